This is an optimization exercise on Yosys and OpenROAD, whose aim is small area, a short achievable clock period and few clock cycles, not a production implementation. Where RTL was checked, it was by simulation tests only, not by an equivalence proof against the original. Runs are listed by start time; runs that overlapped did not see each other's results, and the first one shown may already differ from the original design. Some runs may be left out. An edit can pass the tests and still lose a function that they never use. The RTL of run 4 was laid out without a check of its function.

===== flow/config.mk =====
export PLATFORM = sky130hd
export DESIGN_NAME = qdpa
export DESIGN_NICKNAME = qdpa
export VERILOG_FILES = /design/flow/design.v
export SDC_FILE = /design/flow/constraint.sdc
export NUM_CORES = 4
export LEC_CHECK = 0
export CAP_MARGIN = 20
export CORE_MARGIN = 2
export CORE_UTILIZATION = 30
export PLACE_DENSITY = 0.45
export SLEW_MARGIN = 20

===== flow/constraint.sdc =====
create_clock -name core_clock -period 18.0 [get_ports {clk}]
set_input_delay 3.6000 -clock core_clock [delete_from_list [all_inputs] [get_ports {clk}]]
set_output_delay 3.6000 -clock core_clock [all_outputs]
set_load 0.01 [all_outputs]

===== flow/design.v =====
module qdpa (
    input  wire        clk,
    input  wire        rst_n,
    input  wire        host_we,
    input  wire [3:0]  host_addr,      
    input  wire [31:0] host_wdata,
    output reg  [31:0] host_rdata,
    output wire        busy,
    output wire        irq,
    output wire        mem_req,
    output wire [29:0] mem_addr,       
    input  wire        mem_ack,
    input  wire [31:0] mem_rdata,
    input  wire        mem_err
);
    localparam [31:0] ID_VAL  = 32'h51445041;
    localparam [31:0] VER_VAL = 32'h00010000;
    localparam [3:0] A_ID = 4'h0, A_VER = 4'h1, A_CTRL = 4'h2, A_STATUS = 4'h3,
                     A_CMD = 4'h4, A_N = 4'h5, A_WADDR = 4'h6, A_AADDR = 4'h7,
                     A_RESULT = 4'h8;
    localparam [3:0] E_NONE = 4'd0, E_ILLEGAL = 4'd1, E_BADLEN = 4'd2,
                     E_RANGE = 4'd3, E_BUS = 4'd4;
    localparam [1:0] M_PAIR2 = 2'd0, M_QUAD4 = 2'd1, M_SEQ = 2'd2;
    reg        ie;
    reg        st_busy, st_done, st_err, st_ign;
    reg [3:0]  st_code;
    reg [31:0] r_n, r_waddr, r_aaddr, r_result;
    assign busy = st_busy;
    assign irq  = ie & (st_done | st_err);
    always @(*) begin
        case (host_addr)
            A_ID:     host_rdata = ID_VAL;
            A_VER:    host_rdata = VER_VAL;
            A_CTRL:   host_rdata = {31'd0, ie};
            A_STATUS: host_rdata = {20'd0, st_code, 4'd0, st_ign, st_err, st_done, st_busy};
            A_N:      host_rdata = r_n;
            A_WADDR:  host_rdata = r_waddr;
            A_AADDR:  host_rdata = r_aaddr;
            A_RESULT: host_rdata = r_result;
            default:  host_rdata = 32'd0;
        endcase
    end
    wire [31:0] cmd   = host_wdata;
    wire [3:0]  c_op  = cmd[3:0];
    wire [1:0]  c_md  = cmd[5:4];
    wire        c_rsv = |cmd[15:6];
    wire        c_imm = |cmd[31:16];
    wire is_nop  = !c_rsv && c_op == 4'h0 && c_md == 2'd0 && !c_imm;
    wire is_dot  = !c_rsv && c_op == 4'h1 && c_md != 2'd3 && !c_imm;
    wire is_isum = !c_rsv && c_op == 4'h2 && c_md == 2'd0 && !c_imm;
    wire is_cvth = !c_rsv && c_op == 4'h3 && c_md == 2'd0;
    wire is_nibd = !c_rsv && c_op == 4'h4 && c_md == 2'd0 && cmd[31:24] == 8'd0;
    wire is_clr  = !c_rsv && c_op == 4'h5 && c_md == 2'd0 && !c_imm;
    wire [26:0] n_blocks  = r_n[31:5];
    wire        bad_len   = (r_n == 32'd0) || (r_n[4:0] != 5'd0);
    wire [36:0] w_end_dot = {5'd0, r_waddr} + 37'd18 * {10'd0, n_blocks};
    wire [36:0] a_end_dot = {5'd0, r_aaddr} + 37'd34 * {10'd0, n_blocks};
    wire [36:0] w_end_one = {5'd0, r_waddr} + 37'd18;
    wire [36:0] a_end_one = {5'd0, r_aaddr} + 37'd34;
    localparam [36:0] TOP = 37'h1_0000_0000;
    wire range_dot = (w_end_dot > TOP) || (a_end_dot > TOP);
    wire range_one = (w_end_one > TOP) || (a_end_one > TOP);
    wire [15:0] h   = cmd[31:16];
    reg  [31:0] cvth_val;
    reg  [3:0]  cv_p;
    wire [22:0] cv_sub = {h[9:0], 13'd0} << (4'd10 - cv_p);
    integer k;
    always @(*) begin
        cv_p = 4'd0;
        for (k = 0; k < 10; k = k + 1)
            if (h[k]) cv_p = k[3:0];
        if (h[14:10] == 5'd0 && h[9:0] == 10'd0)
            cvth_val = {h[15], 31'd0};
        else if (h[14:10] == 5'd0)
            cvth_val = {h[15], {4'd0, cv_p} + 8'd103, cv_sub};
        else if (h[14:10] != 5'd31)
            cvth_val = {h[15], {3'd0, h[14:10]} + 8'd112, h[9:0], 13'd0};
        else if (h[9:0] == 10'd0)
            cvth_val = {h[15], 8'hFF, 23'd0};
        else
            cvth_val = {h[15], 8'hFF, 1'b1, h[8:0], 13'd0};
    end
    wire [7:0]  nb_b     = cmd[23:16];
    wire [15:0] nib_lo   = {12'd0, nb_b[3:0]} - 16'd8;
    wire [15:0] nib_hi   = {12'd0, nb_b[7:4]} - 16'd8;
    wire cmd_wr = host_we && host_addr == A_CMD && !st_busy;
    wire go     = rst_n && cmd_wr &&
                  ((is_dot && !bad_len && !range_dot) || (is_isum && !range_one));
    reg        e_isum;
    reg [1:0]  e_mode;
    reg        f_run;           
    reg        f_ph;            
    reg [29:0] ptr_w, ptr_a;
    reg [5:0]  pos_w, pos_a;    
    reg [7:0]  l_w, l_a;        
    reg [26:0] f_rem;           
    reg [1:0]  f_k;             
    reg        f_b0;            
    reg        u_v, u_a;
    reg [5:0]  u_q;
    reg [31:0] u_d;
    reg [4:0]  u_tag;
    reg        u_b0;
    reg [15:0] qp0, qp1, qp2, qp3, qp4, qp5, qp6, qp7;
    reg [15:0] wcur, acur, pend_w, pend_a;
    reg        sc_pend;         
    reg signed [17:0] isum;
    reg        is_v;
    reg [4:0]  is_tag;
    reg [31:0] s0, s1, s2, s3;
    reg        q_act;
    reg [1:0]  q_step;
    reg [4:0]  q_tag;
    reg        p_v, p_fin;
    reg [1:0]  p_dst;
    reg [40:0] p_t;
    wire       f_ok     = f_ph ? !is_v : !sc_pend;
    assign     mem_req  = f_run && f_ok;
    assign     mem_addr = f_ph ? ptr_a : ptr_w;
    wire       ack      = mem_req && mem_ack;
    wire [5:0] f_pos    = f_ph ? pos_a : pos_w;
    wire       odd_o    = f_ph ? r_aaddr[0] : r_waddr[0];
    wire [7:0] f_l      = f_ph ? l_a : l_w;
    wire [31:0] unit_in = odd_o ? {mem_rdata[23:0], f_l} : mem_rdata;
    wire       f_last   = f_ph ? ($signed(f_pos) >= 6'sd15) : ($signed(f_pos) >= 6'sd7);
    wire [2:0] f_rs     = (f_rem[26:3] != 24'd0) ? 3'd7 : f_rem[2:0];
    function [5:0] pos0(input [1:0] o);
        pos0 = (o == 2'd0) ? 6'd0 : (o == 2'd3) ? 6'h3E : 6'h3F;
    endfunction
    wire signed [5:0] uq = u_q;
    wire [15:0] h0 = u_d[15:0];
    wire [15:0] h1 = u_d[31:16];
    wire w_u = u_v && !u_a;
    wire a_u = u_v && u_a;
    wire l0 = u_a ? (uq >= 6'sd1) : (uq >= 6'sd1 && uq <= 6'sd8);
    wire l1 = u_a ? (uq >= 6'sd0 && uq <= 6'sd15) : (uq >= 6'sd0 && uq <= 6'sd7);
    wire sh1 = u_v && (l0 ^ l1);
    wire sh2 = u_v && l0 && l1;
    wire [15:0] x1 = u_a ? qp0 : (l0 ? h0 : h1);
    wire [15:0] x2 = u_a ? qp1 : h1;
    wire [15:0] wt0 = qp0;
    wire [15:0] wt1 = l0 ? qp1 : qp0;
    wire        hi0 = uq >= 6'sd9;
    wire        hi1 = uq >= 6'sd8;
    wire [3:0]  n00 = hi0 ? wt0[7:4]  : wt0[3:0];
    wire [3:0]  n01 = hi0 ? wt0[15:12] : wt0[11:8];
    wire [3:0]  n10 = hi1 ? wt1[7:4]  : wt1[3:0];
    wire [3:0]  n11 = hi1 ? wt1[15:12] : wt1[11:8];
    wire signed [11:0] pr00 = $signed({~n00[3], n00[2:0]}) * $signed(h0[7:0]);
    wire signed [11:0] pr01 = $signed({~n01[3], n01[2:0]}) * $signed(h0[15:8]);
    wire signed [11:0] pr10 = $signed({~n10[3], n10[2:0]}) * $signed(h1[7:0]);
    wire signed [11:0] pr11 = $signed({~n11[3], n11[2:0]}) * $signed(h1[15:8]);
    wire signed [12:0] lane0 = l0 ? (pr00 + pr01) : 13'sd0;
    wire signed [12:0] lane1 = l1 ? (pr10 + pr11) : 13'sd0;
    wire signed [17:0] isum_base = (uq <= 6'sd1) ? 18'sd0 : isum;
    wire signed [17:0] isum_nx = isum_base + lane0 + lane1;
    wire        c_v;
    wire [31:0] c_val;
    wire [4:0]  c_tag;
    wire        sc_take, is_take, c_take;
    wire        fin_dot  = p_v && p_fin;
    wire        fin_isum = is_v && e_isum;
    wire        abort    = ack && mem_err;
    wire        clr      = !rst_n || go || abort || fin_dot || fin_isum;
    qdpa_contrib u_contrib (
        .clk(clk), .clr(clr),
        .sc_v(sc_pend), .hw(wcur), .ha(acur), .sc_take(sc_take),
        .is_v(is_v && !e_isum), .isum(isum), .is_tag(is_tag), .is_take(is_take),
        .c_take(c_take), .c_v(c_v), .c(c_val), .c_tag(c_tag)
    );
    wire [4:0] ev   = q_act ? q_tag : c_tag;
    wire [1:0] stp  = q_act ? q_step : 2'd0;
    wire [1:0] kmod = ev[4:3];
    wire [2:0] rs   = ev[2:0];
    wire [1:0] nbm  = r_n[6:5];
    wire       nbo  = r_n[5];
    wire single = (e_mode != M_SEQ) && rs == 3'd1 && nbo;
    wire inrem  = (rs <= {1'b0, nbm});
    wire qp0e   = inrem && nbm[1] && rs == {1'b0, nbm};
    wire qp1e   = inrem && nbm[1] && rs == {1'b0, nbm} - 3'd1 && !single;
    wire rfin   = rs == 3'd1;
    reg [2:0] o_a;      
    reg [1:0] o_b;      
    reg [1:0] o_d;
    reg       o_last, o_fin;
    always @(*) begin
        o_a = 3'd0; o_b = 2'd0; o_d = 2'd0; o_last = 1'b1; o_fin = 1'b0;
        if (e_mode == M_SEQ || single) begin
            o_fin = rfin;
        end else if (e_mode == M_PAIR2) begin
            if (kmod[0]) begin
                if (stp == 2'd0) begin
                    o_a = 3'd1; o_d = 2'd1; o_last = !(rs <= 3'd2);
                end else begin
                    o_b = 2'd1; o_fin = rfin;
                end
            end
        end else if (qp0e) begin
            o_a = 3'd4; o_d = 2'd1;
        end else if (qp1e) begin
            case (stp)
                2'd0: begin o_a = 3'd4; o_d = 2'd2; o_last = 1'b0; end
                2'd1: begin o_a = 3'd1; o_b = 2'd2; o_d = 2'd1; o_last = 1'b0; end
                default: begin o_b = 2'd1; o_fin = rfin; end
            endcase
        end else begin
            case (stp)
                2'd0: begin o_a = {1'b0, kmod}; o_d = kmod;
                            o_last = !(kmod == 2'd3 && rs <= 3'd4); end
                2'd1: begin o_b = 2'd1; o_last = 1'b0; end
                2'd2: begin o_a = 3'd2; o_b = 2'd3; o_d = 2'd2; o_last = 1'b0; end
                default: begin o_b = 2'd2; o_fin = rfin; end
            endcase
        end
    end
    reg [31:0] op_a, op_b;
    always @(*) begin
        case (o_a)
            3'd0: op_a = s0;
            3'd1: op_a = s1;
            3'd2: op_a = s2;
            3'd3: op_a = s3;
            default: op_a = 32'd0;
        endcase
        case (o_b)
            2'd0: op_b = c_val;
            2'd1: op_b = s1;
            2'd2: op_b = s2;
            default: op_b = s3;
        endcase
    end
    wire        issue = !p_v && (q_act || c_v);
    assign      c_take = issue && !q_act;
    wire [40:0] fa_t;
    wire [31:0] fa_r;
    qdpa_fadd_s1 u_fa1 (.a(op_a), .b(op_b), .t(fa_t));
    qdpa_fadd_s2 u_fa2 (.t(p_t), .r(fa_r));
    always @(posedge clk) begin
        u_v <= 1'b0;
        if (ack) begin
            u_v   <= 1'b1;
            u_a   <= f_ph;
            u_q   <= f_pos;
            u_d   <= unit_in;
            u_tag <= {f_k, f_rs};
            u_b0  <= f_b0;
            if (f_ph) begin
                ptr_a <= ptr_a + 30'd1;
                l_a   <= mem_rdata[31:24];
                if (f_last) begin
                    pos_a <= f_pos - 6'd15;
                    f_rem <= f_rem - 27'd1;
                    f_k   <= f_k + 2'd1;
                    f_ph  <= 1'b0;
                    f_b0  <= 1'b0;
                    if (f_rem == 27'd1) f_run <= 1'b0;
                end else begin
                    pos_a <= f_pos + 6'd2;
                end
            end else begin
                ptr_w <= ptr_w + 30'd1;
                l_w   <= mem_rdata[31:24];
                if (f_last) begin
                    pos_w <= f_pos - 6'd7;
                    f_ph  <= 1'b1;
                end else begin
                    pos_w <= f_pos + 6'd2;
                end
            end
        end
        if (sh1) begin
            qp0 <= qp1; qp1 <= qp2; qp2 <= qp3; qp3 <= qp4;
            qp4 <= qp5; qp5 <= qp6; qp6 <= qp7; qp7 <= x1;
        end else if (sh2) begin
            qp0 <= qp2; qp1 <= qp3; qp2 <= qp4; qp3 <= qp5;
            qp4 <= qp6; qp5 <= qp7; qp6 <= x1; qp7 <= x2;
        end
        if (w_u) begin
            if (uq == -6'sd1) wcur <= h1;
            if (uq == 6'sd0)  wcur <= h0;
            if (uq == 6'sd1 && !u_b0) wcur <= pend_w;
            if (uq == 6'sd8)  pend_w <= h1;
        end
        if (a_u) begin
            if (uq == -6'sd1) acur <= h1;
            if (uq == 6'sd0)  acur <= h0;
            if (uq == 6'sd1 && !u_b0) acur <= pend_a;
            if (uq == 6'sd16) pend_a <= h1;
            if (uq == -6'sd1 || uq == 6'sd0 || (uq == 6'sd1 && !u_b0)) sc_pend <= 1'b1;
            isum <= isum_nx;
            if (uq >= 6'sd15) begin
                is_v   <= 1'b1;
                is_tag <= u_tag;
            end
        end
        if (sc_take) sc_pend <= 1'b0;
        if (is_take) is_v <= 1'b0;
        if (p_v) begin
            case (p_dst)
                2'd0: s0 <= fa_r;
                2'd1: s1 <= fa_r;
                2'd2: s2 <= fa_r;
                default: s3 <= fa_r;
            endcase
        end
        p_v <= 1'b0;
        if (issue) begin
            p_v   <= 1'b1;
            p_t   <= fa_t;
            p_dst <= o_d;
            p_fin <= o_fin;
            if (!q_act) q_tag <= c_tag;
            q_act  <= !o_last;
            q_step <= stp + 2'd1;
        end
        if (clr) begin
            f_run   <= 1'b0;
            u_v     <= 1'b0;
            is_v    <= 1'b0;
            sc_pend <= 1'b0;
            q_act   <= 1'b0;
            p_v     <= 1'b0;
        end
        if (go) begin
            f_run  <= 1'b1;
            f_ph   <= 1'b0;
            ptr_w  <= r_waddr[31:2];
            ptr_a  <= r_aaddr[31:2];
            pos_w  <= pos0(r_waddr[1:0]);
            pos_a  <= pos0(r_aaddr[1:0]);
            f_rem  <= is_isum ? 27'd1 : n_blocks;
            f_k    <= 2'd0;
            f_b0   <= 1'b1;
            e_isum <= is_isum;
            e_mode <= is_isum ? M_SEQ : c_md;
            s0 <= 32'd0; s1 <= 32'd0; s2 <= 32'd0; s3 <= 32'd0;
        end
    end
    always @(posedge clk) begin
        if (!rst_n) begin
            ie       <= 1'b0;
            st_busy  <= 1'b0;
            st_done  <= 1'b0;
            st_err   <= 1'b0;
            st_ign   <= 1'b0;
            st_code  <= E_NONE;
            r_n      <= 32'd0;
            r_waddr  <= 32'd0;
            r_aaddr  <= 32'd0;
            r_result <= 32'd0;
        end else begin
            if (host_we) begin
                case (host_addr)
                    A_CTRL: ie <= host_wdata[0];
                    A_STATUS: begin
                        if (host_wdata[1]) st_done <= 1'b0;
                        if (host_wdata[2]) begin st_err <= 1'b0; st_code <= E_NONE; end
                        if (host_wdata[3]) st_ign <= 1'b0;
                    end
                    A_CMD, A_N, A_WADDR, A_AADDR: begin
                        if (st_busy) begin
                            st_ign <= 1'b1;
                        end else begin
                            case (host_addr)
                                A_N:     r_n     <= host_wdata;
                                A_WADDR: r_waddr <= host_wdata;
                                A_AADDR: r_aaddr <= host_wdata;
                                default: begin
                                    st_done <= 1'b0;
                                    st_err  <= 1'b0;
                                    st_code <= E_NONE;
                                    if (is_nop) begin
                                        st_done <= 1'b1;
                                    end else if (is_clr) begin
                                        st_ign   <= 1'b0;
                                        r_result <= 32'd0;
                                        st_done  <= 1'b1;
                                    end else if (is_cvth) begin
                                        r_result <= cvth_val;
                                        st_done  <= 1'b1;
                                    end else if (is_nibd) begin
                                        r_result <= {nib_hi, nib_lo};
                                        st_done  <= 1'b1;
                                    end else if (is_dot) begin
                                        if (bad_len) begin
                                            st_err <= 1'b1; st_code <= E_BADLEN;
                                        end else if (range_dot) begin
                                            st_err <= 1'b1; st_code <= E_RANGE;
                                        end else begin
                                            st_busy <= 1'b1;
                                        end
                                    end else if (is_isum) begin
                                        if (range_one) begin
                                            st_err <= 1'b1; st_code <= E_RANGE;
                                        end else begin
                                            st_busy <= 1'b1;
                                        end
                                    end else begin
                                        st_err <= 1'b1; st_code <= E_ILLEGAL;
                                    end
                                end
                            endcase
                        end
                    end
                    default: ;
                endcase
            end
            if (st_busy) begin
                if (abort) begin
                    st_busy <= 1'b0;
                    st_err  <= 1'b1;
                    st_code <= E_BUS;
                end else if (fin_isum) begin
                    st_busy  <= 1'b0;
                    st_done  <= 1'b1;
                    r_result <= {{14{isum[17]}}, isum};
                end else if (fin_dot) begin
                    st_busy  <= 1'b0;
                    st_done  <= 1'b1;
                    r_result <= fa_r;
                end
            end
        end
    end
endmodule
module qdpa_contrib (
    input  wire        clk,
    input  wire        clr,           
    input  wire        sc_v,          
    input  wire [15:0] hw,
    input  wire [15:0] ha,
    output wire        sc_take,
    input  wire        is_v,
    input  wire signed [17:0] isum,
    input  wire [4:0]  is_tag,
    output wire        is_take,
    input  wire        c_take,        
    output reg         c_v,
    output reg  [31:0] c,
    output reg  [4:0]  c_tag
);
    localparam [31:0] CANON_NAN = 32'h7FC00000;
    localparam [2:0] C_IDLE = 3'd0, C_S = 3'd1, C_SW = 3'd2, C_P = 3'd3,
                     C_N = 3'd4, C_O = 3'd5;
    reg [2:0]  st;
    reg [1:0]  cnt;
    reg [21:0] m;         
    reg [39:0] acc;
    reg [15:0] q;         
    reg [11:0] qa;        
    reg [7:0]  ex;
    reg        f_nan, f_inf, f_zero, f_ssa;   
    reg        p_sgn, p_izero;                
    reg [4:0]  tag;
    wire [4:0] ew = hw[14:10];
    wire [4:0] ea = ha[14:10];
    wire [9:0] mw = hw[9:0];
    wire [9:0] ma = ha[9:0];
    wire w_nan  = (ew == 5'd31) && (mw != 10'd0);
    wire a_nan  = (ea == 5'd31) && (ma != 10'd0);
    wire w_inf  = (ew == 5'd31) && (mw == 10'd0);
    wire a_inf  = (ea == 5'd31) && (ma == 10'd0);
    wire w_zero = (ew == 5'd0) && (mw == 10'd0);
    wire a_zero = (ea == 5'd0) && (ma == 10'd0);
    wire [4:0] xw = (ew == 5'd0) ? 5'd1 : ew;
    wire [4:0] xa = (ea == 5'd0) ? 5'd1 : ea;
    assign sc_take = (st == C_IDLE) && sc_v;
    assign is_take = (st == C_SW) && is_v;
    wire [3:0]  dig  = (st == C_S) ? qa[11:8] : q[15:12];
    wire [25:0] pm   = m * dig;
    wire [39:0] step = {acc[35:0], 4'd0} + {14'd0, pm};
    wire [17:0] mag = isum[17] ? -isum : isum;
    reg [1:0] lzn;
    always @(*) begin
        if (acc[39])      lzn = 2'd0;
        else if (acc[38]) lzn = 2'd1;
        else if (acc[37]) lzn = 2'd2;
        else              lzn = 2'd3;
    end
    wire [39:0] nrm   = acc << lzn;
    wire [7:0]  bexp  = ex - {6'd0, lzn};
    wire        guard = nrm[15];
    wire        stk   = |nrm[14:0];
    wire        rup   = guard & (stk | nrm[16]);
    wire [30:0] mag_r = {bexp, nrm[38:16]} + {30'd0, rup};
    wire        sgn   = p_sgn ^ f_ssa;
    reg [31:0] c_val;
    always @(*) begin
        if (f_nan)
            c_val = CANON_NAN;
        else if (f_inf)
            c_val = p_izero ? CANON_NAN : {sgn, 8'hFF, 23'd0};
        else if (f_zero || p_izero)
            c_val = {sgn, 31'd0};
        else
            c_val = {sgn, mag_r};
    end
    always @(posedge clk) begin
        if (clr) begin
            st  <= C_IDLE;
            c_v <= 1'b0;
        end else begin
            if (c_take) c_v <= 1'b0;
            case (st)
                C_IDLE: if (sc_v) begin
                    m     <= {11'd0, ew != 5'd0, mw};
                    qa    <= {1'b0, ea != 5'd0, ma};
                    acc   <= 40'd0;
                    cnt   <= 2'd0;
                    ex    <= 8'd116 + {3'd0, xw} + {3'd0, xa};
                    f_nan <= w_nan || a_nan || (w_inf && a_zero) || (a_inf && w_zero);
                    f_inf <= w_inf || a_inf;
                    f_zero <= w_zero || a_zero;
                    f_ssa <= hw[15] ^ ha[15];
                    st    <= C_S;
                end
                C_S: begin
                    acc <= step;
                    qa  <= {qa[7:0], 4'd0};
                    cnt <= cnt + 2'd1;
                    if (cnt == 2'd2) begin
                        m  <= step[21:0];
                        st <= C_SW;
                    end
                end
                C_SW: if (is_v) begin
                    q       <= mag[15:0];
                    p_sgn   <= isum[17];
                    p_izero <= (isum == 18'sd0);
                    tag     <= is_tag;
                    acc     <= 40'd0;
                    cnt     <= 2'd0;
                    st      <= C_P;
                end
                C_P: begin
                    acc <= step;
                    q   <= {q[11:0], 4'd0};
                    cnt <= cnt + 2'd1;
                    if (cnt == 2'd3) st <= C_N;
                end
                C_N: begin
                    if (f_nan || f_inf || f_zero || p_izero || acc[39:36] != 4'd0) begin
                        st <= C_O;
                    end else begin
                        acc <= {acc[35:0], 4'd0};
                        ex  <= ex - 8'd4;
                    end
                end
                default: begin  
                    if (!c_v || c_take) begin
                        c     <= c_val;
                        c_tag <= tag;
                        c_v   <= 1'b1;
                        st    <= C_IDLE;
                    end
                end
            endcase
        end
    end
endmodule
module qdpa_fadd_s1 (
    input  wire [31:0] a,
    input  wire [31:0] b,
    output wire [40:0] t       
);
    wire        sa = a[31];
    wire        sb = b[31];
    wire [7:0]  ea = a[30:23];
    wire [7:0]  eb = b[30:23];
    wire [22:0] fa = a[22:0];
    wire [22:0] fb = b[22:0];
    wire a_nan = (ea == 8'hFF) && (fa != 23'd0);
    wire b_nan = (eb == 8'hFF) && (fb != 23'd0);
    wire a_inf = (ea == 8'hFF) && (fa == 23'd0);
    wire b_inf = (eb == 8'hFF) && (fb == 23'd0);
    wire nan = a_nan || b_nan || (a_inf && b_inf && (sa != sb));
    wire inf = a_inf || b_inf;
    wire isg = a_inf ? sa : sb;
    wire [23:0] ma = {ea != 8'd0, fa};
    wire [23:0] mb = {eb != 8'd0, fb};
    wire [7:0]  xa = (ea == 8'd0) ? 8'd1 : ea;
    wire [7:0]  xb = (eb == 8'd0) ? 8'd1 : eb;
    wire        a_big = {xa, ma} >= {xb, mb};
    wire        s_big = a_big ? sa : sb;
    wire        s_sml = a_big ? sb : sa;
    wire [7:0]  x_big = a_big ? xa : xb;
    wire [7:0]  x_sml = a_big ? xb : xa;
    wire [23:0] m_big = a_big ? ma : mb;
    wire [23:0] m_sml = a_big ? mb : ma;
    wire [7:0]  d     = x_big - x_sml;
    wire [26:0] ext  = {m_sml, 3'b000};
    wire        far  = d >= 8'd27;
    wire [4:0]  d5   = d[4:0];
    wire [26:0] shr  = ext >> d5;
    wire [26:0] msk  = ~({27{1'b1}} << d5);
    wire        stk  = |(ext & msk);
    wire [26:0] sml_al = far ? {26'd0, |m_sml} : {shr[26:1], shr[0] | stk};
    wire [27:0] big_ext = {1'b0, m_big, 3'b000};
    wire [27:0] sml_ext = {1'b0, sml_al};
    wire [27:0] sum     = (s_big == s_sml) ? big_ext + sml_ext : big_ext - sml_ext;
    assign t = {nan, inf, isg, sa & sb, s_big, x_big, sum};
endmodule
module qdpa_fadd_s2 (
    input  wire [40:0] t,
    output reg  [31:0] r
);
    localparam [31:0] CANON_NAN = 32'h7FC00000;
    wire        nan   = t[40];
    wire        inf   = t[39];
    wire        isg   = t[38];
    wire        zsg   = t[37];
    wire        s_big = t[36];
    wire [7:0]  x_big = t[35:28];
    wire [27:0] sum   = t[27:0];
    reg [4:0]  lz;
    reg [26:0] nrm;
    reg [8:0]  xn;
    integer i;
    always @(*) begin
        lz = 5'd0;
        for (i = 0; i <= 26; i = i + 1)
            if (sum[i]) lz = 5'd26 - i[4:0];
        if (sum[27]) begin
            nrm = {sum[27:2], sum[1] | sum[0]};
            xn  = {1'b0, x_big} + 9'd1;
        end else if ({3'd0, lz} < x_big) begin
            nrm = sum[26:0] << lz;
            xn  = {1'b0, x_big} - {4'd0, lz};
        end else begin
            nrm = sum[26:0] << (x_big[4:0] - 5'd1);
            xn  = 9'd1;
        end
    end
    wire        rup   = nrm[2] & (nrm[1] | nrm[0] | nrm[3]);
    wire [24:0] mr    = {1'b0, nrm[26:3]} + {24'd0, rup};
    wire [23:0] mfin  = mr[24] ? mr[24:1] : mr[23:0];
    wire [8:0]  xfin  = mr[24] ? xn + 9'd1 : xn;
    wire [7:0]  efld  = mfin[23] ? xfin[7:0] : 8'd0;
    always @(*) begin
        if (nan)
            r = CANON_NAN;
        else if (inf)
            r = {isg, 8'hFF, 23'd0};
        else if (sum == 28'd0)
            r = {zsg, 31'd0};
        else if (xfin >= 9'd255)
            r = {s_big, 8'hFF, 23'd0};
        else
            r = {s_big, efld, mfin[22:0]};
    end
endmodule

===== flow/run.sh =====
#!/bin/bash
# synth_recipe.tcl (not shown) runs the flow's synth.tcl, then flattens the netlist and writes it again
# the make line also repeats each setting of config.mk as NAME=value (left out here)
make -C /OpenROAD-flow-scripts/flow DESIGN_CONFIG=/design/flow/config.mk WORK_HOME=/design/flow/orfs CLKGATE_MAP_FILE= SYNTH_SCRIPT=/design/flow/synth_recipe.tcl finish

==> impl_metrics.yaml, run 1 <==
status:
  status: "timing/DRC/antenna clean"
logic_synthesis:
  syn_avg_cell_area_sq_um: 8.74
  synthTopCellsByArea: "edfxtp_1 (25%), dfxtp_1 (8.1%), ha_1 (7.0%)"
  ys_async_sr_fraction: 0
  synth_area_sq_mm: 0.0687
  synth_cell_types: 103
  synth_most_common_cell: "nand2_1"
  synthTopCellsByCount: "nand2_1 (1107), nor2_1 (634), a21oi_1 (608)"
  ys.flop_type: "edfxtp_1"
  yosysSeqAreaShare: 0.334
  postSynthCellCount: 7852
  ys_warn_count: 3
  synth_fp_nets: 8507
  synth_edf_count: 577
  synth_seq_cells: 856
  synth.top_cell.area_share: 0.252
  yosys.area.top_type: "edfxtp_1"
sta:
  worstMarginPinSlew_ns: 1.15
  finClkSkew_ns: 0.108
  min_period_over_period: 0.741
  max-slew-margin-rel: 0.213
  drv_slew: 0
  setup_viol_count_final: 0
  timing.setup.tns_ns: 0
  hold_viol: 0
  min_period_ns: 13.34
  grt_setup_unrepaired: "no"
  max_freq_mhz: 75.0
routing:
  drt-pass1-iter-count: 8
  wl_per_cell_um: 23.3
  totalWireLength_mm: 255
  drc: 0
  viasPerCell: 5.44
  drtIter0Drc: 4891
  num_vias: 59400
  ant_nets: 0
clocking:
  clock_latency_ns: 0.78
  cts_tree: "done"
  numCtsBuffers: 105
  numClockSinks: 856
  clk_pin_slew_ns: 0.06
  hold_buffers: 0
  h-tree-depth: 3
  clockBufferDepth: 3
  cts-root-buf: "clkbuf_16"
  post_cts_buffers: 0
  cts_resized: 0
global_routing:
  grt_remaining_overflow: 0
  grt_pass1_wl_mm: 378
  grt_pass1_vias: 57300
  grt_use_total: 0.213
  grt_antenna_before_repair: 13
  grt_max_degree: 94
worst_setup_path:
  critical_path_required_ns: 18.44
  slowest_delay_ns: 0.78
  cp-start-kind: "flop"
  cp_max_fo: 47
  cpMostUsedCell: "a21oi_1"
  slowest_stage: "dfxtp_1"
  end_kind: "flop"
  arrival_ns: 13.78
  path_class: "reg -> reg"
placed_design:
  place_hpwl_mm: 192
  gp_congestion: 0.931
  port_buffers: 137
die:
  fp.dieH_um: 482
  die_w_um: 482
  fp.coreArea_sq_mm: 0.227
  io-pin-count: 138
  start_util: 0.302
  dieArea_sq_mm: 0.233
  std_cell_rows: 175
min_path:
  hold_path_class: "reg -> reg"
layout:
  drive_gt1_frac: 0.0912
  fin_nets: 8472
  area.growth.synth_to_final_pct: 12.0
flow_run:
  drv_cap: 0
==> metrics by stage <==
stage               hold WS, ns   util  setup slack [ns]  cell area (sq um)  cells
floorplan                 0.400      -              7.09              68700   7852
global placement          0.401  0.323              5.03              73400  10700
detailed placement        0.405  0.323              4.95              73400  10700
CTS                       0.415  0.338              4.82              76800  10900
global route              0.423  0.338              3.65              76900  10900
finish                    0.397  0.338              4.66              76900  10900
==> state kept, by name, indices dropped and copies added, names as in the netlist, 18 cells and up <==
register,cells
s2,32
s3,32
u_d,32
isum,18
f_rem,27
ptr_a,30
u_contrib.acc,40
r_aaddr,32
r_n,32
s0,32
r_result,32
r_waddr,32
ptr_w,30
u_contrib.m,22
s1,32
p_t,41
u_contrib.c,32
==> final timing paths <==
| kind | start | to | slack, ns | depth (start not counted) |
|---|---|---|---|---|
| setup / recovery | q_act | p_t[27] | 4.66 | 50 |
| hold / removal | u_contrib.tag[3] | u_contrib.c_tag[3] | 0.40 | 0 |
| setup reg to reg | q_act | p_t[27] | 4.66 | 50 |
| hold reg to reg | u_contrib.tag[3] | u_contrib.c_tag[3] | 0.40 | 0 |
==> metal layers <==
layer  GRT usage  vias to the layer above  share of wire
met4      0.0632                        4          0.032
li1            -                    28100              -
met1       0.296                    29300           0.46
met2       0.345                     1706           0.46
met5           0                        -       0.000090
met3      0.0257                      339          0.051
==> placed cells by master, fill, tap and decap left out, types with 99 or more instances in the layout <==
cell type	n
dfxtp_1	278
edfxtp_1	577
inv_1	470
nand2_1	1106
mux2_2	274
nor3_1	148
nand3_1	191
nor2_1	628
fa_1	198
nor2b_1	99
xor2_1	126
buf_4	131
xnor2_1	215
mux2i_1	194
a21oi_1	608
clkdlybuf4s50_1	136
clkbuf_16	108
ha_1	384
o21ai_0	413
==> cell families (layout without fill, tap and decap cells) <==
group / Yosys count / in the layout / share of synthesized area
simple gates: 2769 / 2769 / 0.185
compound gates: 1917 / 1917 / 0.178
buf+inv: 887 / 942 / 0.0492
flops: 856 / 856 / 0.334
fa+ha+maj: 582 / 582 / 0.128
mux: 494 / 494 / 0.0811
xor+xnor: 347 / 347 / 0.0451
other cells: 0 / 1 / 0
==> area by class of cell <==
type                            count  area (sq um)
Antenna cell                        1          2.50
Fill cell                       23600        151000
Timing Repair Buffer              270          2400
Multi-Input combinational cell   6109         42600
Inverter                          475          1780
Sequential cell                   856         22900
Tap cell                         3009          3760
Clock inverter                     53           495
Clock buffer                      144          2950
==> worst max-delay path, delay by kind of cell, from the launching register on <==
kind / cells / cell delay, ns
flip-flops: 1 / 0.78
buffers and inverters: 5 / 1.56
multiplexers: 2 / 0.52
AND/OR/NAND/NOR: 9 / 2.55
AO/OA/AOI/OAI: 29 / 6.10
adder cells (fa/ha/maj): 5 / 1.47
Testbench counts, summed over its fixed seeds: cycles 30,165.
Power of run 1 is not shown: the default activity estimate is doubtful for this run.
==> run 2, diff against run 1 <==
--- a/flow/design.v
+++ b/flow/design.v
@@ -54,11 +54,8 @@
     wire [26:0] n_blocks  = r_n[31:5];
     wire        bad_len   = (r_n == 32'd0) || (r_n[4:0] != 5'd0);
-    wire [36:0] w_end_dot = {5'd0, r_waddr} + 37'd18 * {10'd0, n_blocks};
-    wire [36:0] a_end_dot = {5'd0, r_aaddr} + 37'd34 * {10'd0, n_blocks};
-    wire [36:0] w_end_one = {5'd0, r_waddr} + 37'd18;
-    wire [36:0] a_end_one = {5'd0, r_aaddr} + 37'd34;
-    localparam [36:0] TOP = 37'h1_0000_0000;
-    wire range_dot = (w_end_dot > TOP) || (a_end_dot > TOP);
-    wire range_one = (w_end_one > TOP) || (a_end_one > TOP);
+    wire [34:0] w_rng = {3'd0, r_waddr} + {4'd0, n_blocks, 4'd0} + {7'd0, n_blocks, 1'b0} + 35'h2FFFFFFFF;
+    wire [34:0] a_rng = {3'd0, r_aaddr} + {3'd0, n_blocks, 5'd0} + {7'd0, n_blocks, 1'b0} + 35'h2FFFFFFFF;
+    wire range_dot = w_rng[34] || a_rng[34];
+    wire range_one = (r_waddr > 32'hFFFFFFEE) || (r_aaddr > 32'hFFFFFFDE);
     wire [15:0] h   = cmd[31:16];
     reg  [31:0] cvth_val;
@@ -112,7 +109,8 @@
     reg [1:0]  q_step;
     reg [4:0]  q_tag;
-    reg        p_v, p_fin;
-    reg [1:0]  p_dst;
-    reg [40:0] p_t;
+    reg        p1_v, p1_fin, p2_v, p2_fin;
+    reg [1:0]  p1_dst, p2_dst;
+    reg [64:0] p1_t;
+    reg [41:0] p2_u;
     wire       f_ok     = f_ph ? !is_v : !sc_pend;
     assign     mem_req  = f_run && f_ok;
@@ -123,6 +121,17 @@
     wire [7:0] f_l      = f_ph ? l_a : l_w;
     wire [31:0] unit_in = odd_o ? {mem_rdata[23:0], f_l} : mem_rdata;
+    wire [29:0] addr_inc = mem_addr + 30'd1;
     wire       f_last   = f_ph ? ($signed(f_pos) >= 6'sd15) : ($signed(f_pos) >= 6'sd7);
     wire [2:0] f_rs     = (f_rem[26:3] != 24'd0) ? 3'd7 : f_rem[2:0];
+    reg  [26:0] f_rem_dec;
+    reg         f_bw;
+    integer j;
+    always @(*) begin
+        f_bw = 1'b1;
+        for (j = 0; j < 27; j = j + 1) begin
+            f_rem_dec[j] = f_rem[j] ^ f_bw;
+            f_bw = f_bw & ~f_rem[j];
+        end
+    end
     function [5:0] pos0(input [1:0] o);
         pos0 = (o == 2'd0) ? 6'd0 : (o == 2'd3) ? 6'h3E : 6'h3F;
@@ -147,20 +156,22 @@
     wire [3:0]  n10 = hi1 ? wt1[7:4]  : wt1[3:0];
     wire [3:0]  n11 = hi1 ? wt1[15:12] : wt1[11:8];
-    wire signed [11:0] pr00 = $signed({~n00[3], n00[2:0]}) * $signed(h0[7:0]);
-    wire signed [11:0] pr01 = $signed({~n01[3], n01[2:0]}) * $signed(h0[15:8]);
-    wire signed [11:0] pr10 = $signed({~n10[3], n10[2:0]}) * $signed(h1[7:0]);
-    wire signed [11:0] pr11 = $signed({~n11[3], n11[2:0]}) * $signed(h1[15:8]);
-    wire signed [12:0] lane0 = l0 ? (pr00 + pr01) : 13'sd0;
-    wire signed [12:0] lane1 = l1 ? (pr10 + pr11) : 13'sd0;
+    wire signed [7:0] a00 = l0 ? h0[7:0]  : 8'd0;
+    wire signed [7:0] a01 = l0 ? h0[15:8] : 8'd0;
+    wire signed [7:0] a10 = l1 ? h1[7:0]  : 8'd0;
+    wire signed [7:0] a11 = l1 ? h1[15:8] : 8'd0;
+    wire signed [3:0] w00 = {~n00[3], n00[2:0]};
+    wire signed [3:0] w01 = {~n01[3], n01[2:0]};
+    wire signed [3:0] w10 = {~n10[3], n10[2:0]};
+    wire signed [3:0] w11 = {~n11[3], n11[2:0]};
     wire signed [17:0] isum_base = (uq <= 6'sd1) ? 18'sd0 : isum;
-    wire signed [17:0] isum_nx = isum_base + lane0 + lane1;
+    wire signed [17:0] isum_nx = isum_base + w00 * a00 + w01 * a01 + w10 * a10 + w11 * a11;
     wire        c_v;
     wire [31:0] c_val;
     wire [4:0]  c_tag;
     wire        sc_take, is_take, c_take;
-    wire        fin_dot  = p_v && p_fin;
+    wire        fin_dot  = p2_v && p2_fin;
     wire        fin_isum = is_v && e_isum;
     wire        abort    = ack && mem_err;
-    wire        clr      = !rst_n || go || abort || fin_dot || fin_isum;
+    wire        clr      = !rst_n || abort || fin_dot || fin_isum;
     qdpa_contrib u_contrib (
         .clk(clk), .clr(clr),
@@ -230,10 +241,12 @@
         endcase
     end
-    wire        issue = !p_v && (q_act || c_v);
+    wire        issue = !p1_v && !p2_v && (q_act || c_v);
     assign      c_take = issue && !q_act;
-    wire [40:0] fa_t;
+    wire [64:0] fa_t;
+    wire [41:0] fa_u;
     wire [31:0] fa_r;
     qdpa_fadd_s1 u_fa1 (.a(op_a), .b(op_b), .t(fa_t));
-    qdpa_fadd_s2 u_fa2 (.t(p_t), .r(fa_r));
+    qdpa_fadd_s2 u_fa2 (.t(p1_t), .u(fa_u));
+    qdpa_fadd_s3 u_fa3 (.u(p2_u), .r(fa_r));
     always @(posedge clk) begin
         u_v <= 1'b0;
@@ -246,9 +259,9 @@
             u_b0  <= f_b0;
             if (f_ph) begin
-                ptr_a <= ptr_a + 30'd1;
+                ptr_a <= addr_inc;
                 l_a   <= mem_rdata[31:24];
                 if (f_last) begin
                     pos_a <= f_pos - 6'd15;
-                    f_rem <= f_rem - 27'd1;
+                    f_rem <= f_rem_dec;
                     f_k   <= f_k + 2'd1;
                     f_ph  <= 1'b0;
@@ -259,5 +272,5 @@
                 end
             end else begin
-                ptr_w <= ptr_w + 30'd1;
+                ptr_w <= addr_inc;
                 l_w   <= mem_rdata[31:24];
                 if (f_last) begin
@@ -296,6 +309,6 @@
         if (sc_take) sc_pend <= 1'b0;
         if (is_take) is_v <= 1'b0;
-        if (p_v) begin
-            case (p_dst)
+        if (p2_v) begin
+            case (p2_dst)
                 2'd0: s0 <= fa_r;
                 2'd1: s1 <= fa_r;
@@ -304,10 +317,14 @@
             endcase
         end
-        p_v <= 1'b0;
+        p2_v   <= p1_v;
+        p2_u   <= fa_u;
+        p2_dst <= p1_dst;
+        p2_fin <= p1_fin;
+        p1_v   <= 1'b0;
         if (issue) begin
-            p_v   <= 1'b1;
-            p_t   <= fa_t;
-            p_dst <= o_d;
-            p_fin <= o_fin;
+            p1_v   <= 1'b1;
+            p1_t   <= fa_t;
+            p1_dst <= o_d;
+            p1_fin <= o_fin;
             if (!q_act) q_tag <= c_tag;
             q_act  <= !o_last;
@@ -320,8 +337,9 @@
             sc_pend <= 1'b0;
             q_act   <= 1'b0;
-            p_v     <= 1'b0;
+            p1_v    <= 1'b0;
+            p2_v    <= 1'b0;
         end
-        if (go) begin
-            f_run  <= 1'b1;
+        if (go) f_run <= 1'b1;
+        if (cmd_wr) begin
             f_ph   <= 1'b0;
             ptr_w  <= r_waddr[31:2];
@@ -329,9 +347,9 @@
             pos_w  <= pos0(r_waddr[1:0]);
             pos_a  <= pos0(r_aaddr[1:0]);
-            f_rem  <= is_isum ? 27'd1 : n_blocks;
+            f_rem  <= (c_op[1]) ? 27'd1 : n_blocks;
             f_k    <= 2'd0;
             f_b0   <= 1'b1;
-            e_isum <= is_isum;
-            e_mode <= is_isum ? M_SEQ : c_md;
+            e_isum <= c_op[1];
+            e_mode <= c_op[1] ? M_SEQ : c_md;
             s0 <= 32'd0; s1 <= 32'd0; s2 <= 32'd0; s3 <= 32'd0;
         end
@@ -427,5 +445,5 @@
     input  wire        clk,
     input  wire        clr,           
-    input  wire        sc_v,          
+    input  wire        sc_v,
     input  wire [15:0] hw,
     input  wire [15:0] ha,
@@ -435,5 +453,5 @@
     input  wire [4:0]  is_tag,
     output wire        is_take,
-    input  wire        c_take,        
+    input  wire        c_take,
     output reg         c_v,
     output reg  [31:0] c,
@@ -446,10 +464,9 @@
     reg [1:0]  cnt;
     reg [21:0] m;         
-    reg [39:0] acc;
+    reg [37:0] acc;
     reg [15:0] q;         
-    reg [11:0] qa;        
     reg [7:0]  ex;
-    reg        f_nan, f_inf, f_zero, f_ssa;   
-    reg        p_sgn, p_izero;                
+    reg        f_nan, f_inf, f_zero, f_ssa;
+    reg        p_sgn, p_izero;
     reg [4:0]  tag;
     wire [4:0] ew = hw[14:10];
@@ -465,23 +482,34 @@
     wire [4:0] xw = (ew == 5'd0) ? 5'd1 : ew;
     wire [4:0] xa = (ea == 5'd0) ? 5'd1 : ea;
+    wire [11:0] siga = {1'b0, ea != 5'd0, ma};
     assign sc_take = (st == C_IDLE) && sc_v;
     assign is_take = (st == C_SW) && is_v;
-    wire [3:0]  dig  = (st == C_S) ? qa[11:8] : q[15:12];
+    reg [3:0] dig;
+    always @(*) begin
+        if (st == C_S)
+            case (cnt)
+                2'd0: dig = siga[11:8];
+                2'd1: dig = siga[7:4];
+                default: dig = siga[3:0];
+            endcase
+        else
+            dig = q[15:12];
+    end
     wire [25:0] pm   = m * dig;
-    wire [39:0] step = {acc[35:0], 4'd0} + {14'd0, pm};
+    wire [37:0] step = {acc[33:0], 4'd0} + {12'd0, pm};
     wire [17:0] mag = isum[17] ? -isum : isum;
     reg [1:0] lzn;
     always @(*) begin
-        if (acc[39])      lzn = 2'd0;
-        else if (acc[38]) lzn = 2'd1;
-        else if (acc[37]) lzn = 2'd2;
+        if (acc[37])      lzn = 2'd0;
+        else if (acc[36]) lzn = 2'd1;
+        else if (acc[35]) lzn = 2'd2;
         else              lzn = 2'd3;
     end
-    wire [39:0] nrm   = acc << lzn;
+    wire [37:0] nrm   = acc << lzn;
     wire [7:0]  bexp  = ex - {6'd0, lzn};
-    wire        guard = nrm[15];
-    wire        stk   = |nrm[14:0];
-    wire        rup   = guard & (stk | nrm[16]);
-    wire [30:0] mag_r = {bexp, nrm[38:16]} + {30'd0, rup};
+    wire        guard = nrm[13];
+    wire        stk   = |nrm[12:0];
+    wire        rup   = guard & (stk | nrm[14]);
+    wire [30:0] mag_r = {bexp, nrm[36:14]} + {30'd0, rup};
     wire        sgn   = p_sgn ^ f_ssa;
     reg [31:0] c_val;
@@ -504,18 +532,16 @@
             case (st)
                 C_IDLE: if (sc_v) begin
-                    m     <= {11'd0, ew != 5'd0, mw};
-                    qa    <= {1'b0, ea != 5'd0, ma};
-                    acc   <= 40'd0;
-                    cnt   <= 2'd0;
-                    ex    <= 8'd116 + {3'd0, xw} + {3'd0, xa};
-                    f_nan <= w_nan || a_nan || (w_inf && a_zero) || (a_inf && w_zero);
-                    f_inf <= w_inf || a_inf;
+                    m      <= {11'd0, ew != 5'd0, mw};
+                    acc    <= 38'd0;
+                    cnt    <= 2'd0;
+                    ex     <= 8'd114 + {3'd0, xw} + {3'd0, xa};
+                    f_nan  <= w_nan || a_nan || (w_inf && a_zero) || (a_inf && w_zero);
+                    f_inf  <= w_inf || a_inf;
                     f_zero <= w_zero || a_zero;
-                    f_ssa <= hw[15] ^ ha[15];
-                    st    <= C_S;
+                    f_ssa  <= hw[15] ^ ha[15];
+                    st     <= C_S;
                 end
                 C_S: begin
                     acc <= step;
-                    qa  <= {qa[7:0], 4'd0};
                     cnt <= cnt + 2'd1;
                     if (cnt == 2'd2) begin
@@ -529,5 +555,5 @@
                     p_izero <= (isum == 18'sd0);
                     tag     <= is_tag;
-                    acc     <= 40'd0;
+                    acc     <= 38'd0;
                     cnt     <= 2'd0;
                     st      <= C_P;
@@ -540,12 +566,12 @@
                 end
                 C_N: begin
-                    if (f_nan || f_inf || f_zero || p_izero || acc[39:36] != 4'd0) begin
+                    if (f_nan || f_inf || f_zero || p_izero || acc[37:34] != 4'd0) begin
                         st <= C_O;
                     end else begin
-                        acc <= {acc[35:0], 4'd0};
+                        acc <= {acc[33:0], 4'd0};
                         ex  <= ex - 8'd4;
                     end
                 end
-                default: begin  
+                default: begin
                     if (!c_v || c_take) begin
                         c     <= c_val;
@@ -562,5 +588,5 @@
     input  wire [31:0] a,
     input  wire [31:0] b,
-    output wire [40:0] t       
+    output wire [64:0] t
 );
     wire        sa = a[31];
@@ -570,23 +596,26 @@
     wire [22:0] fa = a[22:0];
     wire [22:0] fb = b[22:0];
-    wire a_nan = (ea == 8'hFF) && (fa != 23'd0);
-    wire b_nan = (eb == 8'hFF) && (fb != 23'd0);
-    wire a_inf = (ea == 8'hFF) && (fa == 23'd0);
-    wire b_inf = (eb == 8'hFF) && (fb == 23'd0);
-    wire nan = a_nan || b_nan || (a_inf && b_inf && (sa != sb));
+    wire a_max = (ea == 8'hFF);
+    wire b_max = (eb == 8'hFF);
+    wire a_fz  = (fa == 23'd0);
+    wire b_fz  = (fb == 23'd0);
+    wire a_inf = a_max && a_fz;
+    wire b_inf = b_max && b_fz;
+    wire nan = (a_max && !a_fz) || (b_max && !b_fz) || (a_inf && b_inf && (sa != sb));
     wire inf = a_inf || b_inf;
     wire isg = a_inf ? sa : sb;
-    wire [23:0] ma = {ea != 8'd0, fa};
-    wire [23:0] mb = {eb != 8'd0, fb};
-    wire [7:0]  xa = (ea == 8'd0) ? 8'd1 : ea;
-    wire [7:0]  xb = (eb == 8'd0) ? 8'd1 : eb;
-    wire        a_big = {xa, ma} >= {xb, mb};
+    wire        ha = ea != 8'd0;
+    wire        hb = eb != 8'd0;
+    wire [7:0]  xa = {ea[7:1], ea[0] | !ha};
+    wire [7:0]  xb = {eb[7:1], eb[0] | !hb};
+    wire [8:0]  dab = {1'b0, xa} - {1'b0, xb};
+    wire [8:0]  dba = {1'b0, xb} - {1'b0, xa};
+    wire        a_big = {xa, ha, fa} >= {xb, hb, fb};
+    wire [7:0]  d     = a_big ? dab[7:0] : dba[7:0];
     wire        s_big = a_big ? sa : sb;
     wire        s_sml = a_big ? sb : sa;
     wire [7:0]  x_big = a_big ? xa : xb;
-    wire [7:0]  x_sml = a_big ? xb : xa;
-    wire [23:0] m_big = a_big ? ma : mb;
-    wire [23:0] m_sml = a_big ? mb : ma;
-    wire [7:0]  d     = x_big - x_sml;
+    wire [23:0] m_big = a_big ? {ha, fa} : {hb, fb};
+    wire [23:0] m_sml = a_big ? {hb, fb} : {ha, fa};
     wire [26:0] ext  = {m_sml, 3'b000};
     wire        far  = d >= 8'd27;
@@ -596,21 +625,17 @@
     wire        stk  = |(ext & msk);
     wire [26:0] sml_al = far ? {26'd0, |m_sml} : {shr[26:1], shr[0] | stk};
-    wire [27:0] big_ext = {1'b0, m_big, 3'b000};
-    wire [27:0] sml_ext = {1'b0, sml_al};
-    wire [27:0] sum     = (s_big == s_sml) ? big_ext + sml_ext : big_ext - sml_ext;
-    assign t = {nan, inf, isg, sa & sb, s_big, x_big, sum};
+    assign t = {nan, inf, isg, sa & sb, s_big, s_big != s_sml, x_big, m_big, sml_al};
 endmodule
 module qdpa_fadd_s2 (
-    input  wire [40:0] t,
-    output reg  [31:0] r
+    input  wire [64:0] t,
+    output wire [41:0] u
 );
-    localparam [31:0] CANON_NAN = 32'h7FC00000;
-    wire        nan   = t[40];
-    wire        inf   = t[39];
-    wire        isg   = t[38];
-    wire        zsg   = t[37];
-    wire        s_big = t[36];
-    wire [7:0]  x_big = t[35:28];
-    wire [27:0] sum   = t[27:0];
+    wire        sub    = t[59];
+    wire [7:0]  x_big  = t[58:51];
+    wire [23:0] m_big  = t[50:27];
+    wire [26:0] sml_al = t[26:0];
+    wire [27:0] big_ext = {1'b0, m_big, 3'b000};
+    wire [27:0] sml_ext = {1'b0, sml_al};
+    wire [27:0] sum     = sub ? big_ext - sml_ext : big_ext + sml_ext;
     reg [4:0]  lz;
     reg [26:0] nrm;
@@ -632,4 +657,19 @@
         end
     end
+    assign u = {t[64:60], sum == 28'd0, xn, nrm};
+endmodule
+module qdpa_fadd_s3 (
+    input  wire [41:0] u,
+    output reg  [31:0] r
+);
+    localparam [31:0] CANON_NAN = 32'h7FC00000;
+    wire        nan   = u[41];
+    wire        inf   = u[40];
+    wire        isg   = u[39];
+    wire        zsg   = u[38];
+    wire        s_big = u[37];
+    wire        zero  = u[36];
+    wire [8:0]  xn    = u[35:27];
+    wire [26:0] nrm   = u[26:0];
     wire        rup   = nrm[2] & (nrm[1] | nrm[0] | nrm[3]);
     wire [24:0] mr    = {1'b0, nrm[26:3]} + {24'd0, rup};
@@ -642,5 +682,5 @@
         else if (inf)
             r = {isg, 8'hFF, 23'd0};
-        else if (sum == 28'd0)
+        else if (zero)
             r = {zsg, 31'd0};
         else if (xfin >= 9'd255)
==> impl_metrics.yaml, run 2 <==
status:
  status: "timing/DRC/antenna clean"
global_routing:
  grt_pass1_wl_mm: 334
  grt_remaining_overflow: 0
  grt_antenna_before_repair: 12
  grt_pass1_vias: 51500
  grt_max_degree: 92
  grt_use_total: 0.195
layout:
  fill_cells: 22300
  final_cell_mix: "nand2_1 (1001), inv_1 (630), edfxtp_1 (587)"
  fin_nets: 7918
  drive_gt1_frac: 0.0819
  largest-register: "p1_t"
  area.growth.synth_to_final_pct: 12.6
  largest_reg_flops: 65
  largestRegisters: "p1_t (65), p2_u (42), u_contrib.acc (38)"
  final_common_cell: "nand2_1"
die:
  std_cell_rows: 171
  fp.dieH_um: 472
  dieArea_sq_mm: 0.223
  start_util: 0.302
  fp.coreArea_sq_mm: 0.218
  die_w_um: 472
  io-pin-count: 138
worst_setup_path:
  path_class: "in -> out"
  reg2reg_depth: 31
  end_kind: "output pin"
  critical_path_required_ns: 14.40
  cp-start-kind: "input pin"
  cp_max_fo: 22
  arrival_ns: 7.03
logic_synthesis:
  synth_area_sq_mm: 0.0658
  synth_seq_cells: 912
  ys_warn_count: 4
  ys_async_sr_fraction: 0
  synthTopCellsByArea: "edfxtp_1 (27%), dfxtp_1 (9.9%), fa_1 (8.5%)"
  synth_most_common_cell: "nand2_1"
  syn_avg_cell_area_sq_um: 9.16
  yosysSeqAreaShare: 0.367
  postSynthCellCount: 7185
  synth_fp_nets: 7932
  synth_cell_types: 105
  synthTopCellsByCount: "nand2_1 (1003), inv_1 (632), edfxtp_1 (587), nor2_1 (587), a21oi_1 (549)"
  yosys.area.top_type: "edfxtp_1"
  ys.flop_type: "edfxtp_1"
  synth_edf_count: 587
  synth.top_cell.area_share: 0.268
clocking:
  clockBufferDepth: 3
  clock_latency_ns: 0.77
  cts_tree: "done"
  clk_pin_slew_ns: 0.05
  h-tree-depth: 3
  cts_resized: 0
  post_cts_buffers: 0
  hold_buffers: 0
  numClockSinks: 912
  numCtsBuffers: 109
  cts-root-buf: "clkbuf_16"
sta:
  grt_setup_unrepaired: "no"
  min_period_ns: 10.63
  finClkSkew_ns: 0.0459
  drv_slew: 0
  timing.setup.tns_ns: 0
  worstMarginPinSlew_ns: 1.14
  max-slew-margin-rel: 0.242
  setup_viol_count_final: 0
  max_freq_mhz: 94.1
  min_period_over_period: 0.590
  hold_viol: 0
routing:
  num_vias: 53100
  totalWireLength_mm: 223
  viasPerCell: 5.24
  ant_nets: 0
  drtIter0Drc: 4426
  drc: 0
  wl_per_cell_um: 22.1
  drt-pass1-iter-count: 9
min_path:
  worstHoldPathCells: 0
  hold_path_class: "reg -> reg"
placed_design:
  gp_congestion: 0.934
  place_hpwl_mm: 167
  port_buffers: 137
flow_run:
  drv_cap: 0
-- run 2: worst paths after layout --
| check | slack [ns] | endpoint | start |
|---|---|---|---|
| min reg2reg | 0.34 | p2_dst[1] | p1_dst[1] |
| max | 7.37 | host_rdata[10] | host_addr[2] |
| min | 0.34 | p2_dst[1] | p1_dst[1] |
| max reg2reg | 8.39 | p1_t[0] | q_act |
-- run 2: logic make-up (layout without fill, tap and decap cells) --
family                   Yosys count  in the layout  synth area share
AND/OR/NAND/NOR                 2380           2380             0.163
other                              0              4                 0
AO/OA/AOI/OAI                   1519           1519             0.142
flip-flops                       912            912             0.367
multiplexers                     492            492            0.0822
buffers and inverters           1012           1094            0.0593
XOR/XNOR                         196            196            0.0264
adder cells (fa/ha/maj)          674            674             0.160
-- run 2: worst max-delay path: stages --
cell,delay (ns)
clkdlybuf4s50_1,0.75
nor3_2,0.85
and2_1,0.77
a222oi_1,0.24
o21ai_0,0.19
clkdlybuf4s50_1,0.62
-- run 2: per-layer routing --
| layer | track usage | vias to the layer above | share of wire |
|---|---|---|---|
| met1 | 0.272 | 26300 | 0.46 |
| met2 | 0.314 | 1467 | 0.46 |
| met3 | 0.0249 | 320 | 0.054 |
| met4 | 0.0587 | 0 | 0.029 |
| li1 | - | 25100 | - |
| met5 | 0 | - | 0 |
-- run 2: area by class of cell --
cell class	count	area (sq um)	share of cell area
clock inverter	43	477	0.00644
tap	2854	3570	0.0482
sequential	912	24100	0.326
inverter	635	2390	0.0323
clock buffer	164	3170	0.0428
multi-input combinational	5261	38100	0.514
antenna	4	10.0	0.000135
timing repair buffer	252	2250	0.0304
-- run 2: metrics by stage --
stage          instances  hold slack [ns]  area [sq um]  utilization  setup slack (ns)
2_1_floorplan       7185            0.323         65800            -              9.17
4_1_cts            10100            0.342         74100        0.340              7.37
6_report           10100            0.340         74100        0.340              7.37
3_3_place_gp        9912            0.327         70400        0.323              7.43
3_5_place_dp        9914            0.327         70400        0.324              7.39
5_1_grt            10100            0.343         74100        0.340              7.09
Testbench counts for the RTL of run 2, summed over its fixed seeds: cycles 30,345.
Power of run 2 is not shown: the default activity estimate is doubtful for this run.
==> run 3, diff against run 2 <==
--- a/flow/design.v
+++ b/flow/design.v
@@ -54,7 +54,21 @@
     wire [26:0] n_blocks  = r_n[31:5];
     wire        bad_len   = (r_n == 32'd0) || (r_n[4:0] != 5'd0);
-    wire [34:0] w_rng = {3'd0, r_waddr} + {4'd0, n_blocks, 4'd0} + {7'd0, n_blocks, 1'b0} + 35'h2FFFFFFFF;
-    wire [34:0] a_rng = {3'd0, r_aaddr} + {3'd0, n_blocks, 5'd0} + {7'd0, n_blocks, 1'b0} + 35'h2FFFFFFFF;
-    wire range_dot = w_rng[34] || a_rng[34];
+    function rng34(input [34:0] x, input [34:0] y, input [34:0] z);
+        reg [34:0] s1, c1, s2, c2;
+        reg        cy;
+        integer    i;
+        begin
+            s1 = x ^ y ^ z;
+            c1 = {(x[33:0] & y[33:0]) | (x[33:0] & z[33:0]) | (y[33:0] & z[33:0]), 1'b0};
+            s2 = s1 ^ c1 ^ 35'h2FFFFFFFF;
+            c2 = {(s1[33:0] & c1[33:0]) | ((s1[33:0] | c1[33:0]) & 34'h2FFFFFFFF), 1'b0};
+            cy = 1'b0;
+            for (i = 0; i < 34; i = i + 1)
+                cy = (s2[i] & c2[i]) | ((s2[i] | c2[i]) & cy);
+            rng34 = s2[34] ^ c2[34] ^ cy;
+        end
+    endfunction
+    wire range_dot = rng34({3'd0, r_waddr}, {4'd0, n_blocks, 4'd0}, {7'd0, n_blocks, 1'b0}) ||
+                     rng34({3'd0, r_aaddr}, {3'd0, n_blocks, 5'd0}, {7'd0, n_blocks, 1'b0});
     wire range_one = (r_waddr > 32'hFFFFFFEE) || (r_aaddr > 32'hFFFFFFDE);
     wire [15:0] h   = cmd[31:16];
@@ -156,14 +170,20 @@
     wire [3:0]  n10 = hi1 ? wt1[7:4]  : wt1[3:0];
     wire [3:0]  n11 = hi1 ? wt1[15:12] : wt1[11:8];
-    wire signed [7:0] a00 = l0 ? h0[7:0]  : 8'd0;
-    wire signed [7:0] a01 = l0 ? h0[15:8] : 8'd0;
-    wire signed [7:0] a10 = l1 ? h1[7:0]  : 8'd0;
-    wire signed [7:0] a11 = l1 ? h1[15:8] : 8'd0;
-    wire signed [3:0] w00 = {~n00[3], n00[2:0]};
-    wire signed [3:0] w01 = {~n01[3], n01[2:0]};
-    wire signed [3:0] w10 = {~n10[3], n10[2:0]};
-    wire signed [3:0] w11 = {~n11[3], n11[2:0]};
-    wire signed [17:0] isum_base = (uq <= 6'sd1) ? 18'sd0 : isum;
-    wire signed [17:0] isum_nx = isum_base + w00 * a00 + w01 * a01 + w10 * a10 + w11 * a11;
+    wire [7:0] a00 = l0 ? h0[7:0]  : 8'd0;
+    wire [7:0] a01 = l0 ? h0[15:8] : 8'd0;
+    wire [7:0] a10 = l1 ? h1[7:0]  : 8'd0;
+    wire [7:0] a11 = l1 ? h1[15:8] : 8'd0;
+    function [17:0] bw(input [3:0] n, input [7:0] a);
+        reg [7:0] r0, r1, r2, r3;
+        begin
+            r0 = {~(n[0] & a[7]), {7{n[0]}} & a[6:0]};
+            r1 = {~(n[1] & a[7]), {7{n[1]}} & a[6:0]};
+            r2 = {~(n[2] & a[7]), {7{n[2]}} & a[6:0]};
+            r3 = {~n[3] & a[7], ~({7{~n[3]}} & a[6:0])};
+            bw = {10'd0, r0} + {9'd0, r1, 1'b0} + {8'd0, r2, 2'b0} + {7'd0, r3, 3'b0};
+        end
+    endfunction
+    wire [17:0] isum_base = (uq <= 6'sd1) ? 18'd0 : isum;
+    wire [17:0] isum_nx = isum_base + bw(n00, a00) + bw(n01, a01) + bw(n10, a10) + bw(n11, a11) + 18'd254496;
     wire        c_v;
     wire [31:0] c_val;
@@ -506,10 +526,26 @@
         else              lzn = 2'd3;
     end
-    wire [37:0] nrm   = acc << lzn;
+    reg [23:0] fr;      
+    reg        stk;
+    always @(*) begin
+        case (lzn)
+            2'd0: begin fr = acc[36:13]; stk = |acc[12:0]; end
+            2'd1: begin fr = acc[35:12]; stk = |acc[11:0]; end
+            2'd2: begin fr = acc[34:11]; stk = |acc[10:0]; end
+            default: begin fr = acc[33:10]; stk = |acc[9:0]; end
+        endcase
+    end
     wire [7:0]  bexp  = ex - {6'd0, lzn};
-    wire        guard = nrm[13];
-    wire        stk   = |nrm[12:0];
-    wire        rup   = guard & (stk | nrm[14]);
-    wire [30:0] mag_r = {bexp, nrm[36:14]} + {30'd0, rup};
+    wire        rup   = fr[0] & (stk | fr[1]);
+    reg  [30:0] mag_r;
+    reg         icy;
+    integer     b;
+    always @(*) begin
+        icy = rup;
+        for (b = 0; b < 31; b = b + 1) begin
+            mag_r[b] = ((b < 23) ? fr[b + 1] : bexp[b - 23]) ^ icy;
+            icy      = icy & ((b < 23) ? fr[b + 1] : bexp[b - 23]);
+        end
+    end
     wire        sgn   = p_sgn ^ f_ssa;
     reg [31:0] c_val;
@@ -637,6 +673,7 @@
     wire [27:0] big_ext = {1'b0, m_big, 3'b000};
     wire [27:0] sml_ext = {1'b0, sml_al};
-    wire [27:0] sum     = sub ? big_ext - sml_ext : big_ext + sml_ext;
+    wire [27:0] sum     = big_ext + (sml_ext ^ {28{sub}}) + {27'd0, sub};
     reg [4:0]  lz;
+    reg [4:0]  sh;
     reg [26:0] nrm;
     reg [8:0]  xn;
@@ -646,13 +683,16 @@
         for (i = 0; i <= 26; i = i + 1)
             if (sum[i]) lz = 5'd26 - i[4:0];
+        if ({3'd0, lz} < x_big) begin
+            sh = lz;
+            xn = {1'b0, x_big} - {4'd0, lz};
+        end else begin
+            sh = x_big[4:0] - 5'd1;
+            xn = 9'd1;
+        end
         if (sum[27]) begin
             nrm = {sum[27:2], sum[1] | sum[0]};
             xn  = {1'b0, x_big} + 9'd1;
-        end else if ({3'd0, lz} < x_big) begin
-            nrm = sum[26:0] << lz;
-            xn  = {1'b0, x_big} - {4'd0, lz};
         end else begin
-            nrm = sum[26:0] << (x_big[4:0] - 5'd1);
-            xn  = 9'd1;
+            nrm = sum[26:0] << sh;
         end
     end
--- a/flow/config.mk
+++ b/flow/config.mk
@@ -8,5 +8,5 @@
 export CAP_MARGIN = 20
 export CORE_MARGIN = 2
-export CORE_UTILIZATION = 30
-export PLACE_DENSITY = 0.45
+export CORE_UTILIZATION = 55
+export PLACE_DENSITY = 0.65
 export SLEW_MARGIN = 20
==> impl_metrics.yaml, run 3 <==
logic_synthesis:
  synthTopCellsByArea: "edfxtp_1 (28%), dfxtp_1 (10%), ha_1 (7.1%)"
  yosys.area.top_type: "edfxtp_1"
  synth_seq_cells: 912
  postSynthCellCount: 6941
  yosysSeqAreaShare: 0.378
  synth_most_common_cell: "nand2_1"
  synth_edf_count: 587
  syn_avg_cell_area_sq_um: 9.21
  ys_warn_count: 4
  ys_async_sr_fraction: 0
  synth_area_sq_mm: 0.0639
  synth_cell_types: 110
  synth_fp_nets: 7577
  synth.top_cell.area_share: 0.276
  ys.flop_type: "edfxtp_1"
  synthTopCellsByCount: "nand2_1 (955), edfxtp_1 (587), nor2_1 (567)"
sta:
  worstMarginPinSlew_ns: 1.10
  min_period_ns: 10.33
  timing.setup.tns_ns: 0
  finClkSkew_ns: 0.0353
  hold_viol: 0
  max-slew-margin-rel: 0.257
  drv_slew: 0
  setup_viol_count_final: 0
  max_freq_mhz: 96.8
  grt_setup_unrepaired: "no"
  min_period_over_period: 0.574
placed_design:
  place_hpwl_mm: 142
  gp_congestion: 0.966
  port_buffers: 137
global_routing:
  grt_max_degree: 108
  grt_antenna_before_repair: 6
  grt_pass1_wl_mm: 292
  grt_use_total: 0.315
  grt_remaining_overflow: 0
  grt_pass1_vias: 49100
worst_setup_path:
  critical_path_required_ns: 18.43
  r2r_setup_slack_ns: 7.67
  slowest_delay_ns: 0.69
  arrival_ns: 10.76
  cp-start-kind: "flop"
  cpMostUsedCell: "buf_4"
  end_kind: "flop"
  reg2reg_depth: 29
  slowest_stage: "o21ai_2"
  cp_max_fo: 47
  path_class: "reg -> reg"
routing:
  totalWireLength_mm: 191
  drtIter0Drc: 4821
  wl_per_cell_um: 22.5
  wl_met1_mm: 83.2
  viasPerCell: 6.18
  route.met3.wl_mm: 13.4
  drt-pass1-iter-count: 6
  ant_nets: 0
  num_vias: 52500
  drc: 0
  routed.top_layer: "met5"
  wl_met2_mm: 87.8
layout:
  drive_gt1_frac: 0.0831
  ff_latch_area_sq_mm: 0.0241
  final_core_util: 0.606
  final_cell_mix: "nand2_1 (953), edfxtp_1 (587), nor2_1 (561)"
  largestRegisters: "p1_t (65), p2_u (42), u_contrib.acc (38)"
  largest-register: "p1_t"
  largest_reg_flops: 65
  multi_input_area_sq_mm: 0.0367
  fin_nets: 7522
  final_common_cell: "nand2_1"
  area.growth.synth_to_final_pct: 9.77
  fill_cells: 9954
clocking:
  numCtsBuffers: 100
  post_cts_buffers: 0
  clk_pin_slew_ns: 0.06
  cts_resized: 0
  cts_tree: "done"
  h-tree-depth: 3
  cts-root-buf: "clkbuf_16"
  hold_buffers: 0
  clockBufferDepth: 3
  clock_latency_ns: 0.72
  numClockSinks: 912
die:
  fp.coreArea_sq_mm: 0.116
  dieArea_sq_mm: 0.119
  die_w_um: 345
  io-pin-count: 138
  fp.dieH_um: 345
  std_cell_rows: 125
  start_util: 0.552
status:
  status: "timing/DRC/antenna clean"
min_path:
  worstHoldPathCells: 0
  hold_path_class: "reg -> reg"
flow_run:
  drv_cap: 0
-- run 3: changes by cell type in the layout (fill, tap and decap cells not counted), moves of 24 or more --
| cell | change |
|---|---|
| mux2_2 | +27 |
| a21boi_0 | +95 |
| a21oi_1 | -63 |
| o21bai_1 | +24 |
| o21ai_0 | -53 |
| fa_1 | -80 |
| mux2i_1 | -89 |
| a211oi_1 | +40 |
| nand2_1 | -48 |
| nand3b_1 | +26 |
| inv_1 | -162 |
| or3_1 | -32 |
| ha_1 | -31 |
-- run 3: final timing paths --
kind              startpoint  endpoint
setup reg to reg       q_act  p1_t[26]
hold / removal      p1_t[64]  p2_u[41]
hold reg to reg     p1_t[64]  p2_u[41]
setup / recovery       q_act  p1_t[26]
-- run 3: kinds of logic after synthesis --
| family | count (synthesis) | synth area share |
|---|---|---|
| AND/OR/NAND/NOR | 2299 | 0.163 |
| AO/OA/AOI/OAI | 1674 | 0.171 |
| flip-flops | 912 | 0.378 |
| buffers and inverters | 861 | 0.0524 |
| adder cells (fa/ha/maj) | 569 | 0.135 |
| multiplexers | 421 | 0.0724 |
| XOR/XNOR | 205 | 0.0283 |
-- run 3: layer usage --
metal | vias to the layer above | global-route usage
met5 | - | 0
li1 | 24700 | -
met3 | 354 | 0.0442
met1 | 25600 | 0.439
met4 | 4 | 0.116
met2 | 1930 | 0.502
-- run 3: through the flow --
stage | setup slack [ns] | hold slack, ns | instance area [sq um] | instances
CTS | 7.76 | 0.342 | 70100 | 8494
global route | 7.01 | 0.348 | 70200 | 8495
detailed placement | 7.82 | 0.328 | 66600 | 8307
finish | 7.67 | 0.342 | 70200 | 8497
global placement | 7.81 | 0.325 | 66600 | 8307
floorplan | 6.73 | 0.323 | 63900 | 6941
-- run 3: worst max-delay path, delay by kind of cell, from the launching register on --
family          cells  cell delay, ns
flops               1            0.66
compound gates      8            2.79
buf+inv             5            1.68
fa+ha+maj           2            0.50
simple gates       10            2.76
mux                 4            1.66
-- run 3: cell type report --
| class | count | share of cell area |
|---|---|---|
| timing repair buffer | 232 | 0.0299 |
| tap | 1524 | 0.0272 |
| antenna | 2 | 0.0000713 |
| clock buffer | 134 | 0.0404 |
| inverter | 472 | 0.0254 |
| clock inverter | 53 | 0.00943 |
| sequential | 912 | 0.344 |
| multi-input combinational | 5168 | 0.524 |
Testbench counts for the RTL of run 3, summed over its fixed seeds: cycles 30,345.
Power of run 3 is not shown: the default activity estimate is doubtful for this run.
==> run 4, diff against run 3 <==
--- a/flow/design.v
+++ b/flow/design.v
@@ -123,8 +123,4 @@
     reg [1:0]  q_step;
     reg [4:0]  q_tag;
-    reg        p1_v, p1_fin, p2_v, p2_fin;
-    reg [1:0]  p1_dst, p2_dst;
-    reg [64:0] p1_t;
-    reg [41:0] p2_u;
     wire       f_ok     = f_ph ? !is_v : !sc_pend;
     assign     mem_req  = f_run && f_ok;
@@ -187,8 +183,13 @@
     wire [17:0] isum_nx = isum_base + bw(n00, a00) + bw(n01, a01) + bw(n10, a10) + bw(n11, a11) + 18'd254496;
     wire        c_v;
-    wire [31:0] c_val;
+    wire [37:0] c_acc;
+    wire [7:0]  c_ex;
+    wire [3:0]  c_fl;
     wire [4:0]  c_tag;
     wire        sc_take, is_take, c_take;
-    wire        fin_dot  = p2_v && p2_fin;
+    wire        fu_idle, fu_done;
+    wire [31:0] fa_r;
+    reg         o_fin;
+    wire        fin_dot  = fu_done && o_fin;
     wire        fin_isum = is_v && e_isum;
     wire        abort    = ack && mem_err;
@@ -198,5 +199,5 @@
         .sc_v(sc_pend), .hw(wcur), .ha(acur), .sc_take(sc_take),
         .is_v(is_v && !e_isum), .isum(isum), .is_tag(is_tag), .is_take(is_take),
-        .c_take(c_take), .c_v(c_v), .c(c_val), .c_tag(c_tag)
+        .p_take(c_take), .p_v(c_v), .p_acc(c_acc), .p_ex(c_ex), .p_fl(c_fl), .p_tag(c_tag)
     );
     wire [4:0] ev   = q_act ? q_tag : c_tag;
@@ -214,7 +215,7 @@
     reg [1:0] o_b;      
     reg [1:0] o_d;
-    reg       o_last, o_fin;
+    reg       o_last;
     always @(*) begin
-        o_a = 3'd0; o_b = 2'd0; o_d = 2'd0; o_last = 1'b1; o_fin = 1'b0;
+        o_a = 3'd0; o_b = 2'd1; o_d = 2'd0; o_last = 1'b1; o_fin = 1'b0;
         if (e_mode == M_SEQ || single) begin
             o_fin = rfin;
@@ -235,12 +236,18 @@
                 default: begin o_b = 2'd1; o_fin = rfin; end
             endcase
-        end else begin
+        end else if (kmod == 2'd1) begin
+            if (stp == 2'd0) begin
+                o_a = 3'd1; o_d = 2'd1; o_last = !(rs <= 3'd6);
+            end else begin
+                o_b = 2'd1;
+            end
+        end else if (kmod == 2'd3) begin
             case (stp)
-                2'd0: begin o_a = {1'b0, kmod}; o_d = kmod;
-                            o_last = !(kmod == 2'd3 && rs <= 3'd4); end
-                2'd1: begin o_b = 2'd1; o_last = 1'b0; end
-                2'd2: begin o_a = 3'd2; o_b = 2'd3; o_d = 2'd2; o_last = 1'b0; end
+                2'd0: begin o_a = 3'd3; o_d = 2'd3; o_last = !(rs <= 3'd4); end
+                2'd1: begin o_a = 3'd2; o_b = 2'd3; o_d = 2'd2; o_last = 1'b0; end
                 default: begin o_b = 2'd2; o_fin = rfin; end
             endcase
+        end else begin
+            o_a = {1'b0, kmod}; o_d = kmod;
         end
     end
@@ -255,18 +262,17 @@
         endcase
         case (o_b)
-            2'd0: op_b = c_val;
-            2'd1: op_b = s1;
             2'd2: op_b = s2;
-            default: op_b = s3;
+            2'd3: op_b = s3;
+            default: op_b = s1;
         endcase
     end
-    wire        issue = !p1_v && !p2_v && (q_act || c_v);
-    assign      c_take = issue && !q_act;
-    wire [64:0] fa_t;
-    wire [41:0] fa_u;
-    wire [31:0] fa_r;
-    qdpa_fadd_s1 u_fa1 (.a(op_a), .b(op_b), .t(fa_t));
-    qdpa_fadd_s2 u_fa2 (.t(p1_t), .u(fa_u));
-    qdpa_fadd_s3 u_fa3 (.u(p2_u), .r(fa_r));
+    wire go_p   = fu_idle && !q_act && c_v;
+    wire go_add = fu_idle && q_act;
+    assign c_take = go_p;
+    qdpa_fadd32 u_fu (
+        .clk(clk), .clr(clr), .go_add(go_add), .go_p(go_p),
+        .a(op_a), .b(op_b), .pacc(c_acc), .pex(c_ex), .pfl(c_fl),
+        .idle(fu_idle), .done(fu_done), .r(fa_r)
+    );
     always @(posedge clk) begin
         u_v <= 1'b0;
@@ -329,6 +335,11 @@
         if (sc_take) sc_pend <= 1'b0;
         if (is_take) is_v <= 1'b0;
-        if (p2_v) begin
-            case (p2_dst)
+        if (go_p) begin
+            q_act  <= 1'b1;
+            q_tag  <= c_tag;
+            q_step <= 2'd0;
+        end
+        if (fu_done) begin
+            case (o_d)
                 2'd0: s0 <= fa_r;
                 2'd1: s1 <= fa_r;
@@ -336,18 +347,6 @@
                 default: s3 <= fa_r;
             endcase
-        end
-        p2_v   <= p1_v;
-        p2_u   <= fa_u;
-        p2_dst <= p1_dst;
-        p2_fin <= p1_fin;
-        p1_v   <= 1'b0;
-        if (issue) begin
-            p1_v   <= 1'b1;
-            p1_t   <= fa_t;
-            p1_dst <= o_d;
-            p1_fin <= o_fin;
-            if (!q_act) q_tag <= c_tag;
             q_act  <= !o_last;
-            q_step <= stp + 2'd1;
+            q_step <= q_step + 2'd1;
         end
         if (clr) begin
@@ -357,6 +356,4 @@
             sc_pend <= 1'b0;
             q_act   <= 1'b0;
-            p1_v    <= 1'b0;
-            p2_v    <= 1'b0;
         end
         if (go) f_run <= 1'b1;
@@ -473,8 +470,10 @@
     input  wire [4:0]  is_tag,
     output wire        is_take,
-    input  wire        c_take,
-    output reg         c_v,
-    output reg  [31:0] c,
-    output reg  [4:0]  c_tag
+    input  wire        p_take,
+    output wire        p_v,
+    output wire [37:0] p_acc,
+    output wire [7:0]  p_ex,
+    output wire [3:0]  p_fl,       
+    output wire [4:0]  p_tag
 );
     localparam [31:0] CANON_NAN = 32'h7FC00000;
@@ -519,51 +518,14 @@
     wire [37:0] step = {acc[33:0], 4'd0} + {12'd0, pm};
     wire [17:0] mag = isum[17] ? -isum : isum;
-    reg [1:0] lzn;
-    always @(*) begin
-        if (acc[37])      lzn = 2'd0;
-        else if (acc[36]) lzn = 2'd1;
-        else if (acc[35]) lzn = 2'd2;
-        else              lzn = 2'd3;
-    end
-    reg [23:0] fr;      
-    reg        stk;
-    always @(*) begin
-        case (lzn)
-            2'd0: begin fr = acc[36:13]; stk = |acc[12:0]; end
-            2'd1: begin fr = acc[35:12]; stk = |acc[11:0]; end
-            2'd2: begin fr = acc[34:11]; stk = |acc[10:0]; end
-            default: begin fr = acc[33:10]; stk = |acc[9:0]; end
-        endcase
-    end
-    wire [7:0]  bexp  = ex - {6'd0, lzn};
-    wire        rup   = fr[0] & (stk | fr[1]);
-    reg  [30:0] mag_r;
-    reg         icy;
-    integer     b;
-    always @(*) begin
-        icy = rup;
-        for (b = 0; b < 31; b = b + 1) begin
-            mag_r[b] = ((b < 23) ? fr[b + 1] : bexp[b - 23]) ^ icy;
-            icy      = icy & ((b < 23) ? fr[b + 1] : bexp[b - 23]);
-        end
-    end
-    wire        sgn   = p_sgn ^ f_ssa;
-    reg [31:0] c_val;
-    always @(*) begin
-        if (f_nan)
-            c_val = CANON_NAN;
-        else if (f_inf)
-            c_val = p_izero ? CANON_NAN : {sgn, 8'hFF, 23'd0};
-        else if (f_zero || p_izero)
-            c_val = {sgn, 31'd0};
-        else
-            c_val = {sgn, mag_r};
-    end
+    wire sgn = p_sgn ^ f_ssa;
+    assign p_v   = (st == C_O);
+    assign p_acc = acc;
+    assign p_ex  = ex;
+    assign p_fl  = {f_nan || (f_inf && p_izero), f_inf && !p_izero, f_zero || p_izero, sgn};
+    assign p_tag = tag;
     always @(posedge clk) begin
         if (clr) begin
             st  <= C_IDLE;
-            c_v <= 1'b0;
         end else begin
-            if (c_take) c_v <= 1'b0;
             case (st)
                 C_IDLE: if (sc_v) begin
@@ -571,5 +533,5 @@
                     acc    <= 38'd0;
                     cnt    <= 2'd0;
-                    ex     <= 8'd114 + {3'd0, xw} + {3'd0, xa};
+                    ex     <= 8'd113 + {3'd0, xw} + {3'd0, xa};
                     f_nan  <= w_nan || a_nan || (w_inf && a_zero) || (a_inf && w_zero);
                     f_inf  <= w_inf || a_inf;
@@ -602,34 +564,69 @@
                 end
                 C_N: begin
-                    if (f_nan || f_inf || f_zero || p_izero || acc[37:34] != 4'd0) begin
+                    if (f_nan || f_inf || f_zero || p_izero || acc[37:36] != 2'd0) begin
                         st <= C_O;
-                    end else begin
+                    end else if (acc[37:34] == 4'd0) begin
                         acc <= {acc[33:0], 4'd0};
                         ex  <= ex - 8'd4;
+                    end else begin
+                        acc <= {acc[35:0], 2'd0};
+                        ex  <= ex - 8'd2;
                     end
                 end
-                default: begin
-                    if (!c_v || c_take) begin
-                        c     <= c_val;
-                        c_tag <= tag;
-                        c_v   <= 1'b1;
-                        st    <= C_IDLE;
-                    end
-                end
+                default: if (p_take) st <= C_IDLE;
             endcase
         end
     end
 endmodule
-module qdpa_fadd_s1 (
-    input  wire [31:0] a,
+module qdpa_fadd32 (
+    input  wire        clk,
+    input  wire        clr,
+    input  wire        go_add,      
+    input  wire        go_p,        
+    input  wire [31:0] a,           
     input  wire [31:0] b,
-    output wire [64:0] t
+    input  wire [37:0] pacc,        
+    input  wire [7:0]  pex,         
+    input  wire [3:0]  pfl,         
+    output wire        idle,
+    output wire        done,
+    output reg  [31:0] r
 );
+    localparam [31:0] CANON_NAN = 32'h7FC00000;
+    localparam [2:0] F_IDLE = 3'd0, F_AL = 3'd1, F_AD = 3'd2, F_NO = 3'd3, F_RO = 3'd4;
+    reg [2:0]  st;
+    reg        fused;
+    reg [27:0] x;
+    reg [26:0] y;
+    reg [8:0]  e;
+    reg [7:0]  xs;
+    reg        f_nan, f_inf, f_isg, f_zsg, f_sbig, f_sub, f_zero;
+    assign idle = (st == F_IDLE);
+    assign done = (st == F_RO) && !fused;
+    wire        sub_e = f_sub && (st == F_AD);
+    wire [27:0] sum   = x + ({1'b0, y} ^ {28{sub_e}}) + {27'd0, sub_e};
+    wire [24:0] mr   = sum[27:3];
+    wire [23:0] mfin = mr[24] ? mr[24:1] : mr[23:0];
+    wire [8:0]  xfin = mr[24] ? e + 9'd1 : e;
+    wire [7:0]  efld = mfin[23] ? xfin[7:0] : 8'd0;
+    always @(*) begin
+        if (f_nan)
+            r = CANON_NAN;
+        else if (f_inf)
+            r = {f_isg, 8'hFF, 23'd0};
+        else if (f_zero)
+            r = {f_zsg, 31'd0};
+        else if (xfin >= 9'd255)
+            r = {f_sbig, 8'hFF, 23'd0};
+        else
+            r = {f_sbig, efld, mfin[22:0]};
+    end
+    wire [31:0] bb = (st == F_RO) ? r : b;
     wire        sa = a[31];
-    wire        sb = b[31];
+    wire        sb = bb[31];
     wire [7:0]  ea = a[30:23];
-    wire [7:0]  eb = b[30:23];
+    wire [7:0]  eb = bb[30:23];
     wire [22:0] fa = a[22:0];
-    wire [22:0] fb = b[22:0];
+    wire [22:0] fb = bb[22:0];
     wire a_max = (ea == 8'hFF);
     wire b_max = (eb == 8'hFF);
@@ -638,94 +635,90 @@
     wire a_inf = a_max && a_fz;
     wire b_inf = b_max && b_fz;
-    wire nan = (a_max && !a_fz) || (b_max && !b_fz) || (a_inf && b_inf && (sa != sb));
-    wire inf = a_inf || b_inf;
-    wire isg = a_inf ? sa : sb;
+    wire s_nan = (a_max && !a_fz) || (b_max && !b_fz) || (a_inf && b_inf && (sa != sb));
+    wire s_inf = a_inf || b_inf;
+    wire s_isg = a_inf ? sa : sb;
     wire        ha = ea != 8'd0;
     wire        hb = eb != 8'd0;
     wire [7:0]  xa = {ea[7:1], ea[0] | !ha};
     wire [7:0]  xb = {eb[7:1], eb[0] | !hb};
-    wire [8:0]  dab = {1'b0, xa} - {1'b0, xb};
-    wire [8:0]  dba = {1'b0, xb} - {1'b0, xa};
     wire        a_big = {xa, ha, fa} >= {xb, hb, fb};
-    wire [7:0]  d     = a_big ? dab[7:0] : dba[7:0];
-    wire        s_big = a_big ? sa : sb;
-    wire        s_sml = a_big ? sb : sa;
-    wire [7:0]  x_big = a_big ? xa : xb;
-    wire [23:0] m_big = a_big ? {ha, fa} : {hb, fb};
-    wire [23:0] m_sml = a_big ? {hb, fb} : {ha, fa};
-    wire [26:0] ext  = {m_sml, 3'b000};
+    wire [7:0]  d    = e[7:0] - xs;
     wire        far  = d >= 8'd27;
-    wire [4:0]  d5   = d[4:0];
-    wire [26:0] shr  = ext >> d5;
-    wire [26:0] msk  = ~({27{1'b1}} << d5);
-    wire        stk  = |(ext & msk);
-    wire [26:0] sml_al = far ? {26'd0, |m_sml} : {shr[26:1], shr[0] | stk};
-    assign t = {nan, inf, isg, sa & sb, s_big, s_big != s_sml, x_big, m_big, sml_al};
-endmodule
-module qdpa_fadd_s2 (
-    input  wire [64:0] t,
-    output wire [41:0] u
-);
-    wire        sub    = t[59];
-    wire [7:0]  x_big  = t[58:51];
-    wire [23:0] m_big  = t[50:27];
-    wire [26:0] sml_al = t[26:0];
-    wire [27:0] big_ext = {1'b0, m_big, 3'b000};
-    wire [27:0] sml_ext = {1'b0, sml_al};
-    wire [27:0] sum     = big_ext + (sml_ext ^ {28{sub}}) + {27'd0, sub};
     reg [4:0]  lz;
-    reg [4:0]  sh;
-    reg [26:0] nrm;
-    reg [8:0]  xn;
     integer i;
     always @(*) begin
         lz = 5'd0;
         for (i = 0; i <= 26; i = i + 1)
-            if (sum[i]) lz = 5'd26 - i[4:0];
-        if ({3'd0, lz} < x_big) begin
-            sh = lz;
-            xn = {1'b0, x_big} - {4'd0, lz};
-        end else begin
-            sh = x_big[4:0] - 5'd1;
-            xn = 9'd1;
-        end
-        if (sum[27]) begin
-            nrm = {sum[27:2], sum[1] | sum[0]};
-            xn  = {1'b0, x_big} + 9'd1;
+            if (x[i]) lz = 5'd26 - i[4:0];
+    end
+    wire        lz_ok = {4'd0, lz} < e;
+    wire [4:0]  sh    = lz_ok ? lz : (e[4:0] - 5'd1);
+    function [26:0] rev27(input [26:0] v);
+        integer k;
+        for (k = 0; k < 27; k = k + 1) rev27[k] = v[26 - k];
+    endfunction
+    wire        in_al  = (st == F_AL);
+    wire [26:0] sh_in  = in_al ? y : rev27(x[26:0]);
+    wire [4:0]  amt    = in_al ? d[4:0] : sh;
+    wire [26:0] sh_out = sh_in >> amt;
+    wire [26:0] msk    = ~({27{1'b1}} << d[4:0]);
+    wire        stk    = |(y & msk);
+    wire [26:0] nl     = rev27(sh_out);
+    wire [26:0] nrm    = x[27] ? {x[27:2], x[1] | x[0]} : nl;
+    wire        rup    = nrm[2] & (nrm[1] | nrm[0] | nrm[3]);
+    wire [26:0] pn   = pacc[37] ? {pacc[37:12], |pacc[11:0]} : {pacc[36:11], |pacc[10:0]};
+    wire        prup = pn[2] & (pn[1] | pn[0] | pn[3]);
+    wire start = go_add || (st == F_RO && fused);
+    always @(posedge clk) begin
+        if (clr) begin
+            st <= F_IDLE;
         end else begin
-            nrm = sum[26:0] << sh;
+            if (start) begin
+                x      <= {1'b0, a_big ? {ha, fa} : {hb, fb}, 3'b000};
+                y      <= {a_big ? {hb, fb} : {ha, fa}, 3'b000};
+                e      <= {1'b0, a_big ? xa : xb};
+                xs     <= a_big ? xb : xa;
+                f_sbig <= a_big ? sa : sb;
+                f_sub  <= sa != sb;
+                f_nan  <= s_nan;
+                f_inf  <= s_inf;
+                f_isg  <= s_isg;
+                f_zsg  <= sa & sb;
+                fused  <= 1'b0;
+                st     <= F_AL;
+            end else if (go_p) begin
+                x      <= {1'b0, pn};
+                y      <= {23'd0, prup, 3'b000};
+                e      <= {1'b0, pex} + {8'd0, pacc[37]};
+                f_sbig <= pfl[0];
+                f_nan  <= pfl[3];
+                f_inf  <= pfl[2];
+                f_zero <= pfl[1];
+                f_isg  <= pfl[0];
+                f_zsg  <= pfl[0];
+                fused  <= 1'b1;
+                st     <= F_RO;
+            end else begin
+                case (st)
+                    F_AL: begin
+                        y  <= far ? {26'd0, |y} : {sh_out[26:1], sh_out[0] | stk};
+                        st <= F_AD;
+                    end
+                    F_AD: begin
+                        x      <= sum;
+                        f_zero <= (sum == 28'd0);
+                        st     <= F_NO;
+                    end
+                    F_NO: begin
+                        x  <= {1'b0, nrm};
+                        y  <= {23'd0, rup, 3'b000};
+                        e  <= x[27] ? e + 9'd1 : (lz_ok ? e - {4'd0, lz} : 9'd1);
+                        st <= F_RO;
+                    end
+                    F_RO: st <= F_IDLE;
+                    default: ;
+                endcase
+            end
         end
     end
-    assign u = {t[64:60], sum == 28'd0, xn, nrm};
-endmodule
-module qdpa_fadd_s3 (
-    input  wire [41:0] u,
-    output reg  [31:0] r
-);
-    localparam [31:0] CANON_NAN = 32'h7FC00000;
-    wire        nan   = u[41];
-    wire        inf   = u[40];
-    wire        isg   = u[39];
-    wire        zsg   = u[38];
-    wire        s_big = u[37];
-    wire        zero  = u[36];
-    wire [8:0]  xn    = u[35:27];
-    wire [26:0] nrm   = u[26:0];
-    wire        rup   = nrm[2] & (nrm[1] | nrm[0] | nrm[3]);
-    wire [24:0] mr    = {1'b0, nrm[26:3]} + {24'd0, rup};
-    wire [23:0] mfin  = mr[24] ? mr[24:1] : mr[23:0];
-    wire [8:0]  xfin  = mr[24] ? xn + 9'd1 : xn;
-    wire [7:0]  efld  = mfin[23] ? xfin[7:0] : 8'd0;
-    always @(*) begin
-        if (nan)
-            r = CANON_NAN;
-        else if (inf)
-            r = {isg, 8'hFF, 23'd0};
-        else if (zero)
-            r = {zsg, 31'd0};
-        else if (xfin >= 9'd255)
-            r = {s_big, 8'hFF, 23'd0};
-        else
-            r = {s_big, efld, mfin[22:0]};
-    end
 endmodule
==> flow/flow/run.sh (new file) <==
#!/bin/bash
# Own layout flow: the standard layout (standard.sh, standard synthesis
# unchanged) with its timing repair steps aiming at a 9 ns setup target
# (SETUP_SLACK_MARGIN 9 on the design's 18 ns clock) and drive-2 port
# buffers. The clock period and the constraints are the design's.
set -euo pipefail
export SETUP_SLACK_MARGIN=9
export TNS_END_PERCENT=20
export BUFFER_PORTS_ARGS="-buffer_cell sky130_fd_sc_hd__buf_2"
bash standard.sh > standard.log 2>&1
==> flow/standard.sh (new file) <==
#!/bin/bash
# synth_recipe.tcl (not shown) runs the flow's synth.tcl, then flattens the netlist and writes it again
# the make line also repeats each setting of config.mk as NAME=value (left out here)
make -C /OpenROAD-flow-scripts/flow DESIGN_CONFIG=/design/flow/config.mk WORK_HOME=/design/flow/orfs CLKGATE_MAP_FILE= SYNTH_SCRIPT=/design/flow/synth_recipe.tcl "${@:-finish}"
removed: flow/run.sh
==> impl_metrics.yaml, run 4 <==
logic_synthesis:
  ys_warn_count: 3
  yosysSeqAreaShare: 0.364
  ys.flop_type: "edfxtp_1"
  synth_cell_types: 95
  synthTopCellsByCount: "nand2_1 (983), edfxtp_1 (562), a21oi_1 (530)"
  syn_avg_cell_area_sq_um: 9.02
  synth.top_cell.area_share: 0.274
  synth_fp_nets: 7444
  synth_edf_count: 562
  synthTopCellsByArea: "edfxtp_1 (27%), dfxtp_1 (9.1%), ha_1 (6.7%)"
  synth_most_common_cell: "nand2_1"
  synth_seq_cells: 842
  postSynthCellCount: 6841
  synth_area_sq_mm: 0.0617
  ys_async_sr_fraction: 0
  yosys.area.top_type: "edfxtp_1"
status:
  status: "timing/DRC/antenna clean"
sta:
  max_freq_mhz: 112
  setup_viol_count_final: 0
  hold_viol: 0
  finClkSkew_ns: 0.0293
  worstMarginPinSlew_ns: 1.21
  timing.setup.tns_ns: 0
  drv_slew: 0
  max-slew-margin-rel: 0.185
  grt_setup_unrepaired: "yes"
  min_period_ns: 8.92
  min_period_over_period: 0.496
placed_design:
  gp_congestion: 1.05
  place_hpwl_mm: 158
  port_buffers: 137
global_routing:
  grt_max_degree: 104
  grt_use_total: 0.361
  grt_antenna_before_repair: 16
  grt_pass1_wl_mm: 319
  grt_remaining_overflow: 0
  grt_pass1_vias: 50200
clocking:
  hold_buffers: 0
  clk_pin_slew_ns: 0.06
  numClockSinks: 842
  cts-root-buf: "clkbuf_16"
  clock_latency_ns: 0.71
  clockBufferDepth: 3
  cts_tree: "done"
  numCtsBuffers: 96
  h-tree-depth: 3
worst_setup_path:
  cp-start-kind: "input pin"
  end_kind: "output pin"
  path_class: "in -> out"
  arrival_ns: 5.32
  critical_path_required_ns: 14.40
  cp_max_fo: 45
  reg2reg_depth: 32
routing:
  viasPerCell: 6.41
  ant_nets: 0
  totalWireLength_mm: 215
  drt-pass1-iter-count: 10
  drtIter0Drc: 6042
  num_vias: 53600
  drc: 0
  wl_per_cell_um: 25.7
die:
  die_w_um: 339
  dieArea_sq_mm: 0.115
  io-pin-count: 138
  fp.coreArea_sq_mm: 0.111
  std_cell_rows: 122
  start_util: 0.556
  fp.dieH_um: 339
min_path:
  worstHoldPathCells: 0
  hold_path_class: "reg -> reg"
layout:
  final_common_cell: "nand2_1"
  largest-register: "u_contrib.acc"
  fin_nets: 7391
  largest_reg_flops: 38
  final_cell_mix: "nand2_1 (978), edfxtp_1 (562), a21oi_1 (526)"
  drive_gt1_frac: 0.106
  area.growth.synth_to_final_pct: 9.08
flow_run:
  drv_cap: 0
-- run 4: cell types whose count changed in the layout (fill, tap and decap cells not counted), moves of 57 or more --
cell             previous run  this run
a21boi_0                  107        12
clkdlybuf4s50_1           135         0
o21ai_0                   300       401
nor2_1                    561       436
buf_2                       1       135
mux2i_1                   186       243
-- run 4: logic make-up (layout without fill, tap and decap cells) --
group / count (synthesis) / in the layout / share of synthesized area
fa+ha+maj: 537 / 537 / 0.133
mux: 447 / 447 / 0.0779
xor+xnor: 183 / 183 / 0.0261
compound gates: 1791 / 1791 / 0.183
simple gates: 2189 / 2191 / 0.162
other cells: 0 / 3 / 0
flops: 842 / 842 / 0.364
buf+inv: 852 / 879 / 0.0534
-- run 4: layout make-up --
cell class	count	area, sq um
Sequential cell	842	22500
Timing Repair Buffer	255	1620
Antenna cell	3	7.51
Clock inverter	54	692
Fill cell	9662	43700
Clock buffer	126	2640
Tap cell	1488	1860
Multi-Input combinational cell	5149	36300
Inverter	444	1670
-- run 4: repair_timing --
item	CTS	global route
setup buffers	0	11
gates cloned	0	3
gates resized for setup	8	25
hold endpoints to repair	0	0
setup endpoints to repair	36	56
pin swaps	0	2
-- run 4: final timing paths --
kind                     start            end  slack [ns]
hold reg to reg       u_tag[3]      is_tag[3]        0.41
hold / removal        u_tag[3]      is_tag[3]        0.41
setup / recovery  host_addr[0]  host_rdata[1]        9.08
setup reg to reg        u_q[1]       isum[16]        9.40
-- run 4: critical path, stage by stage --
cell and delay [ns]:
buf_4 0.26, nor3_1 0.23, buf_4 0.22, and2_2 0.47
a22oi_1 0.16, o21ai_0 0.17, buf_2 0.20
-- run 4: layer usage --
layer / vias to the layer above / share of wire / GRT usage
li1: 24600 / - / -
met1: 25900 / 0.40 / 0.478
met2: 2576 / 0.44 / 0.556
met3: 617 / 0.087 / 0.0646
met4: 14 / 0.067 / 0.208
met5: - / 0.00040 / 0
-- run 4: per-stage QoR --
stage                     utilization  cell area (sq um)  hold WS [ns]  worst slack (ns)  std cells
after floorplan                     -              61700         0.400              9.12       6841
after global placement          0.573              63600         0.406              8.64       8163
after detailed placement        0.573              63600         0.405              8.43       8163
after CTS                       0.604              67000         0.414              8.87       8343
after global routing            0.606              67300         0.417              8.91       8358
final                           0.606              67300         0.413              9.08       8361
Power of run 4 is not shown: the default activity estimate is doubtful for this run.
==> run 5, diff against run 4 <==
--- a/flow/design.v
+++ b/flow/design.v
@@ -116,5 +116,6 @@
     reg [15:0] wcur, acur, pend_w, pend_a;
     reg        sc_pend;         
-    reg signed [17:0] isum;
+    reg [17:0] isum_s, isum_c;   
+    wire signed [17:0] isum = isum_s + isum_c;
     reg        is_v;
     reg [4:0]  is_tag;
@@ -170,5 +171,5 @@
     wire [7:0] a10 = l1 ? h1[7:0]  : 8'd0;
     wire [7:0] a11 = l1 ? h1[15:8] : 8'd0;
-    function [17:0] bw(input [3:0] n, input [7:0] a);
+    function [71:0] bw(input [3:0] n, input [7:0] a);
         reg [7:0] r0, r1, r2, r3;
         begin
@@ -177,9 +178,34 @@
             r2 = {~(n[2] & a[7]), {7{n[2]}} & a[6:0]};
             r3 = {~n[3] & a[7], ~({7{~n[3]}} & a[6:0])};
-            bw = {10'd0, r0} + {9'd0, r1, 1'b0} + {8'd0, r2, 2'b0} + {7'd0, r3, 3'b0};
+            bw = {{7'd0, r3, 3'b0}, {8'd0, r2, 2'b0}, {9'd0, r1, 1'b0}, {10'd0, r0}};
         end
     endfunction
-    wire [17:0] isum_base = (uq <= 6'sd1) ? 18'd0 : isum;
-    wire [17:0] isum_nx = isum_base + bw(n00, a00) + bw(n01, a01) + bw(n10, a10) + bw(n11, a11) + 18'd254496;
+    function [35:0] csa(input [17:0] x, input [17:0] y, input [17:0] z);
+        csa = {((x & y) | (x & z) | (y & z)) << 1, x ^ y ^ z};
+    endfunction
+    wire [71:0] b00 = bw(n00, a00);
+    wire [71:0] b01 = bw(n01, a01);
+    wire [71:0] b10 = bw(n10, a10);
+    wire [71:0] b11 = bw(n11, a11);
+    wire        fresh = (uq <= 6'sd1);
+    wire [17:0] bs = fresh ? 18'd0 : isum_s;
+    wire [17:0] bc = fresh ? 18'd0 : isum_c;
+    wire [35:0] t1a = csa(b00[17:0],  b00[35:18], b00[53:36]);
+    wire [35:0] t1b = csa(b00[71:54], b01[17:0],  b01[35:18]);
+    wire [35:0] t1c = csa(b01[53:36], b01[71:54], b10[17:0]);
+    wire [35:0] t1d = csa(b10[35:18], b10[53:36], b10[71:54]);
+    wire [35:0] t1e = csa(b11[17:0],  b11[35:18], b11[53:36]);
+    wire [35:0] t1f = csa(b11[71:54], 18'd254496, bs);
+    wire [35:0] t2a = csa(t1a[17:0], t1a[35:18], t1b[17:0]);
+    wire [35:0] t2b = csa(t1b[35:18], t1c[17:0], t1c[35:18]);
+    wire [35:0] t2c = csa(t1d[17:0], t1d[35:18], t1e[17:0]);
+    wire [35:0] t2d = csa(t1e[35:18], t1f[17:0], t1f[35:18]);
+    wire [35:0] t3a = csa(t2a[17:0], t2a[35:18], t2b[17:0]);
+    wire [35:0] t3b = csa(t2b[35:18], t2c[17:0], t2c[35:18]);
+    wire [35:0] t3c = csa(t2d[17:0], t2d[35:18], bc);
+    wire [35:0] t4a = csa(t3a[17:0], t3a[35:18], t3b[17:0]);
+    wire [35:0] t4b = csa(t3b[35:18], t3c[17:0], t3c[35:18]);
+    wire [35:0] t5  = csa(t4a[17:0], t4a[35:18], t4b[17:0]);
+    wire [35:0] t6  = csa(t5[17:0], t5[35:18], t4b[35:18]);
     wire        c_v;
     wire [37:0] c_acc;
@@ -202,5 +228,5 @@
     );
     wire [4:0] ev   = q_act ? q_tag : c_tag;
-    wire [1:0] stp  = q_act ? q_step : 2'd0;
+    wire [1:0] stp  = q_act ? q_step + 2'd1 : 2'd0;
     wire [1:0] kmod = ev[4:3];
     wire [2:0] rs   = ev[2:0];
@@ -212,42 +238,45 @@
     wire qp1e   = inrem && nbm[1] && rs == {1'b0, nbm} - 3'd1 && !single;
     wire rfin   = rs == 3'd1;
-    reg [2:0] o_a;      
-    reg [1:0] o_b;      
-    reg [1:0] o_d;
+    reg [2:0] d_a;      
+    reg [1:0] d_b;      
+    reg [1:0] d_d;
+    reg       d_last, d_fin;
+    reg [2:0] o_a;
+    reg [1:0] o_b, o_d;
     reg       o_last;
     always @(*) begin
-        o_a = 3'd0; o_b = 2'd1; o_d = 2'd0; o_last = 1'b1; o_fin = 1'b0;
+        d_a = 3'd0; d_b = 2'd1; d_d = 2'd0; d_last = 1'b1; d_fin = 1'b0;
         if (e_mode == M_SEQ || single) begin
-            o_fin = rfin;
+            d_fin = rfin;
         end else if (e_mode == M_PAIR2) begin
             if (kmod[0]) begin
                 if (stp == 2'd0) begin
-                    o_a = 3'd1; o_d = 2'd1; o_last = !(rs <= 3'd2);
+                    d_a = 3'd1; d_d = 2'd1; d_last = !(rs <= 3'd2);
                 end else begin
-                    o_b = 2'd1; o_fin = rfin;
+                    d_b = 2'd1; d_fin = rfin;
                 end
             end
         end else if (qp0e) begin
-            o_a = 3'd4; o_d = 2'd1;
+            d_a = 3'd4; d_d = 2'd1;
         end else if (qp1e) begin
             case (stp)
-                2'd0: begin o_a = 3'd4; o_d = 2'd2; o_last = 1'b0; end
-                2'd1: begin o_a = 3'd1; o_b = 2'd2; o_d = 2'd1; o_last = 1'b0; end
-                default: begin o_b = 2'd1; o_fin = rfin; end
+                2'd0: begin d_a = 3'd4; d_d = 2'd2; d_last = 1'b0; end
+                2'd1: begin d_a = 3'd1; d_b = 2'd2; d_d = 2'd1; d_last = 1'b0; end
+                default: begin d_b = 2'd1; d_fin = rfin; end
             endcase
         end else if (kmod == 2'd1) begin
             if (stp == 2'd0) begin
-                o_a = 3'd1; o_d = 2'd1; o_last = !(rs <= 3'd6);
+                d_a = 3'd1; d_d = 2'd1; d_last = !(rs <= 3'd6);
             end else begin
-                o_b = 2'd1;
+                d_b = 2'd1;
             end
         end else if (kmod == 2'd3) begin
             case (stp)
-                2'd0: begin o_a = 3'd3; o_d = 2'd3; o_last = !(rs <= 3'd4); end
-                2'd1: begin o_a = 3'd2; o_b = 2'd3; o_d = 2'd2; o_last = 1'b0; end
-                default: begin o_b = 2'd2; o_fin = rfin; end
+                2'd0: begin d_a = 3'd3; d_d = 2'd3; d_last = !(rs <= 3'd4); end
+                2'd1: begin d_a = 3'd2; d_b = 2'd3; d_d = 2'd2; d_last = 1'b0; end
+                default: begin d_b = 2'd2; d_fin = rfin; end
             endcase
         end else begin
-            o_a = {1'b0, kmod}; o_d = kmod;
+            d_a = {1'b0, kmod}; d_d = kmod;
         end
     end
@@ -327,5 +356,6 @@
             if (uq == 6'sd16) pend_a <= h1;
             if (uq == -6'sd1 || uq == 6'sd0 || (uq == 6'sd1 && !u_b0)) sc_pend <= 1'b1;
-            isum <= isum_nx;
+            isum_s <= t6[17:0];
+            isum_c <= t6[35:18];
             if (uq >= 6'sd15) begin
                 is_v   <= 1'b1;
@@ -335,4 +365,11 @@
         if (sc_take) sc_pend <= 1'b0;
         if (is_take) is_v <= 1'b0;
+        if (go_p || (fu_done && !o_last)) begin
+            o_a    <= d_a;
+            o_b    <= d_b;
+            o_d    <= d_d;
+            o_last <= d_last;
+            o_fin  <= d_fin;
+        end
         if (go_p) begin
             q_act  <= 1'b1;
==> flow/flow/run.sh (replaced) <==
#!/bin/bash
# Own layout flow: the standard layout (standard.sh, standard synthesis
# unchanged) with its timing repair steps aiming at an 8 ns setup target
# (SETUP_SLACK_MARGIN 10 on the design's 18 ns clock) and drive-2 port
# buffers. The clock period and the constraints are the design's.
set -euo pipefail
export SETUP_SLACK_MARGIN=10
export TNS_END_PERCENT=100
export BUFFER_PORTS_ARGS="-buffer_cell sky130_fd_sc_hd__buf_2"
bash standard.sh > standard.log 2>&1
--- a/flow/config.mk
+++ b/flow/config.mk
@@ -8,5 +8,5 @@
 export CAP_MARGIN = 20
 export CORE_MARGIN = 2
-export CORE_UTILIZATION = 55
-export PLACE_DENSITY = 0.65
+export CORE_UTILIZATION = 45
+export PLACE_DENSITY = 0.55
 export SLEW_MARGIN = 20
==> impl_metrics.yaml, run 5 <==
placed_design:
  place_hpwl_mm: 160
  place_inst: 8688
  port_buffers: 137
  gp_congestion: 1.03
routing:
  drtIter0Drc: 4931
  viasPerCell: 5.94
  totalWireLength_mm: 217
  num_vias: 53000
  drt-pass1-iter-count: 6
  wl_per_cell_um: 24.4
  drc: 0
  ant_nets: 0
global_routing:
  grt_antenna_before_repair: 6
  grt_use_total: 0.302
  grt_max_degree: 125
  grt_pass1_vias: 50700
  grt_remaining_overflow: 0
  grt_pass1_wl_mm: 325
clocking:
  clock_latency_ns: 0.71
  clk_pin_slew_ns: 0.06
  h-tree-depth: 3
  cts_tree: "done"
  numClockSinks: 867
  numCtsBuffers: 100
  cts-root-buf: "clkbuf_16"
  hold_buffers: 0
  clockBufferDepth: 3
worst_setup_path:
  critical_path_required_ns: 14.40
  arrival_ns: 4.88
  r2r-start: "u_fu.st[0]"
  reg2reg_depth: 34
  cp_max_fo: 6
  end_kind: "output pin"
  path_class: "in -> out"
  r2r-end: "u_fu.y[3]"
  cp-start-kind: "input pin"
  r2r_setup_slack_ns: 10.22
layout:
  fin_cells: 8922
  largest-register: "u_contrib.acc"
  largest_reg_flops: 38
  drive_gt1_frac: 0.110
  fin_nets: 7663
  final_cell_mix: "nand2_1 (1273), edfxtp_1 (587), nor2_1 (545)"
  final_common_cell: "nand2_1"
  area.growth.synth_to_final_pct: 12.0
sta:
  timing.setup.tns_ns: 0
  max-slew-margin-rel: 0.184
  setup_viol_count_final: 0
  min_period_over_period: 0.471
  min_period_ns: 8.48
  hold_viol: 0
  drv_slew: 0
  max_freq_mhz: 118
  finClkSkew_ns: 0.0298
  grt_setup_unrepaired: "yes"
  worstMarginPinSlew_ns: 1.21
logic_synthesis:
  synthTopCellsByCount: "nand2_1 (1293), edfxtp_1 (587), nor2_1 (552)"
  yosys.area.top_type: "edfxtp_1"
  synth_seq_cells: 867
  synth_fa_ha_area_frac: 0.140
  ys.flop_type: "edfxtp_1"
  synth_fp_nets: 7648
  muxShareOfSynthArea: 0.0550
  synthTopCellsByArea: "edfxtp_1 (28%), dfxtp_1 (9.0%), nand2_1 (7.8%)"
  syn_avg_cell_area_sq_um: 8.86
  postSynthCellCount: 7026
  synth.top_cell.area_share: 0.283
  synth_cell_types: 107
  yosysSeqAreaShare: 0.373
  ys_warn_count: 3
  synth_area_sq_mm: 0.0622
  ys_async_sr_fraction: 0
  synth_compound_gate_area_share: 0.173
  synth_comb_area_leader: "simple AND/OR/NAND/NOR gates"
  synth_xor_area_frac: 0.0249
  synthSimpleGateAreaFrac: 0.180
  synth_most_common_cell: "nand2_1"
  synth_edf_count: 587
flow_run:
  drv_cap: 0
die:
  die_w_um: 376
  std_cell_rows: 136
  start_util: 0.453
  fp.coreArea_sq_mm: 0.137
  io-pin-count: 138
  fp.dieH_um: 376
  dieArea_sq_mm: 0.141
min_path:
  hold_path_class: "reg -> reg"
  min-delay-start: "is_tag[0]"
  hold-path-endpoint: "u_contrib.tag[0]"
  worstHoldPathCells: 0
status:
  status: "timing/DRC/antenna clean"
[run 5: cell types whose count changed in the layout (fill, tap and decap cells not counted), sizes merged, moves of 44 or more]
cell / delta
mux2: -90
a21boi: +88
nor2: +101
inv: +44
o21ai: -101
buf: +56
nand2: +310
[run 5: critical path, stage by stage]
cell	delay (ns)
buf_12	0.11
buf_12	0.13
nor4b_4	0.30
buf_6	0.16
buf_8	0.14
buf_12	0.12
a221o_1	0.17
buf_2	0.14
[run 5: repair_timing]
action	4_1_cts	5_1_grt
gates cloned	9	4
pin swaps	18	24
setup buffers	19	13
gates resized for setup	107	78
setup endpoints to repair	97	112
[run 5: metal layers]
layer,global-route usage,vias to the layer above,share of wire
li1,-,24800,-
met4,0.136,6,0.050
met5,0,-,0.00019
met3,0.0401,440,0.066
met2,0.475,1984,0.45
met1,0.414,25700,0.43
[run 5: per-stage QoR]
step	setup WS, ns	hold slack (ns)	utilization	area, sq um
finish	9.52	0.413	0.507	69700
global route	9.52	0.426	0.507	69700
CTS	9.55	0.417	0.503	69100
detailed placement	8.08	0.405	0.473	64900
global placement	8.10	0.401	0.473	64900
floorplan	9.76	0.400	-	62400
[run 5: worst max-delay path by stage]
stage / slack, ns / endpoint / depth (start not counted) / from
floorplan: 9.76 / host_rdata[21] / 6 / host_addr[0]
global placement: 8.10 / host_rdata[5] / 6 / host_addr[0]
detailed placement: 8.08 / host_rdata[7] / 6 / host_addr[0]
CTS: 9.55 / host_rdata[30] / 8 / host_addr[0]
global route: 9.52 / host_rdata[22] / 9 / host_addr[1]
finish: 9.52 / host_rdata[24] / 8 / host_addr[1]
[run 5: layout make-up]
cell class,instances,area [sq um]
fillers,12900,67700
clock inverters,64,646
well taps,1794,2240
flip-flops and latches,867,23200
multi-input cells,5272,36400
repair buffers,316,2580
diodes,2,5.00
inverters,484,1820
clock buffers,123,2700
[run 5: cell families (layout without fill, tap and decap cells)]
kind of cell	count (synthesis)	in the layout
and+or+nand+nor	2548	2549
other	0	2
muxes	325	325
xor gates and xnor gates	175	175
buffers and inverters	888	987
DFF	867	867
adders and majority gates	553	553
AOI/OAI and AO/OA	1670	1670
Testbench counts for the RTL of run 5, summed over its fixed seeds: cycles 31,150.
Power of run 5 is not shown: the default activity estimate is doubtful for this run.
==> run 6, diff against run 5 <==
--- a/flow/design.v
+++ b/flow/design.v
@@ -555,5 +555,6 @@
     wire [37:0] step = {acc[33:0], 4'd0} + {12'd0, pm};
     wire [17:0] mag = isum[17] ? -isum : isum;
-    wire sgn = p_sgn ^ f_ssa;
+    wire sgn  = p_sgn ^ f_ssa;
+    wire spec = f_nan || f_inf || f_zero || p_izero;
     assign p_v   = (st == C_O);
     assign p_acc = acc;
@@ -598,15 +599,16 @@
                     q   <= {q[11:0], 4'd0};
                     cnt <= cnt + 2'd1;
-                    if (cnt == 2'd3) st <= C_N;
+                    if (cnt == 2'd3)
+                        st <= (spec || step[37:36] != 2'd0) ? C_O : C_N;
                 end
                 C_N: begin
-                    if (f_nan || f_inf || f_zero || p_izero || acc[37:36] != 2'd0) begin
-                        st <= C_O;
-                    end else if (acc[37:34] == 4'd0) begin
+                    if (acc[37:34] == 4'd0) begin
                         acc <= {acc[33:0], 4'd0};
                         ex  <= ex - 8'd4;
+                        if (acc[33:32] != 2'd0) st <= C_O;
                     end else begin
                         acc <= {acc[35:0], 2'd0};
                         ex  <= ex - 8'd2;
+                        st  <= C_O;
                     end
                 end
@@ -631,5 +633,6 @@
 );
     localparam [31:0] CANON_NAN = 32'h7FC00000;
-    localparam [2:0] F_IDLE = 3'd0, F_AL = 3'd1, F_AD = 3'd2, F_NO = 3'd3, F_RO = 3'd4;
+    localparam [2:0] F_IDLE = 3'd0, F_AL = 3'd1, F_AD = 3'd2, F_NO = 3'd3, F_RO = 3'd4,
+                     F_S2 = 3'd5;
     reg [2:0]  st;
     reg        fused;
@@ -659,5 +662,5 @@
             r = {f_sbig, efld, mfin[22:0]};
     end
-    wire [31:0] bb = (st == F_RO) ? r : b;
+    wire [31:0] bb = (st == F_S2) ? {f_sbig, xs, y[22:0]} : b;
     wire        sa = a[31];
     wire        sb = bb[31];
@@ -704,7 +707,9 @@
     wire [26:0] nrm    = x[27] ? {x[27:2], x[1] | x[0]} : nl;
     wire        rup    = nrm[2] & (nrm[1] | nrm[0] | nrm[3]);
+    wire [26:0] nrf    = sum[27] ? {sum[27:2], sum[1] | sum[0]} : sum[26:0];
+    wire        rupf   = nrf[2] & (nrf[1] | nrf[0] | nrf[3]);
     wire [26:0] pn   = pacc[37] ? {pacc[37:12], |pacc[11:0]} : {pacc[36:11], |pacc[10:0]};
     wire        prup = pn[2] & (pn[1] | pn[0] | pn[3]);
-    wire start = go_add || (st == F_RO && fused);
+    wire start = go_add || (st == F_S2);
     always @(posedge clk) begin
         if (clr) begin
@@ -743,7 +748,14 @@
                     end
                     F_AD: begin
-                        x      <= sum;
                         f_zero <= (sum == 28'd0);
-                        st     <= F_NO;
+                        if (sum[27] || sum[26]) begin
+                            x  <= {1'b0, nrf};
+                            y  <= {23'd0, rupf, 3'b000};
+                            e  <= e + {8'd0, sum[27]};
+                            st <= F_RO;
+                        end else begin
+                            x  <= sum;
+                            st <= F_NO;
+                        end
                     end
                     F_NO: begin
@@ -753,5 +765,14 @@
                         st <= F_RO;
                     end
-                    F_RO: st <= F_IDLE;
+                    F_RO: begin
+                        if (fused) begin
+                            f_sbig  <= r[31];
+                            xs      <= r[30:23];
+                            y[22:0] <= r[22:0];
+                            st      <= F_S2;
+                        end else begin
+                            st <= F_IDLE;
+                        end
+                    end
                     default: ;
                 endcase
==> impl_metrics.yaml, run 6 <==
status:
  status: "timing/DRC/antenna clean"
layout:
  final_common_cell: "nand2_1"
  ff_latch_area_sq_mm: 0.0232
  drive_gt1_frac: 0.0942
  area.growth.synth_to_final_pct: 10.3
  fin_nets: 7757
  largest_reg_flops: 38
  final_cell_mix: "nand2_1 (1244), edfxtp_1 (587), a21oi_1 (576)"
  fill_cells: 13300
  largest-register: "u_contrib.acc"
  multi_input_area_sq_mm: 0.0368
global_routing:
  grt_pass1_wl_mm: 347
  grt_use_total: 0.323
  grt_max_degree: 105
  grt_antenna_before_repair: 3
  grt_pass1_vias: 52500
  grt_remaining_overflow: 0
worst_setup_path:
  cp-start-kind: "input pin"
  r2r-start: "u_fu.st[2]"
  cp_max_fo: 8
  r2r_setup_slack_ns: 10.50
  slowest_stage: "or2_4"
  worstPathCellList: "buf_16 -> or2_4 -> nor2_4 -> buf_8 -> a21oi_2 -> o221ai_1 -> buf_2"
  reg2reg_depth: 21
  arrival_ns: 4.81
  slowest_delay_ns: 0.26
  setup.worst_path.end: "host_rdata[22]"
  cp-startpoint: "host_addr[1]"
  r2r-end: "u_fu.x[21]"
  end_kind: "output pin"
  critical_path_required_ns: 14.40
  path_class: "in -> out"
routing:
  wl_per_cell_um: 25.8
  drtIter0Drc: 5597
  drc: 0
  num_vias: 55000
  viasPerCell: 6.05
  drt-pass1-iter-count: 8
  totalWireLength_mm: 235
  ant_nets: 0
logic_synthesis:
  synth_fp_nets: 7791
  synth_edf_count: 587
  synth_comb_area_leader: "compound AO/OA/AOI/OAI gates"
  ys_async_sr_fraction: 0
  synth_compound_gate_area_share: 0.183
  syn_avg_cell_area_sq_um: 8.80
  yosysSeqAreaShare: 0.368
  synthSimpleGateAreaFrac: 0.180
  synth_xor_area_frac: 0.0243
  synth_area_sq_mm: 0.0631
  yosys.area.top_type: "edfxtp_1"
  synthTopCellsByArea: "edfxtp_1 (28%), dfxtp_1 (8.9%), fa_1 (7.6%)"
  ys_warn_count: 3
  synth.top_cell.area_share: 0.280
  synth_seq_cells: 867
  synth_fa_ha_area_frac: 0.139
  postSynthCellCount: 7167
  synth_cell_types: 102
  muxShareOfSynthArea: 0.0487
  synthTopCellsByCount: "nand2_1 (1249), edfxtp_1 (587), a21oi_1 (584)"
  synth_most_common_cell: "nand2_1"
  ys.flop_type: "edfxtp_1"
sta:
  hold_viol: 0
  drv_slew: 0
  finClkSkew_ns: 0.0554
  min_period_over_period: 0.467
  timing.setup.tns_ns: 0
  grt_setup_unrepaired: "yes"
  max_freq_mhz: 119
  min_period_ns: 8.41
  max-slew-margin-rel: 0.249
  setup_viol_count_final: 0
  hold_ws_ns: 0.419
  worstMarginPinSlew_ns: 1.13
die:
  io-pin-count: 138
  fp.coreArea_sq_mm: 0.139
  start_util: 0.452
  die_w_um: 378
  fp.dieH_um: 378
  dieArea_sq_mm: 0.143
  std_cell_rows: 137
placed_design:
  place_hpwl_mm: 174
  port_buffers: 137
  gp_congestion: 1.01
clocking:
  clk_pin_slew_ns: 0.06
  cts_tree: "done"
  clockBufferDepth: 3
  h-tree-depth: 3
  clock_latency_ns: 0.73
  hold_buffers: 0
  numCtsBuffers: 100
  numClockSinks: 867
  cts-root-buf: "clkbuf_16"
min_path:
  hold_path_class: "reg -> reg"
flow_run:
  drv_cap: 0
==> run 6: cell families (layout without fill, tap and decap cells) <==
| kind of cell | count (synthesis) | in the layout |
|---|---|---|
| AND/OR/NAND/NOR | 2552 | 2555 |
| AO/OA/AOI/OAI | 1804 | 1804 |
| buffers and inverters | 927 | 974 |
| flip-flops | 867 | 867 |
| adder cells (fa/ha/maj) | 560 | 560 |
| multiplexers | 281 | 281 |
| XOR/XNOR | 175 | 175 |
| other | 1 | 4 |
==> run 6: per-stage QoR <==
stage	utilization	worst slack (ns)	area [sq um]	std cells
global placement	0.471	8.78	65700	8879
CTS	0.498	9.64	69400	9087
finish	0.499	9.59	69500	9096
detailed placement	0.472	8.80	65700	8879
global route	0.499	9.57	69500	9093
floorplan	-	9.69	63200	7167
==> run 6: cell type report <==
type,instances,share of cell area
diodes,3,0.000108
clock buffers,137,0.0405
clock inverters,49,0.00623
inverters,503,0.0273
multi-input cells,5376,0.529
flip-flops and latches,867,0.334
well taps,1876,0.0338
repair buffers,285,0.0287
==> run 6: worst min-delay path by stage <==
stage	startpoint	to	slack, ns	cells past startpoint
2_1_floorplan	u_tag[0]	is_tag[0]	0.40	0
3_3_place_gp	is_tag[1]	u_contrib.tag[1]	0.40	0
3_5_place_dp	u_tag[1]	is_tag[1]	0.41	0
4_1_cts	u_tag[1]	is_tag[1]	0.42	0
5_1_grt	is_tag[4]	u_contrib.tag[4]	0.42	0
6_report	u_tag[1]	is_tag[1]	0.42	0
==> run 6: worst max-delay path: cells and delay by family <==
family                 cells  cell delay, ns
AND/OR/NAND/NOR            2            0.42
buffers and inverters      3            0.49
AO/OA/AOI/OAI              2            0.29
==> run 6: repair_timing <==
action | in CTS | in global routing
resized for setup | 45 | 13
setup buffers | 16 | 4
endpoints found under the setup margin | 32 | 32
gates cloned | 6 | 2
pin swaps | 11 | 6
==> run 6: per-layer routing <==
metal	track usage	share of wire
met1	0.433	0.42
met2	0.506	0.45
met3	0.0484	0.074
met4	0.169	0.058
met5	0	0.000055
Testbench counts for the RTL of run 6, summed over its fixed seeds: cycles 30,692.
Power of run 6 is not shown: the default activity estimate is doubtful for this run.
==> run 7, diff against run 6 <==
--- a/flow/config.mk
+++ b/flow/config.mk
@@ -6,4 +6,5 @@
 export NUM_CORES = 4
 export LEC_CHECK = 0
+export ABC_AREA = 1
 export CAP_MARGIN = 20
 export CORE_MARGIN = 2
==> impl_metrics.yaml, run 7 <==
die:
  fp.dieH_um: 376
  io-pin-count: 138
  start_util: 0.453
  dieArea_sq_mm: 0.141
  die_w_um: 376
  fp.coreArea_sq_mm: 0.137
  std_cell_rows: 136
logic_synthesis:
  synth.top_cell.area_share: 0.283
  synth_cell_types: 64
  synth_fa_ha_area_frac: 0.140
  ys.flop_type: "edfxtp_1"
  synthTopCellsByArea: "edfxtp_1 (28%), nand2_1 (9.4%), dfxtp_1 (9.0%)"
  syn_avg_cell_area_sq_um: 7.74
  synth_seq_cells: 867
  synthTopCellsByCount: "nand2_1 (1566), inv_1 (1385), o21ai_0 (1055)"
  synth_comb_area_leader: "compound AO/OA/AOI/OAI gates"
  yosysSeqAreaShare: 0.373
  synth_area_sq_mm: 0.0622
  synthSimpleGateAreaFrac: 0.174
  postSynthCellCount: 8046
  synth_most_common_cell: "nand2_1"
  synth_xor_area_frac: 0.0197
  ys_warn_count: 3
  muxShareOfSynthArea: 0.00193
  synth_fp_nets: 8670
  synth_compound_gate_area_share: 0.185
  synth_edf_count: 587
  ys_async_sr_fraction: 0
  yosys.area.top_type: "edfxtp_1"
worst_setup_path:
  cp-start-kind: "input pin"
  r2r-start: "u_contrib.st[0]"
  slowest_stage: "o211ai_1"
  path_buf_inv: 6
  critPathTopFamily: "buffers and inverters"
  arrival_ns: 4.99
  slowest_delay_ns: 0.23
  r2r_setup_slack_ns: 10.52
  cp_max_fo: 5
  worstPathCellList: "buf_12 -> inv_12 -> nor2_4 -> inv_4 -> buf_12 -> nor2_4 -> buf_6 -> a221oi_4 -> o211ai_1 -> buf_2"
  critical_path_required_ns: 14.40
  end_kind: "output pin"
  r2r-end: "u_contrib.st[0]"
  path_class: "in -> out"
  reg2reg_depth: 42
min_path:
  min-delay-start: "is_tag[0]"
  hold-path-endpoint: "u_contrib.tag[0]"
  hold_path_class: "reg -> reg"
  worstHoldPathCells: 0
routing:
  drtIter0Drc: 5701
  wl_per_cell_um: 23.5
  num_vias: 56600
  totalWireLength_mm: 235
  ant_nets: 0
  drc: 0
  drt-pass1-iter-count: 6
  viasPerCell: 5.67
clocking:
  numCtsBuffers: 103
  clock_latency_ns: 0.75
  numClockSinks: 867
  cts-root-buf: "clkbuf_16"
  clockBufferDepth: 3
  h-tree-depth: 3
  cts_tree: "done"
  hold_buffers: 0
  clk_pin_slew_ns: 0.05
sta:
  min_period_ns: 8.59
  hold_ws_ns: 0.418
  worstMarginPinSlew_ns: 1.12
  min_period_over_period: 0.477
  timing.setup.tns_ns: 0
  setup_viol_count_final: 0
  max_freq_mhz: 116
  drv_slew: 0
  grt_setup_unrepaired: "yes"
  max-slew-margin-rel: 0.251
  hold_viol: 0
  worst_slack_ns: 9.41
  finClkSkew_ns: 0.0683
layout:
  final_cell_mix: "nand2_1 (1558), inv_1 (1368), o21ai_0 (1020)"
  multi_input_area_sq_mm: 0.0332
  ff_latch_area_sq_mm: 0.0232
  fin_nets: 8712
  largest-register: "u_contrib.acc"
  final_common_cell: "nand2_1"
  largest_reg_flops: 38
  fill_cells: 13500
  drive_gt1_frac: 0.0801
  final_core_util: 0.507
  area.growth.synth_to_final_pct: 11.8
global_routing:
  grt_remaining_overflow: 0
  grt_pass1_vias: 53100
  grt_pass1_wl_mm: 347
  grt_use_total: 0.327
  grt_antenna_before_repair: 9
  grt_max_degree: 129
flow_run:
  drv_cap: 0
placed_design:
  port_buffers: 137
  place_hpwl_mm: 179
  pre_cts_ws_ns: 8.64
  gp_congestion: 1.02
status:
  status: "timing/DRC/antenna clean"
run 7: cell count changes after synthesis, moves of 64 or more:
cell and change:
nand3_1 +66, mux2i_1 -173, and3_1 -70, nor2_1 +64
inv_1 +888, nand2_1 +317, o21ai_0 +709, mux2_2 -86
a21o_1 -99, a211oi_1 -108
run 7: worst max path at each step:
stage,startpoint,to,slack [ns],depth (start not counted)
after global routing,host_addr[2],host_rdata[12],9.41,10
after floorplan,host_addr[1],host_rdata[10],9.79,6
final,host_addr[2],host_rdata[12],9.41,10
after global placement,u_contrib.st[0],u_contrib.acc[33],8.73,43
after detailed placement,u_contrib.st[0],u_contrib.acc[31],8.64,42
after CTS,host_addr[2],host_rdata[12],9.47,10
run 7: layout make-up:
type,count,share of cell area
diodes,4,0.000144
clock buffers,126,0.0396
clock inverters,69,0.0120
inverters,1409,0.0768
multi-input cells,5433,0.477
flip-flops and latches,867,0.334
well taps,1794,0.0323
repair buffers,269,0.0270
repair inverters,5,0.000755
run 7: cell families after synthesis:
family,count (synthesis)
AND/OR/NAND/NOR,2655
XOR/XNOR,139
AO/OA/AOI/OAI,2073
other,1
buffers and inverters,1749
adder cells (fa/ha/maj),551
multiplexers,11
flip-flops,867
run 7: routing by layer:
layer | wire length (um) | vias to the layer above | share of wire | global-route usage
met5 | 13 | - | 0.000055 | 0
met4 | 13700 | 2 | 0.058 | 0.167
met3 | 17500 | 515 | 0.075 | 0.0490
met2 | 104000 | 2338 | 0.44 | 0.509
met1 | 99500 | 27000 | 0.42 | 0.442
li1 | - | 26800 | - | -
run 7: timing repair:
action / in CTS / in global routing
pin swaps: 21 / 13
cloned: 8 / 1
gates resized for setup: 98 / 51
endpoints found under the setup margin: 57 / 47
setup buffers: 32 / 11
run 7: per-stage QoR:
| step | area (sq um) | cells |
|---|---|---|
| finish | 69600 | 9976 |
| global route | 69600 | 9973 |
| floorplan | 62400 | 8046 |
| global placement | 64900 | 9723 |
| detailed placement | 64900 | 9723 |
| CTS | 69200 | 9958 |
Power of run 7 is not shown: the default activity estimate is doubtful for this run.
==> run 8, diff against run 7 <==
--- a/flow/config.mk
+++ b/flow/config.mk
@@ -6,8 +6,8 @@
 export NUM_CORES = 4
 export LEC_CHECK = 0
-export ABC_AREA = 1
-export CAP_MARGIN = 20
+export CAP_MARGIN = 10
 export CORE_MARGIN = 2
 export CORE_UTILIZATION = 45
+export CTS_BUF_LIST = sky130_fd_sc_hd__clkbuf_8
 export PLACE_DENSITY = 0.55
-export SLEW_MARGIN = 20
+export SLEW_MARGIN = 10
==> impl_metrics.yaml, run 8 <==
routing:
  drc: 0
  totalWireLength_mm: 236
  drtIter0Drc: 5855
  num_vias: 55700
  drt-pass1-iter-count: 8
  ant_nets: 0
  viasPerCell: 6.06
  wl_per_cell_um: 25.7
logic_synthesis:
  synthTopCellsByArea: "edfxtp_1 (28%), dfxtp_1 (8.9%), fa_1 (7.6%)"
  synth_most_common_cell: "nand2_1"
  synth_fp_nets: 7791
  synth_area_sq_mm: 0.0631
  ys_async_sr_fraction: 0
  yosysSeqAreaShare: 0.368
  ys_warn_count: 3
  synth_cell_types: 102
  yosys.area.top_type: "edfxtp_1"
  postSynthCellCount: 7167
  synth.top_cell.area_share: 0.280
  synth_edf_count: 587
  ys.flop_type: "edfxtp_1"
  synthTopCellsByCount: "nand2_1 (1249), edfxtp_1 (587), a21oi_1 (584)"
  synth_seq_cells: 867
  syn_avg_cell_area_sq_um: 8.80
sta:
  grt_setup_unrepaired: "yes"
  min_period_ns: 8.39
  setup_viol_count_final: 0
  hold_ws_ns: 0.414
  max_freq_mhz: 119
  worstMarginPinSlew_ns: 1.16
  finClkSkew_ns: 0.0536
  hold_viol: 0
  timing.setup.tns_ns: 0
  drv_slew: 0
  min_period_over_period: 0.466
  max-slew-margin-rel: 0.204
die:
  die_w_um: 378
  dieArea_sq_mm: 0.143
  fp.dieH_um: 378
  start_util: 0.452
  std_cell_rows: 137
  io-pin-count: 138
  fp.coreArea_sq_mm: 0.139
placed_design:
  gp_congestion: 1.01
  port_buffers: 137
  place_hpwl_mm: 174
worst_setup_path:
  path_buf_inv: 3
  cp.depth: 8
  r2r-start: "u_fu.st[2]"
  critPathTopFamily: "simple AND/OR/NAND/NOR gates"
  r2r_setup_slack_ns: 10.55
  critical_path_required_ns: 14.40
  end_kind: "output pin"
  arrival_ns: 4.79
  worstPathCellList: "buf_16 -> or2_4 -> nor2_4 -> and2_4 -> buf_12 -> nand2_4 -> o21ai_2 -> buf_2"
  reg2reg_depth: 21
  slowest_stage: "or2_4"
  cp-start-kind: "input pin"
  path_class: "in -> out"
  r2r-end: "u_fu.x[21]"
  slowest_delay_ns: 0.26
  cp_max_fo: 5
min_path:
  min-delay-start: "is_tag[3]"
  hold_path_class: "reg -> reg"
  worstHoldPathCells: 0
  hold-path-endpoint: "u_contrib.tag[3]"
clocking:
  cts_tree: "done"
  h-tree-depth: 4
  clock_latency_ns: 0.90
  clk_pin_slew_ns: 0.06
  numCtsBuffers: 158
  cts-root-buf: "clkbuf_8"
  clockBufferDepth: 3
  numClockSinks: 867
layout:
  final_common_cell: "nand2_1"
  final_core_util: 0.497
  largest-register: "u_contrib.acc"
  fill_cells: 13400
  area.growth.synth_to_final_pct: 9.86
  largest_reg_flops: 38
  fin_nets: 7813
  final_cell_mix: "nand2_1 (1243), edfxtp_1 (587), a21oi_1 (580)"
  drive_gt1_frac: 0.100
global_routing:
  grt_antenna_before_repair: 5
  grt_max_degree: 105
  grt_pass1_wl_mm: 348
  grt_remaining_overflow: 0
  grt_use_total: 0.325
  grt_pass1_vias: 53100
status:
  status: "timing/DRC/antenna clean"
flow_run:
  drv_cap: 0
run 8: changes by cell type after synthesis, moves of 86 or more:
cell      change
inv_1       -888
o21ai_0     -709
nand2_1     -317
mux2i_1     +173
a211oi_1    +108
a21o_1       +99
mux2_2       +86
run 8: through the flow:
stage                     cells  worst slack, ns  instance area [sq um]
after floorplan            7167             9.69                  63200
after global placement     8879             8.78                  65700
after detailed placement   8879             8.80                  65700
after CTS                  9183             9.64                  69200
after global routing       9186             9.58                  69300
final                      9186             9.61                  69300
run 8: kinds of logic after synthesis:
kind of cell | count (synthesis) | synth area share
AO/OA/AOI/OAI | 1804 | 0.183
XOR/XNOR | 175 | 0.0243
adder cells (fa/ha/maj) | 560 | 0.139
buffers and inverters | 927 | 0.0559
flip-flops | 867 | 0.368
multiplexers | 281 | 0.0487
other | 1 | 0.0000595
AND/OR/NAND/NOR | 2552 | 0.180
run 8: worst max-delay path by stage:
stage                 start             end  slack, ns
2_1_floorplan  host_addr[0]   host_rdata[1]       9.69
3_3_place_gp   host_addr[0]   host_rdata[1]       8.78
3_5_place_dp   host_addr[0]   host_rdata[1]       8.80
4_1_cts        host_addr[1]  host_rdata[24]       9.64
5_1_grt        host_addr[1]   host_rdata[6]       9.58
6_report       host_addr[1]  host_rdata[17]       9.61
run 8: timing repair:
| item | CTS | global route |
|---|---|---|
| setup buffers | 19 | 1 |
| pin swaps | 10 | 3 |
| gates resized for setup | 50 | 10 |
| setup endpoints to repair | 32 | 32 |
| cloned | 5 | 1 |
| hold buffers | 0 | 0 |
run 8: final cells by class:
class | instances | area, sq um | share of cell area
clock inverters | 107 | 617 | 0.00891
inverters | 503 | 1900 | 0.0274
multi-input cells | 5375 | 36800 | 0.531
repair buffers | 284 | 2010 | 0.0290
diodes | 1 | 2.50 | 0.0000361
well taps | 1876 | 2350 | 0.0339
clock buffers | 173 | 2380 | 0.0344
flip-flops and latches | 867 | 23200 | 0.335
run 8: metal layers:
metal	vias up	share of wire	track usage	routed length, um
li1	25600	-	-	-
met2	2442	0.45	0.508	106000
met4	2	0.059	0.170	13800
met5	-	0.000034	0	8
met3	608	0.076	0.0541	17900
met1	27000	0.42	0.433	98400
Power of run 8 is not shown: the default activity estimate is doubtful for this run.
==> run 9, diff against run 8 <==
--- a/flow/design.v
+++ b/flow/design.v
@@ -633,6 +633,5 @@
 );
     localparam [31:0] CANON_NAN = 32'h7FC00000;
-    localparam [2:0] F_IDLE = 3'd0, F_AL = 3'd1, F_AD = 3'd2, F_NO = 3'd3, F_RO = 3'd4,
-                     F_S2 = 3'd5;
+    localparam [2:0] F_IDLE = 3'd0, F_AD = 3'd2, F_NO = 3'd3, F_RO = 3'd4, F_S2 = 3'd5;
     reg [2:0]  st;
     reg        fused;
@@ -683,6 +682,9 @@
     wire [7:0]  xb = {eb[7:1], eb[0] | !hb};
     wire        a_big = {xa, ha, fa} >= {xb, hb, fb};
-    wire [7:0]  d    = e[7:0] - xs;
-    wire        far  = d >= 8'd27;
+    wire [8:0]  dab   = {1'b0, xa} - {1'b0, xb};
+    wire [8:0]  dba   = {1'b0, xb} - {1'b0, xa};
+    wire [7:0]  d     = a_big ? dab[7:0] : dba[7:0];
+    wire        far   = d >= 8'd27;
+    wire [26:0] msml  = {a_big ? {hb, fb} : {ha, fa}, 3'b000};
     reg [4:0]  lz;
     integer i;
@@ -698,10 +700,10 @@
         for (k = 0; k < 27; k = k + 1) rev27[k] = v[26 - k];
     endfunction
-    wire        in_al  = (st == F_AL);
-    wire [26:0] sh_in  = in_al ? y : rev27(x[26:0]);
+    wire        in_al  = (st != F_NO);
+    wire [26:0] sh_in  = in_al ? msml : rev27(x[26:0]);
     wire [4:0]  amt    = in_al ? d[4:0] : sh;
     wire [26:0] sh_out = sh_in >> amt;
     wire [26:0] msk    = ~({27{1'b1}} << d[4:0]);
-    wire        stk    = |(y & msk);
+    wire        stk    = |(msml & msk);
     wire [26:0] nl     = rev27(sh_out);
     wire [26:0] nrm    = x[27] ? {x[27:2], x[1] | x[0]} : nl;
@@ -718,7 +720,6 @@
             if (start) begin
                 x      <= {1'b0, a_big ? {ha, fa} : {hb, fb}, 3'b000};
-                y      <= {a_big ? {hb, fb} : {ha, fa}, 3'b000};
+                y      <= far ? {26'd0, |msml} : {sh_out[26:1], sh_out[0] | stk};
                 e      <= {1'b0, a_big ? xa : xb};
-                xs     <= a_big ? xb : xa;
                 f_sbig <= a_big ? sa : sb;
                 f_sub  <= sa != sb;
@@ -728,5 +729,5 @@
                 f_zsg  <= sa & sb;
                 fused  <= 1'b0;
-                st     <= F_AL;
+                st     <= F_AD;
             end else if (go_p) begin
                 x      <= {1'b0, pn};
@@ -743,8 +744,4 @@
             end else begin
                 case (st)
-                    F_AL: begin
-                        y  <= far ? {26'd0, |y} : {sh_out[26:1], sh_out[0] | stk};
-                        st <= F_AD;
-                    end
                     F_AD: begin
                         f_zero <= (sum == 28'd0);
--- a/flow/config.mk
+++ b/flow/config.mk
@@ -6,8 +6,7 @@
 export NUM_CORES = 4
 export LEC_CHECK = 0
-export CAP_MARGIN = 10
+export CAP_MARGIN = 20
 export CORE_MARGIN = 2
 export CORE_UTILIZATION = 45
-export CTS_BUF_LIST = sky130_fd_sc_hd__clkbuf_8
 export PLACE_DENSITY = 0.55
-export SLEW_MARGIN = 10
+export SLEW_MARGIN = 20
==> impl_metrics.yaml, run 9 <==
layout:
  final_cell_mix: "nand2_1 (1256), edfxtp_1 (587), a21oi_1 (546)"
  largest_reg_flops: 38
  largest-register: "u_contrib.acc"
  fin_nets: 7716
  area.growth.synth_to_final_pct: 10.4
  final_common_cell: "nand2_1"
  final_core_util: 0.500
  drive_gt1_frac: 0.101
worst_setup_path:
  path_class: "in -> out"
  cp-startpoint: "host_addr[3]"
  arrival_ns: 4.72
  slowest_stage: "nand2b_4"
  reg2reg_depth: 23
  cp-start-kind: "input pin"
  worstPathCellList: "buf_12 -> nand2b_4 -> nor2_4 -> buf_12 -> buf_16 -> a22oi_2 -> nand3_1 -> buf_2"
  path_buf_inv: 4
  end_kind: "output pin"
  cp.depth: 8
  r2r_setup_slack_ns: 10.32
  cp_max_fo: 8
  r2r-start: "u_fu.st[1]"
  critPathTopFamily: "simple AND/OR/NAND/NOR gates"
  critical_path_required_ns: 14.40
  setup.worst_path.end: "host_rdata[2]"
  cpMostUsedCell: "buf_12"
  r2r-end: "u_fu.y[12]"
  slowest_delay_ns: 0.21
die:
  io-pin-count: 138
  fp.dieH_um: 379
  start_util: 0.453
  dieArea_sq_mm: 0.143
  std_cell_rows: 137
  die_w_um: 379
  fp.coreArea_sq_mm: 0.139
global_routing:
  grt_remaining_overflow: 0
  grt_max_degree: 100
  grt_use_total: 0.319
  grt_pass1_vias: 52600
  grt_antenna_before_repair: 11
  grt_pass1_wl_mm: 344
clocking:
  clockBufferDepth: 3
  numCtsBuffers: 101
  h-tree-depth: 3
  cts_tree: "done"
  clock_latency_ns: 0.74
  cts-root-buf: "clkbuf_16"
  clk_pin_slew_ns: 0.06
  numClockSinks: 867
logic_synthesis:
  syn_avg_cell_area_sq_um: 8.88
  postSynthCellCount: 7109
  synth_area_sq_mm: 0.0632
  synth.top_cell.area_share: 0.279
  ys.flop_type: "edfxtp_1"
  synth_most_common_cell: "nand2_1"
  yosysSeqAreaShare: 0.368
  synth_fp_nets: 7734
  synth_edf_count: 587
  synthTopCellsByCount: "nand2_1 (1263), edfxtp_1 (587), a21oi_1 (550)"
  yosys.area.top_type: "edfxtp_1"
  synthTopCellsByArea: "edfxtp_1 (28%), dfxtp_1 (8.9%), fa_1 (7.6%)"
  synth_cell_types: 101
  synth_seq_cells: 867
  ys_warn_count: 3
  ys_async_sr_fraction: 0
routing:
  viasPerCell: 6.03
  totalWireLength_mm: 231
  drc: 0
  wl_per_cell_um: 25.5
  drtIter0Drc: 5297
  drt-pass1-iter-count: 7
  num_vias: 54600
  ant_nets: 0
sta:
  setup_viol_count_final: 0
  timing.setup.tns_ns: 0
  worstMarginPinSlew_ns: 1.18
  max_freq_mhz: 120
  hold_viol: 0
  drv_slew: 0
  grt_setup_unrepaired: "yes"
  min_period_over_period: 0.462
  max-slew-margin-rel: 0.191
  min_period_ns: 8.32
  finClkSkew_ns: 0.0489
placed_design:
  gp_congestion: 0.978
  port_buffers: 137
  place_hpwl_mm: 168
min_path:
  hold_path_class: "reg -> reg"
flow_run:
  drv_cap: 0
status:
  status: "timing/DRC/antenna clean"
run 9: worst min-delay path by stage:
| stage | from | endpoint | slack, ns | depth (start not counted) |
|---|---|---|---|---|
| 6_report | u_tag[2] | is_tag[2] | 0.42 | 0 |
| 5_1_grt | u_tag[0] | is_tag[0] | 0.42 | 0 |
| 4_1_cts | u_tag[2] | is_tag[2] | 0.42 | 0 |
| 3_5_place_dp | u_tag[2] | is_tag[2] | 0.40 | 0 |
| 3_3_place_gp | is_tag[0] | u_contrib.tag[0] | 0.40 | 0 |
| 2_1_floorplan | u_tag[0] | is_tag[0] | 0.40 | 0 |
run 9: timing repair:
item                       CTS  global route
pin swaps                   31            17
cloned                       7             0
hold buffers                 0             0
setup endpoints to repair   32            36
gates resized for setup     39            19
setup buffers               27             1
run 9: metrics by stage:
| step | area, sq um | setup WS [ns] | hold WS, ns | cells |
|---|---|---|---|---|
| global route | 69700 | 9.65 | 0.421 | 9053 |
| global placement | 65700 | 8.79 | 0.401 | 8825 |
| finish | 69700 | 9.68 | 0.418 | 9059 |
| CTS | 69600 | 9.71 | 0.419 | 9050 |
| floorplan | 63300 | 9.91 | 0.400 | 7109 |
| detailed placement | 65800 | 8.86 | 0.405 | 8827 |
run 9: final cells by class:
type / instances / area (sq um)
flip-flops and latches: 867 / 23200
clock inverters: 57 / 527
inverters: 520 / 1970
well taps: 1876 / 2350
multi-input cells: 5328 / 36900
fillers: 13300 / 69600
diodes: 6 / 15.0
repair buffers: 273 / 1930
clock buffers: 132 / 2760
run 9: logic make-up after synthesis:
family	Yosys count	share of synthesized area
buffers and inverters	920	0.0560
XOR/XNOR	180	0.0253
other	1	0.0000594
flip-flops	867	0.368
multiplexers	338	0.0597
AO/OA/AOI/OAI	1679	0.170
AND/OR/NAND/NOR	2568	0.182
adder cells (fa/ha/maj)	556	0.139
run 9: routing by layer:
metal,vias up,track usage,part of all wire
met5,-,0,0.00024
met4,8,0.185,0.067
met3,661,0.0528,0.069
met2,2188,0.503,0.45
met1,26600,0.415,0.41
li1,25200,-,-
Testbench counts for the RTL of run 9, summed over its fixed seeds: cycles 30,373.
Power of run 9 is not shown: the default activity estimate is doubtful for this run.
==> run 10, diff against run 9 <==
--- a/flow/config.mk
+++ b/flow/config.mk
@@ -6,7 +6,8 @@
 export NUM_CORES = 4
 export LEC_CHECK = 0
-export CAP_MARGIN = 20
+export CAP_MARGIN = 10
 export CORE_MARGIN = 2
 export CORE_UTILIZATION = 45
+export CTS_BUF_LIST = sky130_fd_sc_hd__clkbuf_8
 export PLACE_DENSITY = 0.55
-export SLEW_MARGIN = 20
+export SLEW_MARGIN = 10
==> impl_metrics.yaml, run 10 <==
status:
  status: "timing/DRC/antenna clean"
clocking:
  clockBufferDepth: 3
  clock_latency_ns: 0.95
  numCtsBuffers: 161
  cts-root-buf: "clkbuf_8"
  clk_pin_slew_ns: 0.06
  cts_tree: "done"
  h-tree-depth: 4
  numClockSinks: 867
  hold_buffers: 0
die:
  std_cell_rows: 137
  dieArea_sq_mm: 0.143
  die_w_um: 379
  io-pin-count: 138
  fp.coreArea_sq_mm: 0.139
  fp.dieH_um: 379
  start_util: 0.453
placed_design:
  place_inst: 8825
  gp_congestion: 0.978
  port_buffers: 137
  place_hpwl_mm: 168
global_routing:
  grt_pass1_vias: 52700
  grt_remaining_overflow: 0
  grt_antenna_before_repair: 17
  grt_pass1_wl_mm: 342
  grt_use_total: 0.319
  grt_max_degree: 100
sta:
  min_period_over_period: 0.464
  drv_slew: 0
  worstMarginPinSlew_ns: 1.30
  max_freq_mhz: 120
  finClkSkew_ns: 0.0817
  setup_viol_count_final: 0
  hold_viol: 0
  min_period_ns: 8.36
  timing.setup.tns_ns: 0
  max-slew-margin-rel: 0.130
  grt_setup_unrepaired: "yes"
layout:
  final_cell_mix: "nand2_1 (1254), edfxtp_1 (587), inv_1 (570)"
  final_common_cell: "nand2_1"
  fin_nets: 7769
  area.growth.synth_to_final_pct: 10.6
  largest-register: "u_contrib.acc"
  fin_cells: 9161
  largest_reg_flops: 38
  final_core_util: 0.501
  drive_gt1_frac: 0.109
flow_run:
  drv_cap: 0
routing:
  ant_nets: 0
  wl_per_cell_um: 25.3
  num_vias: 55100
  drt-pass1-iter-count: 6
  viasPerCell: 6.01
  drc: 0
  drtIter0Drc: 5216
  totalWireLength_mm: 232
logic_synthesis:
  postSynthCellCount: 7109
  synth_area_sq_mm: 0.0632
  synth_edf_count: 587
  ys_async_sr_fraction: 0
  synth_seq_cells: 867
  syn_avg_cell_area_sq_um: 8.88
  synthTopCellsByCount: "nand2_1 (1263), edfxtp_1 (587), a21oi_1 (550)"
  synth_most_common_cell: "nand2_1"
  synth_cell_types: 101
  synth_fp_nets: 7734
  synth.top_cell.area_share: 0.279
  yosys.area.top_type: "edfxtp_1"
  ys_warn_count: 3
  yosysSeqAreaShare: 0.368
  ys.flop_type: "edfxtp_1"
  synthTopCellsByArea: "edfxtp_1 (28%), dfxtp_1 (8.9%), fa_1 (7.6%)"
worst_setup_path:
  cp_max_fo: 8
  path_class: "in -> out"
  arrival_ns: 4.76
  end_kind: "output pin"
  cp-start-kind: "input pin"
  critical_path_required_ns: 14.40
min_path:
  hold_path_class: "reg -> reg"
-- run 10: cell counts after synthesis --
No cell type changed its count.
-- run 10: repair_timing --
item,4_1_cts,5_1_grt
gates cloned,6,1
gates resized for setup,49,34
setup endpoints to repair,32,55
setup buffers,21,3
hold endpoints to repair,0,0
pin swaps,38,32
-- run 10: layer usage --
layer / vias up / global-route usage / wire (um)
met4: 9 / 0.187 / 15200
li1: 25300 / - / -
met5: - / 0 / 155
met3: 690 / 0.0556 / 16400
met2: 2363 / 0.502 / 104000
met1: 26700 / 0.412 / 95400
-- run 10: cell type report --
type	instances	area (sq um)
fillers	13300	69500
multi-input cells	5328	37000
flip-flops and latches	867	23200
clock buffers	172	2370
well taps	1876	2350
inverters	520	1970
repair buffers	266	1880
clock inverters	120	1010
diodes	12	30.0
-- run 10: final timing paths --
path	from	end	slack (ns)	depth (start not counted)
worst min-delay path	u_tag[2]	is_tag[2]	0.42	0
worst max-delay path	host_addr[3]	host_rdata[10]	9.64	8
worst max register to register	u_fu.st[1]	r_result[4]	10.25	23
worst min register to register	u_tag[2]	is_tag[2]	0.42	0
-- run 10: metrics by stage --
step	hold WS (ns)	setup slack (ns)	area, sq um
6_report	0.420	9.64	69900
5_1_grt	0.427	9.57	69800
4_1_cts	0.421	9.72	69600
3_5_place_dp	0.405	8.81	65700
3_3_place_gp	0.401	8.79	65700
2_1_floorplan	0.400	9.91	63300
-- run 10: cells by family after synthesis --
group                    synth area share
buffers and inverters              0.0560
other                           0.0000594
multiplexers                       0.0597
flip-flops                          0.368
adder cells (fa/ha/maj)             0.139
AND/OR/NAND/NOR                     0.182
XOR/XNOR                           0.0253
AO/OA/AOI/OAI                       0.170
-- run 10: worst max-delay path, stage by stage --
cell      delay [ns]
buf_12          0.10
nand2b_4        0.18
buf_12          0.16
nor2_4          0.18
buf_12          0.16
a22oi_2         0.07
nand3_1         0.14
buf_2           0.15
Power of run 10 is not shown: the default activity estimate is doubtful for this run.
==> run 11, diff against run 10 <==
--- a/flow/design.v
+++ b/flow/design.v
@@ -305,12 +305,11 @@
     );
     always @(posedge clk) begin
-        u_v <= 1'b0;
+        u_v   <= ack;
+        u_a   <= f_ph;
+        u_q   <= f_pos;
+        u_d   <= unit_in;
+        u_tag <= {f_k, f_rs};
+        u_b0  <= f_b0;
         if (ack) begin
-            u_v   <= 1'b1;
-            u_a   <= f_ph;
-            u_q   <= f_pos;
-            u_d   <= unit_in;
-            u_tag <= {f_k, f_rs};
-            u_b0  <= f_b0;
             if (f_ph) begin
                 ptr_a <= addr_inc;
==> flow/flow/run.sh (replaced) <==
#!/bin/bash
# Own layout flow: the standard layout (standard.sh, standard synthesis
# unchanged) with its timing repair steps aiming at an 8.4 ns setup target
# (SETUP_SLACK_MARGIN 9.6 on the design's 18 ns clock) and drive-2 port
# buffers. The clock period and the constraints are the design's.
set -euo pipefail
export SETUP_SLACK_MARGIN=9.6
export TNS_END_PERCENT=100
export BUFFER_PORTS_ARGS="-buffer_cell sky130_fd_sc_hd__buf_2"
bash standard.sh > standard.log 2>&1
==> impl_metrics.yaml, run 11 <==
status:
  status: "timing/DRC/antenna clean"
logic_synthesis:
  postSynthCellCount: 6971
  synth_area_sq_mm: 0.0623
  ys_async_sr_fraction: 0
  yosys.area.top_type: "edfxtp_1"
  syn_avg_cell_area_sq_um: 8.94
  synth_most_common_cell: "nand2_1"
  synth.top_cell.area_share: 0.261
  synthTopCellsByCount: "nand2_1 (1114), edfxtp_1 (542), inv_1 (494)"
  synth_seq_cells: 867
  synth_cell_types: 96
  synth_edf_count: 542
  synthTopCellsByArea: "edfxtp_1 (26%), dfxtp_1 (10%), fa_1 (7.7%)"
  yosysSeqAreaShare: 0.366
  synth_fp_nets: 7596
  ys.flop_type: "edfxtp_1"
  ys_warn_count: 3
worst_setup_path:
  cp-start-kind: "input pin"
  arrival_ns: 4.79
  path_class: "in -> out"
  reg2reg_depth: 22
  r2r_setup_slack_ns: 10.11
  end_kind: "output pin"
  r2r-start: "o_b[0]"
  cp_max_fo: 8
  critical_path_required_ns: 14.40
  cp-startpoint: "host_addr[3]"
  r2r-end: "u_fu.y[6]"
routing:
  ant_nets: 0
  wl_per_cell_um: 26.0
  drt-pass1-iter-count: 10
  totalWireLength_mm: 231
  viasPerCell: 6.08
  drc: 0
  drtIter0Drc: 5286
  num_vias: 54200
die:
  io-pin-count: 138
  dieArea_sq_mm: 0.142
  start_util: 0.453
  fp.coreArea_sq_mm: 0.137
  fp.dieH_um: 376
  die_w_um: 376
  std_cell_rows: 136
placed_design:
  gp_congestion: 0.983
  place_hpwl_mm: 168
  port_buffers: 137
  place_inst: 8610
sta:
  min_period_over_period: 0.466
  grt_setup_unrepaired: "yes"
  timing.setup.tns_ns: 0
  drv_slew: 0
  max_freq_mhz: 119
  hold_viol: 0
  setup_viol_count_final: 0
  finClkSkew_ns: 0.0604
  worstMarginPinSlew_ns: 1.25
  min_period_ns: 8.39
  max-slew-margin-rel: 0.160
clocking:
  clockBufferDepth: 3
  clock_latency_ns: 0.94
  numClockSinks: 867
  cts-root-buf: "clkbuf_8"
  numCtsBuffers: 161
  h-tree-depth: 4
  hold_buffers: 0
  cts_tree: "done"
  clk_pin_slew_ns: 0.06
global_routing:
  grt_pass1_vias: 52600
  grt_pass1_wl_mm: 343
  grt_remaining_overflow: 0
  grt_use_total: 0.322
  grt_max_degree: 99
  grt_antenna_before_repair: 8
layout:
  largest_reg_flops: 38
  final_cell_mix: "nand2_1 (1107), inv_1 (551), edfxtp_1 (542)"
  fill_cells: 13300
  final_common_cell: "nand2_1"
  ff_latch_area_sq_mm: 0.0228
  fin_cells: 8905
  area.growth.synth_to_final_pct: 9.54
  final_core_util: 0.497
  multi_input_area_sq_mm: 0.0365
  fin_nets: 7615
  largest-register: "u_contrib.acc"
  drive_gt1_frac: 0.0989
min_path:
  hold_path_class: "reg -> reg"
  hold-path-endpoint: "u_b0"
  worstHoldPathCells: 0
  min-delay-start: "f_b0"
flow_run:
  drv_cap: 0
==> run 11: cell types whose count changed after synthesis, moves of 42 or more <==
| cell | delta |
|---|---|
| a21boi_0 | +103 |
| a21oi_1 | -140 |
| dfxtp_1 | +45 |
| edfxtp_1 | -45 |
| nand2_1 | -149 |
| nand3_1 | +42 |
| o21ai_0 | +49 |
==> run 11: timing repair <==
action	CTS	global route
setup buffers	3	3
pin swaps	12	7
resized for setup	32	18
setup endpoints to repair	30	62
cloned	4	0
==> run 11: how the worst max path moves through the flow <==
stage | slack (ns) | end | cells past startpoint
floorplan | 9.61 | host_rdata[2] | 5
global placement | 9.13 | host_rdata[3] | 6
detailed placement | 9.11 | host_rdata[3] | 6
CTS | 9.61 | host_rdata[14] | 7
global route | 9.56 | host_rdata[14] | 7
finish | 9.61 | host_rdata[14] | 7
==> run 11: area by class of cell <==
| class | instances | area share |
|---|---|---|
| antenna | 2 | 0.0000733 |
| clock buffer | 185 | 0.0373 |
| clock inverter | 97 | 0.00913 |
| inverter | 495 | 0.0273 |
| multi-input combinational | 5208 | 0.535 |
| sequential | 867 | 0.334 |
| tap | 1794 | 0.0329 |
| timing repair buffer | 257 | 0.0251 |
==> run 11: worst max-delay path, stage by stage <==
cell,delay (ns)
buf_12,0.10
nand2b_4,0.16
nor3b_4,0.29
buf_6,0.22
a222oi_1,0.12
nand3_1,0.14
buf_2,0.15
==> run 11: kinds of logic (layout without fill, tap and decap cells) <==
family / after synthesis / after routing / share of synthesized area
fa+ha+maj: 557 / 557 / 0.141
simple gates: 2454 / 2454 / 0.179
mux: 317 / 317 / 0.0572
buf+inv: 896 / 1034 / 0.0553
compound gates: 1698 / 1698 / 0.176
xor+xnor: 181 / 181 / 0.0254
flops: 867 / 867 / 0.366
other cells: 1 / 3 / 0.0000602
==> run 11: stage by stage <==
step                      instance area [sq um]  hold slack [ns]  setup slack (ns)
after global placement                    64800            0.338              9.13
final                                     68300            0.355              9.61
after floorplan                           62300            0.326              9.61
after CTS                                 68100            0.360              9.61
after global routing                      68300            0.369              9.56
after detailed placement                  64800            0.349              9.11
==> run 11: per-layer routing <==
metal  wire length (um)  global-route usage  up-vias  part of all wire
met1              96100               0.427    26300              0.42
li1                   -                   -    24900                 -
met2             102000               0.495     2370              0.44
met3              18800              0.0616      558             0.081
met4              14200               0.181        4             0.061
met5                 38                   0        -           0.00016
Testbench counts for the RTL of run 11, summed over its fixed seeds: cycles 30,373.
Power of run 11 is not shown: the default activity estimate is doubtful for this run.
==> run 12, diff against run 11 <==
==> flow/flow/run.sh (replaced) <==
#!/bin/bash
# Own layout flow: the standard layout (standard.sh, standard synthesis
# unchanged) with its timing repair steps aiming at an 8 ns setup target
# (SETUP_SLACK_MARGIN 10 on the design's 18 ns clock) and drive-2 port
# buffers. The clock period and the constraints are the design's.
set -euo pipefail
export SETUP_SLACK_MARGIN=10
export TNS_END_PERCENT=100
export BUFFER_PORTS_ARGS="-buffer_cell sky130_fd_sc_hd__buf_2"
bash standard.sh > standard.log 2>&1
==> flow/config.mk (replaced) <==
export PLATFORM = sky130hd
export DESIGN_NAME = qdpa
export DESIGN_NICKNAME = qdpa
export VERILOG_FILES = /design/flow/design.v
export SDC_FILE = /design/flow/constraint.sdc
export NUM_CORES = 4
export LEC_CHECK = 0
export CAP_MARGIN = 20
export CORE_MARGIN = 2
export CORE_UTILIZATION = 55
export PLACE_DENSITY = 0.65
export SLEW_MARGIN = 20
==> impl_metrics.yaml, run 12 <==
worst_setup_path:
  critPathTopFamily: "buffers and inverters"
  cp-start-kind: "input pin"
  cp_max_fo: 7
  arrival_ns: 4.83
  path_class: "in -> out"
  slowest_stage: "nor3b_4"
  slowest_delay_ns: 0.28
  r2r_setup_slack_ns: 10.36
  worstPathCellList: "buf_12 -> nand2b_4 -> nor3b_4 -> buf_6 -> clkbuf_16 -> a22oi_2 -> nand2_1 -> buf_2"
  end_kind: "output pin"
  path_buf_inv: 4
  critical_path_required_ns: 14.40
clocking:
  clock_latency_ns: 0.70
  cts-root-buf: "clkbuf_16"
  clockBufferDepth: 3
  cts_tree: "done"
  numCtsBuffers: 95
  hold_buffers: 0
  h-tree-depth: 3
  numClockSinks: 867
  clk_pin_slew_ns: 0.07
sta:
  finClkSkew_ns: 0.0342
  drv_slew: 0
  grt_setup_unrepaired: "yes"
  min_period_over_period: 0.468
  max-slew-margin-rel: 0.188
  min_period_ns: 8.43
  setup_viol_count_final: 0
  hold_viol: 0
  worstMarginPinSlew_ns: 1.21
  hold_ws_ns: 0.337
  worst_slack_ns: 9.57
  max_freq_mhz: 119
  timing.setup.tns_ns: 0
die:
  die_w_um: 341
  fp.coreArea_sq_mm: 0.112
  fp.dieH_um: 341
  dieArea_sq_mm: 0.116
  io-pin-count: 138
  std_cell_rows: 123
  start_util: 0.554
layout:
  final_cell_mix: "nand2_1 (1105), edfxtp_1 (542), inv_1 (493)"
  fin_cells: 8522
  fill_cells: 9925
  final_common_cell: "nand2_1"
  fin_nets: 7563
  largest-register: "u_contrib.acc"
  area.growth.synth_to_final_pct: 9.54
  largest_reg_flops: 38
  drive_gt1_frac: 0.0940
logic_synthesis:
  synth_area_sq_mm: 0.0623
  synth_cell_types: 96
  synthTopCellsByArea: "edfxtp_1 (26%), dfxtp_1 (10%), fa_1 (7.7%)"
  syn_avg_cell_area_sq_um: 8.94
  ys_warn_count: 3
  synth_edf_count: 542
  synth.top_cell.area_share: 0.261
  yosysSeqAreaShare: 0.366
  synth_fp_nets: 7596
  postSynthCellCount: 6971
  ys.flop_type: "edfxtp_1"
  synthTopCellsByCount: "nand2_1 (1114), edfxtp_1 (542), inv_1 (494)"
  synth_seq_cells: 867
  synth_most_common_cell: "nand2_1"
  ys_async_sr_fraction: 0
  yosys.area.top_type: "edfxtp_1"
placed_design:
  gp_congestion: 1.07
  place_hpwl_mm: 160
  port_buffers: 137
  pre_cts_ws_ns: 9.15
  place_inst: 8314
routing:
  ant_nets: 0
  totalWireLength_mm: 219
  num_vias: 54700
  drt-pass1-iter-count: 10
  drtIter0Drc: 6370
  viasPerCell: 6.42
  wl_per_cell_um: 25.8
  drc: 0
flow_run:
  drv_cap: 0
global_routing:
  grt_max_degree: 111
  grt_use_total: 0.369
  grt_antenna_before_repair: 5
  grt_pass1_vias: 51100
  grt_remaining_overflow: 0
  grt_pass1_wl_mm: 327
status:
  status: "timing/DRC/antenna clean"
min_path:
  hold_path_class: "reg -> reg"
-- run 12: per-stage QoR --
step                 util  instance area, sq um
finish              0.607                 68300
global route        0.607                 68300
CTS                 0.604                 67900
detailed placement  0.573                 64400
global placement    0.572                 64400
floorplan               -                 62400
-- run 12: per-layer routing --
layer / share of wire / up-vias / track usage
li1: - / 24700 / -
met1: 0.40 / 26500 / 0.505
met2: 0.44 / 2853 / 0.563
met3: 0.098 / 586 / 0.0636
met4: 0.064 / 6 / 0.196
met5: 0.00016 / - / 0
-- run 12: layout make-up --
class | instances | area (sq um) | area share
multi-input combinational | 5208 | 36600 | 0.536
sequential | 867 | 22800 | 0.334
clock buffer | 134 | 2700 | 0.0396
timing repair buffer | 271 | 1960 | 0.0287
tap | 1500 | 1880 | 0.0275
inverter | 495 | 1860 | 0.0273
clock inverter | 44 | 503 | 0.00737
antenna | 3 | 7.51 | 0.000110
-- run 12: cell families (layout without fill, tap and decap cells) --
kind of cell	after synthesis	after routing	share of synthesized area
buf+inv	896	944	0.0553
fa+ha+maj	557	557	0.141
compound gates	1698	1698	0.176
other cells	1	4	0.0000602
flops	867	867	0.366
simple gates	2454	2454	0.179
mux	317	317	0.0572
xor+xnor	181	181	0.0254
-- run 12: final timing paths --
check / from / to / cells past startpoint
hold reg to reg: f_b0 / u_b0 / 0
setup / recovery: host_addr[3] / host_rdata[1] / 8
setup reg to reg: u_fu.st[0] / u_fu.x[26] / 21
hold / removal: f_b0 / u_b0 / 0
-- run 12: timing repair --
item / 4_1_cts / 5_1_grt
endpoints found under the setup margin: 37 / 90
cloned: 2 / 3
setup buffers: 9 / 13
gates resized for setup: 39 / 30
pin swaps: 13 / 19
Power of run 12 is not shown: the default activity estimate is doubtful for this run.
==> run 13, diff against run 12 <==
--- a/flow/design.v
+++ b/flow/design.v
@@ -121,4 +121,5 @@
     reg [4:0]  is_tag;
     reg [31:0] s0, s1, s2, s3;
+    reg [3:0]  s_v;             
     reg        q_act;
     reg [1:0]  q_step;
@@ -284,8 +285,8 @@
     always @(*) begin
         case (o_a)
-            3'd0: op_a = s0;
-            3'd1: op_a = s1;
-            3'd2: op_a = s2;
-            3'd3: op_a = s3;
+            3'd0: op_a = s_v[0] ? s0 : 32'd0;
+            3'd1: op_a = s_v[1] ? s1 : 32'd0;
+            3'd2: op_a = s_v[2] ? s2 : 32'd0;
+            3'd3: op_a = s_v[3] ? s3 : 32'd0;
             default: op_a = 32'd0;
         endcase
@@ -383,4 +384,5 @@
                 default: s3 <= fa_r;
             endcase
+            s_v[o_d] <= 1'b1;
             q_act  <= !o_last;
             q_step <= q_step + 2'd1;
@@ -405,5 +407,5 @@
             e_isum <= c_op[1];
             e_mode <= c_op[1] ? M_SEQ : c_md;
-            s0 <= 32'd0; s1 <= 32'd0; s2 <= 32'd0; s3 <= 32'd0;
+            s_v    <= 4'd0;
         end
     end
==> flow/flow/run.sh (replaced) <==
#!/bin/bash
# Own layout flow: the standard layout (standard.sh, standard synthesis
# unchanged) with its timing repair steps aiming at an 8.4 ns setup target
# (SETUP_SLACK_MARGIN 9.6 on the design's 18 ns clock) and drive-2 port
# buffers. The clock period and the constraints are the design's.
set -euo pipefail
export SETUP_SLACK_MARGIN=9.6
export TNS_END_PERCENT=100
export BUFFER_PORTS_ARGS="-buffer_cell sky130_fd_sc_hd__buf_2"
bash standard.sh > standard.log 2>&1
==> flow/config.mk (replaced) <==
export PLATFORM = sky130hd
export DESIGN_NAME = qdpa
export DESIGN_NICKNAME = qdpa
export VERILOG_FILES = /design/flow/design.v
export SDC_FILE = /design/flow/constraint.sdc
export NUM_CORES = 4
export LEC_CHECK = 0
export CAP_MARGIN = 10
export CORE_MARGIN = 2
export CORE_UTILIZATION = 45
export CTS_BUF_LIST = sky130_fd_sc_hd__clkbuf_8
export PLACE_DENSITY = 0.55
export SLEW_MARGIN = 10
==> impl_metrics.yaml, run 13 <==
routing:
  ant_nets: 0
  wl_per_cell_um: 26.0
  num_vias: 52300
  drtIter0Drc: 4492
  viasPerCell: 6.04
  drc: 0
  drt-pass1-iter-count: 6
  totalWireLength_mm: 225
layout:
  fin_nets: 7359
  fin_cells: 8655
  final_common_cell: "nand2_1"
  ff_latch_area_sq_mm: 0.0241
  final_cell_mix: "nand2_1 (1049), edfxtp_1 (670), inv_1 (563)"
  multi_input_area_sq_mm: 0.0349
  largest_reg_flops: 38
  largest-register: "u_contrib.acc"
  fill_cells: 13000
  design_area_sq_mm: 0.0682
  drive_gt1_frac: 0.109
  area.growth.synth_to_final_pct: 9.81
global_routing:
  grt_max_degree: 100
  grt_use_total: 0.317
  grt_pass1_vias: 51100
  grt_antenna_before_repair: 7
  grt_remaining_overflow: 0
  grt_pass1_wl_mm: 335
logic_synthesis:
  ys_warn_count: 3
  synth_cell_types: 104
  synthTopCellsByArea: "edfxtp_1 (32%), fa_1 (7.8%), dfxtp_1 (6.5%)"
  synthTopCellsByCount: "nand2_1 (1051), edfxtp_1 (670), inv_1 (516)"
  synth_edf_count: 670
  syn_avg_cell_area_sq_um: 9.30
  synth.top_cell.area_share: 0.324
  ys.flop_type: "edfxtp_1"
  yosys.area.top_type: "edfxtp_1"
  synth_seq_cells: 871
  synth_most_common_cell: "nand2_1"
  yosysSeqAreaShare: 0.389
  postSynthCellCount: 6677
  ys_async_sr_fraction: 0
  synth_fp_nets: 7302
  synth_area_sq_mm: 0.0621
sta:
  max_freq_mhz: 117
  worst_slack_ns: 9.42
  setup_viol_count_final: 0
  timing.setup.tns_ns: 0
  grt_setup_unrepaired: "yes"
  min_period_over_period: 0.477
  max-slew-margin-rel: 0.155
  min_period_ns: 8.58
  finClkSkew_ns: 0.0495
  worstMarginPinSlew_ns: 1.23
  hold_viol: 0
  drv_slew: 0
clocking:
  cts_tree: "done"
  clk_pin_slew_ns: 0.05
  h-tree-depth: 4
  numCtsBuffers: 154
  numClockSinks: 871
  clock_latency_ns: 0.89
  clockBufferDepth: 3
  cts-root-buf: "clkbuf_8"
placed_design:
  place_inst: 8350
  port_buffers: 137
  place_hpwl_mm: 166
  place_area_sq_mm: 0.0645
  gp_congestion: 0.969
  pre_cts_ws_ns: 8.31
die:
  std_cell_rows: 136
  dieArea_sq_mm: 0.141
  fp.dieH_um: 375
  fp.coreArea_sq_mm: 0.137
  die_w_um: 375
  start_util: 0.453
  io-pin-count: 138
worst_setup_path:
  cpMostUsedCell: "buf_12"
  reg2reg_depth: 19
  cp-start-kind: "input pin"
  slowest_delay_ns: 0.28
  end_kind: "output pin"
  arrival_ns: 4.98
  path_class: "in -> out"
  cp_max_fo: 6
  r2r_setup_slack_ns: 10.07
  r2r-end: "u_fu.y[5]"
  slowest_stage: "o22ai_2"
  critical_path_required_ns: 14.40
  worstPathCellList: "buf_12 -> buf_12 -> nor2b_4 -> buf_12 -> a22o_1 -> a22oi_2 -> o22ai_2 -> buf_2"
  r2r-start: "u_fu.st[0]"
status:
  status: "timing/DRC/antenna clean"
min_path:
  hold_path_class: "reg -> reg"
  worstHoldPathCells: 0
  hold-path-endpoint: "u_b0"
  min-delay-start: "f_b0"
flow_run:
  drv_cap: 0
-- run 13: layout make-up --
cell class | instances | share of cell area
antenna | 8 | 0.000294
inverter | 523 | 0.0289
timing repair buffer | 263 | 0.0278
sequential | 871 | 0.354
clock inverter | 105 | 0.0103
clock buffer | 170 | 0.0343
tap | 1794 | 0.0329
multi-input combinational | 4921 | 0.511
-- run 13: routing by layer --
layer | wire, um | global-route usage | up-vias | share of wire
met5 | 0 | 0 | - | 0
met4 | 13800 | 0.178 | 0 | 0.061
met3 | 16000 | 0.0454 | 514 | 0.071
met2 | 101000 | 0.492 | 2139 | 0.45
met1 | 94900 | 0.425 | 25600 | 0.42
li1 | - | - | 24000 | -
-- run 13: kinds of logic (layout without fill, tap and decap cells) --
kind of cell               after synthesis  after routing  synth area share
and+or+nand+nor                       2307           2308             0.168
muxes                                  326            326            0.0596
xor gates and xnor gates               182            182            0.0257
DFF                                    871            871             0.389
adders and majority gates              556            556             0.141
AOI/OAI and AO/OA                     1548           1548             0.162
other                                    1              9         0.0000604
buffers and inverters                  886           1061            0.0552
-- run 13: worst max-delay path, delay by kind of cell --
family          cells  cell delay, ns
buf+inv             4            0.57
compound gates      3            0.52
simple gates        1            0.27
-- run 13: stage by stage --
step | hold WS (ns) | util
after global routing | 0.371 | 0.497
after CTS | 0.353 | 0.496
final | 0.354 | 0.497
after detailed placement | 0.342 | 0.470
after global placement | 0.339 | 0.470
after floorplan | 0.326 | -
-- run 13: how the worst max path moves through the flow --
stage                       from              to  slack [ns]  cells past startpoint
detailed placement  host_addr[0]  host_rdata[11]        8.31                      8
CTS                 host_addr[0]  host_rdata[14]        9.46                      8
floorplan           host_addr[1]   host_rdata[9]        9.60                      5
finish              host_addr[0]   host_rdata[0]        9.42                      8
global route        host_addr[3]  host_rdata[22]        9.43                      6
global placement    host_addr[0]  host_rdata[11]        8.31                      8
-- run 13: repair_timing --
item | CTS | global route
setup endpoints to repair | 32 | 42
pin swaps | 8 | 18
setup buffers | 13 | 1
gates cloned | 6 | 2
hold buffers | 0 | 0
gates resized for setup | 56 | 24
Testbench counts for the RTL of run 13, summed over its fixed seeds: cycles 30,373.
Power of run 13 is not shown: the default activity estimate is doubtful for this run.

==> static timing again, ports no longer ideal <==
The flow's constraints put no driver on any port. The routed layouts listed below were extracted and timed again, unchanged, in two steps. Step 1, drivers: a clkbuf_16 drives clk and a buf_2 each remaining input, both assumed. Step 2, shift: input delay + t, output delay - t, t = (earliest + latest rising clock arrival at the registers) / 2. This alone moves slack from input paths to output paths. Three values: ideal ports, drivers, drivers and shift; two values: the first two.
| run | t (ns) | setup slack, ns | hold WS [ns] | worst data-port slew with drivers (ns) | pins driven straight from the clock port |
|---|---|---|---|---|---|
| run 1 | 0.815 | 4.660 / 4.660 / 4.660 | 0.397 / 0.397 / 0.397 | 0.19 | 1 |
| run 2 | 0.831 | 7.372 / 7.348 / 7.348 | 0.340 / 0.340 / 0.340 | 0.13 | 1 |
| run 3 | 0.770 | 7.668 / 7.668 / 7.668 | 0.342 / 0.342 / 0.342 | 0.20 | 1 |
| run 4 | 0.771 | 9.075 / 9.052 / 9.052 | 0.413 / 0.413 / 0.413 | 0.19 | 1 |
| run 5 | 0.766 | 9.517 / 9.462 / 9.462 | 0.413 / 0.413 / 0.413 | 0.20 | 1 |
| run 6 | 0.775 | 9.592 / 9.442 / 9.442 | 0.419 / 0.419 / 0.419 | 0.21 | 1 |
| run 7 | 0.799 | 9.410 / 9.339 / 9.339 | 0.418 / 0.418 / 0.418 | 0.09 | 1 |
| run 8 | 0.938 | 9.608 / 9.514 / 9.514 | 0.414 / 0.414 / 0.414 | 0.15 | 1 |
| run 9 | 0.802 | 9.683 / 9.600 / 9.600 | 0.418 / 0.418 / 0.418 | 0.14 | 1 |
| run 10 | 0.983 | 9.641 / 9.567 / 9.567 | 0.420 / 0.420 / 0.420 | 0.15 | 1 |
| run 11 | 0.976 | 9.608 / 9.561 / 9.561 | 0.355 / 0.355 / 0.355 | 0.07 | 1 |
| run 12 | 0.764 | 9.570 / 9.525 / 9.525 | 0.337 / 0.337 / 0.337 | 0.14 | 1 |
| run 13 | 0.945 | 9.423 / 9.362 / 9.362 | 0.354 / 0.354 / 0.354 | 0.21 | 1 |
After both steps setup and hold are still met in every run listed. For run 6, which loses most, drivers alone change the setup slack by -0.150 ns; drivers and shift together by -0.150 ns.
